Source: an optimization exercise on an open RTL-to-GDS flow (aim: small area). Production flows keep margins and buffers that such runs may drop. The RTL was checked by simulation tests, not by an equivalence proof against the original design. Runs are listed by start time; runs that overlapped did not see each other's results, and the first one shown may already differ from the original design. Not every run is shown, and edits may drop behaviour that the tests do not exercise. The flow treats the clock pin as an ideal source, which a real chip does not have. No activity file was given, so power comes from the tool's default toggle rates.

==> design.v <==
module adhat_engine (
    input  wire        clk,
    input  wire        rst,           
    input  wire        req_valid,
    output wire        req_ready,
    input  wire [4:0]  req_op,
    input  wire        req_adc,
    input  wire        req_sel,
    input  wire [7:0]  req_a,
    input  wire [7:0]  req_b,
    input  wire [7:0]  req_c,
    input  wire [7:0]  req_d,
    input  wire [7:0]  req_e,
    input  wire [7:0]  req_len,
    output wire [7:0]  lst_idx,
    input  wire        lst_sel,
    input  wire [7:0]  lst_a,
    input  wire [7:0]  lst_b,
    output wire        tp_valid,
    output reg  [3:0]  tp_kind,
    output reg  [7:0]  tp_data,
    input  wire        tp_ack,
    input  wire        tp_fail,
    input  wire [7:0]  tp_rdata,
    input  wire        tp_rdy,
    output reg         rsp_valid,
    output reg         val_valid,
    output reg  [3:0]  rsp_status,
    output reg  [31:0] rsp_value,
    output reg  [7:0]  rsp_info_a,
    output reg  [7:0]  rsp_info_b,
    output reg  [7:0]  rsp_index,
    input  wire [4:0]  mir_addr,
    output wire [7:0]  mir_data,
    output reg  [2:0]  cfg_gain1,
    output reg  [3:0]  cfg_rate1,
    output reg  [2:0]  cfg_filt1,
    output reg         cfg_imode1,
    output reg  [2:0]  cfg_gain2,
    output reg  [1:0]  cfg_rate2,
    output reg         cfg_imode2,
    output reg         alive
);
    localparam NREG = 27;
    localparam OP_WRITEREG  = 5'h01, OP_READREG = 5'h02, OP_SENDCMD  = 5'h03,
               OP_WRITEBLK  = 5'h04, OP_VERIFY  = 5'h05, OP_CONVERT  = 5'h06,
               OP_SCAN      = 5'h07, OP_RTD     = 5'h08, OP_SETGAIN  = 5'h09,
               OP_SETRATE   = 5'h0A, OP_SETFILT = 5'h0B, OP_SETMODE  = 5'h0C,
               OP_HWRESET   = 5'h0D, OP_RELEASE = 5'h0E;
    localparam ST_OK = 4'd0, ST_TRANSPORT = 4'd1, ST_TIMEOUT = 4'd2, ST_CHECKSUM = 4'd3,
               ST_INVCHAN = 4'd4, ST_INVCONF = 4'd5, ST_FRAMELEN = 4'd6,
               ST_INVREG = 4'd7, ST_RELEASED = 4'd8;
    localparam TK_CSA = 4'd0, TK_CSD = 4'd1, TK_TX = 4'd2, TK_RX = 4'd3,
               TK_RDY = 4'd4, TK_PULSE = 4'd5, TK_DELAY = 4'd6, TK_IDLE = 4'd7;
    localparam A_INTERFACE = 5'h02, A_MODE1 = 5'h04, A_MODE2 = 5'h05, A_INPMUX = 5'h06,
               A_IDACMUX = 5'h0D, A_IDACMAG = 5'h0E, A_ADC2CFG = 5'h15, A_ADC2MUX = 5'h16;
    localparam S_IDLE  = 4'd0,  S_CHECK = 4'd1,  S_CSA   = 4'd2,  S_CMD   = 4'd3,
               S_PAY   = 4'd4,  S_CSD   = 4'd5,  S_ABORT = 4'd6,  S_CALL  = 4'd7,
               S_NEXT  = 4'd8,  S_POLL  = 4'd9,  S_VLOOP = 4'd10, S_FCHK  = 4'd11,
               S_ERR   = 4'd12, S_RESP  = 4'd13, S_SADMIT = 4'd14, S_BLK   = 4'd15;
    localparam P_MAIN  = 4'd0, P_BLK   = 4'd1, P_EXMUX = 4'd2, P_EXMAG  = 4'd3,
               P_MUX   = 4'd4, P_DLY   = 4'd5, P_START = 4'd6, P_POLL   = 4'd7,
               P_FRAME = 4'd8, P_RELMAG = 4'd9, P_RELMUX = 4'd10;
    reg [3:0] st;
    reg [3:0] step;
    reg [4:0] op;
    reg       adc;
    reg       sel;
    reg [7:0] ra, rb, rc, rd, re, rlen;
    reg [7:0]  idx;           
    reg [2:0]  bcnt;          
    reg [7:0]  tx_cmd;        
    reg [7:0]  tx_wd;         
    reg        tx_rd;         
    reg [2:0]  tx_n;          
    reg        tx_wreg;       
    reg [3:0]  call_kind;
    reg [7:0]  call_data;
    reg [7:0]  f0, f1, f2, f3, f4;    
    reg [31:0] poll_cnt;
    reg        cmode;         
    reg [7:0]  mux_byte;
    reg [3:0]  code;
    reg [3:0]  first_err;
    reg [7:0]  vcrc, vsum;
    reg        match;
    reg [7:0] mir [0:NREG-1];
    assign mir_data  = (mir_addr < NREG) ? mir[mir_addr] : 8'h00;
    assign req_ready = (st == S_IDLE);
    assign lst_idx   = idx;
    function [7:0] reset_value;
        input [4:0] a;
        begin
            case (a)
                5'h01: reset_value = 8'h11;
                5'h02: reset_value = 8'h05;
                5'h04: reset_value = 8'h80;
                5'h05: reset_value = 8'h04;
                5'h06: reset_value = 8'h01;
                5'h0C: reset_value = 8'h40;
                5'h0D: reset_value = 8'hBB;
                5'h16: reset_value = 8'h01;
                5'h1A: reset_value = 8'h40;
                default: reset_value = 8'h00;
            endcase
        end
    endfunction
    function [7:0] crc8_byte;
        input [7:0] c_in;
        input [7:0] b;
        integer k;
        reg [7:0] c;
        begin
            c = c_in ^ b;
            for (k = 0; k < 8; k = k + 1)
                c = c[7] ? ((c << 1) ^ 8'h07) : (c << 1);
            crc8_byte = c;
        end
    endfunction
    reg [10:0] budget;
    always @(*) begin
        if (!adc) begin
            case (cfg_rate1)
                4'd0:  budget = 11'd2010;
                4'd1:  budget = 11'd1010;
                4'd2:  budget = 11'd510;
                4'd3:  budget = 11'd312;
                4'd4:  budget = 11'd260;
                4'd5:  budget = 11'd110;
                4'd6:  budget = 11'd94;
                4'd7:  budget = 11'd60;
                4'd8:  budget = 11'd23;
                4'd9:  budget = 11'd15;
                4'd10: budget = 11'd13;
                4'd11: budget = 11'd12;
                default: budget = 11'd11;
            endcase
        end else begin
            case (cfg_rate2)
                2'd0: budget = 11'd510;
                2'd1: budget = 11'd60;
                2'd2: budget = 11'd23;
                default: budget = 11'd17;
            endcase
        end
    end
    wire poll_expired = (poll_cnt >= {21'd0, budget});
    wire [7:0] rdata_cmd = adc ? 8'h14 : 8'h12;
    wire [7:0] fcrc = adc ? crc8_byte(crc8_byte(crc8_byte(crc8_byte(8'h00, rdata_cmd), f0), f1), f2)
                          : crc8_byte(crc8_byte(crc8_byte(crc8_byte(crc8_byte(8'h00, rdata_cmd), f0), f1), f2), f3);
    wire [7:0] fsum = adc ? (f0 + f1 + f2 + 8'h9B) : (f0 + f1 + f2 + f3 + 8'h9B);
    wire [7:0] fck  = adc ? f3 : f4;
    wire frame_ok   = cmode ? (fsum == fck) : (fcrc == fck);
    wire [31:0] conv_value = adc ? {{8{f0[7]}}, f0, f1, f2} : {f0, f1, f2, f3};
    wire       adm_sel = (op == OP_SCAN) ? lst_sel : ((op == OP_RTD) ? 1'b1 : sel);
    wire [7:0] adm_p   = (op == OP_SCAN) ? lst_a : ra;
    wire [7:0] adm_n   = (op == OP_SCAN) ? lst_b : rb;
    wire [7:0] maxidx  = adc ? 8'd9 : 8'd10;
    wire       adm_bad_p = (adm_p > maxidx);
    wire       adm_bad_n = adm_sel && (adm_n > maxidx);
    wire [1:0] chk_field = mir[A_INTERFACE][1:0];
    wire       chk_unsup = (chk_field == 2'b00) || (chk_field == 2'b11);
    wire [7:0] adm_mux = adm_sel ? {adm_p[3:0], adm_n[3:0]} : {adm_p[3:0], 4'hA};
    reg        gain_ok;
    reg [2:0]  gain_code;
    always @(*) begin
        gain_ok = 1'b1;
        gain_code = 3'd0;
        case (ra)
            8'd1:   gain_code = 3'd0;
            8'd2:   gain_code = 3'd1;
            8'd4:   gain_code = 3'd2;
            8'd8:   gain_code = 3'd3;
            8'd16:  gain_code = 3'd4;
            8'd32:  gain_code = 3'd5;
            8'd64:  gain_code = 3'd6;
            8'd128: begin gain_code = 3'd7; gain_ok = adc; end
            default: gain_ok = 1'b0;
        endcase
    end
    reg        rate2_ok;
    reg [1:0]  rate2_code;
    always @(*) begin
        rate2_ok = 1'b1;
        rate2_code = 2'd0;
        case (ra)
            8'd2:  rate2_code = 2'd0;
            8'd7:  rate2_code = 2'd1;
            8'd8:  rate2_code = 2'd2;
            8'd16: rate2_code = 2'd3;
            default: rate2_ok = 1'b0;
        endcase
    end
    reg [7:0] rtd_delay_ms;
    always @(*) begin
        case (re[2:0])
            3'd0: rtd_delay_ms = 8'd0;
            3'd1: rtd_delay_ms = 8'd1;
            3'd2: rtd_delay_ms = 8'd2;
            3'd3: rtd_delay_ms = 8'd5;
            3'd4: rtd_delay_ms = 8'd10;
            3'd5: rtd_delay_ms = 8'd20;
            3'd6: rtd_delay_ms = 8'd50;
            default: rtd_delay_ms = 8'd100;
        endcase
    end
    wire is_ctrl_cmd = (ra == 8'h04) || (ra == 8'h06) || (ra == 8'h08) ||
                       (ra == 8'h0A) || (ra == 8'h0C) || (ra == 8'h0E);
    wire [8:0] blk_end = {1'b0, ra} + {1'b0, rb};
    assign tp_valid = (st == S_CSA) || (st == S_CMD) || (st == S_PAY) || (st == S_CSD) ||
                      (st == S_ABORT) || (st == S_CALL) || ((st == S_POLL) && !poll_expired);
    always @(*) begin
        tp_kind = TK_CSA;
        tp_data = 8'h00;
        case (st)
            S_CSA:   tp_kind = TK_CSA;
            S_CMD:   begin tp_kind = TK_TX; tp_data = tx_cmd; end
            S_PAY:   begin tp_kind = tx_rd ? TK_RX : TK_TX; tp_data = tx_rd ? 8'h00 : tx_wd; end
            S_CSD,
            S_ABORT: tp_kind = TK_CSD;
            S_CALL:  begin tp_kind = call_kind; tp_data = call_data; end
            S_POLL:  tp_kind = TK_RDY;
            default: ;
        endcase
    end
    wire acked = tp_valid && tp_ack;
    integer i;
    task reload_state;
        begin
            for (i = 0; i < NREG; i = i + 1)
                mir[i] <= reset_value(i[4:0]);
            cfg_gain1  <= 3'd0;
            cfg_rate1  <= 4'd4;
            cfg_filt1  <= 3'd4;
            cfg_imode1 <= 1'b0;
            cfg_gain2  <= 3'd0;
            cfg_rate2  <= 2'd0;
            cfg_imode2 <= 1'b0;
        end
    endtask
    task start_wreg;
        input [4:0] a;
        input [7:0] v;
        input [3:0] nstep;
        begin
            tx_cmd  <= {3'b010, a};
            tx_wd   <= v;
            tx_rd   <= 1'b0;
            tx_n    <= 3'd1;
            tx_wreg <= 1'b1;
            step    <= nstep;
            st      <= S_CSA;
        end
    endtask
    task start_txn;
        input [7:0] cmd;
        input       rdp;
        input [2:0] n;
        input [3:0] nstep;
        begin
            tx_cmd  <= cmd;
            tx_rd   <= rdp;
            tx_n    <= n;
            tx_wreg <= 1'b0;
            step    <= nstep;
            st      <= S_CSA;
        end
    endtask
    task start_call;
        input [3:0] kind;
        input [7:0] data;
        input [3:0] nstep;
        begin
            call_kind <= kind;
            call_data <= data;
            step      <= nstep;
            st        <= S_CALL;
        end
    endtask
    task respond;
        input [3:0] c;
        begin
            code <= c;
            st   <= S_RESP;
        end
    endtask
    always @(posedge clk) begin
        rsp_valid <= 1'b0;
        val_valid <= 1'b0;
        if (rst) begin
            st         <= S_IDLE;
            step       <= P_MAIN;
            alive      <= 1'b1;
            poll_cnt   <= 32'd0;
            rsp_status <= ST_OK;
            rsp_value  <= 32'd0;
            rsp_info_a <= 8'd0;
            rsp_info_b <= 8'd0;
            rsp_index  <= 8'd0;
            idx        <= 8'd0;
            reload_state;
        end else begin
            case (st)
                S_IDLE: begin
                    if (req_valid) begin
                        op   <= req_op;
                        adc  <= req_adc;
                        sel  <= req_sel;
                        ra   <= req_a;
                        rb   <= req_b;
                        rc   <= req_c;
                        rd   <= req_d;
                        re   <= req_e;
                        rlen <= req_len;
                        idx  <= 8'd0;
                        rsp_info_a <= 8'd0;
                        rsp_info_b <= 8'd0;
                        rsp_index  <= 8'd0;
                        first_err  <= ST_OK;
                        st   <= S_CHECK;
                    end
                end
                S_CHECK: begin
                    if (!alive) begin
                        respond(ST_RELEASED);
                    end else begin
                        case (op)
                            OP_WRITEREG: begin
                                if (ra >= NREG) begin
                                    rsp_info_a <= ra; rsp_info_b <= NREG;
                                    respond(ST_INVREG);
                                end else
                                    start_wreg(ra[4:0], rb, P_MAIN);
                            end
                            OP_READREG: begin
                                if (ra >= NREG) begin
                                    rsp_info_a <= ra; rsp_info_b <= NREG;
                                    respond(ST_INVREG);
                                end else
                                    start_txn({3'b001, ra[4:0]}, 1'b1, 3'd1, P_MAIN);
                            end
                            OP_SENDCMD: begin
                                if (!is_ctrl_cmd)
                                    respond(ST_INVCONF);
                                else
                                    start_txn(ra, 1'b0, 3'd0, P_MAIN);
                            end
                            OP_WRITEBLK: begin
                                if (rlen != rb)
                                    respond(ST_FRAMELEN);
                                else if (rb == 8'd0)
                                    respond(ST_OK);
                                else if (blk_end > NREG) begin
                                    rsp_info_a <= (ra >= NREG) ? ra : NREG;
                                    rsp_info_b <= NREG;
                                    respond(ST_INVREG);
                                end else
                                    st <= S_BLK;
                            end
                            OP_VERIFY: begin
                                if (ra > 8'd1)
                                    respond(ST_INVCONF);
                                else begin
                                    vcrc <= 8'h00;
                                    vsum <= 8'h9B;
                                    st   <= S_VLOOP;
                                end
                            end
                            OP_CONVERT, OP_RTD: begin
                                if (adm_bad_p) begin
                                    rsp_info_a <= adm_p; rsp_info_b <= maxidx;
                                    respond(ST_INVCHAN);
                                end else if (adm_bad_n) begin
                                    rsp_info_a <= adm_n; rsp_info_b <= maxidx;
                                    respond(ST_INVCHAN);
                                end else if (chk_unsup)
                                    respond(ST_INVCONF);
                                else if (op == OP_RTD && re > 8'd7)
                                    respond(ST_INVCONF);
                                else begin
                                    cmode    <= (chk_field == 2'b01);
                                    mux_byte <= adm_mux;
                                    if (op == OP_RTD)
                                        start_wreg(A_IDACMUX, rc, P_EXMUX);
                                    else
                                        start_wreg(adc ? A_ADC2MUX : A_INPMUX, adm_mux, P_MUX);
                                end
                            end
                            OP_SCAN: begin
                                st <= S_SADMIT;
                            end
                            OP_SETGAIN: begin
                                if (!gain_ok)
                                    respond(ST_INVCONF);
                                else if (!adc)
                                    start_wreg(A_MODE2, {mir[A_MODE2][7], gain_code, mir[A_MODE2][3:0]}, P_MAIN);
                                else
                                    start_wreg(A_ADC2CFG, {mir[A_ADC2CFG][7:3], gain_code}, P_MAIN);
                            end
                            OP_SETRATE: begin
                                if (!adc) begin
                                    if (ra > 8'd15)
                                        respond(ST_INVCONF);
                                    else
                                        start_wreg(A_MODE2, {mir[A_MODE2][7:4], ra[3:0]}, P_MAIN);
                                end else begin
                                    if (!rate2_ok)
                                        respond(ST_INVCONF);
                                    else
                                        start_wreg(A_ADC2CFG, {rate2_code, mir[A_ADC2CFG][5:0]}, P_MAIN);
                                end
                            end
                            OP_SETFILT: begin
                                if (adc || ra > 8'd4)
                                    respond(ST_INVCONF);
                                else
                                    start_wreg(A_MODE1, {ra[2:0], mir[A_MODE1][4:0]}, P_MAIN);
                            end
                            OP_SETMODE: begin
                                if (ra > 8'd1)
                                    respond(ST_INVCONF);
                                else begin
                                    if (!adc) cfg_imode1 <= ra[0];
                                    else      cfg_imode2 <= ra[0];
                                    respond(ST_OK);
                                end
                            end
                            OP_HWRESET: begin
                                start_call(TK_PULSE, 8'h00, P_MAIN);
                            end
                            OP_RELEASE: begin
                                alive <= 1'b0;
                                start_call(TK_IDLE, 8'h00, P_MAIN);
                            end
                            default: respond(ST_INVCONF);
                        endcase
                    end
                end
                S_CSA: if (acked) begin
                    if (tp_fail) begin code <= ST_TRANSPORT; st <= S_ERR; end
                    else st <= S_CMD;
                end
                S_CMD: if (acked) begin
                    if (tp_fail) st <= S_ABORT;
                    else begin
                        bcnt <= 3'd0;
                        st   <= (tx_n == 3'd0) ? S_CSD : S_PAY;
                    end
                end
                S_PAY: if (acked) begin
                    if (tp_fail) st <= S_ABORT;
                    else begin
                        if (tx_rd) begin
                            case (bcnt)
                                3'd0: f0 <= tp_rdata;
                                3'd1: f1 <= tp_rdata;
                                3'd2: f2 <= tp_rdata;
                                3'd3: f3 <= tp_rdata;
                                default: f4 <= tp_rdata;
                            endcase
                        end
                        bcnt <= bcnt + 3'd1;
                        if (bcnt == tx_n - 3'd1)
                            st <= S_CSD;
                    end
                end
                S_CSD: if (acked) begin
                    if (tp_fail) begin code <= ST_TRANSPORT; st <= S_ERR; end
                    else begin
                        if (tx_wreg) begin
                            mir[tx_cmd[4:0]] <= tx_wd;
                            if (op == OP_SETGAIN) begin
                                if (!adc) cfg_gain1 <= tx_wd[6:4];
                                else      cfg_gain2 <= tx_wd[2:0];
                            end
                            if (op == OP_SETRATE) begin
                                if (!adc) cfg_rate1 <= tx_wd[3:0];
                                else      cfg_rate2 <= tx_wd[7:6];
                            end
                            if (op == OP_SETFILT)
                                cfg_filt1 <= tx_wd[7:5];
                        end
                        st <= S_NEXT;
                    end
                end
                S_ABORT: if (acked) begin
                    code <= ST_TRANSPORT;
                    st   <= S_ERR;
                end
                S_CALL: if (acked) begin
                    if (tp_fail) begin code <= ST_TRANSPORT; st <= S_ERR; end
                    else st <= S_NEXT;
                end
                S_POLL: begin
                    if (poll_expired) begin
                        code <= ST_TIMEOUT;
                        st   <= S_ERR;
                    end else if (acked) begin
                        if (tp_fail) begin code <= ST_TRANSPORT; st <= S_ERR; end
                        else if (tp_rdy) start_txn(rdata_cmd, 1'b1, adc ? 3'd4 : 3'd5, P_FRAME);
                        else poll_cnt <= poll_cnt + 32'd1;
                    end
                end
                S_NEXT: begin
                    case (step)
                        P_MAIN: begin
                            if ((op == OP_SENDCMD && ra == 8'h06) || op == OP_HWRESET)
                                reload_state;
                            respond(ST_OK);
                        end
                        P_BLK: begin
                            if (idx + 8'd1 == rb)
                                respond(ST_OK);
                            else begin
                                idx <= idx + 8'd1;
                                st  <= S_BLK;
                            end
                        end
                        P_EXMUX: start_wreg(A_IDACMAG, rd, P_EXMAG);
                        P_EXMAG: start_wreg(adc ? A_ADC2MUX : A_INPMUX, mux_byte, P_MUX);
                        P_MUX: begin
                            if (op == OP_RTD && rtd_delay_ms != 8'd0)
                                start_call(TK_DELAY, rtd_delay_ms, P_DLY);
                            else
                                start_txn(adc ? 8'h0C : 8'h08, 1'b0, 3'd0, P_START);
                        end
                        P_DLY: start_txn(adc ? 8'h0C : 8'h08, 1'b0, 3'd0, P_START);
                        P_START: begin
                            poll_cnt <= 32'd0;
                            step     <= P_POLL;
                            st       <= S_POLL;
                        end
                        P_FRAME: st <= S_FCHK;
                        P_RELMAG: start_wreg(A_IDACMUX, 8'hBB, P_RELMUX);
                        P_RELMUX: respond(first_err);
                        default: respond(ST_OK);
                    endcase
                end
                S_FCHK: begin
                    if (!frame_ok) begin
                        code <= ST_CHECKSUM;
                        st   <= S_ERR;
                    end else if (op == OP_SCAN) begin
                        rsp_value <= conv_value;
                        val_valid <= 1'b1;
                        idx <= idx + 8'd1;
                        st  <= S_SADMIT;
                    end else if (op == OP_RTD)
                        start_wreg(A_IDACMAG, 8'h00, P_RELMAG);
                    else
                        respond(ST_OK);
                end
                S_BLK: start_wreg(ra[4:0] + idx[4:0], lst_a, P_BLK);
                S_SADMIT: begin
                    if (idx == rlen)
                        respond(ST_OK);
                    else if (adm_bad_p) begin
                        rsp_info_a <= adm_p; rsp_info_b <= maxidx; rsp_index <= idx;
                        respond(ST_INVCHAN);
                    end else if (adm_bad_n) begin
                        rsp_info_a <= adm_n; rsp_info_b <= maxidx; rsp_index <= idx;
                        respond(ST_INVCHAN);
                    end else if (chk_unsup) begin
                        rsp_index <= idx;
                        respond(ST_INVCONF);
                    end else begin
                        cmode    <= (chk_field == 2'b01);
                        mux_byte <= adm_mux;
                        start_wreg(adc ? A_ADC2MUX : A_INPMUX, adm_mux, P_MUX);
                    end
                end
                S_VLOOP: begin
                    if (idx == rlen) begin
                        match <= ra[0] ? (vsum == rb) : (vcrc == rb);
                        respond(ST_OK);
                    end else begin
                        vcrc <= crc8_byte(vcrc, lst_a);
                        vsum <= vsum + lst_a;
                        idx  <= idx + 8'd1;
                    end
                end
                S_ERR: begin
                    if (op == OP_SCAN)
                        rsp_index <= idx;
                    if (op == OP_RTD) begin
                        if (step == P_RELMAG) begin
                            if (first_err == ST_OK) first_err <= code;
                            start_wreg(A_IDACMUX, 8'hBB, P_RELMUX);
                        end else if (step == P_RELMUX) begin
                            respond((first_err == ST_OK) ? code : first_err);
                        end else begin
                            first_err <= code;
                            start_wreg(A_IDACMAG, 8'h00, P_RELMAG);
                        end
                    end else
                        respond(code);
                end
                S_RESP: begin
                    rsp_valid  <= 1'b1;
                    rsp_status <= code;
                    if (code != ST_OK)
                        rsp_value <= 32'd0;
                    else begin
                        case (op)
                            OP_READREG:         rsp_value <= {24'd0, f0};
                            OP_VERIFY:          rsp_value <= {31'd0, match};
                            OP_CONVERT, OP_RTD: rsp_value <= conv_value;
                            default:            rsp_value <= 32'd0;
                        endcase
                    end
                    st <= S_IDLE;
                end
            endcase
        end
    end
endmodule
==> run.sh <==
#!/bin/bash
# synth_recipe.tcl (not shown) runs the flow's synth.tcl, then flattens the netlist and writes it again
# the make line also repeats each setting of config.mk as NAME=value (left out here)
make -C /OpenROAD-flow-scripts/flow DESIGN_CONFIG=/design/flow/config.mk WORK_HOME=/design/flow/orfs CLKGATE_MAP_FILE= SYNTH_SCRIPT=/design/flow/synth_recipe.tcl finish
==> config.mk <==
export PLATFORM = sky130hd
export DESIGN_NAME = adhat_engine
export DESIGN_NICKNAME = adhat_engine
export VERILOG_FILES = /design/flow/design.v
export SDC_FILE = /design/flow/constraint.sdc
export NUM_CORES = 4
export LEC_CHECK = 0
export CAP_MARGIN = 20
export CORE_MARGIN = 2
export CORE_UTILIZATION = 40
export PLACE_DENSITY = 0.6
export SLEW_MARGIN = 20
==> constraint.sdc <==
create_clock -name core_clock -period 10.0 [get_ports {clk}]
set_input_delay 2.0000 -clock core_clock [delete_from_list [all_inputs] [get_ports {clk}]]
set_output_delay 2.0000 -clock core_clock [all_outputs]
set_load 0.01 [all_outputs]
==> flow_summary.toml, run 1 <==
[clock_tree]
post_cts_resized = 0
clock_path_buffers = 3
cts_inserted_buffers = 57
cts_tree = "built"
cts_setup_buffers = 0
root_buffer = "clkbuf_16"
clk_pin_slew_worst_paths_ns = 0.06
clock-sinks = 516
clk_latency_ns = 0.64
htreeDepth = 2
ctsHoldBuffers = 0

[finish]
finish.utilization_pct = 47.4
nets = 3215
multi_input_area_sq_mm = 0.0148
largest_reg_flops = 216
nFillCells = 6704
top_regs = "mir: 216 flops, poll_cnt: 32 flops, rsp_value: 32 flops"
regArea_sq_mm = 0.0139
drive_gt1_share_pct = 9.44
layout-area-overhead-vs-synth_pct = 16.8
top_register = "mir"
antenna_cells = 0

[routing]
dr_total_vias = 24300
viasPerCell = 5.98
drc_errors = 0
drtIter0Drc = 2682
firstDrtPassIters = 6
postRouteAntennaNets = 0
routed_wl_um = 105000
post_drt_wl_per_cell_um = 25.8

[worst_hold_path]
hold_path_end = "cfg_gain2[2]"
hold_path_depth = 2
min_path_type = "reg2reg"
worstHoldStart = "cfg_gain2[2]"

[run_status]
status = "timing/DRC/antenna clean"

[timing]
finalCritPeriodShare_pct = 72.4
maxSlewViolCount = 0
rsz0062_at_grt = "no"
layout_min_cycle_time_ns = 7.24
fin_setup_tns_ns = 0
hold_viol_final = 0
worstMarginPinSlew_ns = 1.14
fmaxAchievable_mhz = 138
fin_skew_ns = 0.0176
setup_violations = 0
slew_headroom_pct = 23.6

[power_and_ir_drop]
ir_drop_v = 0.000140
p_leak_nw = 12.7
p_per_area_mw_per_mm2 = 181

[global_route]
grt_pass1_wl_um = 155000
grt_use_total_pct = 26.7
grt_overflow_total = 0
antenna_found_initial = 0
first_global_vias = 23500
grt_max_degree = 105

[worst_setup_path]
crit_type = "reg2reg"
r2r-start = "f0[2]"
crit_fanout = 8
cp-start-kind = "flop"
cp.arrival_ns = 7.50
crit_path_end_kind = "flop"
rrSetupSlack_ns = 2.76
r2r_end = "tx_cmd[0]"
required_ns = 10.25
r2r_cells = 17

[synth]
synth_area_leaders = "edfxtp_1 36%, dfxtp_1 10%, mux4_2 4.2%, nor2_1 4.2%, a21oi_1 3.5%"
yosysWarnings = 1
yosysUniqueCellTypes = 95
synth_area_sq_mm = 0.0297
async_reset_ff_share_pct = 0
ys_seq_elements = 516
avgSynthCellArea_sq_um = 10.2
synth-edff-count = 361
yosysSeqAreaShare_pct = 46.9
synth_top_area_cell = "edfxtp_1"
yosysTopAreaCellShare_pct = 36.5
synth_most_common_cell = "edfxtp_1"
yosys-top-cells-count = "361 x edfxtp_1, 332 x nor2_1, 237 x nand2_1"
ys.flop_type = "edfxtp_1"
synthCells = 2920

[die]
start_util_pct = 40.6
boundaryPins = 201
die_x_um = 277
core_area_sq_mm = 0.0732
num_rows = 99
die_h_um = 277
design.die.area_sq_mm = 0.0765

[placed_design]
portBuffers = 199
place.gp.congestion = 1.00
hpwl_um = 75900

[job]
max_cap_viol_count = 0
cell families (layout without fill, tap and decap cells):
group	Yosys count	after routing	share of synthesized area (%)
flops	516	516	46.9
fa+ha+maj	79	79	3.63
mux	151	151	7.53
compound gates	586	586	12.5
buf+inv	287	461	3.71
simple gates	1110	1110	18.3
other cells	1	1	0.0126
xor+xnor	190	190	7.39
how the worst max path moves through the flow:
stage | start | endpoint | slack (ns) | cells past startpoint
floorplan | f1[2] | tx_cmd[0] | 3.81 | 18
global placement | f0[2] | tx_cmd[0] | 2.97 | 17
detailed placement | f0[2] | tx_cmd[3] | 2.88 | 18
CTS | f0[2] | tx_cmd[0] | 2.84 | 18
global route | f0[2] | tx_cmd[1] | 2.40 | 18
finish | f0[2] | tx_cmd[0] | 2.76 | 17
cells in the final DEF, fill, tap and decap left out, types with 56 or more instances in the layout:
cell type          n
ha_1              67
mux2i_1           76
dfxtp_1          155
clkdlybuf4s50_1  196
buf_4             71
inv_1             80
and2_1           125
nor2_1           330
xnor2_1          104
clkbuf_16         58
nand2_1          237
nor3_1            93
mux4_2            56
a21oi_1          210
edfxtp_1         361
o21ai_0          119
critical path, cell delays in order (launching register included):
cell and delay [ns]:
edfxtp_1 0.56, fa_1 0.67, ha_1 0.25, and3_1 0.21, o21a_1 0.21, o311ai_0 0.72
ha_1 0.37, ha_1 0.34, inv_1 0.13, nor3_1 0.06, a311o_1 0.27, a311oi_1 0.42
nor4_1 0.10, nor4b_1 0.34, o211ai_1 0.26, o41a_1 0.64, or3_4 0.50, nor3_1 0.81
report_power, final:
part           internal [W]  leakage (nW)  switching [W]  total, W
Sequential          0.00243          4.79       0.000153   0.00259
Combinational      0.000516          6.99       0.000980   0.00150
Clock               0.00129         0.950       0.000916   0.00221
Total               0.00424          12.7        0.00205   0.00629
per-layer routing:
layer  part of all wire [%]  GRT usage (%)
met1                     41           36.7
met2                     47           43.5
met3                    8.9           4.50
met4                    3.1           7.76
met5                      0              0
through the flow:
stage	instances	hold slack, ns	total power (W)	setup WS, ns	instance area, sq um
floorplan	2920	0.430	0.00348	3.81	29700
global placement	3944	0.441	0.00406	2.97	32700
detailed placement	3944	0.450	0.00408	2.88	32700
CTS	4052	0.458	0.00629	2.84	34700
global route	4053	0.485	0.00651	2.40	34700
finish	4053	0.453	0.00629	2.76	34700
area by class of cell:
cell class | instances | share of cell area (%)
multi-input combinational | 2117 | 42.6
sequential | 516 | 40.2
timing repair buffer | 270 | 7.28
clock buffer | 72 | 4.39
tap | 959 | 3.46
clock inverter | 36 | 1.22
inverter | 83 | 0.898
==> run 2, diff against run 1 <==
==> design.v (replaced) <==
module adhat_engine (
    input  wire        clk,
    input  wire        rst,           
    input  wire        req_valid,
    output wire        req_ready,
    input  wire [4:0]  req_op,
    input  wire        req_adc,
    input  wire        req_sel,
    input  wire [7:0]  req_a,
    input  wire [7:0]  req_b,
    input  wire [7:0]  req_c,
    input  wire [7:0]  req_d,
    input  wire [7:0]  req_e,
    input  wire [7:0]  req_len,
    output wire [7:0]  lst_idx,
    input  wire        lst_sel,
    input  wire [7:0]  lst_a,
    input  wire [7:0]  lst_b,
    output wire        tp_valid,
    output reg  [3:0]  tp_kind,
    output reg  [7:0]  tp_data,
    input  wire        tp_ack,
    input  wire        tp_fail,
    input  wire [7:0]  tp_rdata,
    input  wire        tp_rdy,
    output wire        rsp_valid,
    output wire        val_valid,
    output wire [3:0]  rsp_status,
    output wire [31:0] rsp_value,
    output wire [7:0]  rsp_info_a,
    output wire [7:0]  rsp_info_b,
    output wire [7:0]  rsp_index,
    input  wire [4:0]  mir_addr,
    output wire [7:0]  mir_data,
    output reg  [2:0]  cfg_gain1,
    output reg  [3:0]  cfg_rate1,
    output reg  [2:0]  cfg_filt1,
    output reg         cfg_imode1,
    output reg  [2:0]  cfg_gain2,
    output reg  [1:0]  cfg_rate2,
    output reg         cfg_imode2,
    output reg         alive
);
    localparam NREG = 27;
    localparam OP_WRITEREG  = 5'h01, OP_READREG = 5'h02, OP_SENDCMD  = 5'h03,
               OP_WRITEBLK  = 5'h04, OP_VERIFY  = 5'h05, OP_CONVERT  = 5'h06,
               OP_SCAN      = 5'h07, OP_RTD     = 5'h08, OP_SETGAIN  = 5'h09,
               OP_SETRATE   = 5'h0A, OP_SETFILT = 5'h0B, OP_SETMODE  = 5'h0C,
               OP_HWRESET   = 5'h0D, OP_RELEASE = 5'h0E;
    localparam ST_OK = 4'd0, ST_TRANSPORT = 4'd1, ST_TIMEOUT = 4'd2, ST_CHECKSUM = 4'd3,
               ST_INVCHAN = 4'd4, ST_INVCONF = 4'd5, ST_FRAMELEN = 4'd6,
               ST_INVREG = 4'd7, ST_RELEASED = 4'd8;
    localparam TK_CSA = 4'd0, TK_CSD = 4'd1, TK_TX = 4'd2, TK_RX = 4'd3,
               TK_RDY = 4'd4, TK_PULSE = 4'd5, TK_DELAY = 4'd6, TK_IDLE = 4'd7;
    localparam S_IDLE  = 4'd0,  S_CHECK = 4'd1,  S_CSA   = 4'd2,  S_CMD   = 4'd3,
               S_PAY   = 4'd4,  S_CSD   = 4'd5,  S_ABORT = 4'd6,  S_CALL  = 4'd7,
               S_NEXT  = 4'd8,  S_POLL  = 4'd9,  S_VLOOP = 4'd10, S_FCHK  = 4'd11,
               S_ERR   = 4'd12, S_RESP  = 4'd13, S_SLOAD = 4'd14, S_LOOP  = 4'd15;
    localparam P_MAIN  = 4'd0, P_EXMUX = 4'd1, P_EXMAG = 4'd2, P_MUX   = 4'd3,
               P_DLY   = 4'd4, P_START = 4'd5, P_POLL  = 4'd6, P_FRAME = 4'd7,
               P_RELMAG = 4'd8, P_RELMUX = 4'd9;
    reg [3:0] st;
    reg [3:0] step;
    reg [4:0] op;
    reg       adc;
    reg       sel;            
    reg [7:0] ra, rb, rc, rd;
    reg [7:0] rp;             
    reg [2:0] rx;             
    reg       ebad;           
    reg [7:0] idx;            
    reg [7:0] acc;            
    reg [3:0] code;
    wire [31:0] fr = {rd, rb, ra, rp};
    wire [10:0] pcnt = {rx, rp};
    reg [7:0] mir [0:NREG-1];
    assign mir_data  = (mir_addr < NREG) ? mir[mir_addr] : 8'h00;
    assign req_ready = (st == S_IDLE);
    assign lst_idx   = idx;
    function [7:0] reset_value;
        input [4:0] a;
        begin
            case (a)
                5'h01: reset_value = 8'h11;
                5'h02: reset_value = 8'h05;
                5'h04: reset_value = 8'h80;
                5'h05: reset_value = 8'h04;
                5'h06: reset_value = 8'h01;
                5'h0C: reset_value = 8'h40;
                5'h0D: reset_value = 8'hBB;
                5'h16: reset_value = 8'h01;
                5'h1A: reset_value = 8'h40;
                default: reset_value = 8'h00;
            endcase
        end
    endfunction
    function [7:0] crc8_byte;
        input [7:0] c_in;
        input [7:0] b;
        integer k;
        reg [7:0] c;
        begin
            c = c_in ^ b;
            for (k = 0; k < 8; k = k + 1)
                c = c[7] ? ((c << 1) ^ 8'h07) : (c << 1);
            crc8_byte = c;
        end
    endfunction
    reg [10:0] blast;
    always @(*) begin
        if (!adc) begin
            case (cfg_rate1)
                4'd0:  blast = 11'd2009;
                4'd1:  blast = 11'd1009;
                4'd2:  blast = 11'd509;
                4'd3:  blast = 11'd311;
                4'd4:  blast = 11'd259;
                4'd5:  blast = 11'd109;
                4'd6:  blast = 11'd93;
                4'd7:  blast = 11'd59;
                4'd8:  blast = 11'd22;
                4'd9:  blast = 11'd14;
                4'd10: blast = 11'd12;
                4'd11: blast = 11'd11;
                default: blast = 11'd10;
            endcase
        end else begin
            case (cfg_rate2)
                2'd0: blast = 11'd509;
                2'd1: blast = 11'd59;
                2'd2: blast = 11'd22;
                default: blast = 11'd16;
            endcase
        end
    end
    wire is_verify = (op == OP_VERIFY);
    wire is_scan   = (op == OP_SCAN);
    wire is_rtd    = (op == OP_RTD);
    wire [7:0] maxidx  = adc ? 8'd9 : 8'd10;
    wire       bad_p   = (ra > maxidx);
    wire       bad_n   = sel && (rb > maxidx);
    wire [1:0] chk_field = mir[2][1:0];
    wire       chk_unsup = (chk_field == 2'b00) || (chk_field == 2'b11);
    wire [7:0] mux_byte  = {ra[3:0], sel ? rb[3:0] : 4'hA};
    reg        gain_ok;
    reg [2:0]  gain_code;
    always @(*) begin
        gain_ok = 1'b1;
        gain_code = 3'd0;
        case (ra)
            8'd1:   gain_code = 3'd0;
            8'd2:   gain_code = 3'd1;
            8'd4:   gain_code = 3'd2;
            8'd8:   gain_code = 3'd3;
            8'd16:  gain_code = 3'd4;
            8'd32:  gain_code = 3'd5;
            8'd64:  gain_code = 3'd6;
            8'd128: begin gain_code = 3'd7; gain_ok = adc; end
            default: gain_ok = 1'b0;
        endcase
    end
    reg        rate2_ok;
    reg [1:0]  rate2_code;
    always @(*) begin
        rate2_ok = 1'b1;
        rate2_code = 2'd0;
        case (ra)
            8'd2:  rate2_code = 2'd0;
            8'd7:  rate2_code = 2'd1;
            8'd8:  rate2_code = 2'd2;
            8'd16: rate2_code = 2'd3;
            default: rate2_ok = 1'b0;
        endcase
    end
    reg [7:0] rtd_delay_ms;
    always @(*) begin
        case (rx)
            3'd0: rtd_delay_ms = 8'd0;
            3'd1: rtd_delay_ms = 8'd1;
            3'd2: rtd_delay_ms = 8'd2;
            3'd3: rtd_delay_ms = 8'd5;
            3'd4: rtd_delay_ms = 8'd10;
            3'd5: rtd_delay_ms = 8'd20;
            3'd6: rtd_delay_ms = 8'd50;
            default: rtd_delay_ms = 8'd100;
        endcase
    end
    wire is_ctrl_cmd = (ra == 8'h04) || (ra == 8'h06) || (ra == 8'h08) ||
                       (ra == 8'h0A) || (ra == 8'h0C) || (ra == 8'h0E);
    wire [8:0] blk_end = {1'b0, ra} + {1'b0, rb};
    reg [4:0] t_addr;         
    reg [7:0] t_wd;           
    reg       t_wreg;         
    reg [7:0] t_cmd;          
    reg       t_rd;           
    reg       t_none;         
    always @(*) begin
        t_addr = ra[4:0];
        t_wd   = rb;
        t_wreg = 1'b1;
        t_rd   = 1'b0;
        t_none = 1'b0;
        case (step)
            P_EXMUX:  begin t_addr = 5'h0D; t_wd = rc; end
            P_EXMAG:  begin t_addr = 5'h0E; t_wd = rd; end
            P_MUX:    begin t_addr = adc ? 5'h16 : 5'h06; t_wd = mux_byte; end
            P_RELMAG: begin t_addr = 5'h0E; t_wd = 8'h00; end
            P_RELMUX: begin t_addr = 5'h0D; t_wd = 8'hBB; end
            P_START:  begin t_wreg = 1'b0; t_none = 1'b1; end
            P_FRAME:  begin t_wreg = 1'b0; t_rd = 1'b1; end
            default: begin
                case (op)
                    OP_READREG:  begin t_wreg = 1'b0; t_rd = 1'b1; end
                    OP_SENDCMD:  begin t_wreg = 1'b0; t_none = 1'b1; end
                    OP_WRITEBLK: t_wd = lst_a;
                    OP_SETGAIN: begin
                        t_addr = adc ? 5'h15 : 5'h05;
                        t_wd   = adc ? {mir[21][7:3], gain_code} : {mir[5][7], gain_code, mir[5][3:0]};
                    end
                    OP_SETRATE: begin
                        t_addr = adc ? 5'h15 : 5'h05;
                        t_wd   = adc ? {rate2_code, mir[21][5:0]} : {mir[5][7:4], ra[3:0]};
                    end
                    OP_SETFILT: begin
                        t_addr = 5'h04;
                        t_wd   = {ra[2:0], mir[4][4:0]};
                    end
                    default: ;
                endcase
            end
        endcase
        case (step)
            P_START: t_cmd = adc ? 8'h0C : 8'h08;
            P_FRAME: t_cmd = adc ? 8'h14 : 8'h12;
            default: t_cmd = t_wreg ? {3'b010, t_addr} : (t_rd ? {3'b001, ra[4:0]} : ra);
        endcase
    end
    wire frame_ck  = adc ? (rx == 3'd3) : (rx == 3'd4);
    assign tp_valid = (st == S_CSA) || (st == S_CMD) || (st == S_PAY) || (st == S_CSD) ||
                      (st == S_ABORT) || (st == S_CALL) || (st == S_POLL);
    always @(*) begin
        tp_kind = TK_CSA;
        tp_data = 8'h00;
        case (st)
            S_CSA:   tp_kind = TK_CSA;
            S_CMD:   begin tp_kind = TK_TX; tp_data = t_cmd; end
            S_PAY:   begin tp_kind = t_rd ? TK_RX : TK_TX; tp_data = t_rd ? 8'h00 : t_wd; end
            S_CSD,
            S_ABORT: tp_kind = TK_CSD;
            S_CALL:  begin
                if (step == P_DLY) begin tp_kind = TK_DELAY; tp_data = rtd_delay_ms; end
                else tp_kind = (op == OP_HWRESET) ? TK_PULSE : TK_IDLE;
            end
            S_POLL:  tp_kind = TK_RDY;
            default: ;
        endcase
    end
    wire acked = tp_valid && tp_ack;
    wire       amode = is_verify ? ra[0] : chk_field[0];    
    wire [7:0] abyte = is_verify ? lst_a : tp_rdata;
    wire [7:0] anext = amode ? (acc + abyte) : crc8_byte(acc, abyte);
    wire resp   = (st == S_RESP);
    wire ok     = (code == ST_OK);
    assign rsp_valid  = resp;
    assign val_valid  = (st == S_FCHK) && is_scan && (acc == 8'h00);
    assign rsp_status = code;
    wire show_frame = ((op == OP_CONVERT) || is_rtd || (is_scan && !resp)) && ok;
    wire show_byte  = (op == OP_READREG) && ok;
    wire match      = (acc == rb);
    assign rsp_value[31:24] = show_frame ? (adc ? {8{fr[23]}} : fr[31:24]) : 8'h00;
    assign rsp_value[23:8]  = show_frame ? fr[23:8] : 16'h0000;
    assign rsp_value[7:1]   = (show_frame || show_byte) ? fr[7:1] : 7'd0;
    assign rsp_value[0]     = ((show_frame || show_byte) && fr[0]) || (is_verify && ok && match);
    assign rsp_info_a = (code == ST_INVREG)  ? ((ra >= NREG) ? ra : NREG) :
                        (code == ST_INVCHAN) ? (bad_p ? ra : rb) : 8'h00;
    assign rsp_info_b = (code == ST_INVREG)  ? NREG :
                        (code == ST_INVCHAN) ? maxidx : 8'h00;
    assign rsp_index  = (is_scan && !ok && code != ST_RELEASED) ? idx : 8'h00;
    integer i;
    task reload_state;
        begin
            for (i = 0; i < NREG; i = i + 1)
                mir[i] <= reset_value(i[4:0]);
            cfg_gain1  <= 3'd0;
            cfg_rate1  <= 4'd4;
            cfg_filt1  <= 3'd4;
            cfg_imode1 <= 1'b0;
            cfg_gain2  <= 3'd0;
            cfg_rate2  <= 2'd0;
            cfg_imode2 <= 1'b0;
        end
    endtask
    task go;
        input [3:0] nstep;
        begin
            step <= nstep;
            st   <= (nstep == P_DLY || (nstep == P_MAIN && (op == OP_HWRESET || op == OP_RELEASE))) ? S_CALL : S_CSA;
        end
    endtask
    task fail;
        input [3:0] c;
        begin
            if (code == ST_OK) code <= c;
            st <= S_ERR;
        end
    endtask
    task respond;
        input [3:0] c;
        begin
            code <= c;
            st   <= S_RESP;
        end
    endtask
    always @(posedge clk) begin
        if (rst) begin
            st    <= S_IDLE;
            alive <= 1'b1;
            reload_state;
        end else begin
            case (st)
                S_IDLE: begin
                    if (req_valid) begin
                        op   <= req_op;
                        adc  <= req_adc;
                        sel  <= req_sel || (req_op == OP_RTD);
                        ra   <= req_a;
                        rb   <= req_b;
                        rc   <= (req_op == OP_RTD) ? req_c : req_len;
                        rd   <= req_d;
                        rx   <= req_e[2:0];
                        ebad <= (req_e[7:3] != 5'd0);
                        idx  <= 8'd0;
                        code <= ST_OK;
                        step <= P_MAIN;
                        st   <= S_CHECK;
                    end
                end
                S_CHECK: begin
                    acc <= ra[0] ? 8'h9B : 8'h00;
                    if (!alive) begin
                        respond(ST_RELEASED);
                    end else begin
                        case (op)
                            OP_WRITEREG, OP_READREG: begin
                                if (ra >= NREG) respond(ST_INVREG);
                                else go(P_MAIN);
                            end
                            OP_SENDCMD: begin
                                if (!is_ctrl_cmd) respond(ST_INVCONF);
                                else go(P_MAIN);
                            end
                            OP_WRITEBLK: begin
                                if (rc != rb)
                                    respond(ST_FRAMELEN);
                                else if (rb == 8'd0)
                                    respond(ST_OK);
                                else if (blk_end > NREG)
                                    respond(ST_INVREG);
                                else
                                    st <= S_LOOP;
                            end
                            OP_VERIFY: begin
                                if (ra > 8'd1) respond(ST_INVCONF);
                                else st <= S_VLOOP;
                            end
                            OP_CONVERT, OP_RTD: begin
                                if (bad_p || bad_n)
                                    respond(ST_INVCHAN);
                                else if (chk_unsup || (is_rtd && ebad))
                                    respond(ST_INVCONF);
                                else
                                    go(is_rtd ? P_EXMUX : P_MUX);
                            end
                            OP_SCAN: st <= S_LOOP;
                            OP_SETGAIN: begin
                                if (!gain_ok) respond(ST_INVCONF);
                                else go(P_MAIN);
                            end
                            OP_SETRATE: begin
                                if (adc ? !rate2_ok : (ra > 8'd15)) respond(ST_INVCONF);
                                else go(P_MAIN);
                            end
                            OP_SETFILT: begin
                                if (adc || ra > 8'd4) respond(ST_INVCONF);
                                else go(P_MAIN);
                            end
                            OP_SETMODE: begin
                                if (ra > 8'd1)
                                    respond(ST_INVCONF);
                                else begin
                                    if (!adc) cfg_imode1 <= ra[0];
                                    else      cfg_imode2 <= ra[0];
                                    respond(ST_OK);
                                end
                            end
                            OP_HWRESET: go(P_MAIN);
                            OP_RELEASE: begin
                                alive <= 1'b0;
                                go(P_MAIN);
                            end
                            default: respond(ST_INVCONF);
                        endcase
                    end
                end
                S_CSA: if (acked) begin
                    if (tp_fail) fail(ST_TRANSPORT);
                    else st <= S_CMD;
                end
                S_CMD: if (acked) begin
                    if (tp_fail) st <= S_ABORT;
                    else begin
                        if (step == P_FRAME) begin
                            acc <= chk_field[0] ? 8'h9B : (adc ? 8'h6C : 8'h7E);
                            rx  <= 3'd0;
                        end
                        st  <= t_none ? S_CSD : S_PAY;
                    end
                end
                S_PAY: if (acked) begin
                    if (tp_fail) st <= S_ABORT;
                    else if (step == P_FRAME) begin
                        rx <= rx + 3'd1;
                        if (frame_ck) begin
                            acc <= acc ^ tp_rdata;
                            st  <= S_CSD;
                        end else begin
                            acc <= anext;
                            {rd, rb, ra, rp} <= {rb, ra, rp, tp_rdata};
                        end
                    end else begin
                        if (t_rd) rp <= tp_rdata;
                        st <= S_CSD;
                    end
                end
                S_CSD: if (acked) begin
                    if (tp_fail) fail(ST_TRANSPORT);
                    else begin
                        if (t_wreg) begin
                            mir[t_addr] <= t_wd;
                            if (op == OP_SETGAIN) begin
                                if (!adc) cfg_gain1 <= t_wd[6:4];
                                else      cfg_gain2 <= t_wd[2:0];
                            end
                            if (op == OP_SETRATE) begin
                                if (!adc) cfg_rate1 <= t_wd[3:0];
                                else      cfg_rate2 <= t_wd[7:6];
                            end
                            if (op == OP_SETFILT)
                                cfg_filt1 <= t_wd[7:5];
                        end
                        st <= S_NEXT;
                    end
                end
                S_ABORT: if (acked) fail(ST_TRANSPORT);
                S_CALL: if (acked) begin
                    if (tp_fail) fail(ST_TRANSPORT);
                    else st <= S_NEXT;
                end
                S_POLL: if (acked) begin
                    if (tp_fail) fail(ST_TRANSPORT);
                    else if (tp_rdy) go(P_FRAME);
                    else if (pcnt == blast) fail(ST_TIMEOUT);
                    else {rx, rp} <= pcnt + 11'd1;
                end
                S_NEXT: begin
                    case (step)
                        P_MAIN: begin
                            if ((op == OP_SENDCMD && ra == 8'h06) || op == OP_HWRESET)
                                reload_state;
                            if (op == OP_WRITEBLK) begin
                                ra[4:0] <= ra[4:0] + 5'd1;
                                idx <= idx + 8'd1;
                                st  <= S_LOOP;
                            end else
                                respond(ST_OK);
                        end
                        P_EXMUX: go(P_EXMAG);
                        P_EXMAG: go(P_MUX);
                        P_MUX:   go((is_rtd && rx != 3'd0) ? P_DLY : P_START);
                        P_DLY:   go(P_START);
                        P_START: begin
                            {rx, rp} <= 11'd0;
                            step <= P_POLL;
                            st   <= S_POLL;
                        end
                        P_FRAME: st <= S_FCHK;
                        P_RELMAG: go(P_RELMUX);
                        default: respond(code);
                    endcase
                end
                S_FCHK: begin
                    if (acc != 8'h00)
                        fail(ST_CHECKSUM);
                    else if (is_scan) begin
                        idx <= idx + 8'd1;
                        st  <= S_LOOP;
                    end else if (is_rtd)
                        go(P_RELMAG);
                    else
                        respond(ST_OK);
                end
                S_LOOP: begin
                    if (idx == rc)
                        respond(ST_OK);
                    else if (is_scan) begin
                        ra  <= lst_a;
                        rb  <= lst_b;
                        sel <= lst_sel;
                        st  <= S_SLOAD;
                    end else
                        go(P_MAIN);
                end
                S_SLOAD: begin
                    if (bad_p || bad_n)
                        respond(ST_INVCHAN);
                    else if (chk_unsup)
                        respond(ST_INVCONF);
                    else
                        go(P_MUX);
                end
                S_VLOOP: begin
                    if (idx == rc)
                        respond(ST_OK);
                    else begin
                        acc <= anext;
                        idx <= idx + 8'd1;
                    end
                end
                S_ERR: begin
                    if (is_rtd && step != P_RELMUX)
                        go((step == P_RELMAG) ? P_RELMUX : P_RELMAG);
                    else
                        st <= S_RESP;
                end
                S_RESP: st <= S_IDLE;
                default: st <= S_IDLE;
            endcase
        end
    end
endmodule
==> run 2 against run 1 <==
Effect of this change: still clean; combinational power increased by 52%; die area fell by 32%; global-route usage is 1.8 points higher; sequential share of layout area shrank 1.3 points; utilization is 0.34 points higher; first-iteration DRC count fell by 10%; cell count fell by 29%; clock-buffer cell count down 17; sequential power down 25%; critical path depth decreased by 10; critical path type is now in2out; highest routed layer unchanged.
==> flow_summary.toml, run 2 <==
[worst_setup_path]
crit_fanout = 32
required_ns = 8.00
crit_type = "in2out"
r2r_cells = 8
path_cells = "buf_2 > buf_4 > mux4_2 > mux4_2 > nor2_1 > a21oi_1 > clkdlybuf4s50_1"
slowest_stage = "buf_2"
cp_common_cell = "mux4_2"
crit_buf_inv = 3
cp.arrival_ns = 4.92
r2r_end = "mir[1][6]"
rrSetupSlack_ns = 5.06
crit_cells = 7
cp-start-kind = "input pin"
crit_path_end = "mir_data[5]"
r2r-start = "step[1]"
crit_path_end_kind = "primary output"
startpoint = "mir_addr[1]"
slowest_delay_ns = 0.60
critPathTopFamily = "buffers and inverters"

[timing]
slew_headroom_pct = 22.0
setup_violations = 0
rsz0062_at_grt = "no"
hold_slack_ns = 0.495
maxSlewViolCount = 0
fin_setup_tns_ns = 0
worstMarginPinSlew_ns = 1.17
fin_skew_ns = 0.0176
hold_viol_final = 0
finalCritPeriodShare_pct = 69.2
fmaxAchievable_mhz = 145
layout_min_cycle_time_ns = 6.92

[routing]
firstDrtPassIters = 6
viasPerCell = 6.13
drc_errors = 0
drtIter0Drc = 2407
post_drt_wl_per_cell_um = 26.1
postRouteAntennaNets = 0
dr_total_vias = 17700
routed_wl_um = 75400

[placed_design]
hpwl_um = 55400
portBuffers = 195
place.gp.congestion = 0.962
placed_cell_area_sq_mm = 0.0225

[global_route]
antenna_found_initial = 2
first_global_vias = 16700
grt_max_degree = 58
grt_overflow_total = 0
grt_use_total_pct = 28.5
grt_pass1_wl_um = 111000

[finish]
nets = 2320
top_register = "mir"
fin_area_sq_mm = 0.0238
final_cell_mix = "388 x nor2_1, 275 x edfxtp_1, 217 x nand2_1, 193 x clkdlybuf4s50_1, 115 x a21oi_1"
layout-area-overhead-vs-synth_pct = 18.6
final_common_cell = "nor2_1"
drive_gt1_share_pct = 9.17
largest_reg_flops = 216
finish.utilization_pct = 47.7
nFillCells = 4602

[die]
core_area_sq_mm = 0.0498
boundaryPins = 201
num_rows = 82
design.die.area_sq_mm = 0.0519
die_h_um = 228
start_util_pct = 40.3
die_x_um = 228

[synth]
yosysUniqueCellTypes = 96
synth_area_sq_mm = 0.0200
yosysTopAreaCellShare_pct = 41.2
async_reset_ff_share_pct = 0
yosys-top-cells-count = "389 x nor2_1, 275 x edfxtp_1, 217 x nand2_1"
synth_area_leaders = "edfxtp_1 41%, nor2_1 7.3%, mux4_2 6.3%, dfxtp_1 4.9%, nand2_1 4.1%"
synth_most_common_cell = "nor2_1"
ys.flop_type = "edfxtp_1"
ys_seq_elements = 324
yosysWarnings = 1
synth_top_area_cell = "edfxtp_1"
synth-edff-count = 275
synthCells = 2066
avgSynthCellArea_sq_um = 9.70
yosysSeqAreaShare_pct = 46.1

[clock_tree]
clk_pin_slew_worst_paths_ns = 0.06
clock-sinks = 324
cts_tree = "built"
ctsHoldBuffers = 0
clk_latency_ns = 0.56
clock_path_buffers = 3
cts_setup_buffers = 0
root_buffer = "clkbuf_16"
post_cts_resized = 0
htreeDepth = 2
cts_inserted_buffers = 37

[power_and_ir_drop]
ir_drop_v = 0.000138
combPwrFrac_pct = 40.7
seq_power_share_pct = 34.7
swShare_pct = 42.6
finalPower_w = 0.00559
p_per_area_mw_per_mm2 = 236
p_clk_share_pct = 24.6
p_sw_w = 0.00238
p_leak_nw = 8.69
intPower_w = 0.00321

[run_status]
status = "timing/DRC/antenna clean"

[worst_hold_path]
min_path_type = "reg2reg"

[job]
max_cap_viol_count = 0
[run 2: changes by cell type in the layout (fill, tap and decap cells not counted), moves of 25 or more]
cell	previous run	this run
mux2i_1	76	41
dfxtp_1	155	49
xnor2_1	104	41
ha_1	67	42
o21ai_0	119	86
buf_4	71	39
nor4_1	49	14
nor3_1	93	41
nor2_1	330	388
and2_1	125	21
inv_1	80	39
edfxtp_1	361	275
a21oi_1	210	115
[run 2: logic make-up after synthesis]
| family | after synthesis | synth area share [%] |
|---|---|---|
| and+or+nand+nor | 869 | 19.7 |
| DFF | 324 | 46.1 |
| xor gates and xnor gates | 81 | 3.54 |
| muxes | 113 | 9.24 |
| adders and majority gates | 44 | 2.82 |
| other | 1 | 0.0187 |
| AOI/OAI and AO/OA | 434 | 14.5 |
| buffers and inverters | 200 | 4.11 |
[run 2: how the worst min path moves through the flow]
stage	from	endpoint	cells after the start
finish	cfg_gain1[0]	cfg_gain1[0]	2
global route	cfg_gain1[0]	cfg_gain1[0]	2
CTS	cfg_gain1[1]	cfg_gain1[1]	2
detailed placement	cfg_gain1[0]	cfg_gain1[0]	2
global placement	cfg_gain1[0]	cfg_gain1[0]	2
floorplan	cfg_gain1[0]	cfg_gain1[0]	2
[run 2: worst reg2reg max path: cells and delay by family (launching register included)]
kind / cells / cell delay, ns
and+or+nand+nor: 5 / 2.62
DFF: 1 / 0.95
AOI/OAI and AO/OA: 2 / 0.68
buffers and inverters: 1 / 0.36
[run 2: power groups by stage]
stage	logic, W	clock network (W)	registers, W
CTS	0.00223	0.00139	0.00193
global route	0.00244	0.00144	0.00195
floorplan	0.00147	0	0.00177
global placement	0.00219	0	0.00195
detailed placement	0.00222	0	0.00195
finish	0.00228	0.00137	0.00194
[run 2: metal layers]
metal  vias to the layer above  track usage (%)  part of all wire, %
met5                         -                0                    0
met4                         0             9.07                  3.0
met3                       133             6.60                   11
met2                      1128             41.2                   42
met1                      8654             42.1                   44
li1                       7786                -                    -
[run 2: area by class of cell]
type | count | area (sq um) | share of cell area [%]
inverters | 41 | 154 | 0.648
repair buffers | 235 | 2240 | 9.44
flip-flops and latches | 324 | 9240 | 38.9
well taps | 672 | 841 | 3.54
clock inverters | 13 | 175 | 0.737
clock buffers | 55 | 1030 | 4.36
diodes | 1 | 2.50 | 0.0105
multi-input cells | 1546 | 10100 | 42.4
[run 2: stage by stage]
step | instances | setup slack (ns)
CTS | 2885 | 3.08
floorplan | 2070 | 4.21
finish | 2887 | 3.08
detailed placement | 2817 | 3.09
global placement | 2817 | 3.18
global route | 2886 | 2.96
==> run 3, diff against run 2 <==
--- a/design.v
+++ b/design.v
@@ -75,5 +75,12 @@
     wire [10:0] pcnt = {rx, rp};
     reg [7:0] mir [0:NREG-1];
-    assign mir_data  = (mir_addr < NREG) ? mir[mir_addr] : 8'h00;
+    reg [7:0] mir_rd;
+    integer ri;
+    always @(*) begin
+        mir_rd = 8'h00;
+        for (ri = 0; ri < NREG; ri = ri + 1)
+            mir_rd = mir_rd | (mir[ri] & {8{mir_addr == ri}});
+    end
+    assign mir_data  = mir_rd;
     assign req_ready = (st == S_IDLE);
     assign lst_idx   = idx;
@@ -277,9 +284,21 @@
                         (code == ST_INVCHAN) ? maxidx : 8'h00;
     assign rsp_index  = (is_scan && !ok && code != ST_RELEASED) ? idx : 8'h00;
+    wire mir_we  = (st == S_CSD) && acked && !tp_fail && t_wreg;
+    wire reload  = rst || ((st == S_NEXT) && (step == P_MAIN) &&
+                           ((op == OP_SENDCMD && ra == 8'h06) || op == OP_HWRESET));
+    wire [7:0] wd_lo = t_wd & {8{!reload}};     
+    wire [7:0] wd_hi = t_wd | {8{reload}};      
+    genvar gi;
+    generate
+        for (gi = 0; gi < NREG; gi = gi + 1) begin : g_mir
+            localparam [7:0] RV = reset_value(gi);
+            always @(posedge clk)
+                if (reload || (mir_we && t_addr == gi))
+                    mir[gi] <= (wd_hi & RV) | (wd_lo & ~RV);
+        end
+    endgenerate
     integer i;
     task reload_state;
         begin
-            for (i = 0; i < NREG; i = i + 1)
-                mir[i] <= reset_value(i[4:0]);
             cfg_gain1  <= 3'd0;
             cfg_rate1  <= 4'd4;
@@ -437,5 +456,4 @@
                     else begin
                         if (t_wreg) begin
-                            mir[t_addr] <= t_wd;
                             if (op == OP_SETGAIN) begin
                                 if (!adc) cfg_gain1 <= t_wd[6:4];
--- a/config.mk
+++ b/config.mk
@@ -6,7 +6,9 @@
 export NUM_CORES = 4
 export LEC_CHECK = 0
+export ABC_AREA = 1
 export CAP_MARGIN = 20
 export CORE_MARGIN = 2
 export CORE_UTILIZATION = 40
+export CTS_BUF_LIST = sky130_fd_sc_hd__clkbuf_4
 export PLACE_DENSITY = 0.6
 export SLEW_MARGIN = 20
==> run 3 against run 2 <==
Effect of this change: cell count increased by 8.2%; sequential power rose by 22%; total power is 6.6% higher; global-route usage is 6.0 points higher; still clean; area after synthesis fell by 6.4%; critical path type unchanged; fmax down 3.5%.
==> flow_summary.toml, run 3 <==
[worst_setup_path]
required_ns = 8.00
crit_type = "in2out"
r2r-start = "step[2]"
rrSetupSlack_ns = 5.45
r2r_cells = 11
crit_path_end = "mir_data[6]"
crit_fanout = 11
crit_path_end_kind = "primary output"
startpoint = "mir_addr[4]"
cp-start-kind = "input pin"
r2r_end = "mir[16][0]"
cp.arrival_ns = 5.16

[synth]
async_reset_ff_share_pct = 0
ys.flop_type = "edfxtp_1"
synth_top_area_cell = "edfxtp_1"
synth_most_common_cell = "nand2_1"
synthCells = 2170
yosys-top-cells-count = "531 x nand2_1, 291 x edfxtp_1, 263 x nor2_1"
synth_area_leaders = "edfxtp_1 47%, nand2_1 11%, nor2_1 5.3%, inv_1 4.3%, o21ai_0 3.8%"
yosysSeqAreaShare_pct = 50.1
yosysWarnings = 2
yosysTopAreaCellShare_pct = 46.6
yosysUniqueCellTypes = 69
avgSynthCellArea_sq_um = 8.64
synth_area_sq_mm = 0.0188
synth-edff-count = 291
ys_seq_elements = 324

[placed_design]
place_ws_ns = 2.92
portBuffers = 195
place.gp.congestion = 0.989
hpwl_um = 64900

[timing]
worstMarginPinSlew_ns = 1.19
fin_setup_tns_ns = 0
finalCritPeriodShare_pct = 71.6
setup_violations = 0
layout_min_cycle_time_ns = 7.16
fin_ws_ns = 2.84
rsz0062_at_grt = "no"
hold_viol_final = 0
hold_slack_ns = 0.519
fin_skew_ns = 0.0756
maxSlewViolCount = 0
fmaxAchievable_mhz = 140
slew_headroom_pct = 20.3

[routing]
post_drt_wl_per_cell_um = 26.9
postRouteAntennaNets = 0
drtIter0Drc = 2227
firstDrtPassIters = 9
drc_errors = 0
viasPerCell = 5.84
dr_total_vias = 18200
routed_wl_um = 83900

[global_route]
grt_most_used_layer = "met1"
grt_pass1_wl_um = 118000
use_met2_pct = 48.6
met1_usage_pct = 48.9
antenna_found_initial = 4
first_global_vias = 17300
met3_usage_pct = 12.9
grt_overflow_total = 0
grt_max_degree = 43
grt_use_total_pct = 34.5

[finish]
final_common_cell = "nand2_1"
largest_reg_flops = 216
drive_gt1_share_pct = 11.4
layout-area-overhead-vs-synth_pct = 21.0
final_cell_mix = "531 x nand2_1, 291 x edfxtp_1, 262 x nor2_1, 214 x inv_1, 195 x clkdlybuf4s50_1"
finish.utilization_pct = 48.9
nets = 2581
top_register = "mir"

[clock_tree]
cts_inserted_buffers = 87
cts_tree = "built"
clk_pin_slew_worst_paths_ns = 0.06
clock_path_buffers = 3
clk_latency_ns = 0.87
ctsHoldBuffers = 0
root_buffer = "clkbuf_4"
clock-sinks = 324
htreeDepth = 3
cts_setup_buffers = 0
post_cts_resized = 0

[die]
num_rows = 79
start_util_pct = 40.4
core_area_sq_mm = 0.0465
design.die.area_sq_mm = 0.0486
die_h_um = 221
boundaryPins = 201
die_x_um = 221

[job]
max_cap_viol_count = 0

[power_and_ir_drop]
p_leak_nw = 9.36
p_per_area_mw_per_mm2 = 263
ir_drop_v = 0.000124

[worst_hold_path]
min_path_type = "reg2reg"

[run_status]
status = "timing/DRC/antenna clean"
run 3: cell count changes in the layout (fill, tap and decap cells not counted), moves of 41 or more:
cell / previous run / this run
mux2i_1: 41 / 0
nor2_1: 388 / 262
nand2_1: 217 / 531
o21ai_0: 86 / 135
mux4_2: 56 / 0
nand3_1: 31 / 115
clkbuf_4: 1 / 126
inv_1: 39 / 214
run 3: how the worst min path moves through the flow:
| stage | startpoint | endpoint | cells past startpoint |
|---|---|---|---|
| 2_1_floorplan | st[1] | st[1] | 2 |
| 3_3_place_gp | st[1] | st[1] | 2 |
| 3_5_place_dp | st[1] | st[1] | 2 |
| 4_1_cts | st[1] | st[1] | 2 |
| 5_1_grt | cfg_imode2 | cfg_imode2 | 2 |
| 6_report | cfg_imode2 | cfg_imode2 | 2 |
run 3: cell type report:
cell class | count | area [sq um]
fill | 4553 | 23800
sequential | 324 | 9400
multi-input combinational | 1561 | 8270
timing repair buffer | 229 | 2210
clock buffer | 126 | 946
inverter | 244 | 921
tap | 607 | 759
clock inverter | 27 | 178
antenna | 5 | 12.5
run 3: routing by layer:
metal  routed length (um)  part of all wire [%]
met5                    0                     0
met4                 2550                   3.0
met3                10500                    13
met2                34800                    41
met1                36100                    43
run 3: report_power, final:
group / internal [W] / switching (W)
clock: 0.000632 / 0.000597
sequential: 0.00204 / 0.000319
combinational: 0.000695 / 0.00168
run 3: cell families after synthesis:
| group | synth area share, % |
|---|---|
| and+or+nand+nor | 24.5 |
| xor gates and xnor gates | 2.12 |
| AOI/OAI and AO/OA | 13.7 |
| other | 0.0200 |
| muxes | 0.480 |
| adders and majority gates | 2.95 |
| buffers and inverters | 6.12 |
| DFF | 50.1 |
run 3: worst max-delay path, stage by stage:
cell	delay [ns]
clkdlybuf4s50_1	0.73
inv_1	0.29
nand3_1	0.19
nor2_1	0.18
a221oi_1	0.68
nand3_1	0.15
or3_1	0.45
clkdlybuf4s50_1	0.50
run 3: metrics by stage:
| step | total power, W | instances | cell area [sq um] |
|---|---|---|---|
| after global placement | 0.00466 | 2965 | 21500 |
| after floorplan | 0.00353 | 2174 | 18800 |
| after global routing | 0.00623 | 3122 | 22700 |
| after CTS | 0.00589 | 3118 | 22700 |
| after detailed placement | 0.00465 | 2965 | 21600 |
| final | 0.00597 | 3123 | 22700 |
==> run 4, diff against run 3 <==
--- a/design.v
+++ b/design.v
@@ -114,31 +114,20 @@
         end
     endfunction
-    reg [10:0] blast;
-    always @(*) begin
-        if (!adc) begin
-            case (cfg_rate1)
-                4'd0:  blast = 11'd2009;
-                4'd1:  blast = 11'd1009;
-                4'd2:  blast = 11'd509;
-                4'd3:  blast = 11'd311;
-                4'd4:  blast = 11'd259;
-                4'd5:  blast = 11'd109;
-                4'd6:  blast = 11'd93;
-                4'd7:  blast = 11'd59;
-                4'd8:  blast = 11'd22;
-                4'd9:  blast = 11'd14;
-                4'd10: blast = 11'd12;
-                4'd11: blast = 11'd11;
-                default: blast = 11'd10;
-            endcase
-        end else begin
-            case (cfg_rate2)
-                2'd0: blast = 11'd509;
-                2'd1: blast = 11'd59;
-                2'd2: blast = 11'd22;
-                default: blast = 11'd16;
-            endcase
-        end
-    end
+    wire [10:0] blast1 = (cfg_rate1 == 4'd0)  ? 11'd2009 :
+                         (cfg_rate1 == 4'd1)  ? 11'd1009 :
+                         (cfg_rate1 == 4'd2)  ? 11'd509  :
+                         (cfg_rate1 == 4'd3)  ? 11'd311  :
+                         (cfg_rate1 == 4'd4)  ? 11'd259  :
+                         (cfg_rate1 == 4'd5)  ? 11'd109  :
+                         (cfg_rate1 == 4'd6)  ? 11'd93   :
+                         (cfg_rate1 == 4'd7)  ? 11'd59   :
+                         (cfg_rate1 == 4'd8)  ? 11'd22   :
+                         (cfg_rate1 == 4'd9)  ? 11'd14   :
+                         (cfg_rate1 == 4'd10) ? 11'd12   :
+                         (cfg_rate1 == 4'd11) ? 11'd11   : 11'd10;
+    wire [10:0] blast2 = (cfg_rate2 == 2'd0) ? 11'd509 :
+                         (cfg_rate2 == 2'd1) ? 11'd59  :
+                         (cfg_rate2 == 2'd2) ? 11'd22  : 11'd16;
+    wire [10:0] blast  = adc ? blast2 : blast1;
     wire is_verify = (op == OP_VERIFY);
     wire is_scan   = (op == OP_SCAN);
@@ -150,47 +139,21 @@
     wire       chk_unsup = (chk_field == 2'b00) || (chk_field == 2'b11);
     wire [7:0] mux_byte  = {ra[3:0], sel ? rb[3:0] : 4'hA};
-    reg        gain_ok;
-    reg [2:0]  gain_code;
-    always @(*) begin
-        gain_ok = 1'b1;
-        gain_code = 3'd0;
-        case (ra)
-            8'd1:   gain_code = 3'd0;
-            8'd2:   gain_code = 3'd1;
-            8'd4:   gain_code = 3'd2;
-            8'd8:   gain_code = 3'd3;
-            8'd16:  gain_code = 3'd4;
-            8'd32:  gain_code = 3'd5;
-            8'd64:  gain_code = 3'd6;
-            8'd128: begin gain_code = 3'd7; gain_ok = adc; end
-            default: gain_ok = 1'b0;
-        endcase
-    end
-    reg        rate2_ok;
-    reg [1:0]  rate2_code;
-    always @(*) begin
-        rate2_ok = 1'b1;
-        rate2_code = 2'd0;
-        case (ra)
-            8'd2:  rate2_code = 2'd0;
-            8'd7:  rate2_code = 2'd1;
-            8'd8:  rate2_code = 2'd2;
-            8'd16: rate2_code = 2'd3;
-            default: rate2_ok = 1'b0;
-        endcase
-    end
-    reg [7:0] rtd_delay_ms;
-    always @(*) begin
-        case (rx)
-            3'd0: rtd_delay_ms = 8'd0;
-            3'd1: rtd_delay_ms = 8'd1;
-            3'd2: rtd_delay_ms = 8'd2;
-            3'd3: rtd_delay_ms = 8'd5;
-            3'd4: rtd_delay_ms = 8'd10;
-            3'd5: rtd_delay_ms = 8'd20;
-            3'd6: rtd_delay_ms = 8'd50;
-            default: rtd_delay_ms = 8'd100;
-        endcase
-    end
+    wire       ra_hi0    = (ra[7:4] == 4'd0);
+    wire       ra_lo0    = (ra[3:0] == 4'd0);
+    wire       ra_p2lo   = (ra[3:0] == 4'd1) || (ra[3:0] == 4'd2) || (ra[3:0] == 4'd4) || (ra[3:0] == 4'd8);
+    wire       ra_p2hi   = (ra[7:4] == 4'd1) || (ra[7:4] == 4'd2) || (ra[7:4] == 4'd4) || (ra[7:4] == 4'd8);
+    wire       gain_ok   = ((ra_hi0 && ra_p2lo) || (ra_lo0 && ra_p2hi)) && (adc || !ra[7]);
+    wire [2:0] gain_code = {ra[7] | ra[6] | ra[5] | ra[4],
+                            ra[7] | ra[6] | ra[3] | ra[2],
+                            ra[7] | ra[5] | ra[3] | ra[1]};
+    wire       rate2_ok   = (ra == 8'd2) || (ra == 8'd7) || (ra == 8'd8) || (ra == 8'd16);
+    wire [1:0] rate2_code = {ra[3] | ra[4], ra[0] | ra[4]};
+    wire [7:0] rtd_delay_ms = (rx == 3'd0) ? 8'd0  :
+                              (rx == 3'd1) ? 8'd1  :
+                              (rx == 3'd2) ? 8'd2  :
+                              (rx == 3'd3) ? 8'd5  :
+                              (rx == 3'd4) ? 8'd10 :
+                              (rx == 3'd5) ? 8'd20 :
+                              (rx == 3'd6) ? 8'd50 : 8'd100;
     wire is_ctrl_cmd = (ra == 8'h04) || (ra == 8'h06) || (ra == 8'h08) ||
                        (ra == 8'h0A) || (ra == 8'h0C) || (ra == 8'h0E);
==> flow/run.sh (new file) <==
#!/bin/bash
# The standard layout (standard.sh, unchanged synthesis and steps), except that the
# port buffers are made of the smallest buffer cell instead of the resizer's default choice.
set -euo pipefail
bash standard.sh "BUFFER_PORTS_ARGS=-buffer_cell sky130_fd_sc_hd__buf_1" finish > standard_flow.log 2>&1
==> standard.sh (new file) <==
#!/bin/bash
# synth_recipe.tcl (not shown) runs the flow's synth.tcl, then flattens the netlist and writes it again
# the make line also repeats each setting of config.mk as NAME=value (left out here)
make -C /OpenROAD-flow-scripts/flow DESIGN_CONFIG=/design/flow/config.mk WORK_HOME=/design/flow/orfs CLKGATE_MAP_FILE= SYNTH_SCRIPT=/design/flow/synth_recipe.tcl "${@:-finish}"
removed: run.sh
==> run 4 against run 3 <==
Effect of this change: utilization shrank 2.5 points; still clean; critical endpoint is now mir_data[4]; wire length shrank 2.4%; combinational power grew 3%; global-route usage shrank 0.52 points.
==> flow_summary.toml, run 4 <==
[timing]
fmaxAchievable_mhz = 159
maxSlewViolCount = 0
hold_slack_ns = 0.469
slew_headroom_pct = 20.4
fin_skew_ns = 0.0660
rsz0062_at_grt = "no"
finalCritPeriodShare_pct = 62.8
layout_min_cycle_time_ns = 6.28
worstMarginPinSlew_ns = 1.16
hold_viol_final = 0
setup_violations = 0
fin_setup_tns_ns = 0

[finish]
largest_reg_flops = 216
regArea_sq_mm = 0.00918
drive_gt1_share_pct = 9.74
nFillCells = 4556
nets = 2555
layout-area-overhead-vs-synth_pct = 14.5
top_register = "mir"
final_cell_mix = "531 x nand2_1, 291 x edfxtp_1, 254 x nor2_1, 240 x inv_1, 195 x buf_1"
final_common_cell = "nand2_1"
multi_input_area_sq_mm = 0.00800
final_cells = 3099

[clock_tree]
ctsHoldBuffers = 0
clk_pin_slew_worst_paths_ns = 0.06
cts_tree = "built"
post_cts_resized = 0
cts_inserted_buffers = 87
clock_path_buffers = 3
cts_setup_buffers = 0
htreeDepth = 3
clock-sinks = 313
clk_latency_ns = 0.84
root_buffer = "clkbuf_4"

[synth]
synthCells = 2163
yosysWarnings = 2
synth_area_leaders = "edfxtp_1 48%, nand2_1 11%, nor2_1 5.2%, inv_1 4.9%, nand3_1 3.8%"
synth-edff-count = 291
ys_seq_elements = 313
synth_area_sq_mm = 0.0184
async_reset_ff_share_pct = 0
yosys-top-cells-count = "531 x nand2_1, 291 x edfxtp_1, 256 x nor2_1"
yosysTopAreaCellShare_pct = 47.6
avgSynthCellArea_sq_um = 8.49
ys.flop_type = "edfxtp_1"
synth_most_common_cell = "nand2_1"
yosysUniqueCellTypes = 61
yosysSeqAreaShare_pct = 50.0
synth_top_area_cell = "edfxtp_1"

[power_and_ir_drop]
p_per_area_mw_per_mm2 = 294
swShare_pct = 45.4
p_clk_share_pct = 20.6
ir_drop_v = 0.000128
p_leak_nw = 8.72
seq_power_share_pct = 40.0
intPower_w = 0.00338
combPwrFrac_pct = 39.4
p_sw_w = 0.00280

[run_status]
status = "timing/DRC/antenna clean"

[placed_design]
place.gp.congestion = 1.02
portBuffers = 195
hpwl_um = 63900
place_inst = 2935

[die]
die_x_um = 218
start_util_pct = 40.5
num_rows = 78
die_h_um = 218
boundaryPins = 201
design.die.area_sq_mm = 0.0477
core_area_sq_mm = 0.0454

[worst_hold_path]
min_path_type = "reg2reg"

[routing]
dr_wl_met2_um = 36300
postRouteAntennaNets = 0
drtIter0Drc = 2180
viasPerCell = 5.83
firstDrtPassIters = 8
dr_total_vias = 18100
drc_errors = 0
routed.top_layer = "met4"
post_drt_wl_per_cell_um = 26.4
wl_met3_um = 8680
routed_wl_um = 81800
drt-met1-wl_um = 33400

[worst_setup_path]
required_ns = 8.00
cp.arrival_ns = 4.28
crit_path_end_kind = "primary output"
cp-start-kind = "input pin"
crit_fanout = 11
crit_type = "in2out"

[global_route]
first_global_vias = 16700
antenna_found_initial = 2
grt_pass1_wl_um = 116000
grt_overflow_total = 0
grt_use_total_pct = 34.0
grt_max_degree = 42

[job]
max_cap_viol_count = 0
-- run 4: cell count changes after synthesis, sizes merged, moves of 4 or more --
cell    before  now
inv        238  260
nand3      124  142
a21oi       84   69
nor2       285  273
dfxtp       33   22
a211oi       9   18
clkbuf      17   25
a221oi      17   21
buf         28   24
nor3        30   34
o21bai       4    0
-- run 4: routing by layer --
layer / global-route usage (%) / up-vias
li1: - / 8057
met1: 46.2 / 8646
met2: 52.4 / 1173
met3: 8.25 / 201
met4: 13.0 / 0
met5: 0 / -
-- run 4: stage by stage --
stage / setup slack [ns] / instance area [sq um] / power, W / utilization, %
5_1_grt: 3.53 / 21000 / 0.00647 / 46.3
3_3_place_gp: 3.81 / 19800 / 0.00483 / 43.6
4_1_cts: 3.74 / 21000 / 0.00612 / 46.3
6_report: 3.72 / 21000 / 0.00618 / 46.3
2_1_floorplan: 4.74 / 18400 / 0.00375 / -
3_5_place_dp: 3.74 / 19800 / 0.00484 / 43.7
-- run 4: power by group through the flow --
stage | logic (W) | registers [W] | clock network (W)
final | 0.00244 | 0.00247 | 0.00127
after CTS | 0.00238 | 0.00245 | 0.00129
after floorplan | 0.00150 | 0.00224 | 0
after global placement | 0.00234 | 0.00249 | 0
after global routing | 0.00263 | 0.00248 | 0.00136
after detailed placement | 0.00237 | 0.00247 | 0
-- run 4: final timing paths --
kind                    start          end  slack, ns  depth (start not counted)
hold reg to reg    cfg_imode1   cfg_imode1       0.47                          2
setup / recovery  mir_addr[2]  mir_data[4]       3.72                         10
hold / removal     cfg_imode1   cfg_imode1       0.47                          2
setup reg to reg        op[1]       acc[7]       5.87                         14
-- run 4: logic make-up (layout without fill, tap and decap cells) --
| group | Yosys count | in the layout | synth area share, % |
|---|---|---|---|
| xor+xnor | 41 | 41 | 2.03 |
| buf+inv | 313 | 642 | 6.69 |
| simple gates | 1051 | 1051 | 24.4 |
| fa+ha+maj | 40 | 40 | 2.81 |
| mux | 8 | 8 | 0.490 |
| flops | 313 | 313 | 50.0 |
| compound gates | 396 | 396 | 13.6 |
| other cells | 1 | 8 | 0.0204 |
-- run 4: critical path, cell delays in order --
cell	delay, ns
buf_1	0.14
inv_1	0.05
nor2_1	0.54
inv_1	0.17
nor2_1	0.56
a22oi_1	0.21
o2111ai_1	0.17
a211oi_1	0.09
nand4_1	0.15
buf_1	0.18
-- run 4: cell type report --
| type | instances | area share (%) |
|---|---|---|
| antenna | 3 | 0.0357 |
| clock buffer | 126 | 4.50 |
| clock inverter | 35 | 1.21 |
| inverter | 264 | 4.71 |
| multi-input combinational | 1541 | 38.1 |
| sequential | 313 | 43.6 |
| tap | 600 | 3.57 |
| timing repair buffer | 217 | 4.27 |
==> run 5, diff against run 4 <==
==> flow/run.sh (replaced) <==
#!/bin/bash
# The standard layout (standard.sh: unchanged synthesis and steps), with two changes:
#  - the port buffers are made of the smallest buffer cell instead of the resizer's default;
#  - clock tree synthesis clusters up to 30 sinks per clkbuf_16 and adds no dummy loads.
set -euo pipefail
bash standard.sh \
  "BUFFER_PORTS_ARGS=-buffer_cell sky130_fd_sc_hd__buf_1" \
  "CTS_ARGS=-sink_clustering_enable -repair_clock_nets -dont_use_dummy_load -buf_list sky130_fd_sc_hd__clkbuf_16 -sink_clustering_size 30 -sink_clustering_max_diameter 100" \
  finish > standard_flow.log 2>&1
==> run 5 against run 4 <==
Effect of this change: worst setup slack got worse by 0.019 ns; critical path depth did not move; clock skew fell by 0.018 ns; flip-flop and latch count did not move; cell count fell by 4.7%; utilization fell by 1.7 points; first-iteration DRC count fell by 5.1%; wire length fell by 1.4%; critical endpoint unchanged; highest routed layer unchanged.
==> flow_summary.toml, run 5 <==
[clock_tree]
clock-sinks = 313
post_cts_resized = 0
cts_tree = "built"
clk_latency_ns = 0.55
cts_inserted_buffers = 17
root_buffer = "clkbuf_16"
clock_path_buffers = 3
htreeDepth = 1
clk_pin_slew_worst_paths_ns = 0.10
ctsHoldBuffers = 0
cts_setup_buffers = 0

[finish]
final_cells = 2952
nets = 2485
final_common_cell = "nand2_1"
drive_gt1_share_pct = 5.10
nFillCells = 4546
largest_reg_flops = 216
layout-area-overhead-vs-synth_pct = 10.2
antenna_cells = 0
final_cell_mix = "531 x nand2_1, 291 x edfxtp_1, 254 x nor2_1, 240 x inv_1, 195 x buf_1"
top_register = "mir"

[routing]
viasPerCell = 5.95
firstDrtPassIters = 9
postRouteAntennaNets = 0
drtIter0Drc = 2068
routed_wl_um = 80700
dr_total_vias = 17600
drc_errors = 0
post_drt_wl_per_cell_um = 27.3

[synth]
synth-edff-count = 291
ys_seq_elements = 313
ys.flop_type = "edfxtp_1"
yosysSeqAreaShare_pct = 50.0
synth_area_leaders = "edfxtp_1 48%, nand2_1 11%, nor2_1 5.2%, inv_1 4.9%, nand3_1 3.8%"
synthCells = 2163
avgSynthCellArea_sq_um = 8.49
yosysTopAreaCellShare_pct = 47.6
async_reset_ff_share_pct = 0
yosys-top-cells-count = "531 x nand2_1, 291 x edfxtp_1, 256 x nor2_1"
synth_area_sq_mm = 0.0184
synth_top_area_cell = "edfxtp_1"
yosysWarnings = 2
synth_most_common_cell = "nand2_1"
yosysUniqueCellTypes = 61

[power_and_ir_drop]
p_leak_nw = 8.23
p_per_area_mw_per_mm2 = 278
ir_drop_v = 0.000172

[die]
die_h_um = 218
boundaryPins = 201
num_rows = 78
design.die.area_sq_mm = 0.0477
die_x_um = 218
start_util_pct = 40.5
core_area_sq_mm = 0.0454

[timing]
fmaxAchievable_mhz = 159
hold_slack_ns = 0.475
worstMarginPinSlew_ns = 1.14
fin_setup_tns_ns = 0
rsz0062_at_grt = "no"
slew_headroom_pct = 24.0
maxSlewViolCount = 0
layout_min_cycle_time_ns = 6.30
setup_violations = 0
hold_viol_final = 0
fin_skew_ns = 0.0477
finalCritPeriodShare_pct = 63.0

[placed_design]
place.gp.congestion = 1.02
portBuffers = 195
place_inst = 2935
hpwl_um = 63900

[worst_setup_path]
required_ns = 8.00
crit_type = "in2out"
crit_fanout = 11
cp-start-kind = "input pin"
crit_path_end_kind = "primary output"
cp.arrival_ns = 4.30

[job]
max_cap_viol_count = 0

[worst_hold_path]
min_path_type = "reg2reg"

[global_route]
first_global_vias = 16100
grt_use_total_pct = 33.3
antenna_found_initial = 0
grt_overflow_total = 0
grt_pass1_wl_um = 114000
grt_max_degree = 42

[run_status]
status = "timing/DRC/antenna clean"
[run 5: cell counts after synthesis]
No cell type changed its count.
[run 5: area by class of cell]
| cell class | count | area [sq um] | share of cell area [%] |
|---|---|---|---|
| Clock buffer | 17 | 425 | 2.10 |
| Inverter | 264 | 991 | 4.89 |
| Timing Repair Buffer | 217 | 897 | 4.43 |
| Sequential cell | 313 | 9180 | 45.3 |
| Multi-Input combinational cell | 1541 | 8000 | 39.5 |
| Tap cell | 600 | 751 | 3.71 |
[run 5: kinds of logic (layout without fill, tap and decap cells)]
logic type	after synthesis	in the layout	share of synthesized area (%)
AND/OR/NAND/NOR	1051	1051	24.4
AO/OA/AOI/OAI	396	396	13.6
flip-flops	313	313	50.0
buffers and inverters	313	498	6.69
XOR/XNOR	41	41	2.03
adder cells (fa/ha/maj)	40	40	2.81
multiplexers	8	8	0.490
other	1	5	0.0204
[run 5: per-layer routing]
metal  wire length (um)  share of wire [%]  track usage (%)  vias up
li1                   -                  -                -     7823
met1              33200                 41             46.4     8538
met2              36400                 45             52.4     1056
met3               8190                 10             6.46      145
met4               2890                3.6             9.89        0
met5                  0                  0                0        -
[run 5: final timing paths]
path,cells after the start,endpoint,start,slack [ns]
worst min-delay path,2,cfg_imode1,cfg_imode1,0.48
worst max-delay path,10,mir_data[4],mir_addr[2],3.70
worst min register to register,2,cfg_imode1,cfg_imode1,0.48
worst max register to register,14,acc[7],op[1],5.78
[run 5: power breakdown]
part / internal (W) / leakage (nW) / switching (W)
Sequential: 0.00205 / 3.06 / 0.000419
Clock: 0.000306 / 0.209 / 0.000425
Combinational: 0.000637 / 4.96 / 0.00180
[run 5: worst max-delay path, stage by stage]
cell	delay (ns)
buf_1	0.15
inv_1	0.05
nor2_1	0.54
inv_1	0.17
nor2_1	0.58
a22oi_1	0.22
o2111ai_1	0.17
a211oi_1	0.09
nand4_1	0.15
buf_1	0.18
[run 5: through the flow]
step | cell area (sq um) | setup slack [ns] | util (%) | power (W)
6_report | 20200 | 3.70 | 44.6 | 0.00563
5_1_grt | 20200 | 3.53 | 44.6 | 0.00588
4_1_cts | 20200 | 3.74 | 44.6 | 0.00556
3_5_place_dp | 19800 | 3.74 | 43.7 | 0.00484
3_3_place_gp | 19800 | 3.81 | 43.6 | 0.00483
2_1_floorplan | 18400 | 4.74 | - | 0.00375
==> run 6, diff against run 5 <==
--- a/design.v
+++ b/design.v
@@ -114,19 +114,19 @@
         end
     endfunction
-    wire [10:0] blast1 = (cfg_rate1 == 4'd0)  ? 11'd2009 :
-                         (cfg_rate1 == 4'd1)  ? 11'd1009 :
-                         (cfg_rate1 == 4'd2)  ? 11'd509  :
-                         (cfg_rate1 == 4'd3)  ? 11'd311  :
-                         (cfg_rate1 == 4'd4)  ? 11'd259  :
-                         (cfg_rate1 == 4'd5)  ? 11'd109  :
-                         (cfg_rate1 == 4'd6)  ? 11'd93   :
-                         (cfg_rate1 == 4'd7)  ? 11'd59   :
-                         (cfg_rate1 == 4'd8)  ? 11'd22   :
-                         (cfg_rate1 == 4'd9)  ? 11'd14   :
-                         (cfg_rate1 == 4'd10) ? 11'd12   :
-                         (cfg_rate1 == 4'd11) ? 11'd11   : 11'd10;
-    wire [10:0] blast2 = (cfg_rate2 == 2'd0) ? 11'd509 :
-                         (cfg_rate2 == 2'd1) ? 11'd59  :
-                         (cfg_rate2 == 2'd2) ? 11'd22  : 11'd16;
+    wire [10:0] blast1 = (cfg_rate1 == 4'd0)  ? 11'd1713 :
+                         (cfg_rate1 == 4'd1)  ? 11'd273 :
+                         (cfg_rate1 == 4'd2)  ? 11'd405  :
+                         (cfg_rate1 == 4'd3)  ? 11'd456  :
+                         (cfg_rate1 == 4'd4)  ? 11'd348  :
+                         (cfg_rate1 == 4'd5)  ? 11'd201  :
+                         (cfg_rate1 == 4'd6)  ? 11'd1048   :
+                         (cfg_rate1 == 4'd7)  ? 11'd2001   :
+                         (cfg_rate1 == 4'd8)  ? 11'd2032   :
+                         (cfg_rate1 == 4'd9)  ? 11'd2023   :
+                         (cfg_rate1 == 4'd10) ? 11'd2041   :
+                         (cfg_rate1 == 4'd11) ? 11'd2044   : 11'd1022;
+    wire [10:0] blast2 = (cfg_rate2 == 2'd0) ? 11'd405 :
+                         (cfg_rate2 == 2'd1) ? 11'd2001  :
+                         (cfg_rate2 == 2'd2) ? 11'd2032  : 11'd1951;
     wire [10:0] blast  = adc ? blast2 : blast1;
     wire is_verify = (op == OP_VERIFY);
@@ -420,13 +420,13 @@
                         if (t_wreg) begin
                             if (op == OP_SETGAIN) begin
-                                if (!adc) cfg_gain1 <= t_wd[6:4];
-                                else      cfg_gain2 <= t_wd[2:0];
+                                if (!adc) cfg_gain1 <= gain_code;
+                                else      cfg_gain2 <= gain_code;
                             end
                             if (op == OP_SETRATE) begin
-                                if (!adc) cfg_rate1 <= t_wd[3:0];
-                                else      cfg_rate2 <= t_wd[7:6];
+                                if (!adc) cfg_rate1 <= ra[3:0];
+                                else      cfg_rate2 <= rate2_code;
                             end
                             if (op == OP_SETFILT)
-                                cfg_filt1 <= t_wd[7:5];
+                                cfg_filt1 <= ra[2:0];
                         end
                         st <= S_NEXT;
@@ -442,5 +442,5 @@
                     else if (tp_rdy) go(P_FRAME);
                     else if (pcnt == blast) fail(ST_TIMEOUT);
-                    else {rx, rp} <= pcnt + 11'd1;
+                    else {rx, rp} <= {pcnt[9:0], ~(pcnt[10] ^ pcnt[8])};
                 end
                 S_NEXT: begin
--- a/config.mk
+++ b/config.mk
@@ -6,9 +6,7 @@
 export NUM_CORES = 4
 export LEC_CHECK = 0
-export ABC_AREA = 1
 export CAP_MARGIN = 20
 export CORE_MARGIN = 2
 export CORE_UTILIZATION = 40
-export CTS_BUF_LIST = sky130_fd_sc_hd__clkbuf_4
 export PLACE_DENSITY = 0.6
 export SLEW_MARGIN = 20
==> run 6 against run 5 <==
Effect of this change: still clean on timing, DRC and antenna; via count decreased by 6.1%; total power shrank 6.7%; cell count fell by 14%; worst setup slack got worse by 0.034 ns; fmax fell by 0.54%; largest cell class unchanged; highest routed layer unchanged.
==> flow_summary.toml, run 6 <==
[global_route]
first_global_vias = 15200
use_met2_pct = 50.4
grt_use_total_pct = 32.8
grt_pass1_wl_um = 111000
met3_usage_pct = 5.42
grt_most_used_layer = "met2"
grt_max_degree = 51
grt_overflow_total = 0
met1_usage_pct = 47.7
antenna_found_initial = 0

[synth]
async_reset_ff_share_pct = 0
yosys-top-cells-count = "291 x edfxtp_1, 206 x nor2_1, 175 x nand2_1"
synth_top_area_cell = "edfxtp_1"
yosysSeqAreaShare_pct = 50.6
ys.flop_type = "edfxtp_1"
yosysWarnings = 2
yosysUniqueCellTypes = 98
synth_area_sq_mm = 0.0181
synth_area_leaders = "edfxtp_1 48%, nor2_1 4.3%, nand2_1 3.6%, o21ai_0 3.0%, a21oi_1 2.7%"
yosysTopAreaCellShare_pct = 48.2
ys_seq_elements = 313
avgSynthCellArea_sq_um = 10.3
synthCells = 1762
synth-edff-count = 291
synth_most_common_cell = "edfxtp_1"

[finish]
layout-area-overhead-vs-synth_pct = 11.0
final_common_cell = "edfxtp_1"
nFillCells = 4371
top_register = "mir"
largest_reg_flops = 216
drive_gt1_share_pct = 7.61
nets = 2078
final_cells = 2546
final_cell_mix = "291 x edfxtp_1, 202 x nor2_1, 195 x buf_1, 175 x nand2_1"

[worst_setup_path]
r2r-start = "op[2]"
path_cells = "buf_1 > or3b_2 > nor2_1 > a221oi_1 > nand4_1 > or2_2 > buf_1"
slowest_stage = "nor2_1"
cp.arrival_ns = 4.34
crit_type = "in2out"
cp_common_cell = "buf_1"
cp-start-kind = "input pin"
crit_fanout = 8
required_ns = 8.00
crit_path_end_kind = "primary output"
r2r_end = "mir[16][4]"
slowest_delay_ns = 0.82
r2r_cells = 9
rrSetupSlack_ns = 5.50

[run_status]
status = "timing/DRC/antenna clean"

[routing]
postRouteAntennaNets = 0
drtIter0Drc = 2321
viasPerCell = 6.48
dr_total_vias = 16500
post_drt_wl_per_cell_um = 30.9
routed_wl_um = 78800
firstDrtPassIters = 6
drc_errors = 0

[timing]
setup_violations = 0
finalCritPeriodShare_pct = 63.4
hold_viol_final = 0
fin_setup_tns_ns = 0
slew_headroom_pct = 16.2
layout_min_cycle_time_ns = 6.34
maxSlewViolCount = 0
fmaxAchievable_mhz = 158
worstMarginPinSlew_ns = 1.25
rsz0062_at_grt = "no"
fin_skew_ns = 0.0708

[power_and_ir_drop]
intPower_w = 0.00293
swShare_pct = 44.2
p_clk_share_pct = 13.7
ir_drop_v = 0.000177
p_per_area_mw_per_mm2 = 261
p_sw_w = 0.00232
combPwrFrac_pct = 41.7
p_leak_nw = 7.03
seq_power_share_pct = 44.6

[die]
start_util_pct = 40.2
num_rows = 78
boundaryPins = 201
design.die.area_sq_mm = 0.0471
die_h_um = 217
core_area_sq_mm = 0.0451
die_x_um = 217

[placed_design]
place.gp.congestion = 1.04
portBuffers = 195
place_inst = 2526
hpwl_um = 60200

[clock_tree]
clk_pin_slew_worst_paths_ns = 0.09
cts_tree = "built"
root_buffer = "clkbuf_16"
cts_inserted_buffers = 17
clk_latency_ns = 0.56
clock-sinks = 313
cts_setup_buffers = 0
ctsHoldBuffers = 0
htreeDepth = 1
post_cts_resized = 0
clock_path_buffers = 3

[worst_hold_path]
worstHoldStart = "cfg_imode1"
min_path_type = "reg2reg"
hold_path_end = "cfg_imode1"
hold_path_depth = 2

[job]
max_cap_viol_count = 0
[run 6: routing by layer]
metal / vias up / wire length [um]
li1: 7065 / -
met1: 8165 / 33200
met2: 1110 / 34900
met3: 147 / 8070
met4: 0 / 2600
met5: - / 0
[run 6: cell type report]
| type | instances | area (sq um) | share of cell area (%) |
|---|---|---|---|
| clock buffer | 17 | 425 | 2.11 |
| sequential | 313 | 9180 | 45.6 |
| timing repair buffer | 258 | 1200 | 5.99 |
| multi-input combinational | 1321 | 8430 | 41.9 |
| tap | 600 | 751 | 3.73 |
| antenna | 1 | 2.50 | 0.0124 |
| inverter | 36 | 135 | 0.671 |
[run 6: how the worst max path moves through the flow]
| stage | startpoint | endpoint | slack (ns) | cells past startpoint |
|---|---|---|---|---|
| floorplan | mir_addr[1] | mir_data[5] | 4.72 | 7 |
| global placement | mir_addr[2] | mir_data[4] | 3.84 | 8 |
| detailed placement | mir_addr[3] | mir_data[6] | 3.75 | 8 |
| CTS | op[2] | tp_data[6] | 3.74 | 8 |
| global route | mir_addr[3] | mir_data[4] | 3.54 | 7 |
| finish | mir_addr[3] | mir_data[4] | 3.66 | 7 |
[run 6: metrics by stage]
stage	hold slack (ns)	worst slack, ns	total power (W)	area, sq um	utilization [%]
CTS	0.482	3.74	0.00518	20100	44.6
finish	0.482	3.66	0.00525	20100	44.6
global route	0.513	3.54	0.00546	20100	44.6
detailed placement	0.453	3.75	0.00447	19700	43.7
global placement	0.460	3.84	0.00447	19700	43.6
floorplan	0.494	4.72	0.00352	18200	-
[run 6: worst max-delay path: cells and delay by family]
kind,cells,cell delay [ns]
and+or+nand+nor,4,1.72
AOI/OAI and AO/OA,1,0.25
buffers and inverters,2,0.34
[run 6: cell families after synthesis]
group                    share of synthesized area, %
multiplexers                                     2.35
AND/OR/NAND/NOR                                  17.4
AO/OA/AOI/OAI                                    19.9
XOR/XNOR                                         3.62
flip-flops                                       50.6
other                                          0.0207
adder cells (fa/ha/maj)                          2.90
buffers and inverters                            3.15
[run 6: power by group through the flow]
| stage | logic [W] | clock network (W) | registers, W |
|---|---|---|---|
| 2_1_floorplan | 0.00142 | 0 | 0.00210 |
| 3_3_place_gp | 0.00210 | 0 | 0.00237 |
| 3_5_place_dp | 0.00212 | 0 | 0.00235 |
| 4_1_cts | 0.00213 | 0.000726 | 0.00233 |
| 5_1_grt | 0.00233 | 0.000769 | 0.00236 |
| 6_report | 0.00219 | 0.000718 | 0.00234 |
==> run 7, diff against run 6 <==
==> flow/run.sh (replaced) <==
#!/bin/bash
# The standard layout (standard.sh: unchanged synthesis and steps), with two changes:
#  - the port buffers are made of the smallest buffer cell instead of the resizer's default;
#  - clock tree synthesis clusters up to 20 sinks per clkbuf_16 and adds no dummy loads.
set -euo pipefail
bash standard.sh \
  "BUFFER_PORTS_ARGS=-buffer_cell sky130_fd_sc_hd__buf_1" \
  "CTS_ARGS=-sink_clustering_enable -repair_clock_nets -dont_use_dummy_load -buf_list sky130_fd_sc_hd__clkbuf_16 -sink_clustering_size 20 -sink_clustering_max_diameter 100" \
  finish > standard_flow.log 2>&1
==> run 7 against run 6 <==
Effect of this change: still clean; via count shrank 0.34%; critical path depth is the same; total power grew 1.2%; clock power grew 9.2%; die area is the same; worst hold slack lost 0.0016 ns; fmax shrank 1.4%; non-clock buffer count shrank 1; global-route usage is essentially flat; cell count is essentially flat; combinational power is essentially flat; register-to-register slack lost 0.09 ns; critical path type unchanged; critical endpoint unchanged; largest power group unchanged.
==> flow_summary.toml, run 7 <==
[synth]
async_reset_ff_share_pct = 0
yosysWarnings = 2
synth_area_sq_mm = 0.0181
ys.flop_type = "edfxtp_1"
avgSynthCellArea_sq_um = 10.3
synth_most_common_cell = "edfxtp_1"
synth_top_area_cell = "edfxtp_1"
yosysTopAreaCellShare_pct = 48.2
yosysUniqueCellTypes = 98
ys_seq_elements = 313
synth-edff-count = 291
yosysSeqAreaShare_pct = 50.6
synth_area_leaders = "edfxtp_1 48%, nor2_1 4.3%, nand2_1 3.6%, o21ai_0 3.0%, a21oi_1 2.7%"
yosys-top-cells-count = "291 x edfxtp_1, 206 x nor2_1, 175 x nand2_1"
synthCells = 1762

[clock_tree]
clk_latency_ns = 0.56
ctsHoldBuffers = 0
cts_setup_buffers = 0
root_buffer = "clkbuf_16"
clock_path_buffers = 3
cts_tree = "built"
htreeDepth = 1
clk_pin_slew_worst_paths_ns = 0.08
post_cts_resized = 0
cts_inserted_buffers = 20
clock-sinks = 313

[finish]
drive_gt1_share_pct = 7.76
final_cells = 2548
nFillCells = 4363
top_register = "mir"
final_common_cell = "edfxtp_1"
largest_reg_flops = 216
nets = 2080
final_cell_mix = "291 x edfxtp_1, 201 x nor2_1, 195 x buf_1, 175 x nand2_1"
layout-area-overhead-vs-synth_pct = 11.4

[timing]
hold_viol_final = 0
setup_violations = 0
fin_setup_tns_ns = 0
layout_min_cycle_time_ns = 6.42
maxSlewViolCount = 0
fin_skew_ns = 0.0610
slew_headroom_pct = 17.1
fmaxAchievable_mhz = 156
worstMarginPinSlew_ns = 1.24
fin_ws_ns = 3.58
finalCritPeriodShare_pct = 64.2
rsz0062_at_grt = "no"

[placed_design]
place_inst = 2526
place.gp.congestion = 1.04
hpwl_um = 60200
place_ws_ns = 3.75
portBuffers = 195

[global_route]
grt_max_degree = 51
grt_overflow_total = 0
first_global_vias = 15200
grt_use_total_pct = 32.8
antenna_found_initial = 1
grt_pass1_wl_um = 111000

[routing]
drtIter0Drc = 2353
firstDrtPassIters = 8
dr_total_vias = 16400
routed_wl_um = 79000
routed.top_layer = "met4"
postRouteAntennaNets = 0
wl_met3_um = 7520
drc_errors = 0
drt-met1-wl_um = 34000
post_drt_wl_per_cell_um = 31.0
viasPerCell = 6.45
dr_wl_met2_um = 35000

[die]
core_area_sq_mm = 0.0451
design.die.area_sq_mm = 0.0471
die_x_um = 217
num_rows = 78
start_util_pct = 40.2
die_h_um = 217
boundaryPins = 201

[worst_setup_path]
crit_buf_inv = 2
cp.arrival_ns = 4.42
required_ns = 8.00
crit_fanout = 8
crit_path_end_kind = "primary output"
crit_type = "in2out"
cp-start-kind = "input pin"
critPathTopFamily = "simple AND/OR/NAND/NOR gates"
cp_common_cell = "buf_1"
path_cells = "buf_1 > or3b_2 > nor2_1 > a221oi_1 > nand4_1 > or2_2 > buf_1"
slowest_delay_ns = 0.90
slowest_stage = "nor2_1"

[run_status]
status = "timing/DRC/antenna clean"

[power_and_ir_drop]
ir_drop_v = 0.000170
p_leak_nw = 7.06
p_per_area_mw_per_mm2 = 263

[job]
max_cap_viol_count = 0

[worst_hold_path]
min_path_type = "reg2reg"
## run 7: cell families after synthesis
group                    share of synthesized area [%]
buffers and inverters                             3.15
multiplexers                                      2.35
other                                           0.0207
XOR/XNOR                                          3.62
AND/OR/NAND/NOR                                   17.4
AO/OA/AOI/OAI                                     19.9
flip-flops                                        50.6
adder cells (fa/ha/maj)                           2.90
## run 7: final cells by class
| type | count | area, sq um | area share, % |
|---|---|---|---|
| Timing Repair Buffer | 257 | 1200 | 5.93 |
| Tap cell | 600 | 751 | 3.72 |
| Clock buffer | 20 | 500 | 2.48 |
| Antenna cell | 1 | 2.50 | 0.0124 |
| Inverter | 36 | 135 | 0.669 |
| Sequential cell | 313 | 9180 | 45.4 |
| Multi-Input combinational cell | 1321 | 8440 | 41.8 |
## run 7: worst register-to-register path: stages, from the launching register on
cell	delay, ns
dfxtp_1	0.84
nand4bb_1	0.63
o21ai_0	0.42
nand2_1	0.19
or4_1	0.64
nor2_1	0.29
nand3b_1	0.21
o21ai_0	0.78
buf_4	0.31
## run 7: per-layer routing
| metal | GRT usage, % | vias up |
|---|---|---|
| li1 | - | 7079 |
| met1 | 48.2 | 8150 |
| met2 | 50.8 | 1067 |
| met3 | 4.74 | 135 |
| met4 | 8.81 | 0 |
| met5 | 0 | - |
## run 7: path summary, 6_finish.rpt
check                end  slack [ns]   startpoint  depth (start not counted)
max reg2reg   mir[14][5]        5.41        st[0]                          8
max          mir_data[4]        3.58  mir_addr[3]                          7
min           cfg_imode1        0.48   cfg_imode1                          2
min reg2reg   cfg_imode1        0.48   cfg_imode1                          2
## run 7: through the flow
step                      utilization, %  hold WS, ns  power, W  area (sq um)
final                               44.8        0.481   0.00531         20200
after global routing                44.8        0.511   0.00553         20200
after CTS                           44.8        0.480   0.00525         20200
after detailed placement            43.7        0.453   0.00447         19700
after global placement              43.6        0.460   0.00447         19700
after floorplan                        -        0.494   0.00352         18200
## run 7: power by group
part	internal (W)	switching (W)	leakage, nW	total (W)
clock	0.000356	0.000428	0.246	0.000784
combinational	0.000694	0.00149	3.75	0.00219
sequential	0.00193	0.000414	3.06	0.00234
==> run 8, diff against run 7 <==
--- a/design.v
+++ b/design.v
@@ -53,5 +53,5 @@
     localparam TK_CSA = 4'd0, TK_CSD = 4'd1, TK_TX = 4'd2, TK_RX = 4'd3,
                TK_RDY = 4'd4, TK_PULSE = 4'd5, TK_DELAY = 4'd6, TK_IDLE = 4'd7;
-    localparam S_IDLE  = 4'd0,  S_CHECK = 4'd1,  S_CSA   = 4'd2,  S_CMD   = 4'd3,
+    localparam S_IDLE  = 4'd0,                   S_CSA   = 4'd2,  S_CMD   = 4'd3,
                S_PAY   = 4'd4,  S_CSD   = 4'd5,  S_ABORT = 4'd6,  S_CALL  = 4'd7,
                S_NEXT  = 4'd8,  S_POLL  = 4'd9,  S_VLOOP = 4'd10, S_FCHK  = 4'd11,
@@ -139,13 +139,7 @@
     wire       chk_unsup = (chk_field == 2'b00) || (chk_field == 2'b11);
     wire [7:0] mux_byte  = {ra[3:0], sel ? rb[3:0] : 4'hA};
-    wire       ra_hi0    = (ra[7:4] == 4'd0);
-    wire       ra_lo0    = (ra[3:0] == 4'd0);
-    wire       ra_p2lo   = (ra[3:0] == 4'd1) || (ra[3:0] == 4'd2) || (ra[3:0] == 4'd4) || (ra[3:0] == 4'd8);
-    wire       ra_p2hi   = (ra[7:4] == 4'd1) || (ra[7:4] == 4'd2) || (ra[7:4] == 4'd4) || (ra[7:4] == 4'd8);
-    wire       gain_ok   = ((ra_hi0 && ra_p2lo) || (ra_lo0 && ra_p2hi)) && (adc || !ra[7]);
     wire [2:0] gain_code = {ra[7] | ra[6] | ra[5] | ra[4],
                             ra[7] | ra[6] | ra[3] | ra[2],
                             ra[7] | ra[5] | ra[3] | ra[1]};
-    wire       rate2_ok   = (ra == 8'd2) || (ra == 8'd7) || (ra == 8'd8) || (ra == 8'd16);
     wire [1:0] rate2_code = {ra[3] | ra[4], ra[0] | ra[4]};
     wire [7:0] rtd_delay_ms = (rx == 3'd0) ? 8'd0  :
@@ -156,7 +150,13 @@
                               (rx == 3'd5) ? 8'd20 :
                               (rx == 3'd6) ? 8'd50 : 8'd100;
-    wire is_ctrl_cmd = (ra == 8'h04) || (ra == 8'h06) || (ra == 8'h08) ||
-                       (ra == 8'h0A) || (ra == 8'h0C) || (ra == 8'h0E);
-    wire [8:0] blk_end = {1'b0, ra} + {1'b0, rb};
+    wire q_ctrl_cmd = (req_a == 8'h04) || (req_a == 8'h06) || (req_a == 8'h08) ||
+                      (req_a == 8'h0A) || (req_a == 8'h0C) || (req_a == 8'h0E);
+    wire [8:0] q_blk_end = {1'b0, req_a} + {1'b0, req_b};
+    wire q_hi0 = (req_a[7:4] == 4'd0);
+    wire q_lo0 = (req_a[3:0] == 4'd0);
+    wire q_p2lo = (req_a[3:0] == 4'd1) || (req_a[3:0] == 4'd2) || (req_a[3:0] == 4'd4) || (req_a[3:0] == 4'd8);
+    wire q_p2hi = (req_a[7:4] == 4'd1) || (req_a[7:4] == 4'd2) || (req_a[7:4] == 4'd4) || (req_a[7:4] == 4'd8);
+    wire q_gain_ok = ((q_hi0 && q_p2lo) || (q_lo0 && q_p2hi)) && (req_adc || !req_a[7]);
+    wire q_rate2_ok = (req_a == 8'd2) || (req_a == 8'd7) || (req_a == 8'd8) || (req_a == 8'd16);
     reg [4:0] t_addr;         
     reg [7:0] t_wd;           
@@ -313,74 +313,64 @@
                         ebad <= (req_e[7:3] != 5'd0);
                         idx  <= 8'd0;
+                        acc  <= req_a[0] ? 8'h9B : 8'h00;
                         code <= ST_OK;
                         step <= P_MAIN;
-                        st   <= S_CHECK;
-                    end
-                end
-                S_CHECK: begin
-                    acc <= ra[0] ? 8'h9B : 8'h00;
-                    if (!alive) begin
-                        respond(ST_RELEASED);
-                    end else begin
-                        case (op)
-                            OP_WRITEREG, OP_READREG: begin
-                                if (ra >= NREG) respond(ST_INVREG);
-                                else go(P_MAIN);
-                            end
-                            OP_SENDCMD: begin
-                                if (!is_ctrl_cmd) respond(ST_INVCONF);
-                                else go(P_MAIN);
-                            end
-                            OP_WRITEBLK: begin
-                                if (rc != rb)
-                                    respond(ST_FRAMELEN);
-                                else if (rb == 8'd0)
-                                    respond(ST_OK);
-                                else if (blk_end > NREG)
-                                    respond(ST_INVREG);
-                                else
-                                    st <= S_LOOP;
-                            end
-                            OP_VERIFY: begin
-                                if (ra > 8'd1) respond(ST_INVCONF);
-                                else st <= S_VLOOP;
-                            end
-                            OP_CONVERT, OP_RTD: begin
-                                if (bad_p || bad_n)
-                                    respond(ST_INVCHAN);
-                                else if (chk_unsup || (is_rtd && ebad))
-                                    respond(ST_INVCONF);
-                                else
-                                    go(is_rtd ? P_EXMUX : P_MUX);
-                            end
-                            OP_SCAN: st <= S_LOOP;
-                            OP_SETGAIN: begin
-                                if (!gain_ok) respond(ST_INVCONF);
-                                else go(P_MAIN);
-                            end
-                            OP_SETRATE: begin
-                                if (adc ? !rate2_ok : (ra > 8'd15)) respond(ST_INVCONF);
-                                else go(P_MAIN);
-                            end
-                            OP_SETFILT: begin
-                                if (adc || ra > 8'd4) respond(ST_INVCONF);
-                                else go(P_MAIN);
-                            end
-                            OP_SETMODE: begin
-                                if (ra > 8'd1)
-                                    respond(ST_INVCONF);
-                                else begin
-                                    if (!adc) cfg_imode1 <= ra[0];
-                                    else      cfg_imode2 <= ra[0];
-                                    respond(ST_OK);
+                        if (!alive) begin
+                            respond(ST_RELEASED);
+                        end else begin
+                            case (req_op)
+                                OP_WRITEREG, OP_READREG: begin
+                                    if (req_a >= NREG) respond(ST_INVREG);
+                                    else st <= S_CSA;
                                 end
-                            end
-                            OP_HWRESET: go(P_MAIN);
-                            OP_RELEASE: begin
-                                alive <= 1'b0;
-                                go(P_MAIN);
-                            end
-                            default: respond(ST_INVCONF);
-                        endcase
+                                OP_SENDCMD: begin
+                                    if (!q_ctrl_cmd) respond(ST_INVCONF);
+                                    else st <= S_CSA;
+                                end
+                                OP_WRITEBLK: begin
+                                    if (req_len != req_b)
+                                        respond(ST_FRAMELEN);
+                                    else if (req_b == 8'd0)
+                                        respond(ST_OK);
+                                    else if (q_blk_end > NREG)
+                                        respond(ST_INVREG);
+                                    else
+                                        st <= S_LOOP;
+                                end
+                                OP_VERIFY: begin
+                                    if (req_a > 8'd1) respond(ST_INVCONF);
+                                    else st <= S_VLOOP;
+                                end
+                                OP_CONVERT, OP_RTD: st <= S_SLOAD;
+                                OP_SCAN: st <= S_LOOP;
+                                OP_SETGAIN: begin
+                                    if (!q_gain_ok) respond(ST_INVCONF);
+                                    else st <= S_CSA;
+                                end
+                                OP_SETRATE: begin
+                                    if (req_adc ? !q_rate2_ok : (req_a > 8'd15)) respond(ST_INVCONF);
+                                    else st <= S_CSA;
+                                end
+                                OP_SETFILT: begin
+                                    if (req_adc || req_a > 8'd4) respond(ST_INVCONF);
+                                    else st <= S_CSA;
+                                end
+                                OP_SETMODE: begin
+                                    if (req_a > 8'd1)
+                                        respond(ST_INVCONF);
+                                    else begin
+                                        if (!req_adc) cfg_imode1 <= req_a[0];
+                                        else          cfg_imode2 <= req_a[0];
+                                        respond(ST_OK);
+                                    end
+                                end
+                                OP_HWRESET: st <= S_CALL;
+                                OP_RELEASE: begin
+                                    alive <= 1'b0;
+                                    st    <= S_CALL;
+                                end
+                                default: respond(ST_INVCONF);
+                            endcase
+                        end
                     end
                 end
@@ -495,8 +485,8 @@
                     if (bad_p || bad_n)
                         respond(ST_INVCHAN);
-                    else if (chk_unsup)
+                    else if (chk_unsup || (is_rtd && ebad))
                         respond(ST_INVCONF);
                     else
-                        go(P_MUX);
+                        go(is_rtd ? P_EXMUX : P_MUX);
                 end
                 S_VLOOP: begin
==> run 8 against run 7 <==
Effect of this change: clock skew shrank 0.0043 ns; total power shrank 12%; fmax grew 2.1%; flip-flop and latch count is the same; register-to-register slack gained 0.20 ns; cell count shrank 1.3%; first-iteration DRC count grew 9.4%; clock-buffer cell count is the same; worst hold slack gained 0.028 ns; critical path depth grew 1; combinational power shrank 22%; largest cell class unchanged; highest routed layer is now met5.
==> flow_summary.toml, run 8 <==
[run_status]
status = "timing/DRC/antenna clean"

[clock_tree]
post_cts_resized = 0
clock-sinks = 313
clock_path_buffers = 3
ctsHoldBuffers = 0
htreeDepth = 1
root_buffer = "clkbuf_16"
cts_inserted_buffers = 20
clk_latency_ns = 0.55
cts_tree = "built"
clk_pin_slew_worst_paths_ns = 0.08
cts_setup_buffers = 0

[job]
max_cap_viol_count = 0

[routing]
viasPerCell = 6.42
postRouteAntennaNets = 0
routed_wl_um = 73000
drc_errors = 0
dr_total_vias = 16200
post_drt_wl_per_cell_um = 29.0
firstDrtPassIters = 8
drtIter0Drc = 2575

[synth]
ys_seq_elements = 313
synthCells = 1753
avgSynthCellArea_sq_um = 10.3
yosysSeqAreaShare_pct = 51.0
synth-edff-count = 291
async_reset_ff_share_pct = 0
yosysTopAreaCellShare_pct = 48.6
yosysWarnings = 2
synth_most_common_cell = "edfxtp_1"
ys.flop_type = "edfxtp_1"
yosys-top-cells-count = "291 x edfxtp_1, 180 x nor2_1, 178 x nand2_1"
yosysUniqueCellTypes = 86
synth_area_sq_mm = 0.0180
synth_area_leaders = "edfxtp_1 49%, nor2_1 3.8%, nand2_1 3.7%, o21ai_0 3.1%, a21oi_1 2.5%"
synth_top_area_cell = "edfxtp_1"

[power_and_ir_drop]
p_leak_nw = 6.88
p_clk_share_pct = 16.6
p_sw_w = 0.00191
intPower_w = 0.00276
combPwrFrac_pct = 36.4
seq_power_share_pct = 46.9
p_per_area_mw_per_mm2 = 234
swShare_pct = 40.9
ir_drop_v = 0.000136

[timing]
rsz0062_at_grt = "no"
worstMarginPinSlew_ns = 1.14
fin_skew_ns = 0.0567
fmaxAchievable_mhz = 159
maxSlewViolCount = 0
setup_violations = 0
hold_viol_final = 0
slew_headroom_pct = 24.2
fin_setup_tns_ns = 0
layout_min_cycle_time_ns = 6.29
fin_ws_ns = 3.71
finalCritPeriodShare_pct = 62.9

[die]
core_area_sq_mm = 0.0443
boundaryPins = 201
die_h_um = 216
num_rows = 77
start_util_pct = 40.6
die_x_um = 216
design.die.area_sq_mm = 0.0467

[global_route]
grt_pass1_wl_um = 104000
grt_use_total_pct = 30.4
grt_overflow_total = 0
first_global_vias = 14600
antenna_found_initial = 2
grt_max_degree = 40

[finish]
final_cell_mix = "291 x edfxtp_1, 195 x buf_1, 180 x nor2_1, 178 x nand2_1, 97 x o21ai_0"
top_register = "mir"
final_common_cell = "edfxtp_1"
fin_area_sq_mm = 0.0200
largest_reg_flops = 216
layout-area-overhead-vs-synth_pct = 11.0
drive_gt1_share_pct = 6.39
antenna_cells = 0
nets = 2054

[worst_setup_path]
slowest_stage = "nor2_1"
slowest_delay_ns = 0.69
path_cells = "buf_1 > or3b_2 > nor2_1 > a221oi_1 > and3_1 > nand4_1 > or2_2 > buf_1"
crit_fanout = 8
crit_type = "in2out"
cp_common_cell = "buf_1"
cp.arrival_ns = 4.29
cp-start-kind = "input pin"
crit_path_end_kind = "primary output"
required_ns = 8.00

[placed_design]
portBuffers = 195
place_ws_ns = 3.77
hpwl_um = 55200
place.gp.congestion = 0.994
placed_cell_area_sq_mm = 0.0194

[worst_hold_path]
min_path_type = "reg2reg"
run 8: cell types whose count changed in the layout (fill, tap and decap cells not counted), sizes merged, moves of 7 or more:
| cell | previous run | this run |
|---|---|---|
| o21ai | 115 | 126 |
| buf | 257 | 238 |
| o2111ai | 10 | 3 |
| nor2b | 24 | 33 |
| a22oi | 37 | 47 |
| a21oi | 102 | 93 |
| nor2 | 208 | 180 |
run 8: path summary, 6_finish.rpt:
kind	startpoint	end	slack, ns	depth (start not counted)
setup / recovery	mir_addr[3]	mir_data[2]	3.71	8
hold / removal	cfg_filt1[0]	cfg_filt1[0]	0.51	2
setup reg to reg	step[3]	mir[1][2]	5.61	7
hold reg to reg	cfg_filt1[0]	cfg_filt1[0]	0.51	2
run 8: area by class of cell:
class	count	area, sq um
sequential	313	9180
tap	592	741
fill	4308	24400
timing repair buffer	238	1050
multi-input combinational	1315	8340
inverter	38	143
clock buffer	20	500
run 8: cell families after synthesis:
logic type | count (synthesis) | share of synthesized area [%]
simple gates | 645 | 17.5
compound gates | 510 | 19.7
flops | 313 | 51.0
buf+inv | 129 | 2.96
xor+xnor | 76 | 3.70
mux | 41 | 2.39
fa+ha+maj | 38 | 2.71
other cells | 1 | 0.0209
run 8: worst max-delay path: cells and delay by family:
kind,cells,cell delay (ns)
buffers and inverters,2,0.33
AOI/OAI and AO/OA,1,0.20
and+or+nand+nor,5,1.74
run 8: metal layers:
metal / vias up / track usage, % / share of wire [%]
li1: 6996 / - / -
met1: 7950 / 46.5 / 43
met2: 1114 / 43.5 / 41
met3: 102 / 7.30 / 13
met4: 2 / 6.64 / 2.5
met5: - / 0 / 0.014
run 8: power groups by stage:
stage / clock [W] / sequential (W) / combinational, W
2_1_floorplan: 0 / 0.00201 / 0.00107
3_3_place_gp: 0 / 0.00220 / 0.00162
3_5_place_dp: 0 / 0.00219 / 0.00165
4_1_cts: 0.000784 / 0.00217 / 0.00165
5_1_grt: 0.000825 / 0.00220 / 0.00182
6_report: 0.000776 / 0.00219 / 0.00170
run 8: metrics by stage:
stage / util (%) / hold slack (ns) / power (W) / cells
after floorplan: - / 0.531 / 0.00308 / 1757
after global placement: 43.8 / 0.484 / 0.00383 / 2495
after detailed placement: 43.9 / 0.491 / 0.00383 / 2496
after CTS: 45.0 / 0.515 / 0.00460 / 2516
after global routing: 45.0 / 0.549 / 0.00484 / 2516
final: 45.0 / 0.509 / 0.00466 / 2516
==> run 9, diff against run 8 <==
==> flow/run.sh (replaced) <==
#!/bin/bash
# The standard layout (standard.sh: unchanged synthesis and steps), with three changes:
#  - the port buffers are made of the smallest buffer cell instead of the resizer's default;
#  - clock tree synthesis clusters up to 20 sinks per clkbuf_16 and adds no dummy loads;
#  - the resizer repairs nets with the small buffers only (flow/small_buffers.tcl, sourced
#    before each step that may insert buffers).
set -euo pipefail
H="$PWD/flow/small_buffers.tcl"
bash standard.sh \
  "BUFFER_PORTS_ARGS=-buffer_cell sky130_fd_sc_hd__buf_1" \
  "CTS_ARGS=-sink_clustering_enable -repair_clock_nets -dont_use_dummy_load -buf_list sky130_fd_sc_hd__clkbuf_16 -sink_clustering_size 20 -sink_clustering_max_diameter 100" \
  "PRE_GLOBAL_PLACE_TCL=$H" "PRE_RESIZE_TCL=$H" "PRE_DETAIL_PLACE_TCL=$H" "PRE_CTS_TCL=$H" \
  "PRE_REPAIR_TIMING_POST_PLACE_TCL=$H" "PRE_GLOBAL_ROUTE_TCL=$H" \
  finish > standard_flow.log 2>&1
==> flow/small_buffers.tcl (new file) <==
# Sourced before each placement, resizing, clock-tree and routing step: the resizer may
# use only the small buffers (buf_1, buf_2) when it repairs slew, capacitance or timing.
set_dont_use {sky130_fd_sc_hd__buf_4 sky130_fd_sc_hd__buf_6 sky130_fd_sc_hd__buf_8 sky130_fd_sc_hd__buf_12 sky130_fd_sc_hd__buf_16 sky130_fd_sc_hd__bufbuf_8 sky130_fd_sc_hd__bufbuf_16}
--- a/config.mk
+++ b/config.mk
@@ -9,4 +9,5 @@
 export CORE_MARGIN = 2
 export CORE_UTILIZATION = 40
+export GPL_ROUTABILITY_DRIVEN = 0
 export PLACE_DENSITY = 0.6
 export SLEW_MARGIN = 20
==> run 9 against run 8 <==
Effect of this change: combinational power shrank 8%; clock power is 2% higher; wire length fell by 4.1%; critical path depth increased by 1; via count rose by 1.2%; flip-flop and latch count stayed put; critical path type unchanged; non-clock buffer count is 10 lower; first-iteration DRC count grew 8.0%.
==> flow_summary.toml, run 9 <==
[run_status]
status = "timing/DRC/antenna clean"

[clock_tree]
clk_pin_slew_worst_paths_ns = 0.07
clk_latency_ns = 0.57
cts_inserted_buffers = 20
cts_tree = "built"
clock-sinks = 313
ctsHoldBuffers = 0
cts_setup_buffers = 0
post_cts_resized = 0

[timing]
fin_ws_ns = 3.80
finalCritPeriodShare_pct = 62.0
slew_headroom_pct = 15.8
fin_skew_ns = 0.0523
maxSlewViolCount = 0
setup_violations = 0
fin_setup_tns_ns = 0
rsz0062_at_grt = "no"
fmaxAchievable_mhz = 161
worstMarginPinSlew_ns = 1.25
layout_min_cycle_time_ns = 6.20
hold_viol_final = 0
hold_slack_ns = 0.503

[global_route]
grt_use_total_pct = 29.0
met1_usage_pct = 42.8
first_global_vias = 14800
grt_pass1_wl_um = 101000
met3_usage_pct = 7.81
antenna_found_initial = 2
grt_overflow_total = 0
use_met2_pct = 41.1
grt_most_used_layer = "met1"
grt_max_degree = 41

[finish]
antenna_cells = 0
final_common_cell = "edfxtp_1"
regArea_sq_mm = 0.00918
nFillCells = 4303
final_cell_mix = "291 x edfxtp_1, 218 x buf_1, 180 x nor2_1, 178 x nand2_1, 95 x o21ai_0"
layout-area-overhead-vs-synth_pct = 9.93
nets = 2044
final_cells = 2506
largest_reg_flops = 216
drive_gt1_share_pct = 4.75
multi_input_area_sq_mm = 0.00834
top_register = "mir"

[die]
die_h_um = 216
core_area_sq_mm = 0.0443
start_util_pct = 40.6
design.die.area_sq_mm = 0.0467
boundaryPins = 201
die_x_um = 216
num_rows = 77

[synth]
yosysTopAreaCellShare_pct = 48.6
synth_most_common_cell = "edfxtp_1"
synthCells = 1753
synth_top_area_cell = "edfxtp_1"
synth_area_leaders = "edfxtp_1 49%, nor2_1 3.8%, nand2_1 3.7%, o21ai_0 3.1%, a21oi_1 2.5%"
yosysWarnings = 2
async_reset_ff_share_pct = 0
synth-edff-count = 291
ys.flop_type = "edfxtp_1"
synth_area_sq_mm = 0.0180
avgSynthCellArea_sq_um = 10.3
yosys-top-cells-count = "291 x edfxtp_1, 180 x nor2_1, 178 x nand2_1"
yosysSeqAreaShare_pct = 51.0
yosysUniqueCellTypes = 86
ys_seq_elements = 313

[power_and_ir_drop]
finalPower_w = 0.00463
p_sw_w = 0.00190
seq_power_share_pct = 48.9
p_per_area_mw_per_mm2 = 234
p_leak_nw = 6.73
combPwrFrac_pct = 34.0
p_clk_share_pct = 17.1
swShare_pct = 41.1
intPower_w = 0.00273
ir_drop_v = 0.000111

[worst_setup_path]
crit_type = "in2out"
cp.arrival_ns = 4.20
required_ns = 8.00
crit_path_end_kind = "primary output"
crit_fanout = 8
cp-start-kind = "input pin"

[routing]
post_drt_wl_per_cell_um = 27.9
dr_total_vias = 16400
drtIter0Drc = 2782
postRouteAntennaNets = 0
viasPerCell = 6.53
routed_wl_um = 70000
drc_errors = 0
firstDrtPassIters = 9

[worst_hold_path]
min_path_type = "reg2reg"

[placed_design]
hpwl_um = 52700
portBuffers = 195
place_inst = 2483
place_ws_ns = 3.87

[job]
max_cap_viol_count = 0
[run 9: changes by cell type in the layout (fill, tap and decap cells not counted), moves of 2 or more]
cell,previous run,this run
buf_4,43,0
buf_1,195,218
buf_2,0,8
a21oi_1,90,88
a21oi_2,3,5
clkbuf_2,0,2
o21ai_0,97,95
o21ai_1,25,27
[run 9: cells by family after synthesis]
group,Yosys count,share of synthesized area (%)
AO/OA/AOI/OAI,510,19.7
multiplexers,41,2.39
flip-flops,313,51.0
buffers and inverters,129,2.96
adder cells (fa/ha/maj),38,2.71
other,1,0.0209
XOR/XNOR,76,3.70
AND/OR/NAND/NOR,645,17.5
[run 9: worst paths after layout]
| check | startpoint | to | slack, ns | cells after the start |
|---|---|---|---|---|
| hold reg to reg | cfg_gain2[1] | cfg_gain2[1] | 0.50 | 2 |
| setup reg to reg | adc | rp[0] | 5.33 | 8 |
| hold / removal | cfg_gain2[1] | cfg_gain2[1] | 0.50 | 2 |
| setup / recovery | mir_addr[2] | mir_data[2] | 3.80 | 9 |
[run 9: critical path: stages]
cell and delay [ns]:
buf_1 0.19, or3b_2 0.52, nor2_1 0.51, a22o_1 0.25, a221oi_1 0.06, and3_1 0.26
nand4_1 0.12, or2_2 0.13, buf_1 0.16
[run 9: per-stage QoR]
stage	instance area [sq um]	util (%)
floorplan	18000	-
global placement	19200	43.4
detailed placement	19200	43.4
CTS	19700	44.5
global route	19800	44.6
finish	19800	44.6
[run 9: power groups by stage]
stage                     registers, W  clock network (W)  logic [W]
after floorplan                0.00201                  0    0.00107
after global placement         0.00227                  0    0.00148
after detailed placement       0.00226                  0    0.00151
after CTS                      0.00223           0.000797    0.00151
after global routing           0.00227           0.000840    0.00168
final                          0.00226           0.000792    0.00157
[run 9: area by class of cell]
| type | instances | share of cell area (%) |
|---|---|---|
| Sequential cell | 313 | 46.4 |
| Multi-Input combinational cell | 1315 | 42.2 |
| Inverter | 38 | 0.722 |
| Clock buffer | 20 | 2.53 |
| Tap cell | 592 | 3.75 |
| Timing Repair Buffer | 228 | 4.39 |
[run 9: metal layers]
| metal | up-vias | wire (um) | part of all wire [%] |
|---|---|---|---|
| met5 | - | 0 | 0 |
| met4 | 0 | 2650 | 3.8 |
| met3 | 174 | 9880 | 14 |
| met2 | 1310 | 28600 | 41 |
| met1 | 7885 | 28900 | 41 |
| li1 | 6988 | - | - |
==> run 10, diff against run 9 <==
--- a/design.v
+++ b/design.v
@@ -68,5 +68,4 @@
     reg [7:0] rp;             
     reg [2:0] rx;             
-    reg       ebad;           
     reg [7:0] idx;            
     reg [7:0] acc;            
@@ -152,5 +151,8 @@
     wire q_ctrl_cmd = (req_a == 8'h04) || (req_a == 8'h06) || (req_a == 8'h08) ||
                       (req_a == 8'h0A) || (req_a == 8'h0C) || (req_a == 8'h0E);
-    wire [8:0] q_blk_end = {1'b0, req_a} + {1'b0, req_b};
+    wire [5:0] q_blk_sum = {1'b0, req_a[4:0]} + {1'b0, req_b[4:0]};
+    wire q_blk_bad = (req_a > NREG) || (req_b > NREG) || (q_blk_sum > NREG);
+    wire [7:0] q_maxidx = req_adc ? 8'd9 : 8'd10;
+    wire q_bad_chan = (req_a > q_maxidx) || ((req_sel || req_op == OP_RTD) && (req_b > q_maxidx));
     wire q_hi0 = (req_a[7:4] == 4'd0);
     wire q_lo0 = (req_a[3:0] == 4'd0);
@@ -311,5 +313,4 @@
                         rd   <= req_d;
                         rx   <= req_e[2:0];
-                        ebad <= (req_e[7:3] != 5'd0);
                         idx  <= 8'd0;
                         acc  <= req_a[0] ? 8'h9B : 8'h00;
@@ -333,5 +334,5 @@
                                     else if (req_b == 8'd0)
                                         respond(ST_OK);
-                                    else if (q_blk_end > NREG)
+                                    else if (q_blk_bad)
                                         respond(ST_INVREG);
                                     else
@@ -342,5 +343,14 @@
                                     else st <= S_VLOOP;
                                 end
-                                OP_CONVERT, OP_RTD: st <= S_SLOAD;
+                                OP_CONVERT, OP_RTD: begin
+                                    if (q_bad_chan)
+                                        respond(ST_INVCHAN);
+                                    else if (chk_unsup || (req_op == OP_RTD && req_e[7:3] != 5'd0))
+                                        respond(ST_INVCONF);
+                                    else begin
+                                        step <= (req_op == OP_RTD) ? P_EXMUX : P_MUX;
+                                        st   <= S_CSA;
+                                    end
+                                end
                                 OP_SCAN: st <= S_LOOP;
                                 OP_SETGAIN: begin
@@ -485,8 +495,8 @@
                     if (bad_p || bad_n)
                         respond(ST_INVCHAN);
-                    else if (chk_unsup || (is_rtd && ebad))
+                    else if (chk_unsup)
                         respond(ST_INVCONF);
                     else
-                        go(is_rtd ? P_EXMUX : P_MUX);
+                        go(P_MUX);
                 end
                 S_VLOOP: begin
==> run 10 against run 9 <==
Effect of this change: worst setup slack worse by 0.19 ns; via count up 3.3%; critical endpoint is now tp_data[6]; die area up 0.73%; largest power group unchanged; worst hold slack about the same; utilization about the same; fmax down 3.0%; wire length up 0.96%.
==> flow_summary.toml, run 10 <==
[run_status]
status = "timing/DRC/antenna clean"

[worst_hold_path]
hold_path_end = "cfg_gain1[0]"
min_path_type = "reg2reg"
hold_path_depth = 2
worstHoldStart = "cfg_gain1[0]"

[global_route]
grt_use_total_pct = 29.3
met3_usage_pct = 7.87
first_global_vias = 15400
grt_overflow_total = 0
grt_pass1_wl_um = 103000
grt_max_degree = 31
antenna_found_initial = 1
grt_most_used_layer = "met2"
use_met2_pct = 42.6
met1_usage_pct = 41.8

[worst_setup_path]
r2r_end = "mir[7][4]"
cp.arrival_ns = 4.39
slowest_delay_ns = 0.91
crit_type = "reg2out"
crit_buf_inv = 2
cp-start-kind = "flop"
r2r_cells = 8
crit_path_end_kind = "primary output"
r2r-start = "st[3]"
crit_cells = 9
slowest_stage = "edfxtp_1"
rrSetupSlack_ns = 5.13
critPathTopFamily = "simple AND/OR/NAND/NOR gates"
crit_fanout = 26
path_cells = "buf_1 > nand2_1 > nor3_1 > nor3b_1 > nand2_1 > nor3_1 > a31oi_1 > o21ai_0 > buf_1"
required_ns = 8.00

[finish]
drive_gt1_share_pct = 3.54
largest_reg_flops = 216
fin_area_sq_mm = 0.0199
antenna_cells = 0
top_register = "mir"
nets = 2111
layout-area-overhead-vs-synth_pct = 9.61
final_cell_mix = "290 x edfxtp_1, 230 x nand2_1, 226 x buf_1, 194 x nor2_1, 112 x o21ai_0"
final_common_cell = "edfxtp_1"

[timing]
maxSlewViolCount = 0
fmaxAchievable_mhz = 156
finalCritPeriodShare_pct = 63.9
setup_violations = 0
hold_viol_final = 0
layout_min_cycle_time_ns = 6.39
fin_skew_ns = 0.0564
rsz0062_at_grt = "no"
fin_setup_tns_ns = 0
slew_headroom_pct = 24.2
worstMarginPinSlew_ns = 1.13

[die]
die_h_um = 217
start_util_pct = 40.7
design.die.area_sq_mm = 0.0470
num_rows = 77
boundaryPins = 201
core_area_sq_mm = 0.0445
die_x_um = 217

[routing]
routed_wl_um = 70600
firstDrtPassIters = 7
drtIter0Drc = 2777
viasPerCell = 6.57
drc_errors = 0
post_drt_wl_per_cell_um = 27.5
dr_total_vias = 16900
postRouteAntennaNets = 0

[power_and_ir_drop]
ir_drop_v = 0.000132
p_leak_nw = 6.82
p_per_area_mw_per_mm2 = 232

[placed_design]
portBuffers = 195
hpwl_um = 53800
placed_cell_area_sq_mm = 0.0193

[synth]
synth_xor_area_share_pct = 3.82
yosys-top-cells-count = "290 x edfxtp_1, 230 x nand2_1, 197 x nor2_1"
synthCells = 1826
yosysWarnings = 2
synth_adder_area_share_pct = 2.71
synth-edff-count = 290
synth_mux_area_share_pct = 1.72
ys.flop_type = "edfxtp_1"
yosysTopAreaCellShare_pct = 48.1
synth_most_common_cell = "edfxtp_1"
async_reset_ff_share_pct = 0
synth_top_area_cell = "edfxtp_1"
synth_comb_area_leader = "compound AO/OA/AOI/OAI gates"
ys_seq_elements = 312
synth_area_sq_mm = 0.0181
avgSynthCellArea_sq_um = 9.92
synth_area_leaders = "edfxtp_1 48%, nand2_1 4.8%, nor2_1 4.1%, o21ai_0 3.5%, a21oi_1 3.0%"
yosysSeqAreaShare_pct = 50.5
yosysUniqueCellTypes = 81
synth_compound_area_share_pct = 20.0
yosys.area_share.simple_pct = 18.1

[clock_tree]
clk_latency_ns = 0.54
post_cts_resized = 0
cts_setup_buffers = 0
clk_pin_slew_worst_paths_ns = 0.08
cts_inserted_buffers = 20
clock-sinks = 312
ctsHoldBuffers = 0
cts_tree = "built"

[job]
max_cap_viol_count = 0
[run 10: changes by cell type after synthesis, moves of 12 or more]
cell      before  now
a21oi_1       91  107
clkbuf_1      58   75
nor2b_1       33   18
nand2b_1      29   17
nor2_1       180  197
o21ai_0      113  128
nand2_1      178  230
[run 10: cell type report]
type                    count  area [sq um]
fillers                  4289         24700
multi-input cells        1380          8460
inverters                  38           143
clock buffers              20           500
flip-flops and latches    312          9150
repair buffers            230           868
well taps                 592           741
[run 10: worst reg2reg max path: stages (launching register included)]
cell and delay, ns:
dfxtp_1 0.69, buf_1 0.70, nand4bb_1 0.38, o21ai_0 0.27, nand3b_1 0.25, or3_1 0.46
a221oi_1 0.54, nand2_1 0.25, o21ai_1 0.91
[run 10: kinds of logic (layout without fill, tap and decap cells)]
kind of cell / Yosys count / in the layout
xor gates and xnor gates: 79 / 79
and+or+nand+nor: 693 / 693
DFF: 312 / 312
adders and majority gates: 38 / 38
other: 1 / 5
muxes: 30 / 30
AOI/OAI and AO/OA: 535 / 535
buffers and inverters: 138 / 288
[run 10: how the worst max path moves through the flow]
stage | start | end | slack [ns]
6_report | step[2] | tp_data[6] | 3.61
5_1_grt | step[2] | tp_data[6] | 3.40
4_1_cts | step[2] | tp_data[6] | 3.79
3_5_place_dp | mir_addr[2] | mir_data[1] | 3.94
3_3_place_gp | mir_addr[2] | mir_data[1] | 3.99
2_1_floorplan | mir_addr[3] | mir_data[1] | 4.72
[run 10: stage by stage]
| stage | cells | hold WS, ns | setup WS, ns | total power, W | util, % |
|---|---|---|---|---|---|
| after floorplan | 1830 | 0.531 | 4.72 | 0.00307 | - |
| after global placement | 2552 | 0.483 | 3.99 | 0.00377 | 43.4 |
| after detailed placement | 2552 | 0.485 | 3.94 | 0.00377 | 43.5 |
| after CTS | 2572 | 0.498 | 3.79 | 0.00453 | 44.6 |
| after global routing | 2572 | 0.528 | 3.40 | 0.00479 | 44.6 |
| final | 2572 | 0.502 | 3.61 | 0.00461 | 44.6 |
[run 10: report_power, final]
part           internal [W]  leakage, nW  switching [W]
Sequential          0.00187         3.05       0.000400
Clock              0.000356        0.246       0.000414
Combinational      0.000481         3.52        0.00109
[run 10: metal layers]
layer	routed length (um)	vias up
met5	0	-
met4	3040	0
met3	10100	206
met2	29300	1378
met1	28200	8084
li1	-	7225
==> run 11, diff against run 10 <==
==> design.v: back to that of run 8 <==
--- a/config.mk
+++ b/config.mk
@@ -8,6 +8,6 @@
 export CAP_MARGIN = 20
 export CORE_MARGIN = 2
-export CORE_UTILIZATION = 40
+export CORE_UTILIZATION = 65
 export GPL_ROUTABILITY_DRIVEN = 0
-export PLACE_DENSITY = 0.6
+export PLACE_DENSITY = 0.8
 export SLEW_MARGIN = 20
==> run 11 against run 10 <==
Effect of this change: synthesized cell count fell by 4.0%; cell count fell by 12%; die area fell by 38%.
==> flow_summary.toml, run 11 <==
[run_status]
status = "timing/DRC/antenna clean"

[global_route]
grt_pass1_wl_um = 93600
grt_use_total_pct = 43.7
grt_overflow_total = 0
antenna_found_initial = 1
grt_max_degree = 35
first_global_vias = 15000

[clock_tree]
cts_setup_buffers = 0
clk_pin_slew_worst_paths_ns = 0.08
clock-sinks = 313
post_cts_resized = 0
cts_tree = "built"
ctsHoldBuffers = 0
clk_latency_ns = 0.53
cts_inserted_buffers = 19

[worst_setup_path]
path_cells = "buf_1 > or3b_2 > nor2_1 > a221oi_1 > and3_1 > nand4_1 > or2_2 > buf_1"
startpoint = "mir_addr[3]"
slowest_delay_ns = 0.63
cp_common_cell = "buf_1"
cp-start-kind = "input pin"
r2r-start = "adc"
cp.arrival_ns = 4.31
slowest_stage = "nor2_1"
crit_path_end_kind = "primary output"
crit_fanout = 8
required_ns = 8.00
crit_type = "in2out"

[finish]
regArea_sq_mm = 0.00918
final_common_cell = "edfxtp_1"
nets = 2043
layout-area-overhead-vs-synth_pct = 8.05
nFillCells = 2028
final_cell_mix = "291 x edfxtp_1, 226 x buf_1, 179 x nor2_1, 178 x nand2_1, 102 x o21ai_0"
multi_input_area_sq_mm = 0.00834
largest_reg_flops = 216
drive_gt1_share_pct = 4.18
top_register = "mir"

[routing]
post_drt_wl_per_cell_um = 28.6
dr_total_vias = 17000
drtIter0Drc = 3748
postRouteAntennaNets = 0
viasPerCell = 7.52
firstDrtPassIters = 13
drc_errors = 0
routed_wl_um = 64400

[timing]
fmaxAchievable_mhz = 159
rsz0062_at_grt = "no"
maxSlewViolCount = 0
fin_skew_ns = 0.0486
worstMarginPinSlew_ns = 1.31
fin_setup_tns_ns = 0
layout_min_cycle_time_ns = 6.31
setup_violations = 0
slew_headroom_pct = 11.9
hold_viol_final = 0
finalCritPeriodShare_pct = 63.1

[synth]
avgSynthCellArea_sq_um = 10.3
async_reset_ff_share_pct = 0
synthCells = 1753
synth_area_leaders = "edfxtp_1 49%, nor2_1 3.8%, nand2_1 3.7%, o21ai_0 3.1%, a21oi_1 2.5%"
yosysSeqAreaShare_pct = 51.0
synth_most_common_cell = "edfxtp_1"
yosysWarnings = 2
ys.flop_type = "edfxtp_1"
yosysTopAreaCellShare_pct = 48.6
yosysUniqueCellTypes = 86
synth_area_sq_mm = 0.0180
synth-edff-count = 291
ys_seq_elements = 313
yosys-top-cells-count = "291 x edfxtp_1, 180 x nor2_1, 178 x nand2_1"
synth_top_area_cell = "edfxtp_1"

[die]
num_rows = 60
die_x_um = 170
boundaryPins = 201
design.die.area_sq_mm = 0.0290
start_util_pct = 66.5
core_area_sq_mm = 0.0270
die_h_um = 170

[power_and_ir_drop]
ir_drop_v = 0.000184
finalPower_w = 0.00459
p_per_area_mw_per_mm2 = 236
p_leak_nw = 6.70

[placed_design]
portBuffers = 195
hpwl_um = 47300

[worst_hold_path]
min_path_type = "reg2reg"
worstHoldStart = "cfg_filt1[0]"

[job]
max_cap_viol_count = 0
-- run 11: changes by cell type after synthesis, sizes merged, moves of 7 or more --
cell    before  now
a21o         4   14
a21oi      107   93
a31oi       23   12
buf         25   33
clkbuf      75   58
nand2      230  178
nand2b      17   29
nand4       21   29
nor2       197  180
nor2b       18   33
nor4        22   15
xnor2       32   40
xor2        47   36
-- run 11: kinds of logic (layout without fill, tap and decap cells) --
logic type	Yosys count	after routing	synth area share [%]
AO/OA/AOI/OAI	510	510	19.7
XOR/XNOR	76	76	3.70
adder cells (fa/ha/maj)	38	38	2.71
buffers and inverters	129	285	2.96
flip-flops	313	313	51.0
multiplexers	41	41	2.39
other	1	7	0.0209
AND/OR/NAND/NOR	645	645	17.5
-- run 11: final timing paths --
path	endpoint	slack, ns	cells after the start
hold / removal	cfg_filt1[0]	0.51	2
setup reg to reg	rp[2]	5.04	8
hold reg to reg	cfg_filt1[0]	0.51	2
setup / recovery	mir_data[2]	3.69	8
-- run 11: routing by layer --
metal | track usage, % | part of all wire [%] | up-vias | wire [um]
li1 | - | - | 6991 | -
met1 | 61.9 | 36 | 7853 | 23100
met2 | 58.6 | 38 | 1766 | 24600
met3 | 22.1 | 21 | 340 | 13400
met4 | 12.8 | 4.8 | 4 | 3120
met5 | 0 | 0.27 | - | 171
-- run 11: layout make-up --
type,instances,share of cell area (%)
flip-flops and latches,313,47.2
clock buffers,19,2.45
inverters,38,0.734
repair buffers,228,4.42
multi-input cells,1315,42.9
well taps,341,2.20
diodes,2,0.0258
-- run 11: power by group --
group / internal [W] / total, W / switching, W / leakage [nW]
Combinational: 0.000491 / 0.00157 / 0.00107 / 3.40
Clock: 0.000339 / 0.000748 / 0.000409 / 0.234
Sequential: 0.00188 / 0.00227 / 0.000392 / 3.06
Total: 0.00271 / 0.00459 / 0.00188 / 6.70
-- run 11: stage by stage --
stage / util, % / instances / instance area [sq um] / worst slack [ns] / hold WS (ns)
finish: 71.9 / 2256 / 19400 / 3.69 / 0.507
global route: 71.9 / 2254 / 19400 / 3.70 / 0.540
CTS: 71.8 / 2254 / 19400 / 3.85 / 0.509
detailed placement: 70.0 / 2235 / 18900 / 3.85 / 0.487
global placement: 70.0 / 2235 / 18900 / 3.94 / 0.476
floorplan: - / 1757 / 18000 / 4.56 / 0.531
-- run 11: worst max-delay path, delay by kind of cell --
kind	cells	cell delay, ns
compound gates	1	0.23
simple gates	5	1.73
buf+inv	2	0.35
==> run 12, diff against run 11 <==
==> flow/run.sh (replaced) <==
#!/bin/bash
# The standard layout (standard.sh: unchanged synthesis and steps), with three changes:
#  - the port buffers are made of the smallest buffer cell instead of the resizer's default;
#  - clock tree synthesis clusters up to 24 sinks per clkbuf_16 and adds no dummy loads;
#  - the resizer repairs nets with the small buffers only (flow/small_buffers.tcl, sourced
#    before each step that may insert buffers).
set -euo pipefail
H="$PWD/flow/small_buffers.tcl"
bash standard.sh \
  "BUFFER_PORTS_ARGS=-buffer_cell sky130_fd_sc_hd__buf_1" \
  "CTS_ARGS=-sink_clustering_enable -repair_clock_nets -dont_use_dummy_load -buf_list sky130_fd_sc_hd__clkbuf_16 -sink_clustering_size 24 -sink_clustering_max_diameter 100" \
  "PRE_GLOBAL_PLACE_TCL=$H" "PRE_RESIZE_TCL=$H" "PRE_DETAIL_PLACE_TCL=$H" "PRE_CTS_TCL=$H" \
  "PRE_REPAIR_TIMING_POST_PLACE_TCL=$H" "PRE_GLOBAL_ROUTE_TCL=$H" \
  finish > standard_flow.log 2>&1
--- a/config.mk
+++ b/config.mk
@@ -8,6 +8,6 @@
 export CAP_MARGIN = 20
 export CORE_MARGIN = 2
-export CORE_UTILIZATION = 65
+export CORE_UTILIZATION = 40
 export GPL_ROUTABILITY_DRIVEN = 0
-export PLACE_DENSITY = 0.8
+export PLACE_DENSITY = 0.6
 export SLEW_MARGIN = 20
==> run 12 against run 11 <==
Effect of this change: global-route usage fell by 15 points; sequential share of layout area shrank 0.66 points; clock skew grew 0.014 ns; wire length increased by 8.3%; largest power group unchanged; critical path type unchanged; largest cell class unchanged; clock-buffer cell count shrank 1; worst setup slack better by 0.11 ns; cell count is 11% higher; critical path depth up 1; area after synthesis stayed put; total power shrank 0.35%; flip-flop and latch count is the same; design area grew 1.4%.
==> flow_summary.toml, run 12 <==
[power_and_ir_drop]
finalPower_w = 0.00457
p_per_area_mw_per_mm2 = 232
p_leak_nw = 6.70
ir_drop_v = 0.000113

[synth]
synth_area_sq_mm = 0.0180
ys_seq_elements = 313
synthCells = 1753
ys.flop_type = "edfxtp_1"
yosysWarnings = 2
async_reset_ff_share_pct = 0
synth_top_area_cell = "edfxtp_1"
avgSynthCellArea_sq_um = 10.3
synth_area_leaders = "edfxtp_1 49%, nor2_1 3.8%, nand2_1 3.7%, o21ai_0 3.1%, a21oi_1 2.5%"
synth_xor_area_share_pct = 3.70
yosysUniqueCellTypes = 86
synth_adder_area_share_pct = 2.71
synth_comb_area_leader = "compound AO/OA/AOI/OAI gates"
yosys-top-cells-count = "291 x edfxtp_1, 180 x nor2_1, 178 x nand2_1"
yosys.area_share.simple_pct = 17.5
yosysSeqAreaShare_pct = 51.0
synth_mux_area_share_pct = 2.39
yosysTopAreaCellShare_pct = 48.6
synth_compound_area_share_pct = 19.7
synth-edff-count = 291
synth_most_common_cell = "edfxtp_1"

[timing]
finalCritPeriodShare_pct = 61.9
slew_headroom_pct = 17.5
hold_viol_final = 0
maxSlewViolCount = 0
rsz0062_at_grt = "no"
fin_skew_ns = 0.0623
layout_min_cycle_time_ns = 6.19
worstMarginPinSlew_ns = 1.23
setup_violations = 0
fin_setup_tns_ns = 0
fmaxAchievable_mhz = 161

[routing]
viasPerCell = 6.51
postRouteAntennaNets = 0
drtIter0Drc = 2838
dr_total_vias = 16300
firstDrtPassIters = 7
drc_errors = 0
routed_wl_um = 69800
post_drt_wl_per_cell_um = 27.9

[clock_tree]
clk_latency_ns = 0.54
cts_setup_buffers = 0
ctsHoldBuffers = 0
cts_inserted_buffers = 18
post_cts_resized = 0
cts_tree = "built"
clock-sinks = 313
clk_pin_slew_worst_paths_ns = 0.07

[worst_setup_path]
crit_type = "in2out"
slowest_delay_ns = 0.52
r2r-start = "adc"
cp_common_cell = "buf_1"
cp.arrival_ns = 4.19
crit_path_end_kind = "primary output"
cp-start-kind = "input pin"
crit_buf_inv = 2
rrSetupSlack_ns = 5.37
critPathTopFamily = "simple AND/OR/NAND/NOR gates"
startpoint = "mir_addr[2]"
crit_fanout = 8
r2r_end = "mir[15][4]"
r2r_cells = 8
path_cells = "buf_1 > or3b_2 > nor2_1 > a22o_1 > a221oi_1 > and3_1 > nand4_1 > or2_2 > buf_1"
slowest_stage = "or3b_2"
required_ns = 8.00

[global_route]
grt_pass1_wl_um = 101000
grt_use_total_pct = 29.0
grt_max_degree = 41
grt_overflow_total = 0
antenna_found_initial = 2
first_global_vias = 14800

[placed_design]
hpwl_um = 52700
placed_cell_area_sq_mm = 0.0192
portBuffers = 195
place_inst = 2483

[worst_hold_path]
worstHoldStart = "cfg_gain2[1]"
hold_path_end = "cfg_gain2[1]"
hold_path_depth = 2
min_path_type = "reg2reg"

[finish]
largest_reg_flops = 216
final_common_cell = "edfxtp_1"
final_cell_mix = "291 x edfxtp_1, 218 x buf_1, 180 x nor2_1, 178 x nand2_1, 95 x o21ai_0"
top_register = "mir"
final_cells = 2501
nets = 2039
layout-area-overhead-vs-synth_pct = 9.59
fin_area_sq_mm = 0.0197
drive_gt1_share_pct = 4.56
antenna_cells = 0

[die]
num_rows = 77
die_x_um = 216
boundaryPins = 201
core_area_sq_mm = 0.0443
start_util_pct = 40.6
die_h_um = 216
design.die.area_sq_mm = 0.0467

[job]
max_cap_viol_count = 0

[run_status]
status = "timing/DRC/antenna clean"
-- run 12: cell counts after synthesis --
No cell type changed its count.
-- run 12: area by class of cell --
| class | instances | area [sq um] |
|---|---|---|
| clock buffers | 18 | 450 |
| fillers | 4300 | 24600 |
| inverters | 38 | 143 |
| multi-input cells | 1315 | 8340 |
| flip-flops and latches | 313 | 9180 |
| well taps | 592 | 741 |
| repair buffers | 225 | 853 |
-- run 12: per-stage QoR --
stage / util, % / setup WS, ns / hold WS (ns)
4_1_cts: 44.4 / 3.87 / 0.509
3_3_place_gp: 43.4 / 3.90 / 0.481
3_5_place_dp: 43.4 / 3.87 / 0.488
6_report: 44.5 / 3.81 / 0.501
2_1_floorplan: - / 4.56 / 0.531
5_1_grt: 44.5 / 3.71 / 0.544
-- run 12: cells by family after synthesis --
| logic type | after synthesis |
|---|---|
| flops | 313 |
| other cells | 1 |
| compound gates | 510 |
| buf+inv | 129 |
| xor+xnor | 76 |
| simple gates | 645 |
| mux | 41 |
| fa+ha+maj | 38 |
-- run 12: per-layer routing --
layer  GRT usage, %  part of all wire (%)  vias to the layer above
met3           7.57                    14                      189
met2           41.1                    41                     1259
li1               -                     -                     6975
met4           8.97                   3.8                        2
met5              0                 0.019                        -
met1           43.1                    41                     7866
-- run 12: worst max-delay path by stage --
stage                        to  cells after the start  slack, ns
finish              mir_data[2]                      9       3.81
CTS                 mir_data[2]                      9       3.87
global placement    mir_data[2]                      9       3.90
detailed placement  mir_data[2]                      9       3.87
global route        mir_data[2]                      9       3.71
floorplan           mir_data[2]                      7       4.56
-- run 12: tightest hold or removal path: cells and delay by family (launching register included) --
kind | cells | cell delay [ns]
muxes | 1 | 0.07
DFF | 1 | 0.33
and+or+nand+nor | 1 | 0.07
-- run 12: power breakdown --
part	total [W]	switching, W	internal (W)	leakage [nW]
clock	0.000743	0.000421	0.000322	0.222
combinational	0.00157	0.00108	0.000491	3.42
sequential	0.00226	0.000382	0.00188	3.06
total	0.00457	0.00188	0.00269	6.70
==> run 13, diff against run 12 <==
--- a/design.v
+++ b/design.v
@@ -152,5 +152,6 @@
     wire q_ctrl_cmd = (req_a == 8'h04) || (req_a == 8'h06) || (req_a == 8'h08) ||
                       (req_a == 8'h0A) || (req_a == 8'h0C) || (req_a == 8'h0E);
-    wire [8:0] q_blk_end = {1'b0, req_a} + {1'b0, req_b};
+    wire [5:0] q_blk_sum = {1'b0, req_a[4:0]} + {1'b0, req_b[4:0]};
+    wire q_blk_bad = (req_a > NREG) || (req_b > NREG) || (q_blk_sum > NREG);
     wire q_hi0 = (req_a[7:4] == 4'd0);
     wire q_lo0 = (req_a[3:0] == 4'd0);
@@ -333,5 +334,5 @@
                                     else if (req_b == 8'd0)
                                         respond(ST_OK);
-                                    else if (q_blk_end > NREG)
+                                    else if (q_blk_bad)
                                         respond(ST_INVREG);
                                     else
==> run 13 against run 12 <==
Effect of this change: worst setup slack worse by 0.14 ns; flip-flop and latch count stayed put; via count hardly changed; clock skew is 0.025 ns lower; fmax is 2.2% lower; register-to-register slack worse by 0.20 ns; worst hold slack worse by 0.0025 ns; total power is 3.7% higher; global-route usage is 0.081 points higher; area after synthesis is 0.57% lower; wire length hardly changed; synthesized cell count is 1.7% lower; largest power group unchanged.
==> flow_summary.toml, run 13 <==
[clock_tree]
cts_tree = "built"
post_cts_resized = 0
ctsHoldBuffers = 0
clk_pin_slew_worst_paths_ns = 0.09
clock-sinks = 313
clk_latency_ns = 0.54
cts_setup_buffers = 0
cts_inserted_buffers = 17

[synth]
avgSynthCellArea_sq_um = 10.4
synth_top_area_cell = "edfxtp_1"
synth_area_leaders = "edfxtp_1 49%, nor2_1 3.9%, nand2_1 3.6%, o21ai_0 3.3%, a22o_1 2.6%"
yosysWarnings = 2
yosysTopAreaCellShare_pct = 48.9
yosysSeqAreaShare_pct = 51.3
ys_seq_elements = 313
synth-edff-count = 291
synthCells = 1723
synth_area_sq_mm = 0.0179
async_reset_ff_share_pct = 0
synth_most_common_cell = "edfxtp_1"
yosys-top-cells-count = "291 x edfxtp_1, 185 x nor2_1, 172 x nand2_1"
ys.flop_type = "edfxtp_1"
yosysUniqueCellTypes = 93

[global_route]
grt_max_degree = 33
antenna_found_initial = 0
grt_overflow_total = 0
grt_use_total_pct = 29.1
first_global_vias = 15000
grt_pass1_wl_um = 101000

[timing]
fmaxAchievable_mhz = 158
maxSlewViolCount = 0
fin_skew_ns = 0.0369
worstMarginPinSlew_ns = 1.15
rsz0062_at_grt = "no"
finalCritPeriodShare_pct = 63.4
slew_headroom_pct = 22.8
fin_setup_tns_ns = 0
hold_viol_final = 0
setup_violations = 0
layout_min_cycle_time_ns = 6.34

[routing]
routed_wl_um = 69700
postRouteAntennaNets = 0
dr_total_vias = 16300
drc_errors = 0
viasPerCell = 6.59
firstDrtPassIters = 9
drtIter0Drc = 2702
post_drt_wl_per_cell_um = 28.2

[worst_hold_path]
worstHoldStart = "cfg_filt1[2]"
min_path_type = "reg2reg"
hold_path_end = "cfg_filt1[2]"
hold_path_depth = 1

[power_and_ir_drop]
p_clk_share_pct = 15.0
combPwrFrac_pct = 35.5
ir_drop_v = 0.000139
swShare_pct = 41.9
seq_power_share_pct = 49.5
intPower_w = 0.00276
p_sw_w = 0.00198
p_leak_nw = 6.72
p_per_area_mw_per_mm2 = 242

[run_status]
status = "timing/DRC/antenna clean"

[die]
design.die.area_sq_mm = 0.0464
start_util_pct = 40.5
core_area_sq_mm = 0.0441
boundaryPins = 201
die_x_um = 215
die_h_um = 215
num_rows = 77

[finish]
final_common_cell = "edfxtp_1"
layout-area-overhead-vs-synth_pct = 9.44
final_cell_mix = "291 x edfxtp_1, 225 x buf_1, 183 x nor2_1, 172 x nand2_1, 99 x o21ai_0"
top_register = "mir"
largest_reg_flops = 216
nFillCells = 4307
drive_gt1_share_pct = 4.52
nets = 2008
final_cells = 2473
antenna_cells = 0

[worst_setup_path]
crit_type = "reg2out"
r2r_cells = 10
rrSetupSlack_ns = 5.17
r2r-start = "adc"
crit_buf_inv = 2
required_ns = 8.00
crit_path_end_kind = "primary output"
slowest_stage = "edfxtp_1"
cp_common_cell = "o21ai_0"
path_cells = "buf_2 > mux2i_1 > o21ai_0 > a2111oi_0 > nor2_1 > o21ai_0 > o21ai_0 > buf_1"
critPathTopFamily = "compound AO/OA/AOI/OAI gates"
cp.arrival_ns = 4.34
r2r_end = "rp[4]"
startpoint = "adc"
slowest_delay_ns = 0.86
crit_fanout = 32
cp-start-kind = "flop"

[placed_design]
place_inst = 2456
hpwl_um = 52400
portBuffers = 195

[job]
max_cap_viol_count = 0
==> run 13: cell type report <==
type                            instances  area (sq um)  area share (%)
Sequential cell                       313          9180            46.9
Clock buffer                           17           425            2.17
Timing Repair Buffer                  229           865            4.42
Multi-Input combinational cell       1286          8220            42.0
Tap cell                              592           741            3.79
Inverter                               36           135           0.691
==> run 13: worst max-delay path by stage <==
| stage | to | slack [ns] | depth (start not counted) |
|---|---|---|---|
| 5_1_grt | tp_data[2] | 3.64 | 8 |
| 4_1_cts | tp_data[2] | 3.88 | 8 |
| 6_report | tp_data[2] | 3.66 | 8 |
| 3_3_place_gp | mir_data[7] | 4.00 | 8 |
| 3_5_place_dp | mir_data[7] | 3.94 | 8 |
| 2_1_floorplan | mir_data[2] | 4.72 | 7 |
==> run 13: logic make-up (layout without fill, tap and decap cells) <==
family	count (synthesis)	after routing	synth area share [%]
xor gates and xnor gates	75	75	3.67
DFF	313	313	51.3
muxes	37	37	2.18
other	1	5	0.0210
adders and majority gates	34	34	2.46
AOI/OAI and AO/OA	508	508	20.3
and+or+nand+nor	627	627	17.1
buffers and inverters	128	282	2.99
==> run 13: metal layers <==
metal / track usage [%] / routed length [um] / part of all wire [%] / vias up
met3: 7.29 / 9420 / 14 / 266
li1: - / - / - / 6903
met4: 14.9 / 4650 / 6.7 / 0
met5: 0 / 0 / 0 / -
met1: 40.3 / 27000 / 39 / 7694
met2: 42.2 / 28600 / 41 / 1439
==> run 13: power by group through the flow <==
| stage | clock network (W) | logic (W) | registers, W |
|---|---|---|---|
| 6_report | 0.000712 | 0.00168 | 0.00235 |
| 5_1_grt | 0.000763 | 0.00181 | 0.00235 |
| 4_1_cts | 0.000718 | 0.00163 | 0.00231 |
| 3_5_place_dp | 0 | 0.00162 | 0.00233 |
| 3_3_place_gp | 0 | 0.00160 | 0.00236 |
| 2_1_floorplan | 0 | 0.00116 | 0.00206 |
==> run 13: metrics by stage <==
step / cell area [sq um] / total power (W) / utilization (%) / setup WS (ns) / hold WS (ns)
3_3_place_gp: 19100 / 0.00395 / 43.3 / 4.00 / 0.448
5_1_grt: 19600 / 0.00493 / 44.3 / 3.64 / 0.520
6_report: 19600 / 0.00474 / 44.3 / 3.66 / 0.498
3_5_place_dp: 19100 / 0.00395 / 43.3 / 3.94 / 0.470
4_1_cts: 19600 / 0.00465 / 44.3 / 3.88 / 0.491
2_1_floorplan: 17900 / 0.00322 / - / 4.72 / 0.508
==> run 13: worst register-to-register path, cell delays in order, from the launching register on <==
cell and delay [ns]:
edfxtp_1 0.86, buf_2 0.71, inv_1 0.65, o32a_1 0.50, o211ai_1 0.15, a2111oi_2 0.08, nand4_1 0.33, nor4bb_1 0.36
o21ai_2 0.10, a2111oi_2 0.27, buf_1 0.46
==> run 14, diff against run 13 <==
==> flow/run.sh (replaced) <==
#!/bin/bash
# The standard layout (standard.sh and its ORFS steps), with these changes:
#  - synthesis is the standard flow's synthesis script with an area-oriented ABC script for the
#    combinational logic (flow/synth.tcl, flow/abc_area.script); registers are unchanged;
#  - the port buffers are made of the smallest buffer cell instead of the resizer's default;
#  - clock tree synthesis clusters up to 24 sinks per clkbuf_16 and adds no dummy loads;
#  - the resizer repairs nets with the small buffers only (flow/small_buffers.tcl, sourced
#    before each step that may insert buffers).
set -euo pipefail
F="$PWD/flow"
export AREA_ABC_SCRIPT="$F/abc_area.script"
bash standard.sh \
  "SYNTH_SCRIPT=$F/synth.tcl" \
  "BUFFER_PORTS_ARGS=-buffer_cell sky130_fd_sc_hd__buf_1" \
  "CTS_ARGS=-sink_clustering_enable -repair_clock_nets -dont_use_dummy_load -buf_list sky130_fd_sc_hd__clkbuf_16 -sink_clustering_size 24 -sink_clustering_max_diameter 100" \
  "PRE_GLOBAL_PLACE_TCL=$F/small_buffers.tcl" "PRE_RESIZE_TCL=$F/small_buffers.tcl" \
  "PRE_DETAIL_PLACE_TCL=$F/small_buffers.tcl" "PRE_CTS_TCL=$F/small_buffers.tcl" \
  "PRE_REPAIR_TIMING_POST_PLACE_TCL=$F/small_buffers.tcl" "PRE_GLOBAL_ROUTE_TCL=$F/small_buffers.tcl" \
  finish > standard_flow.log 2>&1
==> flow/abc_area.script (new file) <==
strash
&get -n
&fraig -x
&put
scorr
dc2
strash
dc2
strash
&get -n
&deepsyn -T 30
&dch -f
&nf -a -R 1000
&put
topo
==> flow/synth.tcl (new file) <==
# The standard flow's synthesis script (synth_recipe.tcl: ORFS synthesis without Yosys's fsm and share
# passes, then flattened, with the function-call nets renamed), except that the combinational
# logic is mapped with an area-oriented ABC script (flow/abc_area.script). The registers are
# mapped before ABC runs, so they are the standard synthesis's, with the same names and cells.
proc synth {args} { yosys synth -nofsm -noshare {*}$args }
proc abc {args} {
    set i [lsearch -exact $args -script]
    if {$i >= 0} { set args [lreplace $args [expr {$i + 1}] [expr {$i + 1}] $::env(AREA_ABC_SCRIPT)] }
    yosys abc {*}$args
}
source $::env(SCRIPTS_DIR)/synth.tcl
# left out here: clear keep_hierarchy, flatten, clean up, hide names made inside functions, write 1_2_yosys.v
==> run 14 against run 13 <==
Effect of this change: sequential power fell by 2%; utilization rose by 1.4 points; worst hold slack got worse by 0.033 ns; register-to-register slack improved by 0.08 ns; sequential share of layout area rose by 3.3 points; worst setup slack got worse by 0.16 ns.
==> flow_summary.toml, run 14 <==
[run_status]
status = "timing/DRC/antenna clean"

[synth]
ys.flop_type = "edfxtp_1"
yosysWarnings = 2
synth_area_leaders = "edfxtp_1 54%, nand2_1 3.6%, o21ai_0 3.5%, nor2_1 3.4%, a222oi_1 3.1%"
synth-edff-count = 291
synth_most_common_cell = "edfxtp_1"
yosysTopAreaCellShare_pct = 53.8
yosysSeqAreaShare_pct = 56.5
yosysUniqueCellTypes = 61
synth_top_area_cell = "edfxtp_1"
synth_area_sq_mm = 0.0162
synthCells = 1469
yosys-top-cells-count = "291 x edfxtp_1, 154 x nand2_1, 147 x nor2_1"
ys_seq_elements = 313
async_reset_ff_share_pct = 0
avgSynthCellArea_sq_um = 11.1

[clock_tree]
clk_latency_ns = 0.53
clk_pin_slew_worst_paths_ns = 0.09
post_cts_resized = 0
clock-sinks = 313
cts_inserted_buffers = 17
cts_setup_buffers = 0
ctsHoldBuffers = 0
cts_tree = "built"

[worst_hold_path]
min_path_type = "reg2reg"
hold_path_depth = 2

[routing]
firstDrtPassIters = 8
dr_total_vias = 14800
post_drt_wl_per_cell_um = 28.0
routed_wl_um = 62900
viasPerCell = 6.59
postRouteAntennaNets = 0
drc_errors = 0
drtIter0Drc = 2460

[timing]
maxSlewViolCount = 0
fin_skew_ns = 0.0495
slew_headroom_pct = 18.7
fmaxAchievable_mhz = 154
layout_min_cycle_time_ns = 6.49
worstMarginPinSlew_ns = 1.21
finalCritPeriodShare_pct = 64.9
fin_setup_tns_ns = 0
hold_viol_final = 0
setup_violations = 0
rsz0062_at_grt = "no"

[power_and_ir_drop]
intPower_w = 0.00266
finalPower_w = 0.00445
p_leak_nw = 6.08
ir_drop_v = 0.000137
p_per_area_mw_per_mm2 = 244
seq_power_share_pct = 51.6
p_clk_share_pct = 16.0
combPwrFrac_pct = 32.4
swShare_pct = 40.2
p_sw_w = 0.00179

[finish]
final_cell_mix = "291 x edfxtp_1, 232 x buf_1, 154 x nand2_1, 143 x nor2_1, 100 x o21ai_0"
antenna_cells = 0
drive_gt1_share_pct = 2.15
fin_area_sq_mm = 0.0183
final_common_cell = "edfxtp_1"
largest_reg_flops = 216
top_register = "mir"
nets = 1849
layout-area-overhead-vs-synth_pct = 12.5

[worst_setup_path]
crit_fanout = 10
r2r_cells = 14
rrSetupSlack_ns = 5.25
cp.arrival_ns = 4.49
cp-start-kind = "input pin"
crit_path_end_kind = "primary output"
crit_type = "in2out"
required_ns = 8.00

[die]
boundaryPins = 201
die_x_um = 206
num_rows = 73
die_h_um = 206
core_area_sq_mm = 0.0399
start_util_pct = 40.7
design.die.area_sq_mm = 0.0422

[placed_design]
placed_cell_area_sq_mm = 0.0178
hpwl_um = 47200
portBuffers = 195

[global_route]
grt_overflow_total = 0
antenna_found_initial = 1
grt_max_degree = 31
first_global_vias = 13600
grt_pass1_wl_um = 90500
grt_use_total_pct = 29.2

[job]
max_cap_viol_count = 0
run 14: cell types whose count changed after synthesis, sizes merged, moves of 27 or more:
cell and change:
clkbuf -53, clkinv +41, nor2 -40, a222oi +39, buf -34, inv -34, nor3 +27
run 14: final cells by class:
| type | count | area (sq um) |
|---|---|---|
| well taps | 525 | 657 |
| inverters | 43 | 161 |
| fillers | 3758 | 21600 |
| clock buffers | 17 | 425 |
| flip-flops and latches | 313 | 9180 |
| multi-input cells | 1112 | 6960 |
| repair buffers | 237 | 896 |
run 14: worst max-delay path, stage by stage:
cell,delay (ns)
buf_1,0.19
or3_1,0.48
nor3_1,0.82
buf_1,0.28
a222oi_1,0.10
nand4_1,0.28
nor2_1,0.07
nand4_1,0.11
buf_1,0.16
run 14: cell families after synthesis:
kind of cell | after synthesis | synth area share (%)
adders and majority gates | 34 | 2.71
buffers and inverters | 48 | 1.22
muxes | 22 | 1.52
and+or+nand+nor | 566 | 16.7
other | 1 | 0.0231
AOI/OAI and AO/OA | 434 | 18.6
xor gates and xnor gates | 51 | 2.75
DFF | 313 | 56.5
run 14: final timing paths:
check | from | to
max | mir_addr[1] | mir_data[2]
min | cfg_filt1[2] | cfg_filt1[2]
max reg2reg | adc | st[2]
min reg2reg | cfg_filt1[2] | cfg_filt1[2]
run 14: metrics by stage:
step / worst slack [ns] / util [%] / hold WS (ns) / instances
3_5_place_dp: 3.70 / 44.7 / 0.452 / 2229
6_report: 3.51 / 45.8 / 0.466 / 2247
2_1_floorplan: 4.60 / - / 0.473 / 1473
5_1_grt: 3.41 / 45.8 / 0.486 / 2247
3_3_place_gp: 3.57 / 44.6 / 0.451 / 2227
4_1_cts: 3.68 / 45.7 / 0.466 / 2246
run 14: per-layer routing:
metal,GRT usage [%],share of wire [%],vias to the layer above
li1,-,-,6343
met1,38.4,37,7013
met2,47.9,46,1232
met3,5.18,12,214
met4,11.1,4.9,0
met5,0,0,-
run 14: power by group through the flow:
stage,clock network [W],registers (W),logic (W)
floorplan,0,0.00212,0.000880
global placement,0,0.00231,0.00136
detailed placement,0,0.00230,0.00138
CTS,0.000720,0.00227,0.00139
global route,0.000756,0.00231,0.00155
finish,0.000714,0.00230,0.00144
==> run 15, diff against run 14 <==
--- a/design.v
+++ b/design.v
@@ -65,5 +65,5 @@
     reg       adc;
     reg       sel;            
-    reg [7:0] ra, rb, rc, rd;
+    reg [7:0] ra, rb, rc, rd;    
     reg [7:0] rp;             
     reg [2:0] rx;             
@@ -173,5 +173,5 @@
         t_none = 1'b0;
         case (step)
-            P_EXMUX:  begin t_addr = 5'h0D; t_wd = rc; end
+            P_EXMUX:  begin t_addr = 5'h0D; t_wd = rp; end
             P_EXMAG:  begin t_addr = 5'h0E; t_wd = rd; end
             P_MUX:    begin t_addr = adc ? 5'h16 : 5'h06; t_wd = mux_byte; end
@@ -309,5 +309,6 @@
                         ra   <= req_a;
                         rb   <= req_b;
-                        rc   <= (req_op == OP_RTD) ? req_c : req_len;
+                        rc   <= req_len;
+                        rp   <= req_c;
                         rd   <= req_d;
                         rx   <= req_e[2:0];
==> run 15 against run 14 <==
Effect of this change: area after synthesis fell by 0.15%; largest cell class unchanged; still clean; non-clock buffer count fell by 5; worst setup slack gained 0.13 ns.
==> flow_summary.toml, run 15 <==
[worst_setup_path]
crit_type = "reg2out"
required_ns = 8.00
crit_path_end_kind = "primary output"
slowest_delay_ns = 0.62
crit_fanout = 12
cp-start-kind = "flop"
crit_buf_inv = 1
rrSetupSlack_ns = 5.26
cp.arrival_ns = 4.37
path_cells = "nor2_1 > nand3b_1 > o21ai_0 > or2_0 > a21oi_1 > nand2_1 > nand2_1 > a21o_1 > a211oi_1 > o21ai_0 > buf_1"
critPathTopFamily = "compound AO/OA/AOI/OAI gates"
slowest_stage = "nor2_1"

[timing]
finalCritPeriodShare_pct = 63.7
layout_min_cycle_time_ns = 6.37
slew_headroom_pct = 23.4
rsz0062_at_grt = "no"
hold_viol_final = 0
fin_setup_tns_ns = 0
fmaxAchievable_mhz = 157
worstMarginPinSlew_ns = 1.15
setup_violations = 0
maxSlewViolCount = 0
fin_skew_ns = 0.0511

[clock_tree]
post_cts_resized = 0
clk_pin_slew_worst_paths_ns = 0.10
clock-sinks = 313
cts_inserted_buffers = 18
ctsHoldBuffers = 0
clk_latency_ns = 0.53
cts_setup_buffers = 0
cts_tree = "built"

[synth]
yosys-top-cells-count = "291 x edfxtp_1, 179 x nor2_1, 171 x nand2_1"
synthCells = 1477
synth-edff-count = 291
yosysWarnings = 2
yosysUniqueCellTypes = 64
yosysTopAreaCellShare_pct = 53.9
synth_area_sq_mm = 0.0162
yosysSeqAreaShare_pct = 56.6
synth_top_area_cell = "edfxtp_1"
synth_most_common_cell = "edfxtp_1"
ys_seq_elements = 313
ys.flop_type = "edfxtp_1"
avgSynthCellArea_sq_um = 11.0
synth_area_leaders = "edfxtp_1 54%, nor2_1 4.1%, nand2_1 4.0%, a222oi_1 2.8%, o21ai_0 2.8%"
async_reset_ff_share_pct = 0

[global_route]
grt_pass1_wl_um = 89300
grt_overflow_total = 0
grt_use_total_pct = 28.9
antenna_found_initial = 0
grt_max_degree = 34
first_global_vias = 13500

[die]
boundaryPins = 201
die_h_um = 205
design.die.area_sq_mm = 0.0422
num_rows = 73
core_area_sq_mm = 0.0399
start_util_pct = 40.6
die_x_um = 205

[routing]
drc_errors = 0
routed_wl_um = 62200
viasPerCell = 6.47
drtIter0Drc = 2451
postRouteAntennaNets = 0
post_drt_wl_per_cell_um = 27.6
dr_total_vias = 14600
firstDrtPassIters = 10

[power_and_ir_drop]
p_per_area_mw_per_mm2 = 259
ir_drop_v = 0.0000982
p_leak_nw = 6.09

[placed_design]
hpwl_um = 47300
place_inst = 2232
portBuffers = 195

[run_status]
status = "timing/DRC/antenna clean"

[finish]
layout-area-overhead-vs-synth_pct = 12.4
top_register = "mir"
final_cells = 2251
regArea_sq_mm = 0.00918
nFillCells = 3742
drive_gt1_share_pct = 1.85
antenna_cells = 0
final_common_cell = "edfxtp_1"
multi_input_area_sq_mm = 0.00693
nets = 1853
largest_reg_flops = 216
final_cell_mix = "291 x edfxtp_1, 227 x buf_1, 177 x nor2_1, 171 x nand2_1, 80 x o21ai_0"

[worst_hold_path]
min_path_type = "reg2reg"

[job]
max_cap_viol_count = 0
## run 15: cell count changes in the layout (fill, tap and decap cells not counted), moves of 9 or more
cell | before | now
o21ai_0 | 100 | 80
a22oi_1 | 38 | 51
a221oi_1 | 30 | 21
nor2_1 | 143 | 177
nor3_1 | 56 | 32
nand2_1 | 154 | 171
nor2b_1 | 12 | 26
mux2_1 | 21 | 7
a21oi_1 | 78 | 65
## run 15: cell type report
class / instances / share of cell area, %
repair buffers: 232 / 4.81
multi-input cells: 1127 / 38.0
flip-flops and latches: 313 / 50.4
clock buffers: 18 / 2.47
inverters: 36 / 0.741
well taps: 525 / 3.60
## run 15: final timing paths
| path | from | to | depth (start not counted) |
|---|---|---|---|
| max | step[2] | tp_data[2] | 11 |
| min | cfg_filt1[2] | cfg_filt1[2] | 2 |
| max reg2reg | adc | st[0] | 15 |
| min reg2reg | cfg_filt1[2] | cfg_filt1[2] | 2 |
## run 15: cells by family after synthesis
logic type / count (synthesis) / synth area share (%)
and+or+nand+nor: 606 / 17.7
adders and majority gates: 34 / 2.72
buffers and inverters: 41 / 1.06
AOI/OAI and AO/OA: 421 / 18.5
xor gates and xnor gates: 51 / 2.75
other: 1 / 0.0231
muxes: 10 / 0.671
DFF: 313 / 56.6
## run 15: layer usage
metal | routed length [um] | up-vias | part of all wire [%] | track usage [%]
met5 | 0 | - | 0 | 0
met4 | 3830 | 0 | 6.2 | 14.2
met3 | 7120 | 224 | 11 | 5.29
met2 | 28800 | 1123 | 46 | 47.4
met1 | 22500 | 6902 | 36 | 36.7
li1 | - | 6320 | - | -
## run 15: worst min-delay path, stage by stage (launching register included)
cell      delay [ns]
dfxtp_1         0.33
clkinv_1        0.04
a21oi_1         0.04
## run 15: where the power goes
part / leakage, nW / internal (W) / total [W] / switching, W
sequential: 3.06 / 0.00200 / 0.00242 / 0.000423
combinational: 2.81 / 0.000477 / 0.00157 / 0.00109
clock: 0.222 / 0.000322 / 0.000729 / 0.000407
total: 6.09 / 0.00280 / 0.00472 / 0.00192
## run 15: per-stage QoR
stage	worst slack [ns]	hold slack (ns)	cell area, sq um	utilization [%]	total power, W
final	3.63	0.460	18200	45.7	0.00472
after CTS	3.84	0.470	18200	45.6	0.00467
after global placement	3.99	0.450	17700	44.5	0.00395
after detailed placement	3.88	0.457	17800	44.5	0.00395
after floorplan	3.93	0.462	16200	-	0.00319
after global routing	3.50	0.505	18200	45.7	0.00491
==> run 16, diff against run 15 <==
--- a/design.v
+++ b/design.v
@@ -247,5 +247,5 @@
     assign rsp_info_b = (code == ST_INVREG)  ? NREG :
                         (code == ST_INVCHAN) ? maxidx : 8'h00;
-    assign rsp_index  = (is_scan && !ok && code != ST_RELEASED) ? idx : 8'h00;
+    assign rsp_index  = (is_scan && !ok) ? idx : 8'h00;    
     wire mir_we  = (st == S_CSD) && acked && !tp_fail && t_wreg;
     wire reload  = rst || ((st == S_NEXT) && (step == P_MAIN) &&
@@ -446,5 +446,5 @@
                                 st  <= S_LOOP;
                             end else
-                                respond(ST_OK);
+                                st <= S_RESP;
                         end
                         P_EXMUX: go(P_EXMAG);
@@ -459,5 +459,5 @@
                         P_FRAME: st <= S_FCHK;
                         P_RELMAG: go(P_RELMUX);
-                        default: respond(code);
+                        default: st <= S_RESP;
                     endcase
                 end
@@ -471,9 +471,9 @@
                         go(P_RELMAG);
                     else
-                        respond(ST_OK);
+                        st <= S_RESP;
                 end
                 S_LOOP: begin
                     if (idx == rc)
-                        respond(ST_OK);
+                        st <= S_RESP;
                     else if (is_scan) begin
                         ra  <= lst_a;
@@ -494,5 +494,5 @@
                 S_VLOOP: begin
                     if (idx == rc)
-                        respond(ST_OK);
+                        st <= S_RESP;
                     else begin
                         acc <= anext;
==> flow/abc_area.script (replaced) <==
strash
&get -n
&fraig -x
&put
scorr
dc2
strash
dc2
strash
&get -n
&deepsyn -T 90
&dch -f
&nf -a -R 1000
&put
topo
==> run 16 against run 15 <==
Effect of this change: still clean on timing, DRC and antenna; sequential share of layout area increased by 0.40 points; clock-buffer cell count shrank 1; first-iteration DRC count fell by 12%; register-to-register slack lost 0.31 ns; total power is 6.5% lower; worst hold slack improved by 0.035 ns; synthesized cell count grew 0.20%; wire length is 0.83% higher; flip-flop and latch count did not move; fmax is 0.67% higher; clock power is 3.8% lower; utilization shrank 0.26 points; critical path type is now in2out; critical endpoint is now mir_data[2]; highest routed layer is now met5.
==> flow_summary.toml, run 16 <==
[global_route]
grt_overflow_total = 0
met1_usage_pct = 37.1
grt_most_used_layer = "met2"
use_met2_pct = 48.4
met3_usage_pct = 6.24
antenna_found_initial = 3
grt_pass1_wl_um = 90300
grt_use_total_pct = 29.4
first_global_vias = 13600
grt_max_degree = 30

[worst_hold_path]
min_path_type = "reg2reg"

[timing]
fin_ws_ns = 3.68
fmaxAchievable_mhz = 158
fin_setup_tns_ns = 0
setup_violations = 0
worstMarginPinSlew_ns = 1.19
hold_viol_final = 0
rsz0062_at_grt = "no"
maxSlewViolCount = 0
fin_skew_ns = 0.0438
layout_min_cycle_time_ns = 6.32
hold_slack_ns = 0.494
slew_headroom_pct = 20.4
finalCritPeriodShare_pct = 63.2

[routing]
post_drt_wl_per_cell_um = 27.9
routed_wl_um = 62700
postRouteAntennaNets = 0
drtIter0Drc = 2165
dr_total_vias = 14700
firstDrtPassIters = 9
viasPerCell = 6.54
drc_errors = 0

[clock_tree]
ctsHoldBuffers = 0
post_cts_resized = 0
cts_setup_buffers = 0
clk_latency_ns = 0.53
cts_tree = "built"
cts_inserted_buffers = 17
clk_pin_slew_worst_paths_ns = 0.07
clock-sinks = 313

[worst_setup_path]
crit_path_end_kind = "primary output"
cp_common_cell = "buf_1"
cp.arrival_ns = 4.32
crit_fanout = 8
required_ns = 8.00
path_cells = "buf_1 > clkinv_1 > or3_1 > nor2_1 > a222oi_1 > nand4_1 > buf_1"
slowest_stage = "nor2_1"
slowest_delay_ns = 0.59
cp-start-kind = "input pin"
crit_type = "in2out"

[die]
core_area_sq_mm = 0.0398
design.die.area_sq_mm = 0.0420
boundaryPins = 201
die_x_um = 205
num_rows = 73
die_h_um = 205
start_util_pct = 40.5

[synth]
async_reset_ff_share_pct = 0
ys_seq_elements = 313
yosysWarnings = 2
ys.flop_type = "edfxtp_1"
avgSynthCellArea_sq_um = 10.9
yosysSeqAreaShare_pct = 56.9
synth_area_sq_mm = 0.0161
synth_area_leaders = "edfxtp_1 54%, nand2_1 4.4%, nor2_1 3.6%, o21ai_0 3.0%, a222oi_1 3.0%"
synth_top_area_cell = "edfxtp_1"
synth_most_common_cell = "edfxtp_1"
synth-edff-count = 291
synthCells = 1480
yosysTopAreaCellShare_pct = 54.1
yosysUniqueCellTypes = 62
yosys-top-cells-count = "291 x edfxtp_1, 189 x nand2_1, 153 x nor2_1"

[placed_design]
hpwl_um = 47900
portBuffers = 195
place_ws_ns = 3.75

[finish]
top_register = "mir"
final_common_cell = "edfxtp_1"
layout-area-overhead-vs-synth_pct = 12.0
largest_reg_flops = 216
nets = 1847
drive_gt1_share_pct = 1.51
nFillCells = 3830
final_cell_mix = "291 x edfxtp_1, 223 x buf_1, 189 x nand2_1, 148 x nor2_1, 81 x o21ai_0"

[power_and_ir_drop]
p_per_area_mw_per_mm2 = 244
ir_drop_v = 0.000114
p_leak_nw = 6.01

[job]
max_cap_viol_count = 0

[run_status]
status = "timing/DRC/antenna clean"
## run 16: cell types whose count changed after synthesis, moves of 8 or more
cell	previous run	this run
nand2b_1	21	10
a21oi_1	66	77
nor2_1	179	153
nor2b_1	27	12
or3_1	4	12
a21o_1	17	9
nor3_1	33	45
nand2_1	171	189
nor4_1	20	12
clkinv_1	36	52
## run 16: metrics by stage
stage / cell area, sq um / total power (W) / std cells / utilization, %
2_1_floorplan: 16200 / 0.00296 / 1484 / -
3_3_place_gp: 17600 / 0.00367 / 2227 / 44.3
3_5_place_dp: 17600 / 0.00367 / 2227 / 44.3
6_report: 18100 / 0.00442 / 2246 / 45.4
4_1_cts: 18100 / 0.00436 / 2244 / 45.4
5_1_grt: 18100 / 0.00458 / 2245 / 45.4
## run 16: power by group
part / internal [W] / total [W] / switching (W)
logic: 0.000412 / 0.00139 / 0.000975
registers: 0.00193 / 0.00233 / 0.000402
clock network: 0.000305 / 0.000701 / 0.000396
total: 0.00264 / 0.00442 / 0.00177
## run 16: final timing paths
check                                   from           end  slack (ns)  cells past startpoint
worst max-delay path             mir_addr[1]   mir_data[2]        3.68                      7
worst min-delay path            cfg_filt1[2]  cfg_filt1[2]        0.49                      2
worst max register to register         st[3]    mir[12][3]        4.95                      8
worst min register to register  cfg_filt1[2]  cfg_filt1[2]        0.49                      2
## run 16: cell families after synthesis
family	Yosys count	share of synthesized area [%]
simple gates	593	17.2
compound gates	422	18.3
flops	313	56.9
buf+inv	57	1.44
xor+xnor	52	2.82
fa+ha+maj	34	2.73
mux	8	0.550
other cells	1	0.0232
## run 16: per-layer routing
layer / part of all wire [%] / routed length (um)
met5: 0.018 / 11
met4: 5.8 / 3650
met3: 12 / 7460
met2: 47 / 29500
met1: 35 / 22100
## run 16: critical path, delay by kind of cell
kind,cells,cell delay [ns]
simple gates,3,1.33
buf+inv,3,0.56
compound gates,1,0.41
## run 16: final cells by class
cell class | count | area [sq um] | area share [%]
sequential | 313 | 9180 | 50.8
multi-input combinational | 1114 | 6780 | 37.5
tap | 525 | 657 | 3.63
inverter | 52 | 195 | 1.08
antenna | 1 | 2.50 | 0.0138
timing repair buffer | 224 | 842 | 4.66
clock buffer | 17 | 425 | 2.35
==> run 17, diff against run 16 <==
==> flow/abc_area.script (replaced) <==
strash
&get -n
&fraig -x
&put
scorr
dc2
strash
dc2
strash
&get -n
&deepsyn -J 60 -T 900
&dch -f
&nf -a -R 1000
&put
topo
==> run 17 against run 16 <==
Effect of this change: design area did not move; critical path type unchanged; largest cell class unchanged; synthesized cell count unchanged; worst hold slack stayed put; register-to-register slack is essentially flat; utilization unchanged; via count unchanged; clock power hardly changed; cell count unchanged; first-iteration DRC count unchanged.
==> flow_summary.toml, run 17 <==
[worst_setup_path]
required_ns = 8.00
slowest_stage = "nor2_1"
crit_type = "in2out"
slowest_delay_ns = 0.59
cp_common_cell = "buf_1"
crit_path_end_kind = "primary output"
crit_fanout = 8
cp-start-kind = "input pin"
path_cells = "buf_1 > clkinv_1 > or3_1 > nor2_1 > a222oi_1 > nand4_1 > buf_1"
cp.arrival_ns = 4.32

[global_route]
met3_usage_pct = 6.24
grt_max_degree = 30
met1_usage_pct = 37.1
grt_most_used_layer = "met2"
first_global_vias = 13600
antenna_found_initial = 3
grt_overflow_total = 0
use_met2_pct = 48.4
grt_use_total_pct = 29.4
grt_pass1_wl_um = 90300

[placed_design]
place_inst = 2227
portBuffers = 195
hpwl_um = 47900

[synth]
synthCells = 1480
yosysSeqAreaShare_pct = 56.9
synth_area_sq_mm = 0.0161
avgSynthCellArea_sq_um = 10.9
synth_xor_area_share_pct = 2.82
synth_comb_area_leader = "compound AO/OA/AOI/OAI gates"
yosysUniqueCellTypes = 62
synth_adder_area_share_pct = 2.73
ys.flop_type = "edfxtp_1"
yosys-top-cells-count = "291 x edfxtp_1, 189 x nand2_1, 153 x nor2_1"
synth_most_common_cell = "edfxtp_1"
synth-edff-count = 291
synth_area_leaders = "edfxtp_1 54%, nand2_1 4.4%, nor2_1 3.6%, o21ai_0 3.0%, a222oi_1 3.0%"
yosys.area_share.simple_pct = 17.2
synth_compound_area_share_pct = 18.3
ys_seq_elements = 313
synth_top_area_cell = "edfxtp_1"
synth_mux_area_share_pct = 0.550
yosysWarnings = 2
async_reset_ff_share_pct = 0
yosysTopAreaCellShare_pct = 54.1

[power_and_ir_drop]
ir_drop_v = 0.000114
p_per_area_mw_per_mm2 = 244
finalPower_w = 0.00442
p_leak_nw = 6.01

[routing]
drtIter0Drc = 2165
firstDrtPassIters = 9
post_drt_wl_per_cell_um = 27.9
routed_wl_um = 62700
dr_total_vias = 14700
drc_errors = 0
postRouteAntennaNets = 0
viasPerCell = 6.54

[clock_tree]
cts_tree = "built"
clk_pin_slew_worst_paths_ns = 0.07
cts_inserted_buffers = 17
clk_latency_ns = 0.53
post_cts_resized = 0
clock-sinks = 313
ctsHoldBuffers = 0
cts_setup_buffers = 0

[timing]
fin_skew_ns = 0.0438
worstMarginPinSlew_ns = 1.19
setup_violations = 0
hold_slack_ns = 0.494
hold_viol_final = 0
rsz0062_at_grt = "no"
finalCritPeriodShare_pct = 63.2
fmaxAchievable_mhz = 158
slew_headroom_pct = 20.4
maxSlewViolCount = 0
fin_setup_tns_ns = 0
layout_min_cycle_time_ns = 6.32

[worst_hold_path]
min_path_type = "reg2reg"

[finish]
final_common_cell = "edfxtp_1"
largest_reg_flops = 216
final_cell_mix = "291 x edfxtp_1, 223 x buf_1, 189 x nand2_1, 148 x nor2_1, 81 x o21ai_0"
nFillCells = 3830
finish.utilization_pct = 45.4
final_cells = 2246
layout-area-overhead-vs-synth_pct = 12.0
top_register = "mir"
nets = 1847
drive_gt1_share_pct = 1.51

[die]
core_area_sq_mm = 0.0398
boundaryPins = 201
die_h_um = 205
die_x_um = 205
design.die.area_sq_mm = 0.0420
start_util_pct = 40.5
num_rows = 73

[job]
max_cap_viol_count = 0

[run_status]
status = "timing/DRC/antenna clean"
==> run 17: cell counts after synthesis <==
Identical to the previous run, type by type.
==> run 17: layout make-up <==
class | instances | area, sq um | area share (%)
clock buffer | 17 | 425 | 2.35
multi-input combinational | 1114 | 6780 | 37.5
sequential | 313 | 9180 | 50.8
timing repair buffer | 224 | 842 | 4.66
antenna | 1 | 2.50 | 0.0138
tap | 525 | 657 | 3.63
inverter | 52 | 195 | 1.08
==> run 17: logic make-up (layout without fill, tap and decap cells) <==
logic type               count (synthesis)  in the layout
AO/OA/AOI/OAI                          422            422
XOR/XNOR                                52             52
adder cells (fa/ha/maj)                 34             34
buffers and inverters                   57            293
flip-flops                             313            313
multiplexers                             8              8
other                                    1              6
AND/OR/NAND/NOR                        593            593
==> run 17: path summary, 6_finish.rpt <==
check / start / to / slack, ns / cells past startpoint
max reg2reg: st[3] / mir[12][3] / 4.95 / 8
max: mir_addr[1] / mir_data[2] / 3.68 / 7
min reg2reg: cfg_filt1[2] / cfg_filt1[2] / 0.49 / 2
min: cfg_filt1[2] / cfg_filt1[2] / 0.49 / 2
==> run 17: metal layers <==
metal  vias up  share of wire, %
met5         -             0.018
met4         2               5.8
met3       231                12
met2      1187                47
met1      6961                35
li1       6301                 -
==> run 17: power by group <==
part	switching (W)	internal, W	total, W
Clock	0.000396	0.000305	0.000701
Sequential	0.000402	0.00193	0.00233
Combinational	0.000975	0.000412	0.00139
Total	0.00177	0.00264	0.00442
==> run 17: through the flow <==
step / area [sq um] / setup slack, ns
global route: 18100 / 3.59
global placement: 17600 / 3.86
CTS: 18100 / 3.77
floorplan: 16200 / 4.61
finish: 18100 / 3.68
detailed placement: 17600 / 3.75
==> run 17: critical path: cells and delay by family <==
kind,cells,cell delay [ns]
AO/OA/AOI/OAI,1,0.41
AND/OR/NAND/NOR,3,1.33
buffers and inverters,3,0.56
==> run 18, diff against run 17 <==
--- a/design.v
+++ b/design.v
@@ -43,9 +43,9 @@
 );
     localparam NREG = 27;
-    localparam OP_WRITEREG  = 5'h01, OP_READREG = 5'h02, OP_SENDCMD  = 5'h03,
-               OP_WRITEBLK  = 5'h04, OP_VERIFY  = 5'h05, OP_CONVERT  = 5'h06,
-               OP_SCAN      = 5'h07, OP_RTD     = 5'h08, OP_SETGAIN  = 5'h09,
-               OP_SETRATE   = 5'h0A, OP_SETFILT = 5'h0B, OP_SETMODE  = 5'h0C,
-               OP_HWRESET   = 5'h0D, OP_RELEASE = 5'h0E;
+    localparam OP_WRITEREG  = 4'h01, OP_READREG = 4'h02, OP_SENDCMD  = 4'h03,
+               OP_WRITEBLK  = 4'h04, OP_VERIFY  = 4'h05, OP_CONVERT  = 4'h06,
+               OP_SCAN      = 4'h07, OP_RTD     = 4'h08, OP_SETGAIN  = 4'h09,
+               OP_SETRATE   = 4'h0A, OP_SETFILT = 4'h0B, OP_SETMODE  = 4'h0C,
+               OP_HWRESET   = 4'h0D, OP_RELEASE = 4'h0E;
     localparam ST_OK = 4'd0, ST_TRANSPORT = 4'd1, ST_TIMEOUT = 4'd2, ST_CHECKSUM = 4'd3,
                ST_INVCHAN = 4'd4, ST_INVCONF = 4'd5, ST_FRAMELEN = 4'd6,
@@ -62,5 +62,5 @@
     reg [3:0] st;
     reg [3:0] step;
-    reg [4:0] op;
+    reg [3:0] op;             
     reg       adc;
     reg       sel;            
@@ -304,5 +304,5 @@
                 S_IDLE: begin
                     if (req_valid) begin
-                        op   <= req_op;
+                        op   <= (req_op[4] || req_op[3:0] == 4'hF) ? 4'h0 : req_op[3:0];
                         adc  <= req_adc;
                         sel  <= req_sel || (req_op == OP_RTD);
==> run 18 against run 17 <==
Effect of this change: total power fell by 2.8%; sequential power decreased by 3%; clock power rose by 0.6%; register-to-register slack improved by 0.05 ns; wire length shrank 0.63%; global-route usage about the same; first-iteration DRC count is 13% higher; utilization about the same; critical path type unchanged.
==> flow_summary.toml, run 18 <==
[global_route]
first_global_vias = 13700
grt_max_degree = 38
grt_overflow_total = 0
grt_pass1_wl_um = 90200
antenna_found_initial = 1
grt_use_total_pct = 29.4

[finish]
top_register = "mir"
antenna_cells = 0
nFillCells = 3808
final_common_cell = "edfxtp_1"
drive_gt1_share_pct = 1.92
layout-area-overhead-vs-synth_pct = 12.2
nets = 1849
final_cell_mix = "290 x edfxtp_1, 222 x buf_1, 198 x nand2_1, 160 x nor2_1, 88 x o21ai_0"
largest_reg_flops = 216

[synth]
synth_area_leaders = "edfxtp_1 54%, nand2_1 4.6%, nor2_1 3.8%, o21ai_0 3.1%, dfxtp_1 2.7%"
async_reset_ff_share_pct = 0
yosysTopAreaCellShare_pct = 54.2
ys_seq_elements = 312
synthCells = 1480
yosys-top-cells-count = "290 x edfxtp_1, 198 x nand2_1, 164 x nor2_1"
synth_most_common_cell = "edfxtp_1"
synth_area_sq_mm = 0.0161
ys.flop_type = "edfxtp_1"
synth_top_area_cell = "edfxtp_1"
avgSynthCellArea_sq_um = 10.9
yosysWarnings = 2
yosysUniqueCellTypes = 59
synth-edff-count = 290
yosysSeqAreaShare_pct = 56.9

[routing]
postRouteAntennaNets = 0
dr_wl_met2_um = 29300
routed.top_layer = "met4"
post_drt_wl_per_cell_um = 27.7
routed_wl_um = 62300
viasPerCell = 6.44
drt-met1-wl_um = 22500
drtIter0Drc = 2439
wl_met3_um = 6930
drc_errors = 0
dr_total_vias = 14500
firstDrtPassIters = 10

[worst_setup_path]
slowest_stage = "nor3_1"
crit_fanout = 8
rrSetupSlack_ns = 5.00
required_ns = 8.00
cp.arrival_ns = 4.33
crit_path_end_kind = "primary output"
r2r-start = "step[1]"
r2r_cells = 9
slowest_delay_ns = 0.98
path_cells = "buf_1 > or2_0 > nor3_1 > a22o_1 > a221oi_1 > nand4_1 > nor2_1 > nand4_1 > buf_1"
cp-start-kind = "input pin"
crit_type = "in2out"
r2r_end = "mir[2][4]"

[power_and_ir_drop]
p_leak_nw = 5.98
ir_drop_v = 0.000118
p_sw_w = 0.00170
intPower_w = 0.00259
p_per_area_mw_per_mm2 = 238
combPwrFrac_pct = 30.8
p_clk_share_pct = 16.4
swShare_pct = 39.6
seq_power_share_pct = 52.8

[worst_hold_path]
min_path_type = "reg2reg"
hold_path_end = "cfg_gain2[0]"
worstHoldStart = "cfg_gain2[0]"
hold_path_depth = 2

[timing]
fin_setup_tns_ns = 0
fin_skew_ns = 0.0634
setup_violations = 0
slew_headroom_pct = 18.4
worstMarginPinSlew_ns = 1.21
maxSlewViolCount = 0
finalCritPeriodShare_pct = 63.3
layout_min_cycle_time_ns = 6.33
hold_viol_final = 0
rsz0062_at_grt = "no"
fin_ws_ns = 3.67
fmaxAchievable_mhz = 158

[run_status]
status = "timing/DRC/antenna clean"

[die]
die_h_um = 204
start_util_pct = 40.5
design.die.area_sq_mm = 0.0418
die_x_um = 204
boundaryPins = 201
num_rows = 73
core_area_sq_mm = 0.0397

[placed_design]
hpwl_um = 47400
place_ws_ns = 3.79
portBuffers = 195

[clock_tree]
cts_setup_buffers = 0
ctsHoldBuffers = 0
clk_pin_slew_worst_paths_ns = 0.09
clk_latency_ns = 0.53
cts_inserted_buffers = 17
clock-sinks = 312
cts_tree = "built"
post_cts_resized = 0

[job]
max_cap_viol_count = 0
-- run 18: cell types whose count changed in the layout (fill, tap and decap cells not counted), sizes merged, moves of 7 or more --
cell,delta
nand2b,+10
a222oi,-7
or2,-7
nor2,+11
nand2,+9
nor2b,+13
or3,-7
nor4,+15
a21oi,-24
a22o,+7
clkinv,-11
-- run 18: per-stage QoR --
stage / std cells / instance area, sq um / hold slack (ns) / total power, W / utilization (%)
global placement: 2230 / 17600 / 0.452 / 0.00354 / 44.3
global route: 2247 / 18000 / 0.500 / 0.00445 / 45.4
finish: 2247 / 18000 / 0.472 / 0.00429 / 45.4
floorplan: 1484 / 16100 / 0.473 / 0.00288 / -
detailed placement: 2230 / 17600 / 0.459 / 0.00355 / 44.3
CTS: 2247 / 18000 / 0.479 / 0.00424 / 45.4
-- run 18: worst max path at each step --
stage                            from     endpoint  slack [ns]
after CTS                 mir_addr[0]  mir_data[4]        3.80
after floorplan                 st[3]   tp_data[0]        4.16
after detailed placement  mir_addr[0]  mir_data[4]        3.79
after global routing      mir_addr[1]  mir_data[1]        3.65
final                     mir_addr[0]  mir_data[4]        3.67
after global placement    mir_addr[0]  mir_data[4]        3.84
-- run 18: cell type report --
type,instances,area (sq um),area share [%]
tap,525,657,3.64
clock buffer,17,425,2.36
timing repair buffer,226,853,4.73
multi-input combinational,1126,6800,37.7
sequential,312,9150,50.7
inverter,41,154,0.853
-- run 18: kinds of logic after synthesis --
kind of cell | after synthesis | synth area share, %
AND/OR/NAND/NOR | 631 | 18.4
AO/OA/AOI/OAI | 396 | 17.4
flip-flops | 312 | 56.9
XOR/XNOR | 50 | 2.72
buffers and inverters | 46 | 1.19
adder cells (fa/ha/maj) | 34 | 2.74
multiplexers | 10 | 0.677
other | 1 | 0.0233
-- run 18: worst max-delay path, delay by kind of cell --
family | cells | cell delay, ns
simple gates | 5 | 1.72
compound gates | 2 | 0.34
buf+inv | 2 | 0.27
-- run 18: layer usage --
layer	global-route usage (%)	vias up
met1	36.8	6830
met5	0.595	-
met4	12.8	0
met2	49.7	1135
li1	-	6277
met3	5.39	232
-- run 18: power groups by stage --
stage	clock, W	sequential (W)	combinational [W]
2_1_floorplan	0	0.00206	0.000822
3_3_place_gp	0	0.00228	0.00126
3_5_place_dp	0	0.00227	0.00128
4_1_cts	0.000710	0.00224	0.00128
5_1_grt	0.000748	0.00227	0.00143
6_report	0.000705	0.00227	0.00132
==> run 19, diff against run 18 <==
--- a/config.mk
+++ b/config.mk
@@ -8,6 +8,6 @@
 export CAP_MARGIN = 20
 export CORE_MARGIN = 2
-export CORE_UTILIZATION = 40
+export CORE_UTILIZATION = 65
 export GPL_ROUTABILITY_DRIVEN = 0
-export PLACE_DENSITY = 0.6
+export PLACE_DENSITY = 0.8
 export SLEW_MARGIN = 20
==> run 19 against run 18 <==
Effect of this change: global-route usage grew 16 points; design area shrank 1.5%; die area shrank 38%; highest routed layer is now met5; critical path depth grew 1; area after synthesis is the same; flip-flop and latch count is the same; fmax is essentially flat; clock skew shrank 0.0048 ns.
==> flow_summary.toml, run 19 <==
[global_route]
grt_max_degree = 38
grt_overflow_total = 0
grt_use_total_pct = 45.3
first_global_vias = 13700
antenna_found_initial = 1
grt_pass1_wl_um = 86700

[finish]
largest_reg_flops = 216
top_register = "mir"
antenna_cells = 0
final_cell_mix = "290 x edfxtp_1, 219 x buf_1, 198 x nand2_1, 162 x nor2_1, 84 x o21ai_0"
layout-area-overhead-vs-synth_pct = 10.5
final_common_cell = "edfxtp_1"
final_cells = 2043
drive_gt1_share_pct = 1.69
nets = 1846
nFillCells = 1774

[worst_setup_path]
crit_type = "in2out"
crit_buf_inv = 3
cp.arrival_ns = 4.33
path_cells = "buf_1 > clkinv_1 > or3_1 > nor2_1 > a22o_1 > a221oi_1 > nand4_1 > nor2_1 > nand4_1 > buf_1"
required_ns = 8.00
critPathTopFamily = "simple AND/OR/NAND/NOR gates"
cp-start-kind = "input pin"
slowest_delay_ns = 0.62
slowest_stage = "nor2_1"
crit_fanout = 8
crit_path_end_kind = "primary output"

[placed_design]
place_inst = 2026
portBuffers = 195
place_ws_ns = 3.80
hpwl_um = 44700

[die]
num_rows = 57
boundaryPins = 201
die_h_um = 161
start_util_pct = 66.1
die_x_um = 161
design.die.area_sq_mm = 0.0260
core_area_sq_mm = 0.0243

[routing]
post_drt_wl_per_cell_um = 29.2
postRouteAntennaNets = 0
routed_wl_um = 59700
drc_errors = 0
viasPerCell = 7.54
firstDrtPassIters = 20
dr_total_vias = 15400
drtIter0Drc = 3944

[synth]
yosys-top-cells-count = "290 x edfxtp_1, 198 x nand2_1, 164 x nor2_1"
synth_most_common_cell = "edfxtp_1"
synth-edff-count = 290
yosysSeqAreaShare_pct = 56.9
yosysTopAreaCellShare_pct = 54.2
async_reset_ff_share_pct = 0
synth_area_leaders = "edfxtp_1 54%, nand2_1 4.6%, nor2_1 3.8%, o21ai_0 3.1%, dfxtp_1 2.7%"
ys_seq_elements = 312
yosysUniqueCellTypes = 59
synth_area_sq_mm = 0.0161
synthCells = 1480
yosysWarnings = 2
ys.flop_type = "edfxtp_1"
synth_top_area_cell = "edfxtp_1"
avgSynthCellArea_sq_um = 10.9

[timing]
hold_slack_ns = 0.464
finalCritPeriodShare_pct = 63.3
maxSlewViolCount = 0
fin_skew_ns = 0.0586
fin_ws_ns = 3.67
hold_viol_final = 0
layout_min_cycle_time_ns = 6.33
setup_violations = 0
worstMarginPinSlew_ns = 1.26
slew_headroom_pct = 15.8
rsz0062_at_grt = "no"
fin_setup_tns_ns = 0
fmaxAchievable_mhz = 158

[clock_tree]
post_cts_resized = 0
cts_inserted_buffers = 17
clock-sinks = 312
cts_tree = "built"
cts_setup_buffers = 0
ctsHoldBuffers = 0
clk_latency_ns = 0.53
clk_pin_slew_worst_paths_ns = 0.09

[worst_hold_path]
min_path_type = "reg2reg"

[job]
max_cap_viol_count = 0

[power_and_ir_drop]
p_leak_nw = 5.98
ir_drop_v = 0.000173
p_per_area_mw_per_mm2 = 244
finalPower_w = 0.00434

[run_status]
status = "timing/DRC/antenna clean"
run 19: cell counts after synthesis:
No cell type changed its count.
run 19: report_power, final:
group / switching, W / leakage, nW / internal [W] / total [W]
Sequential: 0.000403 / 3.04 / 0.00190 / 0.00230
Combinational: 0.000951 / 2.72 / 0.000390 / 0.00134
Clock: 0.000392 / 0.209 / 0.000305 / 0.000697
Total: 0.00175 / 5.98 / 0.00259 / 0.00434
run 19: per-stage QoR:
stage	utilization [%]	instance area (sq um)
finish	73.0	17800
global route	73.0	17800
CTS	73.0	17700
detailed placement	71.2	17300
global placement	71.2	17300
floorplan	-	16100
run 19: cell families (layout without fill, tap and decap cells):
| kind of cell | Yosys count | in the layout | synth area share, % |
|---|---|---|---|
| compound gates | 396 | 396 | 17.4 |
| xor+xnor | 50 | 50 | 2.72 |
| other cells | 1 | 5 | 0.0233 |
| flops | 312 | 312 | 56.9 |
| fa+ha+maj | 34 | 34 | 2.74 |
| simple gates | 631 | 631 | 18.4 |
| mux | 10 | 10 | 0.677 |
| buf+inv | 46 | 281 | 1.19 |
run 19: worst paths after layout:
| check | from | end | slack [ns] | depth (start not counted) |
|---|---|---|---|---|
| max | mir_addr[1] | mir_data[1] | 3.67 | 10 |
| min | cfg_filt1[2] | cfg_filt1[2] | 0.46 | 2 |
| max reg2reg | ra[0] | mir[4][2] | 5.05 | 8 |
| min reg2reg | cfg_filt1[2] | cfg_filt1[2] | 0.46 | 2 |
run 19: final cells by class:
cell class	instances	area [sq um]	share of cell area [%]
clock buffer	17	425	2.39
inverter	41	154	0.866
multi-input combinational	1126	6790	38.2
sequential	312	9150	51.5
tap	324	405	2.28
timing repair buffer	223	842	4.74
run 19: routing by layer:
layer	vias up	track usage, %	wire, um
li1	6264	-	-
met1	7011	64.0	20600
met4	6	14.0	3170
met3	354	24.3	13300
met5	-	1.52	108
met2	1764	60.0	22500
run 19: worst register-to-register path, stage by stage, from the launching register on:
cell and delay [ns]:
edfxtp_1 0.85, clkinv_1 0.48, ha_1 0.33, nand4b_1 0.10
nor2_1 0.10, o21ai_0 0.38, nand2b_1 0.61, nor2_1 1.17
buf_1 0.63

==> static timing again, ports no longer ideal <==
In the flow no input, the clock included, has a driving cell. The finished layouts below were timed again as built, in two steps.
Step 1 assumes that a clkbuf_16 drives the clock port and a buf_2 every other input.
Step 2 adds t to the input delays and takes it off the output delays; t is the mean of the earliest and latest rising clock arrival at the registers after step 1. Input paths then give back, and output paths get back, about the clock's delay inside the block.
Three values: no drivers, after step 1, after step 2; two values: the first two.
run | t (ns) | setup WS [ns] | hold WS [ns] | worst data-port slew with drivers (ns)
run 1 | 0.696 | 2.755 / 2.755 / 2.755 | 0.453 / 0.453 / 0.453 | 0.08
run 2 | 0.614 | 3.084 / 3.062 / 3.062 | 0.495 / 0.495 / 0.495 | 0.05
run 3 | 0.886 | 2.837 / 2.810 / 2.810 | 0.519 / 0.519 / 0.519 | 0.08
run 4 | 0.865 | 3.718 / 3.695 / 3.695 | 0.469 / 0.469 / 0.469 | 0.05
run 5 | 0.590 | 3.698 / 3.676 / 3.676 | 0.475 / 0.475 / 0.475 | 0.05
run 6 | 0.579 | 3.664 / 3.633 / 3.633 | 0.482 / 0.482 / 0.482 | 0.05
run 7 | 0.587 | 3.577 / 3.546 / 3.546 | 0.481 / 0.481 / 0.481 | 0.05
run 8 | 0.581 | 3.707 / 3.677 / 3.677 | 0.509 / 0.509 / 0.509 | 0.04
run 9 | 0.602 | 3.799 / 3.774 / 3.774 | 0.503 / 0.503 / 0.503 | 0.04
run 10 | 0.576 | 3.610 / 3.548 / 3.824 | 0.502 / 0.502 / 0.502 | 0.05
run 11 | 0.560 | 3.693 / 3.669 / 3.669 | 0.507 / 0.507 / 0.507 | 0.05
run 12 | 0.570 | 3.805 / 3.780 / 3.780 | 0.501 / 0.501 / 0.501 | 0.04
run 13 | 0.578 | 3.664 / 3.611 / 3.772 | 0.498 / 0.498 / 0.498 | 0.05
run 14 | 0.562 | 3.508 / 3.483 / 3.483 | 0.466 / 0.466 / 0.466 | 0.04
run 15 | 0.564 | 3.633 / 3.577 / 3.791 | 0.460 / 0.460 / 0.460 | 0.05
run 16 | 0.565 | 3.676 / 3.653 / 3.653 | 0.494 / 0.494 / 0.494 | 0.09
run 17 | 0.565 | 3.676 / 3.653 / 3.653 | 0.494 / 0.494 / 0.494 | 0.09
run 18 | 0.550 | 3.673 / 3.653 / 3.653 | 0.472 / 0.472 / 0.472 | 0.06
run 19 | 0.550 | 3.670 / 3.645 / 3.645 | 0.464 / 0.464 / 0.464 | 0.05
After both steps every run listed still meets setup and hold.
